What follows belongs to an exercise in optimizing a design on an open flow for small area; a production flow would make more cautious choices. RTL that was checked went through simulation tests only; none was proved equivalent to the original. The runs stand in the order in which they began. Some may have run side by side, so a run need not build on the results above it, and the first need not be the original design. Some runs may be left out. An edit can pass the tests and still lose a function that they never use. Only the layout flow was run in runs 3 to 8; the RTL was not checked for function there. Power figures rest on the tool's default switching activity, not on a simulated workload.

## flow/config.mk

```make
export PLATFORM = sky130hd
export DESIGN_NAME = icsp_engine
export DESIGN_NICKNAME = icsp_engine
export VERILOG_FILES = /design/flow/design.v
export SDC_FILE = /design/flow/constraint.sdc
export NUM_CORES = 4
export LEC_CHECK = 0
export CAP_MARGIN = 20
export CORE_MARGIN = 2
export CORE_UTILIZATION = 40
export SLEW_MARGIN = 20
```

## flow/constraint.sdc

```tcl
create_clock -name core_clock -period 10.0 [get_ports {clk}]
set_input_delay 2.0000 -clock core_clock [delete_from_list [all_inputs] [get_ports {clk}]]
set_output_delay 2.0000 -clock core_clock [all_outputs]
set_load 0.01 [all_outputs]
```

## flow/design.v

```verilog
module icsp_bitio (
    input  wire        clk,
    input  wire        rst,
    input  wire        start,
    input  wire        recv,       
    input  wire [5:0]  nbits,      
    input  wire [31:0] txd,
    input  wire [31:0] t_edge,
    input  wire        dat_i,
    output reg         done,
    output reg  [31:0] rxd,
    output reg         line_clk,
    output reg         dat_o,
    output reg         dat_oe
);
    localparam [3:0] B_IDLE   = 4'd0,
                     B_DAT    = 4'd1,
                     B_RISE   = 4'd2,
                     B_FALL   = 4'd3,
                     B_DIRIN  = 4'd4,
                     B_RRISE  = 4'd5,
                     B_RFALL  = 4'd6,
                     B_DIROUT = 4'd7,
                     B_WAIT   = 4'd8,
                     B_NEXT   = 4'd9,
                     B_RNEXT  = 4'd10;
    reg [3:0]  state;
    reg [3:0]  ret;
    reg [31:0] wcnt;
    reg [31:0] sreg;
    reg [5:0]  left;
    reg [5:0]  idx;
    always @(posedge clk) begin
        if (rst) begin
            state    <= B_IDLE;
            ret      <= B_IDLE;
            wcnt     <= 32'd0;
            sreg     <= 32'd0;
            left     <= 6'd0;
            idx      <= 6'd0;
            done     <= 1'b0;
            rxd      <= 32'd0;
            line_clk <= 1'b0;
            dat_o    <= 1'b0;
            dat_oe   <= 1'b1;
        end else begin
            done <= 1'b0;
            case (state)
                B_IDLE: begin
                    if (start) begin
                        sreg    <= txd;
                        left    <= nbits;
                        idx     <= 6'd0;
                        rxd     <= 32'd0;
                        state   <= recv ? B_DIRIN : B_DAT;
                    end
                end
                B_DAT: begin
                    dat_o <= sreg[0];
                    sreg  <= {1'b0, sreg[31:1]};
                    wcnt  <= t_edge;
                    ret   <= B_RISE;
                    state <= B_WAIT;
                end
                B_RISE: begin
                    line_clk <= 1'b1;
                    wcnt     <= t_edge;
                    ret      <= B_FALL;
                    state    <= B_WAIT;
                end
                B_FALL: begin
                    line_clk <= 1'b0;
                    left     <= left - 6'd1;
                    wcnt     <= t_edge;
                    ret      <= B_NEXT;
                    state    <= B_WAIT;
                end
                B_NEXT: begin
                    if (left == 6'd0) begin
                        done  <= 1'b1;
                        state <= B_IDLE;
                    end else begin
                        state <= B_DAT;
                    end
                end
                B_DIRIN: begin
                    dat_oe <= 1'b0;
                    wcnt   <= t_edge;
                    ret    <= B_RRISE;
                    state  <= B_WAIT;
                end
                B_RRISE: begin
                    line_clk <= 1'b1;
                    wcnt     <= t_edge;
                    ret      <= B_RFALL;
                    state    <= B_WAIT;
                end
                B_RFALL: begin
                    line_clk <= 1'b0;
                    rxd[idx[4:0]] <= dat_i;
                    idx      <= idx + 6'd1;
                    left     <= left - 6'd1;
                    wcnt     <= t_edge;
                    ret      <= B_RNEXT;
                    state    <= B_WAIT;
                end
                B_RNEXT: begin
                    if (left == 6'd0)
                        state <= B_DIROUT;
                    else
                        state <= B_RRISE;
                end
                B_DIROUT: begin
                    dat_oe <= 1'b1;
                    done   <= 1'b1;
                    state  <= B_IDLE;
                end
                B_WAIT: begin
                    if (wcnt == 32'd0)
                        state <= ret;
                    else
                        wcnt <= wcnt - 32'd1;
                end
                default: state <= B_IDLE;
            endcase
        end
    end
endmodule
module icsp_cmd #(
    parameter [5:0] OPC_LOAD_CONFIG    = 6'h00,
    parameter [5:0] OPC_LOAD_DATA_PM   = 6'h02,
    parameter [5:0] OPC_LOAD_DATA_DM   = 6'h03,
    parameter [5:0] OPC_READ_DATA_PM   = 6'h04,
    parameter [5:0] OPC_READ_DATA_DM   = 6'h05,
    parameter [5:0] OPC_INCREMENT_ADDR = 6'h06,
    parameter [5:0] OPC_RESET_ADDR     = 6'h16,
    parameter [5:0] OPC_BEGIN_INT_PROG = 6'h08,
    parameter [5:0] OPC_BULK_ERASE_PM  = 6'h09,
    parameter [5:0] OPC_BULK_ERASE_DM  = 6'h0B
) (
    input  wire        clk,
    input  wire        rst,
    input  wire        start,
    input  wire [3:0]  cmd,
    input  wire [13:0] payload,
    input  wire [31:0] t_cmd,
    input  wire [31:0] t_prog,
    output reg         done,
    output reg  [15:0] raw,
    output reg         bit_start,
    output reg         bit_recv,
    output reg  [5:0]  bit_nbits,
    output reg  [31:0] bit_txd,
    input  wire        bit_done,
    input  wire [31:0] bit_rxd
);
    localparam [2:0] C_IDLE  = 3'd0,
                     C_OPC   = 3'd1,
                     C_WAIT1 = 3'd2,
                     C_FRAME = 3'd3,
                     C_WAIT2 = 3'd4,
                     C_DONE  = 3'd5;
    reg [2:0]  state;
    reg [3:0]  cur;
    reg [13:0] pl;
    reg [31:0] wcnt;
    reg [5:0] opc;
    reg       cls_out;
    reg       cls_in;
    reg       timed;
    always @(*) begin
        case (cur)
            4'd0:    opc = OPC_LOAD_CONFIG;
            4'd1:    opc = OPC_LOAD_DATA_PM;
            4'd2:    opc = OPC_LOAD_DATA_DM;
            4'd3:    opc = OPC_READ_DATA_PM;
            4'd4:    opc = OPC_READ_DATA_DM;
            4'd5:    opc = OPC_INCREMENT_ADDR;
            4'd6:    opc = OPC_RESET_ADDR;
            4'd7:    opc = OPC_BEGIN_INT_PROG;
            4'd8:    opc = OPC_BULK_ERASE_PM;
            default: opc = OPC_BULK_ERASE_DM;
        endcase
        cls_out = (cur == 4'd0) || (cur == 4'd1) || (cur == 4'd2);
        cls_in  = (cur == 4'd3) || (cur == 4'd4);
        timed   = (cur == 4'd7) || (cur == 4'd8) || (cur == 4'd9);
    end
    wire [31:0] settle = (t_prog > t_cmd) ? t_prog : t_cmd;
    always @(posedge clk) begin
        if (rst) begin
            state     <= C_IDLE;
            cur       <= 4'd0;
            pl        <= 14'd0;
            wcnt      <= 32'd0;
            done      <= 1'b0;
            raw       <= 16'd0;
            bit_start <= 1'b0;
            bit_recv  <= 1'b0;
            bit_nbits <= 6'd0;
            bit_txd   <= 32'd0;
        end else begin
            done      <= 1'b0;
            bit_start <= 1'b0;
            case (state)
                C_IDLE: begin
                    if (start) begin
                        cur   <= cmd;
                        pl    <= payload;
                        state <= C_OPC;
                    end
                end
                C_OPC: begin
                    bit_start <= 1'b1;
                    bit_recv  <= 1'b0;
                    bit_nbits <= 6'd6;
                    bit_txd   <= {26'd0, opc};
                    state     <= C_WAIT1;
                end
                C_WAIT1: begin
                    if (bit_done) begin
                        wcnt  <= timed ? settle : t_cmd;
                        state <= C_FRAME;
                    end
                end
                C_FRAME: begin
                    if (wcnt != 32'd0) begin
                        wcnt <= wcnt - 32'd1;
                    end else if (cls_out || cls_in) begin
                        bit_start <= 1'b1;
                        bit_recv  <= cls_in;
                        bit_nbits <= 6'd16;
                        bit_txd   <= {16'd0, 1'b0, pl, 1'b0};
                        state     <= C_WAIT2;
                    end else begin
                        state <= C_DONE;
                    end
                end
                C_WAIT2: begin
                    if (bit_done) begin
                        raw   <= bit_rxd[15:0];
                        wcnt  <= t_cmd;
                        state <= C_DONE;
                    end
                end
                C_DONE: begin
                    if (wcnt != 32'd0) begin
                        wcnt <= wcnt - 32'd1;
                    end else begin
                        done  <= 1'b1;
                        state <= C_IDLE;
                    end
                end
                default: state <= C_IDLE;
            endcase
        end
    end
endmodule
module icsp_engine (
    input  wire        clk,
    input  wire        rst,
    input  wire        req_valid,
    output wire        req_ready,
    input  wire [31:0] req_hdr,
    input  wire [16:0] req_nopd,
    input  wire        opd_valid,
    output wire        opd_ready,
    input  wire [31:0] opd_data,
    output reg         rsp_valid,
    output reg         rsp_status,
    output reg  [31:0] rsp_data,
    input  wire        host_abort,
    output reg         icsp_mclr,
    output wire        icsp_clk,
    output wire        icsp_dat_o,
    output wire        icsp_dat_oe,
    input  wire        icsp_dat_i
);
    localparam [7:0] OP_GET_STATUS   = 8'h00,
                     OP_SET_TIMING   = 8'h01,
                     OP_GET_TIMING   = 8'h02,
                     OP_SEND_BITS    = 8'h08,
                     OP_RECV_BITS    = 8'h09,
                     OP_ENTER_PROG   = 8'h10,
                     OP_EXIT_PROG    = 8'h11,
                     OP_RESET_TARGET = 8'h12,
                     OP_READ_REGION  = 8'h30,
                     OP_ERASE_REGION = 8'h31,
                     OP_WRITE_REGION = 8'h32;
    localparam [3:0] R_OK       = 4'd0,
                     R_NOT_PROG = 4'd1,
                     R_BAD_OP   = 4'd2,
                     R_BAD_ARG  = 4'd3,
                     R_ABORTED  = 4'd4;
    localparam [3:0] K_LOAD_CONFIG = 4'd0,
                     K_LOAD_PM     = 4'd1,
                     K_LOAD_DM     = 4'd2,
                     K_READ_PM     = 4'd3,
                     K_READ_DM     = 4'd4,
                     K_INC         = 4'd5,
                     K_RESET_ADDR  = 4'd6,
                     K_BEGIN_PROG  = 4'd7,
                     K_ERASE_PM    = 4'd8,
                     K_ERASE_DM    = 4'd9;
    localparam [31:0] KEY = 32'h4D434850;
    localparam [4:0] S_IDLE     = 5'd0,
                     S_DECODE   = 5'd1,
                     S_OPD      = 5'd2,
                     S_WAIT     = 5'd3,
                     S_CMDW     = 5'd4,
                     S_BITW     = 5'd5,
                     S_FINISH   = 5'd6,
                     S_SETT     = 5'd7,
                     S_SEND     = 5'd8,
                     S_RAWDONE  = 5'd9,
                     S_EP_M1    = 5'd10,
                     S_EP_M0    = 5'd11,
                     S_EP_KEY   = 5'd12,
                     S_EP_TAIL  = 5'd13,
                     S_EP_SETTL = 5'd14,
                     S_MODE_END = 5'd15,
                     S_RT_M1    = 5'd16,
                     S_CMD_GO   = 5'd17,
                     S_RD_LOOP  = 5'd18,
                     S_RD_INC   = 5'd19,
                     S_ER_PM2   = 5'd20,
                     S_WR_B     = 5'd21,
                     S_WR_C     = 5'd22,
                     S_WR_SKIP  = 5'd23,
                     S_WR_LOOP  = 5'd24,
                     S_WR_LOAD  = 5'd25,
                     S_WR_PROG  = 5'd26,
                     S_WR_INC   = 5'd27;
    reg [4:0]  state;
    reg [4:0]  sret;       
    reg [4:0]  oret;       
    reg [4:0]  cret;       
    reg [31:0] swcnt;
    reg [31:0] hdr;
    reg [16:0] nopd;
    reg [31:0] opd;
    reg [3:0]  res;
    reg [15:0] widx;
    reg [2:0]  skip;
    wire [7:0]  h_op    = hdr[7:0];
    wire [1:0]  h_rgn   = hdr[9:8];
    wire [5:0]  h_nbits = hdr[15:10];
    wire [15:0] h_count = hdr[31:16];
    reg        session;       
    reg        cur_valid;
    reg        cur_space;     
    reg [15:0] cur_off;
    reg [31:0] t_reg [0:5];
    reg [3:0]  last_result;
    reg        fault_seen;
    wire below_floor = (t_reg[0] < 32'd100) ||
                       (t_reg[1] < 32'd1000) ||
                       (t_reg[2] < 32'd5000000) ||
                       (t_reg[3] < 32'd1000000);
    reg         cmd_start;
    reg  [3:0]  cmd_sel;
    reg  [13:0] cmd_pl;
    wire        cmd_done;
    wire [15:0] cmd_raw;
    wire        cb_start;
    wire        cb_recv;
    wire [5:0]  cb_nbits;
    wire [31:0] cb_txd;
    reg         sb_start;
    reg         sb_recv;
    reg  [5:0]  sb_nbits;
    reg  [31:0] sb_txd;
    wire        bit_done;
    wire [31:0] bit_rxd;
    icsp_cmd u_cmd (
        .clk       (clk),
        .rst       (rst),
        .start     (cmd_start),
        .cmd       (cmd_sel),
        .payload   (cmd_pl),
        .t_cmd     (t_reg[1]),
        .t_prog    (t_reg[2]),
        .done      (cmd_done),
        .raw       (cmd_raw),
        .bit_start (cb_start),
        .bit_recv  (cb_recv),
        .bit_nbits (cb_nbits),
        .bit_txd   (cb_txd),
        .bit_done  (bit_done),
        .bit_rxd   (bit_rxd)
    );
    icsp_bitio u_bit (
        .clk      (clk),
        .rst      (rst),
        .start    (sb_start | cb_start),
        .recv     (sb_start ? sb_recv  : cb_recv),
        .nbits    (sb_start ? sb_nbits : cb_nbits),
        .txd      (sb_start ? sb_txd   : cb_txd),
        .t_edge   (t_reg[0]),
        .dat_i    (icsp_dat_i),
        .done     (bit_done),
        .rxd      (bit_rxd),
        .line_clk (icsp_clk),
        .dat_o    (icsp_dat_o),
        .dat_oe   (icsp_dat_oe)
    );
    reg        d_known;
    reg        d_badarg;
    reg        d_noop;
    reg        d_needprog;
    reg [16:0] d_nopd;
    wire       d_is_cmd    = (h_op >= 8'h20) && (h_op <= 8'h29);
    wire       d_is_region = (h_op == OP_READ_REGION) || (h_op == OP_ERASE_REGION) ||
                             (h_op == OP_WRITE_REGION);
    always @(*) begin
        d_known = 1'b0;
        case (h_op)
            OP_GET_STATUS, OP_SET_TIMING, OP_GET_TIMING,
            OP_SEND_BITS, OP_RECV_BITS,
            OP_ENTER_PROG, OP_EXIT_PROG, OP_RESET_TARGET,
            OP_READ_REGION, OP_ERASE_REGION, OP_WRITE_REGION: d_known = 1'b1;
            default: d_known = d_is_cmd;
        endcase
        if (h_op == OP_SEND_BITS || h_op == OP_SET_TIMING ||
            h_op == 8'h20 || h_op == 8'h21 || h_op == 8'h22)
            d_nopd = 17'd1;
        else if (h_op == OP_WRITE_REGION)
            d_nopd = {1'b0, h_count};
        else
            d_nopd = 17'd0;
        d_badarg = 1'b0;
        if ((h_op == OP_SEND_BITS || h_op == OP_RECV_BITS) &&
            (h_nbits == 6'd0 || h_nbits > 6'd32))
            d_badarg = 1'b1;
        if (d_is_region && h_rgn == 2'd3)
            d_badarg = 1'b1;
        if ((h_op == OP_SET_TIMING || h_op == OP_GET_TIMING) && h_count > 16'd5)
            d_badarg = 1'b1;
        if (nopd != d_nopd)
            d_badarg = 1'b1;
        if (h_op == OP_ERASE_REGION && h_rgn == 2'd2)
            d_badarg = 1'b1;
        if (h_op == OP_WRITE_REGION && h_rgn == 2'd2 &&
            h_count != 16'd0 && h_count != 16'd2)
            d_badarg = 1'b1;
        d_noop     = d_is_region && (h_count == 16'd0);
        d_needprog = d_is_cmd || d_is_region;
    end
    assign req_ready = (state == S_IDLE);
    assign opd_ready = (state == S_OPD);
    wire [31:0] status_word_next;
    reg  [3:0]  fin_res;
    reg         fin_fault;
    always @(*) begin
        fin_res   = res;
        fin_fault = fault_seen || (res == R_NOT_PROG) || (res == R_BAD_OP) ||
                    (res == R_BAD_ARG);
    end
    assign status_word_next = {cur_off, 7'd0, cur_space, cur_valid, below_floor,
                               fin_fault, session, fin_res};
    wire wr_prog = (h_rgn != 2'd0) || (widx[3:0] == 4'd15) || (widx == h_count - 16'd1);
    wire wr_abort_point = (widx != 16'd0) && ((h_rgn != 2'd0) || (widx[3:0] == 4'd0));
    integer i;
    always @(posedge clk) begin
        if (rst) begin
            state       <= S_IDLE;
            sret        <= S_IDLE;
            oret        <= S_IDLE;
            cret        <= S_IDLE;
            swcnt       <= 32'd0;
            hdr         <= 32'd0;
            nopd        <= 17'd0;
            opd         <= 32'd0;
            res         <= R_OK;
            widx        <= 16'd0;
            skip        <= 3'd0;
            session     <= 1'b0;
            cur_valid   <= 1'b0;
            cur_space   <= 1'b0;
            cur_off     <= 16'd0;
            t_reg[0]    <= 32'd100;
            t_reg[1]    <= 32'd1000;
            t_reg[2]    <= 32'd5000000;
            t_reg[3]    <= 32'd10000000;
            t_reg[4]    <= 32'd10000000;
            t_reg[5]    <= 32'd500000000;
            last_result <= R_OK;
            fault_seen  <= 1'b0;
            icsp_mclr   <= 1'b1;
            rsp_valid   <= 1'b0;
            rsp_status  <= 1'b0;
            rsp_data    <= 32'd0;
            cmd_start   <= 1'b0;
            cmd_sel     <= 4'd0;
            cmd_pl      <= 14'd0;
            sb_start    <= 1'b0;
            sb_recv     <= 1'b0;
            sb_nbits    <= 6'd0;
            sb_txd      <= 32'd0;
        end else begin
            rsp_valid  <= 1'b0;
            rsp_status <= 1'b0;
            cmd_start  <= 1'b0;
            sb_start   <= 1'b0;
            case (state)
                S_IDLE: begin
                    if (req_valid) begin
                        hdr   <= req_hdr;
                        nopd  <= req_nopd;
                        res   <= R_OK;
                        widx  <= 16'd0;
                        state <= S_DECODE;
                    end
                end
                S_DECODE: begin
                    if (!d_known) begin
                        res   <= R_BAD_OP;
                        state <= S_FINISH;
                    end else if (d_badarg) begin
                        res   <= R_BAD_ARG;
                        state <= S_FINISH;
                    end else if (d_noop) begin
                        state <= S_FINISH;
                    end else if (d_needprog && !session) begin
                        res   <= R_NOT_PROG;
                        state <= S_FINISH;
                    end else begin
                        case (h_op)
                            OP_GET_STATUS: state <= S_FINISH;
                            OP_SET_TIMING: begin
                                oret  <= S_SETT;
                                state <= S_OPD;
                            end
                            OP_GET_TIMING: begin
                                rsp_valid <= 1'b1;
                                rsp_data  <= t_reg[h_count[2:0]];
                                state     <= S_FINISH;
                            end
                            OP_SEND_BITS: begin
                                oret  <= S_SEND;
                                state <= S_OPD;
                            end
                            OP_RECV_BITS: begin
                                sb_start <= 1'b1;
                                sb_recv  <= 1'b1;
                                sb_nbits <= h_nbits;
                                sret     <= S_RAWDONE;
                                state    <= S_BITW;
                            end
                            OP_ENTER_PROG: begin
                                swcnt <= t_reg[3];
                                sret  <= S_EP_M1;
                                state <= S_WAIT;
                            end
                            OP_EXIT_PROG: begin
                                icsp_mclr <= 1'b1;
                                state     <= S_MODE_END;
                            end
                            OP_RESET_TARGET: begin
                                icsp_mclr <= 1'b0;
                                swcnt     <= t_reg[5];
                                sret      <= S_RT_M1;
                                state     <= S_WAIT;
                            end
                            OP_READ_REGION: begin
                                cmd_start <= 1'b1;
                                cmd_sel   <= (h_rgn == 2'd2) ? K_LOAD_CONFIG : K_RESET_ADDR;
                                cmd_pl    <= 14'd0;
                                cret      <= S_RD_LOOP;
                                state     <= S_CMDW;
                            end
                            OP_ERASE_REGION: begin
                                cmd_start <= 1'b1;
                                cmd_sel   <= (h_rgn == 2'd0) ? K_LOAD_CONFIG : K_ERASE_DM;
                                cmd_pl    <= 14'd0;
                                cret      <= (h_rgn == 2'd0) ? S_ER_PM2 : S_FINISH;
                                state     <= S_CMDW;
                            end
                            OP_WRITE_REGION: begin
                                cmd_start <= 1'b1;
                                cmd_pl    <= 14'd0;
                                if (h_rgn == 2'd1) begin
                                    cmd_sel <= K_ERASE_DM;
                                    cret    <= S_WR_C;
                                end else begin
                                    cmd_sel <= K_LOAD_CONFIG;
                                    cret    <= (h_rgn == 2'd0) ? S_WR_B : S_WR_SKIP;
                                end
                                skip  <= 3'd0;
                                state <= S_CMDW;
                            end
                            default: begin
                                if (d_nopd == 17'd1) begin
                                    oret  <= S_CMD_GO;
                                    state <= S_OPD;
                                end else begin
                                    state <= S_CMD_GO;
                                end
                            end
                        endcase
                    end
                end
                S_OPD: begin
                    if (opd_valid) begin
                        opd   <= opd_data;
                        state <= oret;
                    end
                end
                S_WAIT: begin
                    if (swcnt == 32'd0)
                        state <= sret;
                    else
                        swcnt <= swcnt - 32'd1;
                end
                S_BITW: begin
                    if (bit_done)
                        state <= sret;
                end
                S_CMDW: begin
                    if (cmd_done) begin
                        case (cmd_sel)
                            K_LOAD_CONFIG: begin
                                cur_valid <= 1'b1;
                                cur_space <= 1'b1;
                                cur_off   <= 16'd0;
                            end
                            K_RESET_ADDR: begin
                                cur_valid <= 1'b1;
                                cur_space <= 1'b0;
                                cur_off   <= 16'd0;
                            end
                            K_INC: begin
                                if (cur_valid)
                                    cur_off <= cur_off + 16'd1;
                            end
                            K_READ_PM, K_READ_DM: begin
                                rsp_valid <= 1'b1;
                                rsp_data  <= {cmd_raw, 2'b00, cmd_raw[14:1]};
                            end
                            default: ;
                        endcase
                        state <= cret;
                    end
                end
                S_FINISH: begin
                    last_result <= fin_res;
                    fault_seen  <= fin_fault;
                    rsp_valid   <= 1'b1;
                    rsp_status  <= 1'b1;
                    rsp_data    <= status_word_next;
                    state       <= S_IDLE;
                end
                S_SETT: begin
                    for (i = 0; i < 6; i = i + 1)
                        if (h_count[2:0] == i[2:0])
                            t_reg[i] <= opd;
                    state <= S_FINISH;
                end
                S_SEND: begin
                    sb_start <= 1'b1;
                    sb_recv  <= 1'b0;
                    sb_nbits <= h_nbits;
                    sb_txd   <= opd;
                    sret     <= S_RAWDONE;
                    state    <= S_BITW;
                end
                S_RAWDONE: begin
                    cur_valid <= 1'b0;
                    if (h_op == OP_RECV_BITS) begin
                        rsp_valid <= 1'b1;
                        rsp_data  <= bit_rxd;
                    end
                    state <= S_FINISH;
                end
                S_EP_M1: begin
                    icsp_mclr <= 1'b1;
                    swcnt     <= t_reg[3];
                    sret      <= S_EP_M0;
                    state     <= S_WAIT;
                end
                S_EP_M0: begin
                    icsp_mclr <= 1'b0;
                    swcnt     <= t_reg[3];
                    sret      <= S_EP_KEY;
                    state     <= S_WAIT;
                end
                S_EP_KEY: begin
                    sb_start <= 1'b1;
                    sb_recv  <= 1'b0;
                    sb_nbits <= 6'd32;
                    sb_txd   <= KEY;
                    sret     <= S_EP_TAIL;
                    state    <= S_BITW;
                end
                S_EP_TAIL: begin
                    sb_start <= 1'b1;
                    sb_recv  <= 1'b0;
                    sb_nbits <= 6'd1;
                    sb_txd   <= 32'd0;
                    sret     <= S_EP_SETTL;
                    state    <= S_BITW;
                end
                S_EP_SETTL: begin
                    swcnt   <= t_reg[4];
                    sret    <= S_MODE_END;
                    state   <= S_WAIT;
                end
                S_RT_M1: begin
                    icsp_mclr <= 1'b1;
                    swcnt     <= t_reg[5];
                    sret      <= S_MODE_END;
                    state     <= S_WAIT;
                end
                S_MODE_END: begin
                    session   <= (h_op == OP_ENTER_PROG);
                    cur_valid <= 1'b0;
                    cur_space <= 1'b0;
                    cur_off   <= 16'd0;
                    state     <= S_FINISH;
                end
                S_CMD_GO: begin
                    cmd_start <= 1'b1;
                    cmd_sel   <= h_op[3:0];
                    cmd_pl    <= opd[13:0];
                    cret      <= S_FINISH;
                    state     <= S_CMDW;
                end
                S_RD_LOOP: begin
                    if (widx == h_count) begin
                        state <= S_FINISH;
                    end else if (widx != 16'd0 && host_abort) begin
                        res   <= R_ABORTED;
                        state <= S_FINISH;
                    end else begin
                        cmd_start <= 1'b1;
                        cmd_sel   <= (h_rgn == 2'd1) ? K_READ_DM : K_READ_PM;
                        cret      <= S_RD_INC;
                        state     <= S_CMDW;
                    end
                end
                S_RD_INC: begin
                    cmd_start <= 1'b1;
                    cmd_sel   <= K_INC;
                    widx      <= widx + 16'd1;
                    cret      <= S_RD_LOOP;
                    state     <= S_CMDW;
                end
                S_ER_PM2: begin
                    cmd_start <= 1'b1;
                    cmd_sel   <= K_ERASE_PM;
                    cret      <= S_FINISH;
                    state     <= S_CMDW;
                end
                S_WR_B: begin
                    cmd_start <= 1'b1;
                    cmd_sel   <= K_ERASE_PM;
                    cret      <= S_WR_C;
                    state     <= S_CMDW;
                end
                S_WR_C: begin
                    cmd_start <= 1'b1;
                    cmd_sel   <= K_RESET_ADDR;
                    cret      <= S_WR_LOOP;
                    state     <= S_CMDW;
                end
                S_WR_SKIP: begin
                    if (skip == 3'd7) begin
                        state <= S_WR_LOOP;
                    end else begin
                        cmd_start <= 1'b1;
                        cmd_sel   <= K_INC;
                        skip      <= skip + 3'd1;
                        cret      <= S_WR_SKIP;
                        state     <= S_CMDW;
                    end
                end
                S_WR_LOOP: begin
                    if (widx == h_count) begin
                        state <= S_FINISH;
                    end else if (wr_abort_point && host_abort) begin
                        res   <= R_ABORTED;
                        state <= S_FINISH;
                    end else begin
                        oret  <= S_WR_LOAD;
                        state <= S_OPD;
                    end
                end
                S_WR_LOAD: begin
                    cmd_start <= 1'b1;
                    cmd_sel   <= (h_rgn == 2'd1) ? K_LOAD_DM : K_LOAD_PM;
                    cmd_pl    <= opd[13:0];
                    cret      <= S_WR_PROG;
                    state     <= S_CMDW;
                end
                S_WR_PROG: begin
                    if (wr_prog) begin
                        cmd_start <= 1'b1;
                        cmd_sel   <= K_BEGIN_PROG;
                        cret      <= S_WR_INC;
                        state     <= S_CMDW;
                    end else begin
                        state <= S_WR_INC;
                    end
                end
                S_WR_INC: begin
                    cmd_start <= 1'b1;
                    cmd_sel   <= K_INC;
                    widx      <= widx + 16'd1;
                    cret      <= S_WR_LOOP;
                    state     <= S_CMDW;
                end
                default: state <= S_IDLE;
            endcase
        end
    end
endmodule
```

## flow/run.sh

```bash
#!/bin/bash
# synth_recipe.tcl (not shown) runs the flow's synth.tcl, then flattens the netlist and writes it again
# the make line also repeats each setting of config.mk as NAME=value (left out here)
make -C /OpenROAD-flow-scripts/flow DESIGN_CONFIG=/design/flow/config.mk WORK_HOME=/design/flow/orfs CLKGATE_MAP_FILE= SYNTH_SCRIPT=/design/flow/synth_recipe.tcl finish
```

==> flow_metrics.py, run 1 <==
metrics = {
    "cts": {
        "h-tree-depth": 3,
        "cts.clk_slew.worst_paths_ps": 60,
        "cts_resized": 0,
        "cts_tree": "built",
        "cts.root.buffer_cell": "clkbuf_16",
        "cts.sinks": 673,
        "cts_hold_buf": 0,
        "clock_latency_ps": 630,
        "cts_made_buffers": 77,
        "clk_path_buf_depth": 3,
        "postCtsSetupBuffers": 0,
    },
    "drt": {
        "drc": 0,
        "wl_met1_um": 56200,
        "viasPerCell": 6.04,
        "postRouteAntennaNets": 0,
        "wl_per_cell_um": 22.8,
        "wl_um": 128000,
        "maxUsedRoutingLayer": "met4",
        "met2_length_um": 55700,
        "dr_wl_met3_um": 10600,
        "drt_iter0_drc": 4271,
        "dr_total_vias": 33900,
        "drt_first_pass_iters": 7,
    },
    "hold_path": {
        "hp-class": "flop to flop",
    },
    "power_and_ir_drop": {
        "p_sw_w": 0.00290,
        "p_clk_share_pct": 34.8,
        "powerDensity_mw_per_mm2": 210,
        "power.leakage_nw": 13.2,
        "pwr-share-comb_pct": 26.8,
        "p_sw_share_pct": 36.2,
        "peakVddDrop_mv": 0.120,
        "seqPwrFrac_pct": 38.4,
        "p_int_w": 0.00511,
    },
    "critical_path": {
        "path_class": "flop to output pin",
        "critical_path.slowest_cell": "clkdlybuf4s50_1",
        "path_buf_inv": 3,
        "worstPathArrival_ps": 3000,
        "rrSetupSlack_ps": 5100,
        "slowest_delay_ps": 620,
        "regToRegEndpoint": "swcnt[16]",
        "crit_end": "req_ready",
        "worst_r2r_path_depth": 10,
        "critPathTopFamily": "buffers and inverters",
        "crit_path_end_kind": "output pin",
        "crit_required_ps": 8000,
        "critical_path_depth": 5,
        "r2r-start": "hdr[0]",
        "crit_path_start_kind": "flop",
        "cp-startpoint": "state[0]",
        "cp_cell_sequence": "buf_4 > inv_1 > nand2_1 > nor2_1 > clkdlybuf4s50_1",
        "worstPathMaxFanout": 30,
    },
    "global_route": {
        "grt_overflow": 0,
        "grt_pass1_wl_um": 194000,
        "grt_pass1_vias": 30700,
        "antenna_found_initial": 5,
        "grt_use_total_pct": 28.7,
        "grt_max_degree": 102,
    },
    "finish": {
        "fin_nets": 4578,
        "largest_reg_flops": 192,
        "fillers": 8487,
        "final_cell_mix": "nand2_1, dfxtp_1, a21oi_1",
        "final_core_util_pct": 45.7,
        "area_delta_synth_final_pct": 12.8,
        "final_common_cell": "nand2_1",
        "multi_input_area_mm2": 0.0188,
        "drive_gt1_share_pct": 5.81,
        "regArea_mm2": 0.0135,
    },
    "logic_synthesis": {
        "yosysTopAreaCell": "dfxtp_1",
        "syn_inst": 4533,
        "syn_nets": 4675,
        "synth_flop_cell": "dfxtp_1",
        "ys_async_sr_fraction_pct": 0,
        "synthDistinctLibCells": 84,
        "synth_area_leaders": "dfxtp_1, nand2_1, a21oi_1",
        "synth_edf_count": 0,
        "avgSynthCellArea_um2": 7.47,
        "syn_area_mm2": 0.0339,
        "yosysWarningCount": 5,
        "ys_ff_latch": 673,
        "yosysSeqAreaShare_pct": 39.8,
        "synth_top_area_share_pct": 39.8,
    },
    "floorplan": {
        "core_area_mm2": 0.0837,
        "placementRows": 106,
        "dieArea_mm2": 0.0870,
        "die_width_um": 295,
        "initial_core_util_pct": 40.5,
        "pin_count": 127,
        "die_h_um": 295,
    },
    "sta": {
        "tightest_slew_ps": 1180,
        "max_freq_mhz": 200,
        "finalClockSkew_ps": 26.5,
        "slew_viol_final": 0,
        "setup_violations": 0,
        "setup_tns_ps": 0,
        "period_share_pct": 50.0,
        "hold_viol": 0,
        "rsz0062_at_grt": "false",
        "relSlewSlack_pct": 20.3,
        "finalCriticalPeriod_ps": 5000,
    },
    "run": {
        "cap_violations": 0,
    },
    "place": {
        "dp_hpwl_um": 89300,
        "port_buffers": 126,
        "gp_congestion": 0.971,
    },
    "run_status": {
        "status": "finished clean",
    },
}
[worst min-delay path by stage]
stage                              start        endpoint  slack, ps  cells past startpoint
final                      u_bit.sreg[2]   u_bit.sreg[1]        450                      2
after global routing      u_bit.sreg[14]  u_bit.sreg[13]        460                      2
after CTS                  u_bit.sreg[9]   u_bit.sreg[8]        450                      2
after detailed placement   u_bit.sreg[7]   u_bit.sreg[6]        440                      2
after global placement     u_bit.sreg[2]   u_bit.sreg[1]        440                      2
after floorplan            u_bit.sreg[0]     u_bit.dat_o        430                      2
[through the flow]
step / area (um2) / hold slack, ps / setup slack [ps] / total power (W) / instances
5_1_grt: 38200 / 463 / 4780 / 0.00833 / 5624
6_report: 38200 / 451 / 5000 / 0.00801 / 5625
3_3_place_gp: 35700 / 439 / 5120 / 0.00522 / 5491
2_1_floorplan: 33900 / 432 / 6620 / 0.00436 / 4533
3_5_place_dp: 35700 / 444 / 5120 / 0.00523 / 5491
4_1_cts: 38200 / 453 / 5080 / 0.00800 / 5624
[power by group through the flow]
stage	clock network, W	logic, W	registers [W]
after floorplan	0	0.00137	0.00300
after global placement	0	0.00209	0.00313
after detailed placement	0	0.00210	0.00313
after CTS	0.00282	0.00210	0.00307
after global routing	0.00293	0.00231	0.00309
final	0.00278	0.00215	0.00308
[cell type report]
cell class | instances | share of cell area [%]
inverter | 80 | 0.789
clock inverter | 25 | 0.589
timing repair buffer | 197 | 4.71
tap | 1134 | 3.71
antenna | 1 | 0.00655
sequential | 673 | 35.3
multi-input combinational | 3407 | 49.1
clock buffer | 108 | 5.82
[cells by family after synthesis]
kind of cell / share of synthesized area (%)
buffers and inverters: 5.29
xor gates and xnor gates: 2.20
adders and majority gates: 2.03
AOI/OAI and AO/OA: 24.5
DFF: 39.8
and+or+nand+nor: 24.8
muxes: 1.44
[cells in the mapped netlist, types with 25 or more instances]
master and count:
a211oi_1 51, a21oi_1 540, a221oi_1 63, a222oi_1 43, a22o_1 53, a22oi_1 25, a311oi_1 46, a31oi_1 53
a32oi_1 30, and3_1 35, clkbuf_1 324, dfxtp_1 673, ha_1 55, inv_1 77, mux2i_1 44, nand2_1 1023
nand2b_1 30, nand3_1 136, nand4_1 28, nor2_1 365, nor3_1 113, nor4_1 52, o211ai_1 44, o21ai_0 199
o22ai_1 27, xnor2_1 37, xor2_1 48
[worst reg2reg max path, stage by stage, from the launching register on]
cell and delay [ps]:
dfxtp_1 460, or4b_1 780, nor2_1 640, a21boi_0 190
a2111oi_0 570, and4b_1 400, a31oi_1 260, nor2_2 700
buf_4 380, o221ai_1 160, a211oi_1 250
[routing by layer]
layer	GRT usage [%]	vias to the layer above
met4	11.3	0
li1	-	15900
met2	44.0	1543
met5	0	-
met3	4.29	279
met1	40.4	16200
==> run 2, diff against run 1 <==
==> flow/design.v (replaced) <==
module icsp_engine (
    input  wire        clk,
    input  wire        rst,
    input  wire        req_valid,
    output wire        req_ready,
    input  wire [31:0] req_hdr,
    input  wire [16:0] req_nopd,
    input  wire        opd_valid,
    output wire        opd_ready,
    input  wire [31:0] opd_data,
    output reg         rsp_valid,
    output wire        rsp_status,
    output reg  [31:0] rsp_data,
    input  wire        host_abort,
    output reg         icsp_mclr,
    output reg         icsp_clk,
    output reg         icsp_dat_o,
    output reg         icsp_dat_oe,
    input  wire        icsp_dat_i
);
    localparam [2:0] R_OK       = 3'd0,
                     R_NOT_PROG = 3'd1,
                     R_BAD_OP   = 3'd2,
                     R_BAD_ARG  = 3'd3,
                     R_ABORTED  = 3'd4;
    localparam [3:0] K_LOAD_CONFIG = 4'd0,
                     K_LOAD_PM     = 4'd1,
                     K_LOAD_DM     = 4'd2,
                     K_READ_PM     = 4'd3,
                     K_READ_DM     = 4'd4,
                     K_INC         = 4'd5,
                     K_RESET_ADDR  = 4'd6,
                     K_BEGIN_PROG  = 4'd7,
                     K_ERASE_PM    = 4'd8,
                     K_ERASE_DM    = 4'd9;
    localparam [31:0] KEY = 32'h4D434850;
    localparam [3:0] CL_STATUS = 4'd0,
                     CL_SETT   = 4'd1,
                     CL_GETT   = 4'd2,
                     CL_SEND   = 4'd3,
                     CL_RECV   = 4'd4,
                     CL_ENTER  = 4'd5,
                     CL_EXIT   = 4'd6,
                     CL_RESET  = 4'd7,
                     CL_CMD    = 4'd8,
                     CL_READ   = 4'd9,
                     CL_ERASE  = 4'd10,
                     CL_WRITE  = 4'd11;
    localparam [4:0] S_IDLE     = 5'd0,
                     S_DECODE   = 5'd1,
                     S_FINISH   = 5'd2,
                     S_SETT     = 5'd3,
                     S_SEND     = 5'd4,
                     S_RAWDONE  = 5'd5,
                     S_EP_M1    = 5'd6,
                     S_EP_M0    = 5'd7,
                     S_EP_KEY   = 5'd8,
                     S_EP_TAIL  = 5'd9,
                     S_EP_SETTL = 5'd10,
                     S_MODE_END = 5'd11,
                     S_RT_M1    = 5'd12,
                     S_CMD_GO   = 5'd13,
                     S_RD_LOOP  = 5'd14,
                     S_RD_INC   = 5'd15,
                     S_ER_PM2   = 5'd16,
                     S_WR_B     = 5'd17,
                     S_WR_C     = 5'd18,
                     S_WR_SKIP  = 5'd19,
                     S_WR_LOOP  = 5'd20,
                     S_WR_LOAD  = 5'd21,
                     S_WR_PROG  = 5'd22,
                     S_WR_INC   = 5'd23;
    localparam [1:0] P_NONE = 2'd0,
                     P_WAIT = 2'd1,    
                     P_SUB  = 2'd2,    
                     P_OPD  = 2'd3;    
    localparam [2:0] C_IDLE  = 3'd0,
                     C_OPC   = 3'd1,
                     C_WAIT1 = 3'd2,
                     C_FRAME = 3'd3,
                     C_WAIT2 = 3'd4,
                     C_DONE  = 3'd5,
                     C_FIN   = 3'd6;
    localparam [3:0] B_IDLE   = 4'd0,
                     B_DAT    = 4'd1,
                     B_RISE   = 4'd2,
                     B_FALL   = 4'd3,
                     B_NEXT   = 4'd4,
                     B_DIRIN  = 4'd5,
                     B_RRISE  = 4'd6,
                     B_RFALL  = 4'd7,
                     B_RNEXT  = 4'd8,
                     B_DIROUT = 4'd9;
    reg [4:0]  st;
    reg [1:0]  pend;
    reg [2:0]  cst;
    reg [3:0]  bst;
    reg        bw;           
    reg        cstart, bstart, cdone, bdone;
    reg [3:0]  cls;
    reg [1:0]  rgn;
    reg [15:0] arg;          
    reg [3:0]  cmd_sel;
    reg [2:0]  res;
    reg        last_q;       
    reg        session;
    reg        cur_valid;
    reg        cur_space;
    reg [15:0] cur_off;
    reg        fault_seen;
    reg [31:0] t0, t1, t2, t3, t4, t5;
    reg [31:0] cnt;
    reg [31:0] sreg;
    reg [5:0]  left;
    wire run = (pend == P_NONE);
    wire [7:0]  h_op    = req_hdr[7:0];
    wire [1:0]  h_rgn   = req_hdr[9:8];
    wire [5:0]  h_nbits = req_hdr[15:10];
    wire [15:0] h_count = req_hdr[31:16];
    reg        d_known, d_badarg, d_noop, d_needprog;
    reg [16:0] d_nopd;
    reg [3:0]  d_cls;
    wire d_is_cmd    = (h_op >= 8'h20) && (h_op <= 8'h29);
    wire d_is_region = (h_op == 8'h30) || (h_op == 8'h31) || (h_op == 8'h32);
    always @(*) begin
        d_known = 1'b0;
        d_cls   = CL_STATUS;
        case (h_op)
            8'h00: begin d_known = 1'b1; d_cls = CL_STATUS; end
            8'h01: begin d_known = 1'b1; d_cls = CL_SETT;   end
            8'h02: begin d_known = 1'b1; d_cls = CL_GETT;   end
            8'h08: begin d_known = 1'b1; d_cls = CL_SEND;   end
            8'h09: begin d_known = 1'b1; d_cls = CL_RECV;   end
            8'h10: begin d_known = 1'b1; d_cls = CL_ENTER;  end
            8'h11: begin d_known = 1'b1; d_cls = CL_EXIT;   end
            8'h12: begin d_known = 1'b1; d_cls = CL_RESET;  end
            8'h30: begin d_known = 1'b1; d_cls = CL_READ;   end
            8'h31: begin d_known = 1'b1; d_cls = CL_ERASE;  end
            8'h32: begin d_known = 1'b1; d_cls = CL_WRITE;  end
            default: begin d_known = d_is_cmd; d_cls = CL_CMD; end
        endcase
        if (h_op == 8'h08 || h_op == 8'h01 ||
            h_op == 8'h20 || h_op == 8'h21 || h_op == 8'h22)
            d_nopd = 17'd1;
        else if (h_op == 8'h32)
            d_nopd = {1'b0, h_count};
        else
            d_nopd = 17'd0;
        d_badarg = 1'b0;
        if ((h_op == 8'h08 || h_op == 8'h09) &&
            (h_nbits == 6'd0 || h_nbits > 6'd32))
            d_badarg = 1'b1;
        if (d_is_region && h_rgn == 2'd3)
            d_badarg = 1'b1;
        if ((h_op == 8'h01 || h_op == 8'h02) && h_count > 16'd5)
            d_badarg = 1'b1;
        if (req_nopd != d_nopd)
            d_badarg = 1'b1;
        if (h_op == 8'h31 && h_rgn == 2'd2)
            d_badarg = 1'b1;
        if (h_op == 8'h32 && h_rgn == 2'd2 &&
            h_count != 16'd0 && h_count != 16'd2)
            d_badarg = 1'b1;
        d_noop     = d_is_region && (h_count == 16'd0);
        d_needprog = d_is_cmd || d_is_region;
    end
    wire cls_out = (cmd_sel == K_LOAD_CONFIG) || (cmd_sel == K_LOAD_PM) ||
                   (cmd_sel == K_LOAD_DM);
    wire cls_in  = (cmd_sel == K_READ_PM) || (cmd_sel == K_READ_DM);
    wire timed   = (cmd_sel == K_BEGIN_PROG) || (cmd_sel == K_ERASE_PM) ||
                   (cmd_sel == K_ERASE_DM);
    wire t2gt1   = (t2 > t1);
    reg [2:0] tix;
    always @(*) begin
        if (bst != B_IDLE)
            tix = 3'd0;
        else if (cst != C_IDLE)
            tix = (cst == C_WAIT1 && timed && t2gt1) ? 3'd2 : 3'd1;
        else if (cls == CL_GETT)
            tix = arg[2:0];
        else if (cls == CL_RESET)
            tix = 3'd5;
        else if (st == S_EP_SETTL)
            tix = 3'd4;
        else
            tix = 3'd3;
    end
    wire [31:0] tsel = tix[2] ? (tix[0] ? t5 : t4) :
                       tix[1] ? (tix[0] ? t3 : t2) :
                                (tix[0] ? t1 : t0);
    wire cnt_zero = (cnt == 32'd0);
    wire below_floor = (t0 < 32'd100) || (t1 < 32'd1000) ||
                       (t2 < 32'd5000000) || (t3 < 32'd1000000);
    wire m_opc   = (cst == C_WAIT1);
    wire m_frame = (cst == C_WAIT2);
    wire m_key   = (cst == C_IDLE) && (cls == CL_ENTER);
    wire m_recv  = m_frame ? cls_in : (cst == C_IDLE) && (cls == CL_RECV);
    reg [5:0] opc;
    always @(*) begin
        case (cmd_sel)
            4'd0:    opc = 6'h00;
            4'd1:    opc = 6'h02;
            4'd2:    opc = 6'h03;
            4'd3:    opc = 6'h04;
            4'd4:    opc = 6'h05;
            4'd5:    opc = 6'h06;
            4'd6:    opc = 6'h16;
            4'd7:    opc = 6'h08;
            4'd8:    opc = 6'h09;
            default: opc = 6'h0B;
        endcase
    end
    wire [2:0] opc_k = 3'd6 - left[2:0];
    wire [4:0] key_k = 5'd0 - left[4:0];
    wire       f_edge = m_frame && ((left == 6'd16) || (left == 6'd1));
    wire       bitval = m_opc ? opc[opc_k] :
                        m_key ? KEY[key_k] :
                        f_edge ? 1'b0 : sreg[0];
    wire       tx_shift = !(m_opc || (m_frame && left == 6'd16));
    wire [5:0] nload = m_opc   ? 6'd6 :
                       m_frame ? 6'd16 :
                       m_key   ? ((st == S_EP_TAIL) ? 6'd32 : 6'd1) :
                       arg[5:0];
    wire [4:0] rpos = m_frame ? 5'd15 : (arg[4:0] - 5'd1);
    wire [31:0] status_word = {cur_off, 7'd0, cur_space, cur_valid, below_floor,
                               fault_seen, session, 1'b0, res};
    always @(*) begin
        if (st == S_IDLE)
            rsp_data = status_word;
        else if (cls == CL_GETT)
            rsp_data = tsel;
        else if (cls == CL_RECV)
            rsp_data = sreg;
        else
            rsp_data = {sreg[15:0], 2'b00, sreg[14:1]};
    end
    assign rsp_status = rsp_valid && (st == S_IDLE);
    assign req_ready  = (st == S_IDLE);
    assign opd_ready  = (pend == P_OPD);
    wire        t_we  = (st == S_SETT) && run;
    wire [31:0] wd0   = sreg & {32{~rst}};
    wire [31:0] wd1   = sreg | {32{rst}};
    localparam [31:0] RV0 = 32'd100, RV1 = 32'd1000, RV2 = 32'd5000000,
                      RV3 = 32'd10000000, RV4 = 32'd10000000, RV5 = 32'd500000000;
    always @(posedge clk) begin
        if (rst || (t_we && arg[2:0] == 3'd0)) t0 <= (RV0 & wd1) | (~RV0 & wd0);
        if (rst || (t_we && arg[2:0] == 3'd1)) t1 <= (RV1 & wd1) | (~RV1 & wd0);
        if (rst || (t_we && arg[2:0] == 3'd2)) t2 <= (RV2 & wd1) | (~RV2 & wd0);
        if (rst || (t_we && arg[2:0] == 3'd3)) t3 <= (RV3 & wd1) | (~RV3 & wd0);
        if (rst || (t_we && arg[2:0] == 3'd4)) t4 <= (RV4 & wd1) | (~RV4 & wd0);
        if (rst || (t_we && arg[2:0] == 3'd5)) t5 <= (RV5 & wd1) | (~RV5 & wd0);
    end
    wire [15:0] off_inc = cur_off + 16'd1;
    wire        eq1     = (off_inc == arg);
    reg cnt_ld;
    always @(*) begin
        cnt_ld = 1'b0;
        if (bst != B_IDLE && !bw &&
            (bst == B_DAT || bst == B_RISE || bst == B_FALL ||
             bst == B_DIRIN || bst == B_RRISE || bst == B_RFALL))
            cnt_ld = 1'b1;
        if ((cst == C_WAIT1 || cst == C_WAIT2) && bdone)
            cnt_ld = 1'b1;
        if (run && st == S_DECODE && (cls == CL_ENTER || cls == CL_RESET))
            cnt_ld = 1'b1;
        if (run && (st == S_EP_M1 || st == S_EP_M0 || st == S_EP_SETTL ||
                    st == S_RT_M1))
            cnt_ld = 1'b1;
    end
    wire sh_tx = !bw && bst == B_DAT && tx_shift;
    wire sh_rx = !bw && bst == B_RFALL;
    wire [31:0] rx_ins = sh_rx ? (32'd1 << rpos) : 32'd0;
    integer i;
    always @(posedge clk) begin
        cnt <= cnt_ld ? tsel : cnt - 32'd1;
        if (run && st == S_DECODE)
            sreg <= 32'd0;
        else if (pend == P_OPD && opd_valid)
            sreg <= opd_data;
        else if (sh_tx || sh_rx)
            for (i = 0; i < 32; i = i + 1)
                sreg[i] <= rx_ins[i] ? icsp_dat_i : ((i == 31) ? 1'b0 : sreg[(i + 1) % 32]);
        if (bst == B_IDLE && bstart)
            left <= nload;
        else if (!bw && (bst == B_FALL || bst == B_RFALL))
            left <= left - 6'd1;
    end
    always @(posedge clk) begin
        if (rst) begin
            st          <= S_IDLE;
            pend        <= P_NONE;
            cst         <= C_IDLE;
            bst         <= B_IDLE;
            bw          <= 1'b0;
            cstart      <= 1'b0;
            bstart      <= 1'b0;
            cdone       <= 1'b0;
            bdone       <= 1'b0;
            session     <= 1'b0;
            cur_valid   <= 1'b0;
            cur_space   <= 1'b0;
            cur_off     <= 16'd0;
            fault_seen  <= 1'b0;
            icsp_mclr   <= 1'b1;
            icsp_clk    <= 1'b0;
            icsp_dat_o  <= 1'b0;
            icsp_dat_oe <= 1'b1;
            rsp_valid   <= 1'b0;
        end else begin
            rsp_valid <= 1'b0;
            cstart    <= 1'b0;
            bstart    <= 1'b0;
            cdone     <= 1'b0;
            bdone     <= 1'b0;
            if (bw) begin
                if (cnt_zero)
                    bw <= 1'b0;
            end else begin
                case (bst)
                    B_IDLE: begin
                        if (bstart)
                            bst <= m_recv ? B_DIRIN : B_DAT;
                    end
                    B_DAT: begin
                        icsp_dat_o <= bitval;
                        bw  <= 1'b1;
                        bst <= B_RISE;
                    end
                    B_RISE: begin
                        icsp_clk <= 1'b1;
                        bw  <= 1'b1;
                        bst <= B_FALL;
                    end
                    B_FALL: begin
                        icsp_clk <= 1'b0;
                        bw  <= 1'b1;
                        bst <= B_NEXT;
                    end
                    B_NEXT: begin
                        if (left == 6'd0) begin
                            bdone <= 1'b1;
                            bst   <= B_IDLE;
                        end else begin
                            bst   <= B_DAT;
                        end
                    end
                    B_DIRIN: begin
                        icsp_dat_oe <= 1'b0;
                        bw  <= 1'b1;
                        bst <= B_RRISE;
                    end
                    B_RRISE: begin
                        icsp_clk <= 1'b1;
                        bw  <= 1'b1;
                        bst <= B_RFALL;
                    end
                    B_RFALL: begin
                        icsp_clk <= 1'b0;
                        bw  <= 1'b1;
                        bst <= B_RNEXT;
                    end
                    B_RNEXT: begin
                        bst <= (left == 6'd0) ? B_DIROUT : B_RRISE;
                    end
                    B_DIROUT: begin
                        icsp_dat_oe <= 1'b1;
                        bdone <= 1'b1;
                        bst   <= B_IDLE;
                    end
                    default: bst <= B_IDLE;
                endcase
            end
            case (cst)
                C_IDLE:  if (cstart) cst <= C_OPC;
                C_OPC: begin
                    bstart <= 1'b1;
                    cst    <= C_WAIT1;
                end
                C_WAIT1: if (bdone) cst <= C_FRAME;
                C_FRAME: begin
                    if (cnt_zero) begin
                        if (cls_out || cls_in) begin
                            bstart <= 1'b1;
                            cst    <= C_WAIT2;
                        end else begin
                            cst    <= C_FIN;
                        end
                    end
                end
                C_WAIT2: if (bdone) cst <= C_DONE;
                C_DONE: begin
                    if (cnt_zero) begin
                        cdone <= 1'b1;
                        cst   <= C_IDLE;
                    end
                end
                C_FIN: begin
                    cdone <= 1'b1;
                    cst   <= C_IDLE;
                end
                default: cst <= C_IDLE;
            endcase
            case (pend)
                P_WAIT: if (cnt_zero) pend <= P_NONE;
                P_OPD:  if (opd_valid) pend <= P_NONE;
                P_SUB: begin
                    if (cdone || (bdone && cst == C_IDLE))
                        pend <= P_NONE;
                    if (cdone) begin
                        case (cmd_sel)
                            K_LOAD_CONFIG: begin
                                cur_valid <= 1'b1;
                                cur_space <= 1'b1;
                                cur_off   <= 16'd0;
                            end
                            K_RESET_ADDR: begin
                                cur_valid <= 1'b1;
                                cur_space <= 1'b0;
                                cur_off   <= 16'd0;
                            end
                            K_INC: begin
                                if (cur_valid)
                                    cur_off <= off_inc;
                            end
                            K_READ_PM, K_READ_DM: rsp_valid <= 1'b1;
                            default: ;
                        endcase
                    end
                end
                default: begin
                    case (st)
                        S_IDLE: begin
                            if (req_valid) begin
                                cmd_sel <= h_op[3:0];
                                rgn     <= h_rgn;
                                arg     <= {h_count[15:6],
                                            (h_op[3] && !h_op[4] && !h_op[5]) ? h_nbits
                                                                               : h_count[5:0]};
                                last_q  <= 1'b0;
                                st      <= S_DECODE;
                                if (!d_known) begin
                                    res <= R_BAD_OP;
                                    cls <= CL_STATUS;
                                end else if (d_badarg) begin
                                    res <= R_BAD_ARG;
                                    cls <= CL_STATUS;
                                end else if (d_noop) begin
                                    res <= R_OK;
                                    cls <= CL_STATUS;
                                end else if (d_needprog && !session) begin
                                    res <= R_NOT_PROG;
                                    cls <= CL_STATUS;
                                end else begin
                                    res <= R_OK;
                                    cls <= d_cls;
                                end
                            end
                        end
                        S_DECODE: begin
                            case (cls)
                                CL_SETT: begin
                                    pend <= P_OPD;
                                    st   <= S_SETT;
                                end
                                CL_GETT: begin
                                    rsp_valid <= 1'b1;
                                    st        <= S_FINISH;
                                end
                                CL_SEND: begin
                                    pend <= P_OPD;
                                    st   <= S_SEND;
                                end
                                CL_RECV: begin
                                    bstart <= 1'b1;
                                    pend   <= P_SUB;
                                    st     <= S_RAWDONE;
                                end
                                CL_ENTER: begin
                                    pend <= P_WAIT;
                                    st   <= S_EP_M1;
                                end
                                CL_EXIT: begin
                                    icsp_mclr <= 1'b1;
                                    st        <= S_MODE_END;
                                end
                                CL_RESET: begin
                                    icsp_mclr <= 1'b0;
                                    pend      <= P_WAIT;
                                    st        <= S_RT_M1;
                                end
                                CL_CMD: begin
                                    if (cmd_sel == K_LOAD_CONFIG || cmd_sel == K_LOAD_PM ||
                                        cmd_sel == K_LOAD_DM)
                                        pend <= P_OPD;
                                    st <= S_CMD_GO;
                                end
                                CL_READ: begin
                                    cstart  <= 1'b1;
                                    cmd_sel <= (rgn == 2'd2) ? K_LOAD_CONFIG : K_RESET_ADDR;
                                    pend    <= P_SUB;
                                    st      <= S_RD_LOOP;
                                end
                                CL_ERASE: begin
                                    cstart  <= 1'b1;
                                    cmd_sel <= (rgn == 2'd0) ? K_LOAD_CONFIG : K_ERASE_DM;
                                    pend    <= P_SUB;
                                    st      <= (rgn == 2'd0) ? S_ER_PM2 : S_FINISH;
                                end
                                CL_WRITE: begin
                                    cstart <= 1'b1;
                                    pend   <= P_SUB;
                                    if (rgn == 2'd1) begin
                                        cmd_sel <= K_ERASE_DM;
                                        st      <= S_WR_C;
                                    end else begin
                                        cmd_sel <= K_LOAD_CONFIG;
                                        st      <= (rgn == 2'd0) ? S_WR_B : S_WR_SKIP;
                                    end
                                end
                                default: st <= S_FINISH;
                            endcase
                        end
                        S_FINISH: begin
                            fault_seen <= fault_seen || (res == R_NOT_PROG) ||
                                          (res == R_BAD_OP) || (res == R_BAD_ARG);
                            rsp_valid  <= 1'b1;
                            st         <= S_IDLE;
                        end
                        S_SETT: st <= S_FINISH;
                        S_SEND: begin
                            bstart <= 1'b1;
                            pend   <= P_SUB;
                            st     <= S_RAWDONE;
                        end
                        S_RAWDONE: begin
                            cur_valid <= 1'b0;
                            if (cls == CL_RECV)
                                rsp_valid <= 1'b1;
                            st <= S_FINISH;
                        end
                        S_EP_M1: begin
                            icsp_mclr <= 1'b1;
                            pend      <= P_WAIT;
                            st        <= S_EP_M0;
                        end
                        S_EP_M0: begin
                            icsp_mclr <= 1'b0;
                            pend      <= P_WAIT;
                            st        <= S_EP_KEY;
                        end
                        S_EP_KEY: begin
                            bstart <= 1'b1;
                            pend   <= P_SUB;
                            st     <= S_EP_TAIL;
                        end
                        S_EP_TAIL: begin
                            bstart <= 1'b1;
                            pend   <= P_SUB;
                            st     <= S_EP_SETTL;
                        end
                        S_EP_SETTL: begin
                            pend <= P_WAIT;
                            st   <= S_MODE_END;
                        end
                        S_RT_M1: begin
                            icsp_mclr <= 1'b1;
                            pend      <= P_WAIT;
                            st        <= S_MODE_END;
                        end
                        S_MODE_END: begin
                            session   <= (cls == CL_ENTER);
                            cur_valid <= 1'b0;
                            cur_space <= 1'b0;
                            cur_off   <= 16'd0;
                            st        <= S_FINISH;
                        end
                        S_CMD_GO: begin
                            cstart <= 1'b1;
                            pend   <= P_SUB;
                            st     <= S_FINISH;
                        end
                        S_RD_LOOP: begin
                            if (last_q) begin
                                st <= S_FINISH;
                            end else if (cmd_sel == K_INC && host_abort) begin
                                res <= R_ABORTED;
                                st  <= S_FINISH;
                            end else begin
                                cstart  <= 1'b1;
                                cmd_sel <= (rgn == 2'd1) ? K_READ_DM : K_READ_PM;
                                pend    <= P_SUB;
                                st      <= S_RD_INC;
                            end
                        end
                        S_RD_INC: begin
                            cstart  <= 1'b1;
                            cmd_sel <= K_INC;
                            last_q  <= eq1;
                            pend    <= P_SUB;
                            st      <= S_RD_LOOP;
                        end
                        S_ER_PM2: begin
                            cstart  <= 1'b1;
                            cmd_sel <= K_ERASE_PM;
                            pend    <= P_SUB;
                            st      <= S_FINISH;
                        end
                        S_WR_B: begin
                            cstart  <= 1'b1;
                            cmd_sel <= K_ERASE_PM;
                            pend    <= P_SUB;
                            st      <= S_WR_C;
                        end
                        S_WR_C: begin
                            cstart  <= 1'b1;
                            cmd_sel <= K_RESET_ADDR;
                            pend    <= P_SUB;
                            st      <= S_WR_LOOP;
                        end
                        S_WR_SKIP: begin
                            if (cur_off[2:0] == 3'd7) begin
                                cmd_sel <= K_LOAD_CONFIG;
                                st      <= S_WR_LOOP;
                            end else begin
                                cstart  <= 1'b1;
                                cmd_sel <= K_INC;
                                pend    <= P_SUB;
                            end
                        end
                        S_WR_LOOP: begin
                            if (last_q) begin
                                st <= S_FINISH;
                            end else if (cmd_sel == K_INC &&
                                         (rgn != 2'd0 || cur_off[3:0] == 4'd0) &&
                                         host_abort) begin
                                res <= R_ABORTED;
                                st  <= S_FINISH;
                            end else begin
                                pend <= P_OPD;
                                st   <= S_WR_LOAD;
                            end
                        end
                        S_WR_LOAD: begin
                            cstart  <= 1'b1;
                            cmd_sel <= (rgn == 2'd1) ? K_LOAD_DM : K_LOAD_PM;
                            pend    <= P_SUB;
                            st      <= S_WR_PROG;
                        end
                        S_WR_PROG: begin
                            last_q <= (rgn == 2'd2) ? !cur_off[0] : eq1;
                            if (rgn != 2'd0 || cur_off[3:0] == 4'd15 || eq1) begin
                                cstart  <= 1'b1;
                                cmd_sel <= K_BEGIN_PROG;
                                pend    <= P_SUB;
                            end
                            st <= S_WR_INC;
                        end
                        S_WR_INC: begin
                            cstart  <= 1'b1;
                            cmd_sel <= K_INC;
                            pend    <= P_SUB;
                            st      <= S_WR_LOOP;
                        end
                        default: st <= S_IDLE;
                    endcase
                end
            endcase
        end
    end
endmodule
==> run 2 against run 1 <==
Against the previous run: setup slack got worse by 2400 ps; sequential power decreased by 31%; clock-buffer cell count decreased by 56; critical path type unchanged; highest routed layer unchanged; flip-flop and latch count decreased by 332; die area decreased by 39%; cell area decreased by 38%; critical endpoint is now rsp_data[11]; non-clock buffer count decreased by 35.
==> flow_metrics.py, run 2 <==
metrics = {
    "critical_path": {
        "cp-startpoint": "cst[1]",
        "crit_path_end_kind": "output pin",
        "worstPathMaxFanout": 17,
        "crit_end": "rsp_data[11]",
        "slowest_delay_ps": 750,
        "crit_path_start_kind": "flop",
        "path_buf_inv": 2,
        "crit_required_ps": 8000,
        "path_class": "flop to output pin",
        "cp_cell_sequence": "nor3b_1 > o21ai_0 > a31oi_1 > nor2_1 > a211oi_2 > buf_4 > nor2_1 > mux4_2 > a211oi_1 > clkdlybuf4s50_1",
        "critical_path_depth": 10,
        "worst_r2r_path_depth": 11,
        "critical_path.slowest_cell": "nor3b_1",
        "r2r-start": "cur_off[7]",
        "rrSetupSlack_ps": 4340,
        "worstPathArrival_ps": 5380,
        "regToRegEndpoint": "opc[1]",
        "critPathTopFamily": "compound AO/OA/AOI/OAI gates",
        "critPathMostFrequentCell": "nor2_1",
    },
    "sta": {
        "max_freq_mhz": 135,
        "finalCriticalPeriod_ps": 7380,
        "period_share_pct": 73.8,
        "relSlewSlack_pct": 27.4,
        "tightest_slew_ps": 1080,
        "finalClockSkew_ps": 20.6,
        "slew_viol_final": 0,
        "setup_ws_ps": 2620,
        "setup_violations": 0,
        "setup_tns_ps": 0,
        "rsz0062_at_grt": "false",
        "hold_slack_ps": 469,
        "hold_viol": 0,
    },
    "floorplan": {
        "placementRows": 83,
        "initial_core_util_pct": 40.3,
        "pin_count": 127,
        "die_h_um": 231,
        "core_area_mm2": 0.0511,
        "die_width_um": 231,
        "dieArea_mm2": 0.0533,
    },
    "place": {
        "port_buffers": 126,
        "gp_congestion": 0.972,
        "dp_slack_ps": 3300,
        "place_inst": 2975,
        "dp_hpwl_um": 57900,
    },
    "cts": {
        "cts_tree": "built",
        "cts.root.buffer_cell": "clkbuf_16",
        "cts_resized": 0,
        "cts.clk_slew.worst_paths_ps": 60,
        "postCtsSetupBuffers": 0,
        "cts_hold_buf": 0,
        "clock_latency_ps": 570,
        "cts.sinks": 341,
        "h-tree-depth": 2,
        "clk_path_buf_depth": 3,
        "cts_made_buffers": 39,
    },
    "finish": {
        "fin_nets": 2478,
        "final_cell_mix": "edfxtp_1, nand2_1, nor2_1",
        "antenna_cells": 0,
        "final_common_cell": "edfxtp_1",
        "drive_gt1_share_pct": 7.98,
        "area_delta_synth_final_pct": 15.5,
        "layout.cells.non_filler": 3048,
        "fillers": 4893,
    },
    "power_and_ir_drop": {
        "powerDensity_mw_per_mm2": 250,
        "power.leakage_nw": 8.39,
        "peakVddDrop_mv": 0.143,
    },
    "drt": {
        "postRouteAntennaNets": 0,
        "drt_iter0_drc": 2296,
        "drt_first_pass_iters": 8,
        "drc": 0,
        "wl_um": 79500,
        "viasPerCell": 6.33,
        "wl_per_cell_um": 26.1,
        "dr_total_vias": 19300,
    },
    "logic_synthesis": {
        "syn_inst": 2289,
        "synth.most_common_cell": "edfxtp_1",
        "synth_area_leaders": "edfxtp_1, dfxtp_1, nand2_1",
        "synth_top_area_share_pct": 33.2,
        "yosysWarningCount": 1,
        "avgSynthCellArea_um2": 9.00,
        "synth_flop_cell": "edfxtp_1",
        "ys_ff_latch": 341,
        "ys_top_cells_by_count": "edfxtp_1, nand2_1, nor2_1",
        "syn_nets": 2430,
        "synth_edf_count": 228,
        "synthDistinctLibCells": 81,
        "yosysTopAreaCell": "edfxtp_1",
        "ys_async_sr_fraction_pct": 0,
        "syn_area_mm2": 0.0206,
        "yosysSeqAreaShare_pct": 44.2,
    },
    "global_route": {
        "grt_use_total_pct": 29.4,
        "grt_pass1_vias": 18000,
        "grt_pass1_wl_um": 118000,
        "grt_max_degree": 78,
        "grt_overflow": 0,
        "antenna_found_initial": 0,
    },
    "run_status": {
        "status": "finished clean",
    },
    "run": {
        "cap_violations": 0,
    },
    "hold_path": {
        "hp-class": "flop to flop",
    },
}
## run 2: changes by cell type after synthesis, sizes merged, moves of 50 or more
cell,before,now
nor2,366,215
o21ai,201,138
clkbuf,324,141
nand2,1025,219
a221oi,64,8
dfxtp,673,113
a21oi,540,147
nor3,113,52
edfxtp,0,228
a22o,53,3
## run 2: cell families (layout without fill, tap and decap cells)
logic type               after synthesis  in the layout  share of synthesized area (%)
AO/OA/AOI/OAI                        654            654                           21.2
XOR/XNOR                              62             62                           2.64
flip-flops                           341            341                           44.2
adder cells (fa/ha/maj)               54             54                           3.28
multiplexers                          39             39                           2.31
AND/OR/NAND/NOR                      901            901                           21.9
buffers and inverters                238            317                           4.41
## run 2: tightest hold or removal path: cells and delay by family, from the launching register on
kind            cells  cell delay, ps
compound gates      1              60
flops               1             310
simple gates        1              50
## run 2: power breakdown
group	internal (W)	total, W	switching (W)	leakage [nW]
clock network	0.000903	0.00150	0.000601	0.657
registers	0.00181	0.00214	0.000330	3.21
logic	0.000842	0.00229	0.00145	4.53
total	0.00356	0.00594	0.00238	8.39
## run 2: area by class of cell
class	count	area (um2)	share of cell area [%]
multi-input combinational	1710	10700	44.8
sequential	341	9110	38.3
timing repair buffer	162	1530	6.42
clock buffer	52	1100	4.61
tap	680	851	3.58
inverter	83	312	1.31
clock inverter	20	233	0.978
## run 2: metal layers
layer,up-vias,global-route usage [%],part of all wire (%)
li1,8716,-,-
met1,9484,42.3,44
met2,981,45.0,44
met3,108,5.06,8.6
met4,0,8.95,2.7
met5,-,0,0
## run 2: worst min path at each step
stage          slack [ps]          to       start  cells after the start
2_1_floorplan         430  fault_seen  fault_seen                      2
3_3_place_gp          450    icsp_clk    icsp_clk                      2
3_5_place_dp          470    icsp_clk    icsp_clk                      2
4_1_cts               480    icsp_clk    icsp_clk                      2
5_1_grt               500    icsp_clk    icsp_clk                      2
6_report              470    icsp_clk    icsp_clk                      2
## run 2: metrics by stage
step / power (W) / cell area [um2] / utilization [%]
6_report: 0.00594 / 23800 / 46.6
5_1_grt: 0.00620 / 23800 / 46.6
4_1_cts: 0.00589 / 23800 / 46.5
3_5_place_dp: 0.00438 / 22400 / 43.9
3_3_place_gp: 0.00437 / 22400 / 43.9
2_1_floorplan: 0.00339 / 20600 / -
==> run 3, diff against run 2 <==
--- a/flow/design.v
+++ b/flow/design.v
@@ -12,3 +12,3 @@
     output wire        rsp_status,
-    output reg  [31:0] rsp_data,
+    output wire [31:0] rsp_data,
     input  wire        host_abort,
@@ -171,21 +171,69 @@
                    (cmd_sel == K_ERASE_DM);
-    wire t2gt1   = (t2 > t1);
-    reg [2:0] tix;
+    function gt32;
+        input [31:0] a, b;
+        integer k;
+        reg g;
+        begin
+            g = 1'b0;
+            for (k = 0; k < 32; k = k + 1)
+                g = (a[k] & ~b[k]) | (~(a[k] ^ b[k]) & g);
+            gt32 = g;
+        end
+    endfunction
+    function [31:0] dec32;
+        input [31:0] a;
+        integer k;
+        reg b;
+        begin
+            b = 1'b1;
+            for (k = 0; k < 32; k = k + 1) begin
+                dec32[k] = a[k] ^ b;
+                b = b & ~a[k];
+            end
+        end
+    endfunction
+    function [15:0] inc16;
+        input [15:0] a;
+        integer k;
+        reg c;
+        begin
+            c = 1'b1;
+            for (k = 0; k < 16; k = k + 1) begin
+                inc16[k] = a[k] ^ c;
+                c = c & a[k];
+            end
+        end
+    endfunction
+    wire t2gt1   = gt32(t2, t1);
+    reg [5:0] tsh;
     always @(*) begin
+        tsh = 6'd0;
         if (bst != B_IDLE)
-            tix = 3'd0;
-        else if (cst != C_IDLE)
-            tix = (cst == C_WAIT1 && timed && t2gt1) ? 3'd2 : 3'd1;
-        else if (cls == CL_GETT)
-            tix = arg[2:0];
-        else if (cls == CL_RESET)
-            tix = 3'd5;
-        else if (st == S_EP_SETTL)
-            tix = 3'd4;
-        else
-            tix = 3'd3;
+            tsh[0] = 1'b1;
+        else if (cst != C_IDLE) begin
+            if (cst == C_WAIT1 && timed && t2gt1)
+                tsh[2] = 1'b1;
+            else
+                tsh[1] = 1'b1;
+        end else if (cls == CL_GETT) begin
+            case (arg[2:0])
+                3'd0: tsh[0] = 1'b1;
+                3'd1: tsh[1] = 1'b1;
+                3'd2: tsh[2] = 1'b1;
+                3'd3: tsh[3] = 1'b1;
+                3'd4: tsh[4] = 1'b1;
+                default: tsh[5] = 1'b1;
+            endcase
+        end else if (cls == CL_RESET)
+            tsh[5] = 1'b1;
+        else if (cls == CL_ENTER) begin
+            if (st == S_EP_SETTL)
+                tsh[4] = 1'b1;
+            else
+                tsh[3] = 1'b1;
+        end
     end
-    wire [31:0] tsel = tix[2] ? (tix[0] ? t5 : t4) :
-                       tix[1] ? (tix[0] ? t3 : t2) :
-                                (tix[0] ? t1 : t0);
+    wire [31:0] tsel = ({32{tsh[0]}} & t0) | ({32{tsh[1]}} & t1) |
+                       ({32{tsh[2]}} & t2) | ({32{tsh[3]}} & t3) |
+                       ({32{tsh[4]}} & t4) | ({32{tsh[5]}} & t5);
     wire cnt_zero = (cnt == 32'd0);
@@ -224,14 +272,7 @@
     wire [4:0] rpos = m_frame ? 5'd15 : (arg[4:0] - 5'd1);
+    wire        fin_fault   = fault_seen || (res == R_NOT_PROG) ||
+                              (res == R_BAD_OP) || (res == R_BAD_ARG);
     wire [31:0] status_word = {cur_off, 7'd0, cur_space, cur_valid, below_floor,
-                               fault_seen, session, 1'b0, res};
-    always @(*) begin
-        if (st == S_IDLE)
-            rsp_data = status_word;
-        else if (cls == CL_GETT)
-            rsp_data = tsel;
-        else if (cls == CL_RECV)
-            rsp_data = sreg;
-        else
-            rsp_data = {sreg[15:0], 2'b00, sreg[14:1]};
-    end
+                               fin_fault, session, 1'b0, res};
+    assign rsp_data = sreg;
     assign rsp_status = rsp_valid && (st == S_IDLE);
@@ -252,3 +293,3 @@
     end
-    wire [15:0] off_inc = cur_off + 16'd1;
+    wire [15:0] off_inc = inc16(cur_off);
     wire        eq1     = (off_inc == arg);
@@ -269,10 +310,23 @@
     end
+    integer i;
     wire sh_tx = !bw && bst == B_DAT && tx_shift;
     wire sh_rx = !bw && bst == B_RFALL;
-    wire [31:0] rx_ins = sh_rx ? (32'd1 << rpos) : 32'd0;
-    integer i;
+    wire sh_rd = sh_rx && m_frame;
+    wire [31:0] rx_ins = (sh_rx && !m_frame) ? (32'd1 << rpos) : 32'd0;
+    reg  [31:0] shifted;
+    always @(*) begin
+        for (i = 0; i < 32; i = i + 1)
+            shifted[i] = rx_ins[i] ? icsp_dat_i : ((i == 31) ? 1'b0 : sreg[(i + 1) % 32]);
+        if (sh_rd) begin
+            shifted[31] = icsp_dat_i;
+            shifted[15] = 1'b0;
+            shifted[14] = icsp_dat_i && (left != 6'd1);
+        end
+    end
     always @(posedge clk) begin
-        cnt <= cnt_ld ? tsel : cnt - 32'd1;
+        cnt <= cnt_ld ? tsel : dec32(cnt);
         if (run && st == S_DECODE)
-            sreg <= 32'd0;
+            sreg <= tsel;
+        else if (run && st == S_FINISH)
+            sreg <= status_word;
         else if (pend == P_OPD && opd_valid)
@@ -280,4 +334,3 @@
         else if (sh_tx || sh_rx)
-            for (i = 0; i < 32; i = i + 1)
-                sreg[i] <= rx_ins[i] ? icsp_dat_i : ((i == 31) ? 1'b0 : sreg[(i + 1) % 32]);
+            sreg <= shifted;
         if (bst == B_IDLE && bstart)
@@ -523,4 +576,3 @@
                         S_FINISH: begin
-                            fault_seen <= fault_seen || (res == R_NOT_PROG) ||
-                                          (res == R_BAD_OP) || (res == R_BAD_ARG);
+                            fault_seen <= fin_fault;
                             rsp_valid  <= 1'b1;
==> flow/flow/run.sh (new file) <==
#!/bin/bash
# Layout flow: the standard flow (standard.sh) with two changes:
#  - synthesis maps the combinational logic with an area-oriented ABC
#    script (flow/area.abc); the rest of the synthesis script is the standard flow's;
#  - the port buffers are the smallest buffer, sky130_fd_sc_hd__buf_1.
# Each tool's output is in orfs/logs/; make's output is in flow_make.log.
set -euo pipefail
here=$(pwd)
{ cat "$here/flow/abc_override.tcl"; cat "$here/synth_recipe.tcl"; } > "$here/flow_synth.tcl"
sed "s|SYNTH_SCRIPT=[^ ]*|SYNTH_SCRIPT=$here/flow_synth.tcl|" standard.sh > "$here/flow_standard.sh"
export FLOW_ABC_SCRIPT="$here/flow/area.abc"
export BUFFER_PORTS_ARGS="-buffer_cell sky130_fd_sc_hd__buf_1"
bash "$here/flow_standard.sh" finish > "$here/flow_make.log" 2>&1
==> flow/flow/abc_override.tcl (new file) <==
# Use this flow's ABC script for the technology mapping of the
# combinational logic (ORFS's synth.tcl calls abc once, with -script).
# Registers are mapped before abc runs and abc is not given -dff, so the
# registers are the standard synthesis's.
proc abc {args} {
  set i [lsearch -exact $args -script]
  if {$i >= 0} {
    set args [lreplace $args [expr {$i + 1}] [expr {$i + 1}] $::env(FLOW_ABC_SCRIPT)]
  }
  yosys abc {*}$args
}
==> flow/flow/area.abc (new file) <==
strash
&get -n
&st
&syn2
&dch
&nf -R 1000 -p
&st
&syn2
&dch
&nf -R 1000 -p
&put
topo
==> flow/standard.sh (new file) <==
#!/bin/bash
# synth_recipe.tcl (not shown) runs the flow's synth.tcl, then flattens the netlist and writes it again
# the make line also repeats each setting of config.mk as NAME=value (left out here)
make -C /OpenROAD-flow-scripts/flow DESIGN_CONFIG=/design/flow/config.mk WORK_HOME=/design/flow/orfs CLKGATE_MAP_FILE= SYNTH_SCRIPT=/design/flow/synth_recipe.tcl "${@:-finish}"
removed: flow/run.sh
==> run 3 against run 2 <==
Against the previous run: synthesized cell count shrank 28%; clock-buffer cell count down 10; first-iteration DRC count down 26%; non-clock buffer count down 12; still clean on timing, DRC and antenna; combinational power decreased by 18%; setup slack improved by 670 ps; final cell count down 19%; critical path type is now flop to flop; utilization up 0.22 points.
==> flow_metrics.py, run 3 <==
metrics = {
    "global_route": {
        "met2_usage_pct": 40.0,
        "use_met1_pct": 34.2,
        "grt_max_degree": 61,
        "grt_pass1_vias": 14000,
        "grt_pass1_wl_um": 87400,
        "met3_usage_pct": 4.06,
        "grt_busiest_layer": "met2",
        "antenna_found_initial": 2,
        "grt_overflow": 0,
        "grt_use_total_pct": 25.0,
    },
    "place": {
        "place_inst": 2395,
        "dp_slack_ps": 3310,
        "gp_congestion": 0.922,
        "port_buffers": 126,
        "dp_hpwl_um": 42400,
    },
    "cts": {
        "h-tree-depth": 2,
        "cts_hold_buf": 0,
        "cts_resized": 0,
        "clk_path_buf_depth": 3,
        "cts_tree": "built",
        "cts_made_buffers": 38,
        "cts.root.buffer_cell": "clkbuf_16",
        "cts.sinks": 341,
        "cts.clk_slew.worst_paths_ps": 60,
        "postCtsSetupBuffers": 0,
        "clock_latency_ps": 580,
    },
    "sta": {
        "period_share_pct": 67.1,
        "finalCriticalPeriod_ps": 6710,
        "hold_slack_ps": 452,
        "relSlewSlack_pct": 22.5,
        "tightest_slew_ps": 1160,
        "slew_viol_final": 0,
        "setup_violations": 0,
        "hold_viol": 0,
        "rsz0062_at_grt": "false",
        "setup_tns_ps": 0,
        "max_freq_mhz": 149,
        "finalClockSkew_ps": 38.2,
        "setup_ws_ps": 3290,
    },
    "drt": {
        "drt_first_pass_iters": 7,
        "dr_total_vias": 14700,
        "drt_iter0_drc": 1690,
        "drc": 0,
        "wl_per_cell_um": 23.9,
        "postRouteAntennaNets": 0,
        "wl_um": 58800,
        "viasPerCell": 5.98,
    },
    "logic_synthesis": {
        "synth_comb_area_leader": "compound AO/OA/AOI/OAI gates",
        "syn_nets": 1837,
        "yosys.area_share.simple_pct": 16.0,
        "ys_async_sr_fraction_pct": 0,
        "synthDistinctLibCells": 59,
        "synth_edf_count": 260,
        "ys_ff_latch": 341,
        "yosysSeqAreaShare_pct": 53.2,
        "post_synth_mux_area_share_pct": 3.88,
        "synth_top_area_share_pct": 44.1,
        "syn_inst": 1653,
        "synth_area_leaders": "edfxtp_1, dfxtp_1, ha_1",
        "synth.most_common_cell": "edfxtp_1",
        "yosysTopAreaCell": "edfxtp_1",
        "synth_xor_area_share_pct": 1.48,
        "synthAdderAreaFrac_pct": 6.85,
        "synth_compound_area_share_pct": 16.5,
        "yosysWarningCount": 1,
        "synth_flop_cell": "edfxtp_1",
        "ys_top_cells_by_count": "edfxtp_1, nand2_1, nor2_1",
        "avgSynthCellArea_um2": 10.7,
        "syn_area_mm2": 0.0177,
    },
    "critical_path": {
        "crit_path_start_kind": "flop",
        "path_class": "flop to flop",
        "cp-startpoint": "t1[1]",
        "slowest_delay_ps": 360,
        "worst_r2r_path_depth": 49,
        "worstPathMaxFanout": 20,
        "rrSetupSlack_ps": 3290,
        "critical_path.slowest_cell": "a221oi_1",
        "crit_end": "sreg[4]",
        "crit_path_end_kind": "flop",
        "crit_required_ps": 10270,
        "regToRegEndpoint": "sreg[4]",
        "critPathMostFrequentCell": "a21oi_1",
        "r2r-start": "t1[1]",
        "worstPathArrival_ps": 6980,
    },
    "finish": {
        "drive_gt1_share_pct": 5.40,
        "antenna_cells": 0,
        "final_cell_mix": "edfxtp_1, nand2_1, buf_1",
        "multi_input_area_mm2": 0.00798,
        "area_delta_synth_final_pct": 15.9,
        "layout.cells.non_filler": 2463,
        "final_common_cell": "edfxtp_1",
        "fin_nets": 2027,
        "regArea_mm2": 0.00943,
        "fillers": 4105,
    },
    "power_and_ir_drop": {
        "peakVddDrop_mv": 0.128,
        "power.leakage_nw": 7.44,
        "powerDensity_mw_per_mm2": 283,
    },
    "floorplan": {
        "dieArea_mm2": 0.0460,
        "die_h_um": 214,
        "pin_count": 127,
        "core_area_mm2": 0.0439,
        "initial_core_util_pct": 40.3,
        "die_width_um": 214,
        "placementRows": 77,
    },
    "run": {
        "cap_violations": 0,
    },
    "run_status": {
        "status": "finished clean",
    },
    "hold_path": {
        "hp-class": "flop to flop",
    },
}
## run 3: cell count changes in the layout (fill, tap and decap cells not counted), sizes merged, moves of 47 or more
cell / change
a22oi: +50
inv: -80
a31oi: -47
clkinv: +94
nand3: -65
nor2: -106
buf: +111
clkdlybuf4s50: -124
## run 3: per-stage QoR
stage	power [W]	util, %	area (um2)
floorplan	0.00349	-	17700
global placement	0.00422	43.6	19200
detailed placement	0.00424	43.6	19200
CTS	0.00580	46.8	20500
global route	0.00610	46.8	20500
finish	0.00581	46.8	20500
## run 3: worst min-delay path by stage
stage,from,end,slack (ps),cells past startpoint
after global placement,cnt[0],cnt[0],450,1
after global routing,cnt[0],cnt[0],460,1
after CTS,cnt[0],cnt[0],450,1
final,cnt[0],cnt[0],450,1
after detailed placement,cnt[0],cnt[0],440,1
after floorplan,cnt[0],cnt[0],420,1
## run 3: layer usage
layer | share of wire (%) | wire [um]
met2 | 46 | 27000
met4 | 3.5 | 2060
met3 | 7.6 | 4470
met1 | 43 | 25200
met5 | 0.048 | 28
## run 3: area by class of cell
class | count | share of cell area [%]
inverters | 96 | 1.75
multi-input cells | 1216 | 38.9
clock inverters | 26 | 1.81
flip-flops and latches | 341 | 45.9
well taps | 592 | 3.60
clock buffers | 42 | 4.90
repair buffers | 150 | 3.20
## run 3: worst max-delay path: cells and delay by family, from the launching register on
family	cells	cell delay [ps]
and+or+nand+nor	22	1700
adders and majority gates	1	280
DFF	1	350
buffers and inverters	2	350
AOI/OAI and AO/OA	24	3740
## run 3: logic make-up after synthesis
group | Yosys count
muxes | 67
buffers and inverters | 96
DFF | 341
AOI/OAI and AO/OA | 448
xor gates and xnor gates | 30
adders and majority gates | 97
and+or+nand+nor | 574
## run 3: power by group
part / internal (W) / total [W] / switching (W)
clock: 0.000940 / 0.00155 / 0.000607
sequential: 0.00203 / 0.00238 / 0.000347
combinational: 0.000664 / 0.00188 / 0.00122
total: 0.00364 / 0.00581 / 0.00217
==> run 4, diff against run 3 <==
--- a/flow/config.mk
+++ b/flow/config.mk
@@ -10,2 +10,4 @@
 export CORE_UTILIZATION = 40
+export CTS_BUF_LIST = sky130_fd_sc_hd__clkbuf_4
+export CTS_CLUSTER_SIZE = 20
 export SLEW_MARGIN = 20
==> run 4 against run 3 <==
Against the previous run: synthesized area is the same; sequential share of layout area up 0.35 points; non-clock buffer count unchanged; highest routed layer unchanged; clock power is 17% lower; utilization down 0.36 points; first-iteration DRC count fell by 5.1%; largest cell class unchanged; total power fell by 4.6%; setup slack lost 36 ps; synthesized cell count did not move; still clean on timing, DRC and antenna; clock skew is 43 ps higher; flip-flop and latch count stayed put; clock-buffer cell count is 105 higher.
==> flow_metrics.py, run 4 <==
metrics = {
    "sta": {
        "period_share_pct": 67.4,
        "setup_tns_ps": 0,
        "rsz0062_at_grt": "false",
        "slew_viol_final": 0,
        "max_freq_mhz": 148,
        "finalCriticalPeriod_ps": 6740,
        "hold_viol": 0,
        "tightest_slew_ps": 1160,
        "finalClockSkew_ps": 81.6,
        "setup_violations": 0,
        "relSlewSlack_pct": 22.7,
    },
    "cts": {
        "cts_tree": "built",
        "clk_path_buf_depth": 3,
        "cts.clk_slew.worst_paths_ps": 70,
        "cts_resized": 0,
        "cts.sinks": 341,
        "cts_made_buffers": 91,
        "cts.root.buffer_cell": "clkbuf_4",
        "cts_hold_buf": 0,
        "h-tree-depth": 3,
        "clock_latency_ps": 870,
        "postCtsSetupBuffers": 0,
    },
    "critical_path": {
        "critPathTopFamily": "compound AO/OA/AOI/OAI gates",
        "path_class": "flop to flop",
        "crit_end": "sreg[6]",
        "crit_path_end_kind": "flop",
        "cp-startpoint": "t1[1]",
        "rrSetupSlack_ps": 3260,
        "worst_r2r_path_depth": 49,
        "worstPathArrival_ps": 7270,
        "critical_path_depth": 49,
        "regToRegEndpoint": "sreg[6]",
        "critical_path.slowest_cell": "a221oi_1",
        "path_buf_inv": 2,
        "r2r-start": "t1[1]",
        "crit_required_ps": 10520,
        "slowest_delay_ps": 400,
        "critPathMostFrequentCell": "o21ai_0",
        "crit_path_start_kind": "flop",
        "worstPathMaxFanout": 20,
    },
    "place": {
        "gp_congestion": 0.922,
        "place_inst": 2395,
        "dp_hpwl_um": 42400,
        "dpl-instance-area_mm2": 0.0192,
        "port_buffers": 126,
    },
    "logic_synthesis": {
        "syn_inst": 1653,
        "ys_async_sr_fraction_pct": 0,
        "synth_area_leaders": "edfxtp_1, dfxtp_1, ha_1",
        "yosysWarningCount": 1,
        "yosysSeqAreaShare_pct": 53.2,
        "synth_edf_count": 260,
        "synth.most_common_cell": "edfxtp_1",
        "synth_top_area_share_pct": 44.1,
        "ys_ff_latch": 341,
        "syn_area_mm2": 0.0177,
        "syn_nets": 1837,
        "yosysTopAreaCell": "edfxtp_1",
        "synthDistinctLibCells": 59,
        "synth_flop_cell": "edfxtp_1",
        "ys_top_cells_by_count": "edfxtp_1, nand2_1, nor2_1",
        "avgSynthCellArea_um2": 10.7,
    },
    "power_and_ir_drop": {
        "powerDensity_mw_per_mm2": 272,
        "power_w": 0.00554,
        "pwr-share-comb_pct": 33.9,
        "p_sw_share_pct": 39.3,
        "p_int_w": 0.00336,
        "peakVddDrop_mv": 0.0956,
        "seqPwrFrac_pct": 43.0,
        "p_clk_share_pct": 23.1,
        "p_sw_w": 0.00218,
        "power.leakage_nw": 7.49,
    },
    "finish": {
        "area_delta_synth_final_pct": 15.1,
        "drive_gt1_share_pct": 9.57,
        "design_area_mm2": 0.0204,
        "final_cell_mix": "edfxtp_1, nand2_1, clkbuf_4",
        "regArea_mm2": 0.00943,
        "layout.cells.non_filler": 2568,
        "fillers": 4226,
        "fin_nets": 2080,
        "final_common_cell": "edfxtp_1",
        "multi_input_area_mm2": 0.00798,
    },
    "drt": {
        "drt_iter0_drc": 1603,
        "postRouteAntennaNets": 0,
        "drt_first_pass_iters": 6,
        "viasPerCell": 5.88,
        "drc": 0,
        "wl_um": 59500,
        "dr_total_vias": 15100,
        "wl_per_cell_um": 23.2,
    },
    "floorplan": {
        "core_area_mm2": 0.0439,
        "pin_count": 127,
        "placementRows": 77,
        "die_width_um": 214,
        "initial_core_util_pct": 40.3,
        "die_h_um": 214,
        "dieArea_mm2": 0.0460,
    },
    "global_route": {
        "grt_max_degree": 61,
        "grt_use_total_pct": 25.3,
        "grt_pass1_vias": 14500,
        "grt_overflow": 0,
        "grt_pass1_wl_um": 88300,
        "antenna_found_initial": 4,
    },
    "run": {
        "cap_violations": 0,
    },
    "hold_path": {
        "hp-class": "flop to flop",
        "hold_depth": 1,
        "worstHoldStart": "cnt[0]",
    },
    "run_status": {
        "status": "finished clean",
    },
}
-- run 4: how the worst min path moves through the flow --
stage	endpoint	slack, ps
after detailed placement	cnt[0]	440
after global routing	cnt[0]	460
after floorplan	cnt[0]	420
final	cnt[0]	460
after global placement	cnt[0]	450
after CTS	cnt[0]	450
-- run 4: layer usage --
layer	wire length (um)	global-route usage, %	up-vias
met5	35	0	-
met4	1770	10.1	6
met3	5040	5.46	106
met2	27500	40.5	756
met1	25200	33.6	7265
li1	-	-	6960
-- run 4: cell families after synthesis --
logic type               share of synthesized area (%)
AND/OR/NAND/NOR                                   16.0
AO/OA/AOI/OAI                                     16.5
multiplexers                                      3.88
flip-flops                                        53.2
buffers and inverters                             2.03
XOR/XNOR                                          1.48
adder cells (fa/ha/maj)                           6.85
-- run 4: area by class of cell --
cell class	count	area share, %
timing repair buffer	150	3.22
antenna	1	0.0123
sequential	341	46.2
tap	592	3.63
clock buffer	147	5.41
clock inverter	25	0.558
multi-input combinational	1216	39.2
inverter	96	1.77
-- run 4: power by group through the flow --
stage	logic, W	registers, W	clock network, W
2_1_floorplan	0.00121	0.00228	0
3_3_place_gp	0.00182	0.00240	0
3_5_place_dp	0.00185	0.00239	0
4_1_cts	0.00186	0.00237	0.00131
5_1_grt	0.00206	0.00241	0.00138
6_report	0.00188	0.00238	0.00128
-- run 4: metrics by stage --
stage | utilization, % | setup WS (ps) | hold WS, ps
after floorplan | - | 3490 | 425
after global placement | 43.6 | 3310 | 446
after detailed placement | 43.6 | 3310 | 444
after CTS | 46.4 | 3250 | 454
after global routing | 46.4 | 2360 | 465
final | 46.4 | 3260 | 457
==> run 5, diff against run 4 <==
--- a/flow/config.mk
+++ b/flow/config.mk
@@ -9,5 +9,5 @@
 export CORE_MARGIN = 2
-export CORE_UTILIZATION = 40
-export CTS_BUF_LIST = sky130_fd_sc_hd__clkbuf_4
-export CTS_CLUSTER_SIZE = 20
+export CORE_UTILIZATION = 60
+export CTS_BUF_LIST = sky130_fd_sc_hd__clkbuf_8
+export CTS_CLUSTER_SIZE = 30
 export SLEW_MARGIN = 20
==> run 5 against run 4 <==
Against the previous run: clock skew down 66 ps; routed wire length shrank 8.0%; combinational power hardly changed; cell area fell by 1.6%; final cell count is 11% lower; sequential power hardly changed; utilization grew 23 points; register-to-register slack got worse by 370 ps.
==> flow_metrics.py, run 5 <==
metrics = {
    "finish": {
        "design_area_mm2": 0.0201,
        "area_delta_synth_final_pct": 13.2,
        "final_common_cell": "edfxtp_1",
        "final_core_util_pct": 69.5,
        "multi_input_area_mm2": 0.00798,
        "antenna_cells": 0,
        "fin_nets": 2039,
        "drive_gt1_share_pct": 5.74,
        "regArea_mm2": 0.00943,
        "final_cell_mix": "edfxtp_1, nand2_1, buf_1",
        "fillers": 2246,
    },
    "floorplan": {
        "die_width_um": 176,
        "dieArea_mm2": 0.0309,
        "pin_count": 127,
        "core_area_mm2": 0.0289,
        "initial_core_util_pct": 61.4,
        "die_h_um": 176,
        "placementRows": 62,
    },
    "drt": {
        "viasPerCell": 6.60,
        "wl_per_cell_um": 24.0,
        "postRouteAntennaNets": 0,
        "dr_total_vias": 15100,
        "drc": 0,
        "drt_iter0_drc": 1811,
        "drt_first_pass_iters": 8,
        "wl_um": 54800,
    },
    "hold_path": {
        "hold_depth": 1,
        "worstHoldStart": "cnt[0]",
        "hp-class": "flop to flop",
        "worstHoldEndpoint": "cnt[0]",
    },
    "place": {
        "gp_congestion": 0.974,
        "port_buffers": 126,
        "dpl-instance-area_mm2": 0.0189,
        "dp_hpwl_um": 37700,
    },
    "logic_synthesis": {
        "synthDistinctLibCells": 59,
        "yosysWarningCount": 1,
        "syn_inst": 1653,
        "syn_area_mm2": 0.0177,
        "synth_top_area_share_pct": 44.1,
        "syn_nets": 1837,
        "synth_edf_count": 260,
        "avgSynthCellArea_um2": 10.7,
        "synth_area_leaders": "edfxtp_1, dfxtp_1, ha_1",
        "synth.most_common_cell": "edfxtp_1",
        "ys_ff_latch": 341,
        "synth_flop_cell": "edfxtp_1",
        "yosysTopAreaCell": "edfxtp_1",
        "ys_async_sr_fraction_pct": 0,
        "ys_top_cells_by_count": "edfxtp_1, nand2_1, nor2_1",
        "yosysSeqAreaShare_pct": 53.2,
    },
    "sta": {
        "finalCriticalPeriod_ps": 7120,
        "period_share_pct": 71.2,
        "tightest_slew_ps": 1110,
        "rsz0062_at_grt": "false",
        "hold_viol": 0,
        "setup_tns_ps": 0,
        "slew_viol_final": 0,
        "relSlewSlack_pct": 25.3,
        "finalClockSkew_ps": 16.0,
        "max_freq_mhz": 141,
        "setup_violations": 0,
    },
    "cts": {
        "cts_hold_buf": 0,
        "postCtsSetupBuffers": 0,
        "cts.sinks": 341,
        "cts_tree": "built",
        "clk_path_buf_depth": 3,
        "cts.root.buffer_cell": "clkbuf_8",
        "cts_resized": 0,
        "clock_latency_ps": 600,
        "cts_made_buffers": 53,
        "cts.clk_slew.worst_paths_ps": 60,
        "h-tree-depth": 2,
    },
    "global_route": {
        "grt_pass1_wl_um": 82900,
        "grt_overflow": 0,
        "grt_pass1_vias": 14200,
        "grt_use_total_pct": 35.2,
        "grt_max_degree": 64,
        "antenna_found_initial": 0,
    },
    "critical_path": {
        "regToRegEndpoint": "sreg[14]",
        "crit_required_ps": 10420,
        "r2r-start": "t1[1]",
        "path_class": "flop to flop",
        "worst_r2r_path_depth": 49,
        "crit_path_start_kind": "flop",
        "rrSetupSlack_ps": 2880,
        "worstPathArrival_ps": 7540,
        "critical_path.slowest_cell": "a21oi_2",
        "crit_path_end_kind": "flop",
        "worstPathMaxFanout": 21,
        "slowest_delay_ps": 580,
    },
    "power_and_ir_drop": {
        "peakVddDrop_mv": 0.134,
        "powerDensity_mw_per_mm2": 276,
        "power_w": 0.00553,
        "power.leakage_nw": 7.40,
    },
    "run": {
        "cap_violations": 0,
    },
    "run_status": {
        "status": "finished clean",
    },
}
==> run 5: logic make-up (layout without fill, tap and decap cells) <==
logic type | after synthesis | in the layout | share of synthesized area, %
AO/OA/AOI/OAI | 448 | 448 | 16.5
XOR/XNOR | 30 | 30 | 1.48
adder cells (fa/ha/maj) | 97 | 97 | 6.85
buffers and inverters | 96 | 341 | 2.03
flip-flops | 341 | 341 | 53.2
multiplexers | 67 | 67 | 3.88
AND/OR/NAND/NOR | 574 | 574 | 16.0
==> run 5: layout make-up <==
class	count	area share (%)
Sequential cell	341	47.0
Tap cell	384	2.40
Clock inverter	40	1.88
Multi-Input combinational cell	1216	39.8
Timing Repair Buffer	147	3.16
Clock buffer	58	3.98
Inverter	96	1.80
==> run 5: report_power, final <==
group          leakage, nW  total [W]  internal, W  switching, W
registers             3.19    0.00237      0.00203      0.000343
logic                 3.56    0.00185     0.000655       0.00119
clock network        0.647    0.00130     0.000742      0.000563
==> run 5: how the worst max path moves through the flow <==
stage / start / to / slack, ps / cells after the start
after floorplan: t1[1] / sreg[14] / 3490 / 48
after global placement: t1[1] / sreg[14] / 3230 / 49
after detailed placement: t1[1] / sreg[25] / 2930 / 49
after CTS: t1[1] / sreg[10] / 2930 / 49
after global routing: t1[1] / sreg[10] / 2250 / 49
final: t1[1] / sreg[14] / 2880 / 49
==> run 5: metrics by stage <==
| step | hold WS (ps) | worst slack, ps | cells |
|---|---|---|---|
| floorplan | 425 | 3490 | 1653 |
| global placement | 435 | 3230 | 2184 |
| detailed placement | 449 | 2930 | 2184 |
| CTS | 457 | 2930 | 2282 |
| global route | 487 | 2250 | 2282 |
| finish | 455 | 2880 | 2282 |
==> run 5: routing by layer <==
metal / share of wire [%] / GRT usage, %
met1: 40 / 47.7
met2: 46 / 56.1
met3: 9.5 / 5.95
met4: 5.0 / 15.9
met5: 0 / 0
==> run 5: worst max-delay path: cells and delay by family, from the launching register on <==
family | cells | cell delay [ps]
flip-flops | 1 | 350
buffers and inverters | 2 | 480
adder cells (fa/ha/maj) | 1 | 280
AND/OR/NAND/NOR | 21 | 1450
AO/OA/AOI/OAI | 25 | 4370
==> run 6, diff against run 5 <==
--- a/flow/flow/run.sh
+++ b/flow/flow/run.sh
@@ -4,3 +4,4 @@
 #    script (flow/area.abc); the rest of the synthesis script is the standard flow's;
-#  - the port buffers are the smallest buffer, sky130_fd_sc_hd__buf_1.
+#  - the port buffers are the smallest buffer, sky130_fd_sc_hd__buf_1;
+#  - clock tree synthesis uses smaller clock buffers and no dummy loads.
 # Each tool's output is in orfs/logs/; make's output is in flow_make.log.
@@ -11,2 +12,3 @@
 export FLOW_ABC_SCRIPT="$here/flow/area.abc"
+export CTS_ARGS="-sink_clustering_enable -repair_clock_nets -dont_use_dummy_load -buf_list sky130_fd_sc_hd__clkbuf_8 -sink_clustering_size 16 -sink_clustering_max_diameter 50"
 export BUFFER_PORTS_ARGS="-buffer_cell sky130_fd_sc_hd__buf_1"
--- a/flow/config.mk
+++ b/flow/config.mk
@@ -9,5 +9,3 @@
 export CORE_MARGIN = 2
-export CORE_UTILIZATION = 60
-export CTS_BUF_LIST = sky130_fd_sc_hd__clkbuf_8
-export CTS_CLUSTER_SIZE = 30
+export CORE_UTILIZATION = 40
 export SLEW_MARGIN = 20
==> run 6 against run 5 <==
Against the previous run: still clean; setup slack gained 380 ps; first-iteration DRC count shrank 11%; routed wire length grew 7.0%; clock-buffer cell count shrank 17; synthesized area is the same; die area grew 49%; utilization shrank 24 points; non-clock buffer count grew 5; flip-flop and latch count is the same; fmax grew 5.6%; cell area shrank 1.4%; clock power shrank 34%; highest routed layer is now met5.
==> flow_metrics.py, run 6 <==
metrics = {
    "critical_path": {
        "slowest_delay_ps": 380,
        "worstPathMaxFanout": 20,
        "critical_path.slowest_cell": "a221oi_1",
        "crit_required_ps": 10310,
        "crit_path_end_kind": "flop",
        "path_class": "flop to flop",
        "crit_path_start_kind": "flop",
        "critPathMostFrequentCell": "o21ai_0",
        "worstPathArrival_ps": 7050,
    },
    "logic_synthesis": {
        "syn_nets": 1837,
        "avgSynthCellArea_um2": 10.7,
        "ys_top_cells_by_count": "edfxtp_1, nand2_1, nor2_1",
        "ys_ff_latch": 341,
        "yosysTopAreaCell": "edfxtp_1",
        "synth_xor_area_share_pct": 1.48,
        "syn_inst": 1653,
        "post_synth_mux_area_share_pct": 3.88,
        "ys_async_sr_fraction_pct": 0,
        "synth_edf_count": 260,
        "synth_flop_cell": "edfxtp_1",
        "yosysWarningCount": 1,
        "synth_top_area_share_pct": 44.1,
        "yosys.area_share.simple_pct": 16.0,
        "syn_area_mm2": 0.0177,
        "synthAdderAreaFrac_pct": 6.85,
        "synth_compound_area_share_pct": 16.5,
        "synth.most_common_cell": "edfxtp_1",
        "synthDistinctLibCells": 59,
        "synth_area_leaders": "edfxtp_1, dfxtp_1, ha_1",
        "synth_comb_area_leader": "compound AO/OA/AOI/OAI gates",
        "yosysSeqAreaShare_pct": 53.2,
    },
    "finish": {
        "multi_input_area_mm2": 0.00798,
        "area_delta_synth_final_pct": 11.6,
        "antenna_cells": 0,
        "fillers": 4195,
        "final_cell_mix": "edfxtp_1, nand2_1, buf_1",
        "layout.cells.non_filler": 2438,
        "fin_nets": 2032,
        "final_common_cell": "edfxtp_1",
        "regArea_mm2": 0.00943,
        "drive_gt1_share_pct": 4.33,
    },
    "floorplan": {
        "placementRows": 77,
        "initial_core_util_pct": 40.3,
        "dieArea_mm2": 0.0460,
        "die_h_um": 214,
        "die_width_um": 214,
        "pin_count": 127,
        "core_area_mm2": 0.0439,
    },
    "place": {
        "dp_slack_ps": 3310,
        "port_buffers": 126,
        "dp_hpwl_um": 42400,
        "gp_congestion": 0.922,
        "place_inst": 2395,
    },
    "drt": {
        "drc": 0,
        "wl_um": 58600,
        "drt_first_pass_iters": 8,
        "viasPerCell": 6.03,
        "drt_iter0_drc": 1612,
        "wl_per_cell_um": 24.0,
        "postRouteAntennaNets": 0,
        "dr_total_vias": 14700,
    },
    "cts": {
        "h-tree-depth": 2,
        "cts.clk_slew.worst_paths_ps": 100,
        "cts.sinks": 341,
        "cts.root.buffer_cell": "clkbuf_8",
        "postCtsSetupBuffers": 0,
        "cts_resized": 0,
        "cts_made_buffers": 41,
        "cts_hold_buf": 0,
        "clk_path_buf_depth": 3,
        "cts_tree": "built",
        "clock_latency_ps": 650,
    },
    "global_route": {
        "grt_pass1_vias": 14000,
        "grt_max_degree": 61,
        "antenna_found_initial": 2,
        "grt_pass1_wl_um": 87100,
        "grt_overflow": 0,
        "grt_use_total_pct": 24.9,
    },
    "run_status": {
        "status": "finished clean",
    },
    "power_and_ir_drop": {
        "p_clk_share_pct": 16.7,
        "powerDensity_mw_per_mm2": 258,
        "peakVddDrop_mv": 0.0910,
        "power.leakage_nw": 7.08,
        "seqPwrFrac_pct": 46.6,
        "pwr-share-comb_pct": 36.7,
        "p_int_w": 0.00306,
        "p_sw_share_pct": 40.1,
        "p_sw_w": 0.00205,
    },
    "sta": {
        "slew_viol_final": 0,
        "hold_slack_ps": 460,
        "setup_ws_ps": 3260,
        "period_share_pct": 67.4,
        "setup_tns_ps": 0,
        "hold_viol": 0,
        "max_freq_mhz": 148,
        "setup_violations": 0,
        "finalClockSkew_ps": 88.6,
        "relSlewSlack_pct": 18.2,
        "tightest_slew_ps": 1220,
        "finalCriticalPeriod_ps": 6740,
        "rsz0062_at_grt": "false",
    },
    "hold_path": {
        "hp-class": "flop to flop",
    },
    "run": {
        "cap_violations": 0,
    },
}
==> run 6: cell counts after synthesis <==
Identical to the previous run, type by type.
==> run 6: final cells by class <==
class | count | area share [%]
tap | 592 | 3.75
multi-input combinational | 1216 | 40.4
inverter | 96 | 1.82
sequential | 341 | 47.7
clock buffer | 41 | 2.85
timing repair buffer | 152 | 3.54
==> run 6: path summary, 6_finish.rpt <==
check	startpoint	endpoint	slack, ps	cells after the start
setup reg to reg	t1[1]	sreg[6]	3260	49
hold / removal	cnt[0]	cnt[0]	460	1
setup / recovery	t1[1]	sreg[6]	3260	49
hold reg to reg	cnt[0]	cnt[0]	460	1
==> run 6: worst max-delay path: cells and delay by family (launching register included) <==
kind            cells  cell delay (ps)
fa+ha+maj           1              280
buf+inv             2              350
flops               1              370
compound gates     24             3740
simple gates       22             1690
==> run 6: per-stage QoR <==
step	power, W	cell area, um2	utilization [%]
after floorplan	0.00349	17700	-
after global placement	0.00422	19200	43.6
after detailed placement	0.00424	19200	43.6
after CTS	0.00510	19700	44.9
after global routing	0.00539	19800	45.0
final	0.00510	19800	45.0
==> run 6: power groups by stage <==
stage	logic, W	clock network (W)	registers, W
2_1_floorplan	0.00121	0	0.00228
3_3_place_gp	0.00182	0	0.00240
3_5_place_dp	0.00185	0	0.00239
4_1_cts	0.00186	0.000873	0.00237
5_1_grt	0.00206	0.000914	0.00241
6_report	0.00187	0.000852	0.00238
==> run 6: logic make-up (layout without fill, tap and decap cells) <==
kind of cell               after synthesis  count (layout)
buffers and inverters                   96             289
DFF                                    341             341
and+or+nand+nor                        574             574
muxes                                   67              67
adders and majority gates               97              97
AOI/OAI and AO/OA                      448             448
xor gates and xnor gates                30              30
==> run 6: layer usage <==
metal | vias to the layer above | track usage (%) | part of all wire (%)
li1 | 6747 | - | -
met3 | 105 | 4.10 | 7.5
met1 | 7159 | 34.0 | 43
met2 | 674 | 39.6 | 46
met4 | 4 | 10.2 | 3.6
met5 | - | 0 | 0.048
==> run 7, diff against run 6 <==
--- a/flow/design.v
+++ b/flow/design.v
@@ -25,12 +25,12 @@
                      R_ABORTED  = 3'd4;
-    localparam [3:0] K_LOAD_CONFIG = 4'd0,
-                     K_LOAD_PM     = 4'd1,
-                     K_LOAD_DM     = 4'd2,
-                     K_READ_PM     = 4'd3,
-                     K_READ_DM     = 4'd4,
-                     K_INC         = 4'd5,
-                     K_RESET_ADDR  = 4'd6,
-                     K_BEGIN_PROG  = 4'd7,
-                     K_ERASE_PM    = 4'd8,
-                     K_ERASE_DM    = 4'd9;
+    localparam [4:0] K_LOAD_CONFIG = 5'h00,
+                     K_LOAD_PM     = 5'h02,
+                     K_LOAD_DM     = 5'h03,
+                     K_READ_PM     = 5'h04,
+                     K_READ_DM     = 5'h05,
+                     K_INC         = 5'h06,
+                     K_RESET_ADDR  = 5'h16,
+                     K_BEGIN_PROG  = 5'h08,
+                     K_ERASE_PM    = 5'h09,
+                     K_ERASE_DM    = 5'h0B;
     localparam [31:0] KEY = 32'h4D434850;
@@ -102,3 +102,3 @@
     reg [15:0] arg;          
-    reg [3:0]  cmd_sel;
+    reg [4:0]  cmd_sel;      
     reg [2:0]  res;
@@ -166,7 +166,8 @@
     end
-    wire cls_out = (cmd_sel == K_LOAD_CONFIG) || (cmd_sel == K_LOAD_PM) ||
-                   (cmd_sel == K_LOAD_DM);
-    wire cls_in  = (cmd_sel == K_READ_PM) || (cmd_sel == K_READ_DM);
-    wire timed   = (cmd_sel == K_BEGIN_PROG) || (cmd_sel == K_ERASE_PM) ||
-                   (cmd_sel == K_ERASE_DM);
+    wire cls_out = !cmd_sel[3] && !cmd_sel[2];                     
+    wire cls_in  = !cmd_sel[3] && cmd_sel[2] && !cmd_sel[1];       
+    wire timed   = cmd_sel[3];                                     
+    wire k_lcfg  = !cmd_sel[3] && !cmd_sel[2] && !cmd_sel[1];      
+    wire k_inc   = !cmd_sel[4] && cmd_sel[2] && cmd_sel[1];        
+    wire k_rst   = cmd_sel[4];                                     
     function gt32;
@@ -178,3 +179,3 @@
             for (k = 0; k < 32; k = k + 1)
-                g = (a[k] & ~b[k]) | (~(a[k] ^ b[k]) & g);
+                g = (a[k] & ~b[k]) | (a[k] & g) | (~b[k] & g);
             gt32 = g;
@@ -245,21 +246,16 @@
     wire m_recv  = m_frame ? cls_in : (cst == C_IDLE) && (cls == CL_RECV);
-    reg [5:0] opc;
+    reg opc_bit;
     always @(*) begin
-        case (cmd_sel)
-            4'd0:    opc = 6'h00;
-            4'd1:    opc = 6'h02;
-            4'd2:    opc = 6'h03;
-            4'd3:    opc = 6'h04;
-            4'd4:    opc = 6'h05;
-            4'd5:    opc = 6'h06;
-            4'd6:    opc = 6'h16;
-            4'd7:    opc = 6'h08;
-            4'd8:    opc = 6'h09;
-            default: opc = 6'h0B;
+        case (left[2:0])
+            3'd6:    opc_bit = cmd_sel[0];
+            3'd5:    opc_bit = cmd_sel[1];
+            3'd4:    opc_bit = cmd_sel[2];
+            3'd3:    opc_bit = cmd_sel[3];
+            3'd2:    opc_bit = cmd_sel[4];
+            default: opc_bit = 1'b0;
         endcase
     end
-    wire [2:0] opc_k = 3'd6 - left[2:0];
-    wire [4:0] key_k = 5'd0 - left[4:0];
+    wire [4:0] key_k  = 5'd0 - left[4:0];
     wire       f_edge = m_frame && ((left == 6'd16) || (left == 6'd1));
-    wire       bitval = m_opc ? opc[opc_k] :
+    wire       bitval = m_opc ? opc_bit :
                         m_key ? KEY[key_k] :
@@ -462,20 +458,11 @@
                     if (cdone) begin
-                        case (cmd_sel)
-                            K_LOAD_CONFIG: begin
-                                cur_valid <= 1'b1;
-                                cur_space <= 1'b1;
-                                cur_off   <= 16'd0;
-                            end
-                            K_RESET_ADDR: begin
-                                cur_valid <= 1'b1;
-                                cur_space <= 1'b0;
-                                cur_off   <= 16'd0;
-                            end
-                            K_INC: begin
-                                if (cur_valid)
-                                    cur_off <= off_inc;
-                            end
-                            K_READ_PM, K_READ_DM: rsp_valid <= 1'b1;
-                            default: ;
-                        endcase
+                        if (k_lcfg || k_rst) begin
+                            cur_valid <= 1'b1;
+                            cur_space <= k_lcfg;
+                            cur_off   <= 16'd0;
+                        end
+                        if (k_inc && cur_valid)
+                            cur_off <= off_inc;
+                        if (cls_in)
+                            rsp_valid <= 1'b1;
                     end
@@ -486,3 +473,14 @@
                             if (req_valid) begin
-                                cmd_sel <= h_op[3:0];
+                                case (h_op[3:0])
+                                    4'd0:    cmd_sel <= K_LOAD_CONFIG;
+                                    4'd1:    cmd_sel <= K_LOAD_PM;
+                                    4'd2:    cmd_sel <= K_LOAD_DM;
+                                    4'd3:    cmd_sel <= K_READ_PM;
+                                    4'd4:    cmd_sel <= K_READ_DM;
+                                    4'd5:    cmd_sel <= K_INC;
+                                    4'd6:    cmd_sel <= K_RESET_ADDR;
+                                    4'd7:    cmd_sel <= K_BEGIN_PROG;
+                                    4'd8:    cmd_sel <= K_ERASE_PM;
+                                    default: cmd_sel <= K_ERASE_DM;
+                                endcase
                                 rgn     <= h_rgn;
@@ -544,4 +542,3 @@
                                 CL_CMD: begin
-                                    if (cmd_sel == K_LOAD_CONFIG || cmd_sel == K_LOAD_PM ||
-                                        cmd_sel == K_LOAD_DM)
+                                    if (cls_out)
                                         pend <= P_OPD;
@@ -636,3 +633,3 @@
                                 st <= S_FINISH;
-                            end else if (cmd_sel == K_INC && host_abort) begin
+                            end else if (k_inc && host_abort) begin
                                 res <= R_ABORTED;
@@ -684,3 +681,3 @@
                                 st <= S_FINISH;
-                            end else if (cmd_sel == K_INC &&
+                            end else if (k_inc &&
                                          (rgn != 2'd0 || cur_off[3:0] == 4'd0) &&
==> flow/flow/run.sh (replaced) <==
#!/bin/bash
# Layout flow: the standard flow (standard.sh) with these changes:
#  - synthesis maps the combinational logic with an area-oriented ABC
#    script (flow/area.abc) and without Yosys's full/half-adder extraction
#    (ADDER_MAP_FILE empty); the rest of the synthesis script is the standard flow's, so
#    the registers are the standard synthesis's;
#  - the port buffers are the smallest buffer, sky130_fd_sc_hd__buf_1;
#  - clock tree synthesis uses clkbuf_8 leaf clusters of at most 16 sinks and
#    no dummy loads.
# Each tool's output is in orfs/logs/; make's output is in flow_make.log.
set -euo pipefail
here=$(pwd)
{ cat "$here/flow/abc_override.tcl"; cat "$here/synth_recipe.tcl"; } > "$here/flow_synth.tcl"
sed "s|SYNTH_SCRIPT=[^ ]*|SYNTH_SCRIPT=$here/flow_synth.tcl ADDER_MAP_FILE=|" standard.sh > "$here/flow_standard.sh"
export FLOW_ABC_SCRIPT="$here/flow/area.abc"
export CTS_ARGS="-sink_clustering_enable -repair_clock_nets -dont_use_dummy_load -buf_list sky130_fd_sc_hd__clkbuf_8 -sink_clustering_size 16 -sink_clustering_max_diameter 50"
export BUFFER_PORTS_ARGS="-buffer_cell sky130_fd_sc_hd__buf_1"
bash "$here/flow_standard.sh" finish > "$here/flow_make.log" 2>&1
==> flow/flow/area.abc (replaced) <==
strash
&get -n
&st
&deepsyn -T 90
&dch
&nf -R 1000 -p
&st
&syn2
&dch
&nf -R 1000 -p
&put
topo
==> run 7 against run 6 <==
Against the previous run: sequential power is essentially flat; fmax is 0.48% lower; largest power group unchanged; critical endpoint is now sreg[31]; final cell count fell by 8.5%; die area down 8.2%; first-iteration DRC count fell by 12%; routed wire length shrank 7.7%; largest cell class unchanged.
==> flow_metrics.py, run 7 <==
metrics = {
    "drt": {
        "drt_iter0_drc": 1411,
        "postRouteAntennaNets": 0,
        "wl_um": 54100,
        "viasPerCell": 6.22,
        "drc": 0,
        "dr_total_vias": 13900,
        "drt_first_pass_iters": 6,
        "wl_per_cell_um": 24.2,
    },
    "logic_synthesis": {
        "yosysTopAreaCell": "edfxtp_1",
        "synth.most_common_cell": "edfxtp_1",
        "synth_xor_area_share_pct": 2.27,
        "syn_inst": 1518,
        "synth_top_area_share_pct": 48.3,
        "synth_area_leaders": "edfxtp_1, dfxtp_1, nand2_1",
        "post_synth_mux_area_share_pct": 0.832,
        "synth_compound_area_share_pct": 19.7,
        "ys_top_cells_by_count": "edfxtp_1, nand2_1, a21oi_1",
        "synthAdderAreaFrac_pct": 0.247,
        "synth_flop_cell": "edfxtp_1",
        "synth_comb_area_leader": "compound AO/OA/AOI/OAI gates",
        "yosys.area_share.simple_pct": 17.9,
        "avgSynthCellArea_um2": 10.7,
        "yosysWarningCount": 1,
        "yosysSeqAreaShare_pct": 57.7,
        "syn_area_mm2": 0.0162,
        "ys_ff_latch": 337,
        "syn_nets": 1605,
        "synth_edf_count": 261,
        "synthDistinctLibCells": 65,
        "ys_async_sr_fraction_pct": 0,
    },
    "place": {
        "port_buffers": 126,
        "dp_hpwl_um": 38700,
        "dpl-instance-area_mm2": 0.0176,
        "dp_slack_ps": 3340,
        "gp_congestion": 0.942,
        "place_inst": 2195,
    },
    "global_route": {
        "grt_use_total_pct": 25.5,
        "grt_max_degree": 64,
        "grt_pass1_vias": 13100,
        "grt_overflow": 0,
        "grt_pass1_wl_um": 80600,
        "antenna_found_initial": 0,
    },
    "critical_path": {
        "path_class": "flop to flop",
        "crit_path_start_kind": "flop",
        "critPathMostFrequentCell": "a21oi_1",
        "critPathTopFamily": "compound AO/OA/AOI/OAI gates",
        "crit_required_ps": 10310,
        "rrSetupSlack_ps": 3230,
        "worstPathMaxFanout": 32,
        "path_buf_inv": 1,
        "worstPathArrival_ps": 7090,
        "critical_path.slowest_cell": "a2111oi_0",
        "crit_path_end_kind": "flop",
        "slowest_delay_ps": 500,
    },
    "finish": {
        "fillers": 3839,
        "layout.cells.non_filler": 2231,
        "multi_input_area_mm2": 0.00672,
        "antenna_cells": 0,
        "design_area_mm2": 0.0181,
        "area_delta_synth_final_pct": 11.7,
        "final_cell_mix": "edfxtp_1, nand2_1, buf_1",
        "fin_nets": 1795,
        "drive_gt1_share_pct": 4.45,
        "regArea_mm2": 0.00936,
        "final_common_cell": "edfxtp_1",
    },
    "floorplan": {
        "core_area_mm2": 0.0399,
        "placementRows": 73,
        "initial_core_util_pct": 40.7,
        "die_h_um": 205,
        "dieArea_mm2": 0.0422,
        "pin_count": 127,
        "die_width_um": 205,
    },
    "sta": {
        "slew_viol_final": 0,
        "max_freq_mhz": 148,
        "tightest_slew_ps": 1090,
        "setup_violations": 0,
        "setup_ws_ps": 3230,
        "finalCriticalPeriod_ps": 6770,
        "period_share_pct": 67.7,
        "rsz0062_at_grt": "false",
        "relSlewSlack_pct": 27.0,
        "finalClockSkew_ps": 69.0,
        "hold_viol": 0,
        "setup_tns_ps": 0,
    },
    "power_and_ir_drop": {
        "powerDensity_mw_per_mm2": 276,
        "power_w": 0.00500,
        "peakVddDrop_mv": 0.120,
        "p_sw_share_pct": 40.5,
        "pwr-share-comb_pct": 36.3,
        "p_clk_share_pct": 15.4,
        "seqPwrFrac_pct": 48.3,
        "p_int_w": 0.00297,
        "power.leakage_nw": 5.93,
        "p_sw_w": 0.00202,
    },
    "cts": {
        "cts.clk_slew.worst_paths_ps": 60,
        "cts_made_buffers": 35,
        "cts_hold_buf": 0,
        "cts.root.buffer_cell": "clkbuf_8",
        "postCtsSetupBuffers": 0,
        "cts_resized": 0,
        "h-tree-depth": 2,
        "cts_tree": "built",
        "clk_path_buf_depth": 3,
        "clock_latency_ps": 580,
        "cts.sinks": 337,
    },
    "run_status": {
        "status": "finished clean",
    },
    "hold_path": {
        "hp-class": "flop to flop",
    },
    "run": {
        "cap_violations": 0,
    },
}
[run 7: cell types whose count changed after synthesis, sizes merged, moves of 9 or more]
| cell | delta |
|---|---|
| nand3 | +9 |
| nor3 | +17 |
| mux2i | -53 |
| a211oi | -17 |
| ha | -97 |
| o22ai | +13 |
| o21ai | -27 |
| nor4 | -10 |
| clkinv | -36 |
| a21oi | +12 |
| o21a | +9 |
[run 7: power by group through the flow]
stage	logic, W	clock network (W)	registers [W]
after floorplan	0.00114	0	0.00231
after global placement	0.00177	0	0.00243
after detailed placement	0.00178	0	0.00243
after CTS	0.00179	0.000784	0.00240
after global routing	0.00199	0.000831	0.00245
final	0.00182	0.000770	0.00241
[run 7: cells by family after synthesis]
logic type | after synthesis
buffers and inverters | 60
flip-flops | 337
adder cells (fa/ha/maj) | 4
multiplexers | 13
XOR/XNOR | 42
AO/OA/AOI/OAI | 475
AND/OR/NAND/NOR | 587
[run 7: area by class of cell]
class | count | share of cell area (%)
well taps | 525 | 3.62
inverters | 60 | 1.24
flip-flops and latches | 337 | 51.6
repair buffers | 153 | 3.77
clock buffers | 35 | 2.66
multi-input cells | 1121 | 37.1
[run 7: path summary, 6_finish.rpt]
kind | startpoint | endpoint | depth (start not counted)
min reg2reg | fault_seen | fault_seen | 2
min | fault_seen | fault_seen | 2
max | t1[0] | sreg[31] | 31
max reg2reg | t1[0] | sreg[31] | 31
[run 7: tightest hold or removal path, delay by kind of cell, from the launching register on]
kind	cells	cell delay, ps
flip-flops	1	310
AND/OR/NAND/NOR	2	120
[run 7: stage by stage]
| step | utilization [%] | hold slack [ps] |
|---|---|---|
| 4_1_cts | 45.4 | 465 |
| 5_1_grt | 45.4 | 494 |
| 3_3_place_gp | 44.2 | 442 |
| 6_report | 45.4 | 466 |
| 3_5_place_dp | 44.2 | 451 |
| 2_1_floorplan | - | 427 |
[run 7: per-layer routing]
metal | up-vias | wire, um | share of wire [%] | track usage, %
met5 | - | 0 | 0 | 0
met4 | 0 | 1710 | 3.2 | 8.50
met3 | 89 | 4830 | 8.9 | 4.17
met2 | 690 | 25200 | 47 | 41.5
met1 | 6777 | 22300 | 41 | 34.6
li1 | 6316 | - | - | -
==> run 8, diff against run 7 <==
--- a/flow/config.mk
+++ b/flow/config.mk
@@ -7,5 +7,5 @@
 export LEC_CHECK = 0
-export CAP_MARGIN = 20
+export CAP_MARGIN = 0
 export CORE_MARGIN = 2
 export CORE_UTILIZATION = 40
-export SLEW_MARGIN = 20
+export SLEW_MARGIN = 0
==> run 8 against run 7 <==
Against the previous run: still clean; flip-flop and latch count is the same; sequential share of layout area grew 0.057 points; routed wire length shrank 0.26%; clock skew grew 3.2 ps; global-route usage is the same; total power shrank 0.14%; first-iteration DRC count grew 3.8%; register-to-register slack lost 40 ps; clock-buffer cell count is the same; synthesized cell count is the same; die area is the same; largest cell class unchanged; largest power group unchanged; highest routed layer unchanged.
==> flow_metrics.py, run 8 <==
metrics = {
    "finish": {
        "final_common_cell": "edfxtp_1",
        "fillers": 3844,
        "fin_nets": 1794,
        "drive_gt1_share_pct": 4.40,
        "multi_input_area_mm2": 0.00672,
        "regArea_mm2": 0.00936,
        "antenna_cells": 0,
        "final_cell_mix": "edfxtp_1, nand2_1, buf_1",
        "area_delta_synth_final_pct": 11.6,
    },
    "critical_path": {
        "critical_path.slowest_cell": "a2111oi_0",
        "worst_r2r_path_depth": 31,
        "crit_required_ps": 10320,
        "worstPathMaxFanout": 32,
        "critPathMostFrequentCell": "a21oi_1",
        "crit_path_start_kind": "flop",
        "slowest_delay_ps": 500,
        "crit_path_end_kind": "flop",
        "path_class": "flop to flop",
        "worstPathArrival_ps": 7130,
    },
    "logic_synthesis": {
        "synth_top_area_share_pct": 48.3,
        "synth.most_common_cell": "edfxtp_1",
        "synth_area_leaders": "edfxtp_1, dfxtp_1, nand2_1",
        "avgSynthCellArea_um2": 10.7,
        "synth_edf_count": 261,
        "yosysTopAreaCell": "edfxtp_1",
        "ys_ff_latch": 337,
        "syn_inst": 1518,
        "yosysSeqAreaShare_pct": 57.7,
        "yosysWarningCount": 1,
        "synthDistinctLibCells": 65,
        "ys_top_cells_by_count": "edfxtp_1, nand2_1, a21oi_1",
        "ys_async_sr_fraction_pct": 0,
        "syn_nets": 1605,
        "syn_area_mm2": 0.0162,
        "synth_flop_cell": "edfxtp_1",
    },
    "place": {
        "gp_congestion": 0.942,
        "port_buffers": 126,
        "dp_hpwl_um": 38700,
    },
    "global_route": {
        "grt_overflow": 0,
        "grt_pass1_vias": 13100,
        "grt_max_degree": 64,
        "grt_use_total_pct": 25.5,
        "grt_pass1_wl_um": 80600,
        "antenna_found_initial": 0,
    },
    "power_and_ir_drop": {
        "power.leakage_nw": 5.92,
        "p_sw_share_pct": 40.4,
        "power_w": 0.00499,
        "powerDensity_mw_per_mm2": 275,
        "pwr-share-comb_pct": 36.3,
        "p_clk_share_pct": 15.4,
        "p_int_w": 0.00297,
        "seqPwrFrac_pct": 48.3,
        "p_sw_w": 0.00202,
        "peakVddDrop_mv": 0.120,
    },
    "floorplan": {
        "die_width_um": 205,
        "core_area_mm2": 0.0399,
        "initial_core_util_pct": 40.7,
        "pin_count": 127,
        "dieArea_mm2": 0.0422,
        "placementRows": 73,
        "die_h_um": 205,
    },
    "drt": {
        "postRouteAntennaNets": 0,
        "dr_total_vias": 13800,
        "drc": 0,
        "viasPerCell": 6.20,
        "drt_iter0_drc": 1464,
        "drt_first_pass_iters": 6,
        "wl_um": 53900,
        "wl_per_cell_um": 24.2,
    },
    "sta": {
        "rsz0062_at_grt": "false",
        "finalCriticalPeriod_ps": 6810,
        "setup_violations": 0,
        "slew_viol_final": 0,
        "hold_viol": 0,
        "period_share_pct": 68.1,
        "max_freq_mhz": 147,
        "tightest_slew_ps": 1240,
        "relSlewSlack_pct": 17.4,
        "finalClockSkew_ps": 72.2,
        "setup_tns_ps": 0,
    },
    "cts": {
        "cts.clk_slew.worst_paths_ps": 60,
        "cts.root.buffer_cell": "clkbuf_8",
        "clock_latency_ps": 590,
        "cts_tree": "built",
        "clk_path_buf_depth": 3,
        "h-tree-depth": 2,
        "cts_made_buffers": 35,
        "cts_resized": 0,
        "cts.sinks": 337,
        "postCtsSetupBuffers": 0,
        "cts_hold_buf": 0,
    },
    "run_status": {
        "status": "finished clean",
    },
    "hold_path": {
        "hold_depth": 2,
        "hp-class": "flop to flop",
    },
    "run": {
        "cap_violations": 0,
    },
}
run 8: cell counts after synthesis:
No cell type changed its count.
run 8: worst max-delay path: cells and delay by family (launching register included):
family	cells	cell delay, ps
compound gates	23	3800
fa+ha+maj	4	1470
simple gates	3	510
buf+inv	1	410
flops	1	390
run 8: final cells by class:
cell class | count | share of cell area (%)
flip-flops and latches | 337 | 51.7
repair buffers | 152 | 3.71
clock buffers | 35 | 2.66
multi-input cells | 1121 | 37.1
inverters | 60 | 1.24
well taps | 525 | 3.63
run 8: worst paths after layout:
check               endpoint       start  slack (ps)
setup reg to reg    sreg[31]       t1[0]        3190
hold / removal    fault_seen  fault_seen         460
hold reg to reg   fault_seen  fault_seen         460
setup / recovery    sreg[31]       t1[0]        3190
run 8: metrics by stage:
stage / util (%) / cells / area (um2) / hold WS (ps) / setup slack [ps]
2_1_floorplan: - / 1518 / 16200 / 427 / 3010
3_3_place_gp: 44.2 / 2195 / 17600 / 442 / 3470
3_5_place_dp: 44.2 / 2195 / 17600 / 451 / 3340
4_1_cts: 45.4 / 2230 / 18100 / 465 / 3270
5_1_grt: 45.4 / 2230 / 18100 / 494 / 2670
6_report: 45.4 / 2230 / 18100 / 461 / 3190
run 8: logic make-up after synthesis:
family | after synthesis | share of synthesized area, %
muxes | 13 | 0.832
buffers and inverters | 60 | 1.39
and+or+nand+nor | 587 | 17.9
adders and majority gates | 4 | 0.247
xor gates and xnor gates | 42 | 2.27
AOI/OAI and AO/OA | 475 | 19.7
DFF | 337 | 57.7
run 8: layer usage:
layer	global-route usage (%)	up-vias	wire [um]
li1	-	6320	-
met3	4.17	97	4820
met2	41.5	657	25200
met5	0	-	0
met4	8.50	0	1670
met1	34.6	6756	22300
run 8: power groups by stage:
stage | logic (W) | registers, W | clock network [W]
after floorplan | 0.00114 | 0.00231 | 0
after global placement | 0.00177 | 0.00243 | 0
after detailed placement | 0.00178 | 0.00243 | 0
after CTS | 0.00179 | 0.00240 | 0.000784
after global routing | 0.00199 | 0.00245 | 0.000831
final | 0.00181 | 0.00241 | 0.000770
==> run 9, diff against run 8 <==
--- a/flow/design.v
+++ b/flow/design.v
@@ -122,3 +122,3 @@
     reg [3:0]  d_cls;
-    wire d_is_cmd    = (h_op >= 8'h20) && (h_op <= 8'h29);
+    wire d_is_cmd    = (h_op[7:4] == 4'h2) && (!h_op[3] || h_op[2:1] == 2'b00);
     wire d_is_region = (h_op == 8'h30) || (h_op == 8'h31) || (h_op == 8'h32);
@@ -150,3 +150,3 @@
         if ((h_op == 8'h08 || h_op == 8'h09) &&
-            (h_nbits == 6'd0 || h_nbits > 6'd32))
+            (h_nbits == 6'd0 || (h_nbits[5] && h_nbits[4:0] != 5'd0)))
             d_badarg = 1'b1;
@@ -154,3 +154,4 @@
             d_badarg = 1'b1;
-        if ((h_op == 8'h01 || h_op == 8'h02) && h_count > 16'd5)
+        if ((h_op == 8'h01 || h_op == 8'h02) &&
+            (h_count[15:3] != 13'd0 || (h_count[2] && h_count[1])))
             d_badarg = 1'b1;
@@ -195,2 +196,14 @@
     endfunction
+    function [5:0] dec6;
+        input [5:0] a;
+        integer k;
+        reg b;
+        begin
+            b = 1'b1;
+            for (k = 0; k < 6; k = k + 1) begin
+                dec6[k] = a[k] ^ b;
+                b = b & ~a[k];
+            end
+        end
+    endfunction
     function [15:0] inc16;
@@ -240,4 +253,15 @@
     wire cnt_zero = (cnt == 32'd0);
-    wire below_floor = (t0 < 32'd100) || (t1 < 32'd1000) ||
-                       (t2 < 32'd5000000) || (t3 < 32'd1000000);
+    function ltc32;
+        input [31:0] a, c;
+        integer k;
+        reg l;
+        begin
+            l = 1'b0;
+            for (k = 0; k < 32; k = k + 1)
+                l = c[k] ? (~a[k] | l) : (~a[k] & l);
+            ltc32 = l;
+        end
+    endfunction
+    wire below_floor = ltc32(t0, 32'd100) || ltc32(t1, 32'd1000) ||
+                       ltc32(t2, 32'd5000000) || ltc32(t3, 32'd1000000);
     wire m_opc   = (cst == C_WAIT1);
@@ -257,6 +281,6 @@
     end
-    wire [4:0] key_k  = 5'd0 - left[4:0];
+    localparam [31:0] KEY_BY_LEFT = 32'h14258564;
     wire       f_edge = m_frame && ((left == 6'd16) || (left == 6'd1));
     wire       bitval = m_opc ? opc_bit :
-                        m_key ? KEY[key_k] :
+                        m_key ? KEY_BY_LEFT[left[4:0]] :
                         f_edge ? 1'b0 : sreg[0];
@@ -267,3 +291,2 @@
                        arg[5:0];
-    wire [4:0] rpos = m_frame ? 5'd15 : (arg[4:0] - 5'd1);
     wire        fin_fault   = fault_seen || (res == R_NOT_PROG) ||
@@ -310,3 +333,6 @@
     wire sh_rd = sh_rx && m_frame;
-    wire [31:0] rx_ins = (sh_rx && !m_frame) ? (32'd1 << rpos) : 32'd0;
+    reg  [31:0] rx_ins;
+    always @(*)
+        for (i = 0; i < 32; i = i + 1)
+            rx_ins[i] = sh_rx && !m_frame && (arg[4:0] == ((i + 1) % 32));
     reg  [31:0] shifted;
@@ -334,3 +360,3 @@
         else if (!bw && (bst == B_FALL || bst == B_RFALL))
-            left <= left - 6'd1;
+            left <= dec6(left);
     end
--- a/flow/config.mk
+++ b/flow/config.mk
@@ -7,5 +7,5 @@
 export LEC_CHECK = 0
-export CAP_MARGIN = 0
+export CAP_MARGIN = 20
 export CORE_MARGIN = 2
 export CORE_UTILIZATION = 40
-export SLEW_MARGIN = 0
+export SLEW_MARGIN = 20
==> run 9 against run 8 <==
Against the previous run: critical path type unchanged; utilization is 0.42 points higher; clock power is 4.2% higher; largest cell class unchanged; register-to-register slack better by 580 ps; final cell count hardly changed; critical endpoint is now cst[2]; non-clock buffer count is 1 higher; highest routed layer unchanged; critical path depth is 13 lower; clock-buffer cell count is 3 higher; flip-flop and latch count stayed put; worst hold slack better by 16 ps; total power is 1.6% lower.
==> flow_metrics.py, run 9 <==
metrics = {
    "place": {
        "dp_hpwl_um": 39300,
        "port_buffers": 126,
        "gp_congestion": 0.943,
        "dp_slack_ps": 3840,
        "place_inst": 2190,
    },
    "power_and_ir_drop": {
        "powerDensity_mw_per_mm2": 268,
        "p_sw_w": 0.00196,
        "p_sw_share_pct": 40.0,
        "power.leakage_nw": 5.97,
        "p_int_w": 0.00295,
        "peakVddDrop_mv": 0.148,
        "power_w": 0.00491,
        "seqPwrFrac_pct": 48.7,
        "p_clk_share_pct": 16.3,
        "pwr-share-comb_pct": 35.0,
    },
    "finish": {
        "area_delta_synth_final_pct": 12.4,
        "drive_gt1_share_pct": 4.87,
        "final_common_cell": "edfxtp_1",
        "final_cell_mix": "edfxtp_1, nand2_1, nor2_1",
        "fin_nets": 1794,
        "fillers": 3848,
        "layout.cells.non_filler": 2232,
    },
    "sta": {
        "finalClockSkew_ps": 101,
        "setup_ws_ps": 3770,
        "tightest_slew_ps": 1190,
        "relSlewSlack_pct": 19.8,
        "hold_viol": 0,
        "max_freq_mhz": 161,
        "hold_slack_ps": 477,
        "setup_tns_ps": 0,
        "period_share_pct": 62.3,
        "setup_violations": 0,
        "slew_viol_final": 0,
        "finalCriticalPeriod_ps": 6230,
        "rsz0062_at_grt": "false",
    },
    "cts": {
        "postCtsSetupBuffers": 0,
        "cts_resized": 0,
        "cts_made_buffers": 38,
        "cts.root.buffer_cell": "clkbuf_8",
        "cts.clk_slew.worst_paths_ps": 90,
        "clock_latency_ps": 640,
        "cts_hold_buf": 0,
        "clk_path_buf_depth": 3,
        "cts_tree": "built",
        "cts.sinks": 337,
        "h-tree-depth": 2,
    },
    "floorplan": {
        "pin_count": 127,
        "placementRows": 73,
        "die_h_um": 206,
        "die_width_um": 206,
        "dieArea_mm2": 0.0424,
        "core_area_mm2": 0.0400,
        "initial_core_util_pct": 40.7,
    },
    "run_status": {
        "status": "finished clean",
    },
    "global_route": {
        "grt_pass1_wl_um": 82800,
        "grt_pass1_vias": 13400,
        "antenna_found_initial": 0,
        "grt_overflow": 0,
        "grt_max_degree": 63,
        "grt_use_total_pct": 26.2,
    },
    "critical_path": {
        "cp_cell_sequence": "or4_1 > nor4_1 > nand2b_1 > nor3_1 > nand2b_1 > nor3_1 > nand2b_1 > or4_1 > nor3_1 > nand2b_1 > or4_1 > nor3_1 > nand2b_1 > or4_1 > or4_1 > nor2b_1 > a21oi_1 > a211oi_1",
        "crit_path_start_kind": "flop",
        "critical_path.slowest_cell": "or4_1",
        "crit_path_end_kind": "flop",
        "worstPathArrival_ps": 6700,
        "slowest_delay_ps": 620,
        "crit_required_ps": 10470,
        "path_class": "flop to flop",
        "worstPathMaxFanout": 6,
    },
    "drt": {
        "drt_iter0_drc": 1408,
        "wl_um": 55500,
        "viasPerCell": 6.25,
        "postRouteAntennaNets": 0,
        "wl_per_cell_um": 24.9,
        "drt_first_pass_iters": 5,
        "drc": 0,
        "dr_total_vias": 13900,
    },
    "logic_synthesis": {
        "synthDistinctLibCells": 59,
        "yosysWarningCount": 1,
        "yosysTopAreaCell": "edfxtp_1",
        "ys_async_sr_fraction_pct": 0,
        "syn_inst": 1514,
        "synth_edf_count": 261,
        "ys_top_cells_by_count": "edfxtp_1, nand2_1, nor2_1",
        "yosysSeqAreaShare_pct": 57.4,
        "synth.most_common_cell": "edfxtp_1",
        "avgSynthCellArea_um2": 10.8,
        "syn_area_mm2": 0.0163,
        "synth_top_area_share_pct": 48.1,
        "ys_ff_latch": 337,
        "syn_nets": 1601,
        "synth_flop_cell": "edfxtp_1",
        "synth_area_leaders": "edfxtp_1, dfxtp_1, nand2_1",
    },
    "run": {
        "cap_violations": 0,
    },
    "hold_path": {
        "hp-class": "flop to flop",
    },
}
## run 9: stage by stage
stage	instance area (um2)	utilization (%)
5_1_grt	18300	45.8
3_5_place_dp	17800	44.4
2_1_floorplan	16300	-
6_report	18300	45.8
4_1_cts	18300	45.7
3_3_place_gp	17700	44.3
## run 9: metal layers
layer	vias to the layer above	part of all wire [%]	global-route usage, %
met3	93	7.4	3.63
li1	6332	-	-
met2	658	48	43.8
met1	6863	42	34.7
met4	0	3.2	9.82
met5	-	0	0
## run 9: final timing paths
| check | startpoint | end | slack [ps] | depth (start not counted) |
|---|---|---|---|---|
| worst max-delay path | cnt[0] | cst[2] | 3770 | 18 |
| worst min-delay path | cur_space | cur_space | 480 | 1 |
| worst max register to register | cnt[0] | cst[2] | 3770 | 18 |
| worst min register to register | cur_space | cur_space | 480 | 1 |
## run 9: power groups by stage
stage | Sequential (W) | Clock, W | Combinational [W]
finish | 0.00239 | 0.000802 | 0.00172
global route | 0.00242 | 0.000868 | 0.00188
CTS | 0.00238 | 0.000824 | 0.00170
detailed placement | 0.00241 | 0 | 0.00169
global placement | 0.00240 | 0 | 0.00167
floorplan | 0.00228 | 0 | 0.00105
## run 9: cell type report
| type | instances | area [um2] | share of cell area [%] |
|---|---|---|---|
| tap | 525 | 657 | 3.59 |
| sequential | 337 | 9360 | 51.1 |
| inverter | 53 | 199 | 1.09 |
| antenna | 2 | 5.00 | 0.0273 |
| clock buffer | 38 | 523 | 2.86 |
| timing repair buffer | 153 | 721 | 3.93 |
| multi-input combinational | 1124 | 6860 | 37.4 |
## run 9: critical path: cells and delay by family, from the launching register on
kind               cells  cell delay (ps)
AOI/OAI and AO/OA      2              280
DFF                    1              360
and+or+nand+nor       16             5480
## run 9: kinds of logic after synthesis
kind of cell	after synthesis	share of synthesized area [%]
fa+ha+maj	1	0.0614
buf+inv	53	1.22
mux	13	0.837
compound gates	461	19.7
xor+xnor	42	2.26
flops	337	57.4
simple gates	607	18.5
==> run 10, diff against run 9 <==
--- a/flow/flow/run.sh
+++ b/flow/flow/run.sh
@@ -15,3 +15,3 @@
 export FLOW_ABC_SCRIPT="$here/flow/area.abc"
-export CTS_ARGS="-sink_clustering_enable -repair_clock_nets -dont_use_dummy_load -buf_list sky130_fd_sc_hd__clkbuf_8 -sink_clustering_size 16 -sink_clustering_max_diameter 50"
+export CTS_ARGS="-sink_clustering_enable -repair_clock_nets -dont_use_dummy_load -buf_list sky130_fd_sc_hd__clkbuf_16 -sink_clustering_size 32 -sink_clustering_max_diameter 70"
 export BUFFER_PORTS_ARGS="-buffer_cell sky130_fd_sc_hd__buf_1"
==> run 10 against run 9 <==
Against the previous run: still clean on timing, DRC and antenna; worst hold slack got worse by 6.2 ps; final cell count is 1.3% lower; fmax is 0.28% lower; sequential power is 4% lower; highest routed layer is now met5.
==> flow_metrics.py, run 10 <==
metrics = {
    "logic_synthesis": {
        "synthDistinctLibCells": 65,
        "ys_ff_latch": 337,
        "synth_edf_count": 261,
        "ys_top_cells_by_count": "edfxtp_1, nand2_1, nor2_1, o21ai_0, a21oi_1",
        "synth_top_area_share_pct": 48.2,
        "synth_area_leaders": "edfxtp_1, dfxtp_1, o21ai_0",
        "syn_inst": 1497,
        "syn_nets": 1584,
        "yosysTopAreaCell": "edfxtp_1",
        "yosysSeqAreaShare_pct": 57.6,
        "yosysWarningCount": 1,
        "syn_area_mm2": 0.0162,
        "ys_async_sr_fraction_pct": 0,
        "synth.most_common_cell": "edfxtp_1",
        "synth_flop_cell": "edfxtp_1",
        "avgSynthCellArea_um2": 10.9,
    },
    "drt": {
        "drt_first_pass_iters": 6,
        "wl_per_cell_um": 26.1,
        "drt_iter0_drc": 1443,
        "postRouteAntennaNets": 0,
        "dr_total_vias": 13700,
        "wl_um": 57500,
        "viasPerCell": 6.23,
        "drc": 0,
    },
    "sta": {
        "hold_viol": 0,
        "slew_viol_final": 0,
        "tightest_slew_ps": 1000,
        "finalClockSkew_ps": 34.0,
        "rsz0062_at_grt": "false",
        "relSlewSlack_pct": 33.0,
        "hold_slack_ps": 471,
        "setup_violations": 0,
        "finalCriticalPeriod_ps": 6250,
        "setup_tns_ps": 0,
        "max_freq_mhz": 160,
        "period_share_pct": 62.5,
    },
    "finish": {
        "area_delta_synth_final_pct": 13.1,
        "drive_gt1_share_pct": 4.29,
        "regArea_mm2": 0.00936,
        "multi_input_area_mm2": 0.00681,
        "final_common_cell": "edfxtp_1",
        "antenna_cells": 0,
        "fin_nets": 1767,
        "fillers": 3722,
        "final_cell_mix": "edfxtp_1, nand2_1, buf_1",
    },
    "floorplan": {
        "dieArea_mm2": 0.0422,
        "initial_core_util_pct": 40.7,
        "pin_count": 127,
        "die_width_um": 206,
        "die_h_um": 206,
        "placementRows": 73,
        "core_area_mm2": 0.0399,
    },
    "cts": {
        "cts.root.buffer_cell": "clkbuf_16",
        "cts_resized": 0,
        "cts.sinks": 337,
        "cts_hold_buf": 0,
        "postCtsSetupBuffers": 0,
        "cts_tree": "built",
        "clock_latency_ps": 560,
        "cts_made_buffers": 25,
        "h-tree-depth": 1,
        "cts.clk_slew.worst_paths_ps": 80,
        "clk_path_buf_depth": 3,
    },
    "critical_path": {
        "crit_path_start_kind": "flop",
        "r2r-start": "cnt[1]",
        "cp-startpoint": "cnt[1]",
        "worstPathArrival_ps": 6660,
        "path_class": "flop to flop",
        "crit_path_end_kind": "flop",
        "crit_required_ps": 10410,
        "worstPathMaxFanout": 5,
    },
    "power_and_ir_drop": {
        "peakVddDrop_mv": 0.133,
        "seqPwrFrac_pct": 46.7,
        "p_sw_share_pct": 38.5,
        "power.leakage_nw": 5.91,
        "p_sw_w": 0.00188,
        "p_int_w": 0.00301,
        "p_clk_share_pct": 18.4,
        "power_w": 0.00489,
        "pwr-share-comb_pct": 34.8,
        "powerDensity_mw_per_mm2": 266,
    },
    "global_route": {
        "grt_pass1_vias": 13200,
        "grt_use_total_pct": 27.0,
        "grt_overflow": 0,
        "grt_max_degree": 64,
        "antenna_found_initial": 1,
        "grt_pass1_wl_um": 84100,
    },
    "run": {
        "cap_violations": 0,
    },
    "hold_path": {
        "hp-class": "flop to flop",
        "worstHoldStart": "cstart",
    },
    "place": {
        "gp_congestion": 0.960,
        "port_buffers": 126,
        "dp_hpwl_um": 39800,
    },
    "run_status": {
        "status": "finished clean",
    },
}
## run 10: cell families (layout without fill, tap and decap cells)
| kind of cell | Yosys count | in the layout | share of synthesized area, % |
|---|---|---|---|
| buffers and inverters | 54 | 235 | 1.25 |
| flip-flops | 337 | 337 | 57.6 |
| multiplexers | 18 | 18 | 1.22 |
| XOR/XNOR | 46 | 46 | 2.48 |
| AND/OR/NAND/NOR | 558 | 558 | 17.0 |
| AO/OA/AOI/OAI | 481 | 481 | 20.2 |
| adder cells (fa/ha/maj) | 3 | 3 | 0.185 |
## run 10: final timing paths
kind / to / depth (start not counted) / slack, ps
min: cst[0] / 2 / 470
max reg2reg: cst[2] / 22 / 3750
max: cst[2] / 22 / 3750
min reg2reg: cst[0] / 2 / 470
## run 10: cell type report
type	instances	area share [%]
clock buffers	25	3.41
multi-input cells	1106	37.1
repair buffers	156	3.92
flip-flops and latches	337	50.9
inverters	54	1.10
well taps	525	3.58
## run 10: power by group through the flow
stage	sequential, W	clock (W)	combinational (W)
after floorplan	0.00224	0	0.000984
after global placement	0.00231	0	0.00163
after detailed placement	0.00232	0	0.00164
after CTS	0.00229	0.000914	0.00165
after global routing	0.00233	0.000961	0.00184
final	0.00229	0.000901	0.00170
## run 10: worst max-delay path, cell delays in order (launching register included)
cell and delay [ps]:
dfxtp_1 340, or4_1 650, nor4_1 450, nand2b_1 160
nor3_1 260, nand2b_1 150, nor3_1 250, nand2b_1 150
nor3_1 370, nand2b_1 180, nor3_1 340, nand2b_1 190
nor3_1 320, nand2b_1 170, nor3_1 370, nand2b_1 160
nor3_1 300, nand2b_1 170, nor3_1 300, nand2b_1 200
nor2b_1 310, o21ai_0 150, nor3b_1 160
## run 10: per-stage QoR
step / area [um2] / setup WS, ps / instances / util (%)
CTS: 18300 / 3750 / 2202 / 46.0
finish: 18400 / 3750 / 2203 / 46.0
floorplan: 16200 / 4500 / 1497 / -
global placement: 17700 / 3880 / 2177 / 44.4
global route: 18400 / 3040 / 2203 / 46.0
detailed placement: 17700 / 3810 / 2177 / 44.4
## run 10: per-layer routing
| metal | vias up | part of all wire (%) | track usage [%] |
|---|---|---|---|
| met5 | - | 0.023 | 0 |
| met4 | 2 | 4.5 | 12.3 |
| met3 | 105 | 7.5 | 3.64 |
| li1 | 6247 | - | - |
| met1 | 6735 | 40 | 35.1 |
| met2 | 632 | 48 | 44.9 |
==> run 11, diff against run 10 <==
--- a/flow/flow/run.sh
+++ b/flow/flow/run.sh
@@ -15,3 +15,3 @@
 export FLOW_ABC_SCRIPT="$here/flow/area.abc"
-export CTS_ARGS="-sink_clustering_enable -repair_clock_nets -dont_use_dummy_load -buf_list sky130_fd_sc_hd__clkbuf_16 -sink_clustering_size 32 -sink_clustering_max_diameter 70"
+export CTS_ARGS="-sink_clustering_enable -repair_clock_nets -dont_use_dummy_load -buf_list \"sky130_fd_sc_hd__clkbuf_2 sky130_fd_sc_hd__clkbuf_4 sky130_fd_sc_hd__clkbuf_8 sky130_fd_sc_hd__clkbuf_16\" -sink_clustering_size 16 -sink_clustering_max_diameter 50"
 export BUFFER_PORTS_ARGS="-buffer_cell sky130_fd_sc_hd__buf_1"
==> run 11 against run 10 <==
Against the previous run: clock-buffer cell count up 14; clock skew grew 21 ps; highest routed layer unchanged; synthesized cell count did not move; still clean on timing, DRC and antenna; global-route usage rose by 0.16 points; critical path type unchanged; largest power group unchanged.
==> flow_metrics.py, run 11 <==
metrics = {
    "critical_path": {
        "rrSetupSlack_ps": 3800,
        "worstPathArrival_ps": 6590,
        "path_buf_inv": 0,
        "slowest_delay_ps": 650,
        "crit_path_end_kind": "flop",
        "cp_cell_sequence": "or4_1 > nor4_1 > nand2b_1 > nor3_1 > nand2b_1 > nor3_1 > nand2b_1 > nor3_1 > nand2b_1 > nor3_1 > nand2b_1 > nor3_1 > nand2b_1 > nor3_1 > nand2b_1 > nor3_1 > nand2b_1 > nor3_1 > nand2b_1 > nor2b_1 > o21ai_0 > nor3b_1",
        "crit_required_ps": 10390,
        "worstPathMaxFanout": 5,
        "critical_path.slowest_cell": "or4_1",
        "critPathTopFamily": "simple AND/OR/NAND/NOR gates",
        "worst_r2r_path_depth": 22,
        "path_class": "flop to flop",
        "cp-startpoint": "cnt[1]",
        "crit_path_start_kind": "flop",
        "r2r-start": "cnt[1]",
        "regToRegEndpoint": "cst[2]",
        "critPathMostFrequentCell": "nand2b_1",
    },
    "power_and_ir_drop": {
        "pwr-share-comb_pct": 32.8,
        "powerDensity_mw_per_mm2": 277,
        "p_int_w": 0.00325,
        "p_clk_share_pct": 23.0,
        "power.leakage_nw": 6.08,
        "p_sw_w": 0.00193,
        "p_sw_share_pct": 37.3,
        "seqPwrFrac_pct": 44.2,
        "peakVddDrop_mv": 0.129,
    },
    "sta": {
        "rsz0062_at_grt": "false",
        "max_freq_mhz": 161,
        "finalClockSkew_ps": 55.5,
        "finalCriticalPeriod_ps": 6200,
        "tightest_slew_ps": 1030,
        "setup_violations": 0,
        "hold_viol": 0,
        "hold_slack_ps": 466,
        "relSlewSlack_pct": 31.5,
        "slew_viol_final": 0,
        "setup_tns_ps": 0,
        "period_share_pct": 62.0,
    },
    "logic_synthesis": {
        "syn_inst": 1497,
        "synth_edf_count": 261,
        "synth_top_area_share_pct": 48.2,
        "yosysSeqAreaShare_pct": 57.6,
        "synth.most_common_cell": "edfxtp_1",
        "synthDistinctLibCells": 65,
        "syn_nets": 1584,
        "ys_async_sr_fraction_pct": 0,
        "synth_area_leaders": "edfxtp_1, dfxtp_1, o21ai_0",
        "syn_area_mm2": 0.0162,
        "yosysWarningCount": 1,
        "ys_top_cells_by_count": "edfxtp_1, nand2_1, nor2_1, o21ai_0, a21oi_1",
        "ys_ff_latch": 337,
        "synth_flop_cell": "edfxtp_1",
        "yosysTopAreaCell": "edfxtp_1",
        "avgSynthCellArea_um2": 10.9,
    },
    "floorplan": {
        "placementRows": 73,
        "core_area_mm2": 0.0399,
        "dieArea_mm2": 0.0422,
        "initial_core_util_pct": 40.7,
        "pin_count": 127,
        "die_h_um": 206,
        "die_width_um": 206,
    },
    "finish": {
        "area_delta_synth_final_pct": 15.2,
        "final_cell_mix": "edfxtp_1, nand2_1, buf_1",
        "final_common_cell": "edfxtp_1",
        "drive_gt1_share_pct": 5.08,
        "fillers": 3702,
        "antenna_cells": 0,
        "fin_nets": 1781,
        "design_area_mm2": 0.0187,
    },
    "drt": {
        "drt_first_pass_iters": 7,
        "dr_total_vias": 13700,
        "drt_iter0_drc": 1475,
        "drc": 0,
        "wl_um": 57600,
        "viasPerCell": 6.20,
        "postRouteAntennaNets": 0,
        "wl_per_cell_um": 26.0,
    },
    "cts": {
        "cts_made_buffers": 39,
        "clk_path_buf_depth": 3,
        "postCtsSetupBuffers": 0,
        "cts_resized": 0,
        "cts.root.buffer_cell": "clkbuf_16",
        "cts.clk_slew.worst_paths_ps": 50,
        "h-tree-depth": 2,
        "clock_latency_ps": 550,
        "cts_hold_buf": 0,
        "cts.sinks": 337,
        "cts_tree": "built",
    },
    "hold_path": {
        "worstHoldEndpoint": "cst[0]",
        "hp-class": "flop to flop",
        "worstHoldStart": "cstart",
        "hold_depth": 2,
    },
    "global_route": {
        "antenna_found_initial": 1,
        "grt_pass1_wl_um": 84600,
        "grt_max_degree": 64,
        "grt_pass1_vias": 13400,
        "grt_use_total_pct": 27.2,
        "grt_overflow": 0,
    },
    "run": {
        "cap_violations": 0,
    },
    "place": {
        "port_buffers": 126,
        "dpl-instance-area_mm2": 0.0177,
        "dp_hpwl_um": 39800,
        "gp_congestion": 0.960,
    },
    "run_status": {
        "status": "finished clean",
    },
}
-- run 11: cell counts after synthesis --
Identical to the previous run, type by type.
-- run 11: cell type report --
cell class | count | area, um2 | share of cell area (%)
multi-input combinational | 1106 | 6810 | 36.4
inverter | 54 | 203 | 1.08
clock buffer | 39 | 976 | 5.21
timing repair buffer | 156 | 719 | 3.84
sequential | 337 | 9360 | 50.0
tap | 525 | 657 | 3.51
-- run 11: stage by stage --
step | setup slack, ps | instances | util, % | total power, W
after global placement | 3880 | 2177 | 44.4 | 0.00394
final | 3800 | 2217 | 46.9 | 0.00519
after global routing | 3070 | 2217 | 46.9 | 0.00542
after detailed placement | 3810 | 2177 | 44.4 | 0.00396
after CTS | 3780 | 2216 | 46.8 | 0.00515
after floorplan | 4500 | 1497 | - | 0.00322
-- run 11: power by group through the flow --
| stage | combinational (W) | sequential [W] | clock, W |
|---|---|---|---|
| 6_report | 0.00170 | 0.00229 | 0.00119 |
| 3_5_place_dp | 0.00164 | 0.00232 | 0 |
| 4_1_cts | 0.00165 | 0.00229 | 0.00121 |
| 5_1_grt | 0.00183 | 0.00233 | 0.00126 |
| 2_1_floorplan | 0.000984 | 0.00224 | 0 |
| 3_3_place_gp | 0.00163 | 0.00231 | 0 |
-- run 11: worst reg2reg max path: cells and delay by family (launching register included) --
family          cells  cell delay, ps
compound gates      1             150
flops               1             330
simple gates       21            5630
-- run 11: how the worst max path moves through the flow --
stage                     endpoint  slack [ps]  cells past startpoint
after floorplan            sreg[5]        4500                     28
after global routing        cst[2]        3070                     22
final                       cst[2]        3800                     22
after detailed placement    cst[2]        3810                     22
after CTS                   cst[2]        3780                     22
after global placement      cst[2]        3880                     22
-- run 11: routing by layer --
| metal | vias up | GRT usage [%] | part of all wire, % | wire length, um |
|---|---|---|---|---|
| li1 | 6281 | - | - | - |
| met1 | 6664 | 34.9 | 40 | 23000 |
| met2 | 661 | 45.2 | 47 | 27200 |
| met3 | 127 | 4.10 | 8.0 | 4590 |
| met4 | 2 | 12.6 | 4.9 | 2810 |
| met5 | - | 0 | 0.023 | 13 |
-- run 11: cell families after synthesis --
group / after synthesis / share of synthesized area, %
AO/OA/AOI/OAI: 481 / 20.2
XOR/XNOR: 46 / 2.48
adder cells (fa/ha/maj): 3 / 0.185
buffers and inverters: 54 / 1.25
flip-flops: 337 / 57.6
multiplexers: 18 / 1.22
AND/OR/NAND/NOR: 558 / 17.0
==> run 12, diff against run 11 <==
--- a/flow/design.v
+++ b/flow/design.v
@@ -249,5 +249,22 @@
     end
-    wire [31:0] tsel = ({32{tsh[0]}} & t0) | ({32{tsh[1]}} & t1) |
-                       ({32{tsh[2]}} & t2) | ({32{tsh[3]}} & t3) |
-                       ({32{tsh[4]}} & t4) | ({32{tsh[5]}} & t5);
+    reg cnt_ld;
+    always @(*) begin
+        cnt_ld = 1'b0;
+        if (bst != B_IDLE && !bw &&
+            (bst == B_DAT || bst == B_RISE || bst == B_FALL ||
+             bst == B_DIRIN || bst == B_RRISE || bst == B_RFALL))
+            cnt_ld = 1'b1;
+        if ((cst == C_WAIT1 || cst == C_WAIT2) && bdone)
+            cnt_ld = 1'b1;
+        if (run && st == S_DECODE && (cls == CL_ENTER || cls == CL_RESET))
+            cnt_ld = 1'b1;
+        if (run && (st == S_EP_M1 || st == S_EP_M0 || st == S_EP_SETTL ||
+                    st == S_RT_M1))
+            cnt_ld = 1'b1;
+    end
+    wire        t_use = cnt_ld || (run && st == S_DECODE);
+    wire [5:0]  tsg   = tsh & {6{t_use}};
+    wire [31:0] tsel = ({32{tsg[0]}} & t0) | ({32{tsg[1]}} & t1) |
+                       ({32{tsg[2]}} & t2) | ({32{tsg[3]}} & t3) |
+                       ({32{tsg[4]}} & t4) | ({32{tsg[5]}} & t5);
     wire cnt_zero = (cnt == 32'd0);
@@ -314,17 +331,2 @@
     wire        eq1     = (off_inc == arg);
-    reg cnt_ld;
-    always @(*) begin
-        cnt_ld = 1'b0;
-        if (bst != B_IDLE && !bw &&
-            (bst == B_DAT || bst == B_RISE || bst == B_FALL ||
-             bst == B_DIRIN || bst == B_RRISE || bst == B_RFALL))
-            cnt_ld = 1'b1;
-        if ((cst == C_WAIT1 || cst == C_WAIT2) && bdone)
-            cnt_ld = 1'b1;
-        if (run && st == S_DECODE && (cls == CL_ENTER || cls == CL_RESET))
-            cnt_ld = 1'b1;
-        if (run && (st == S_EP_M1 || st == S_EP_M0 || st == S_EP_SETTL ||
-                    st == S_RT_M1))
-            cnt_ld = 1'b1;
-    end
     integer i;
@@ -333,6 +335,7 @@
     wire sh_rd = sh_rx && m_frame;
-    reg  [31:0] rx_ins;
+    wire rx_d  = sh_rx && !m_frame && icsp_dat_i;
+    reg  [31:0] rx_bit;
     always @(*)
         for (i = 0; i < 32; i = i + 1)
-            rx_ins[i] = sh_rx && !m_frame && (arg[4:0] == ((i + 1) % 32));
+            rx_bit[i] = rx_d && (arg[4:0] == ((i + 1) % 32));
     reg  [31:0] shifted;
@@ -340,3 +343,3 @@
         for (i = 0; i < 32; i = i + 1)
-            shifted[i] = rx_ins[i] ? icsp_dat_i : ((i == 31) ? 1'b0 : sreg[(i + 1) % 32]);
+            shifted[i] = ((i == 31) ? 1'b0 : sreg[(i + 1) % 32]) | rx_bit[i];
         if (sh_rd) begin
@@ -348,3 +351,3 @@
     always @(posedge clk) begin
-        cnt <= cnt_ld ? tsel : dec32(cnt);
+        cnt <= tsel | (dec32(cnt) & {32{!cnt_ld}});
         if (run && st == S_DECODE)
--- a/flow/flow/run.sh
+++ b/flow/flow/run.sh
@@ -15,3 +15,3 @@
 export FLOW_ABC_SCRIPT="$here/flow/area.abc"
-export CTS_ARGS="-sink_clustering_enable -repair_clock_nets -dont_use_dummy_load -buf_list \"sky130_fd_sc_hd__clkbuf_2 sky130_fd_sc_hd__clkbuf_4 sky130_fd_sc_hd__clkbuf_8 sky130_fd_sc_hd__clkbuf_16\" -sink_clustering_size 16 -sink_clustering_max_diameter 50"
+export CTS_ARGS="-sink_clustering_enable -repair_clock_nets -dont_use_dummy_load -buf_list sky130_fd_sc_hd__clkbuf_8 -sink_clustering_size 16 -sink_clustering_max_diameter 50"
 export BUFFER_PORTS_ARGS="-buffer_cell sky130_fd_sc_hd__buf_1"
==> flow/flow/area.abc (replaced) <==
strash
&get -n
&st
&deepsyn -T 45
&dch
&nf -R 1000 -p
&put
strash
&get -n
&st
&deepsyn -T 45
&dch
&nf -R 1000 -p
&put
strash
&get -n
&st
&deepsyn -T 45
&dch
&nf -R 1000 -p
&put
topo
==> run 12 against run 11 <==
Against the previous run: still clean on timing, DRC and antenna; global-route usage shrank 2.0 points; final cell count down 1.5%; combinational power down 6%; first-iteration DRC count fell by 18%; cell area shrank 5.2%; non-clock buffer count shrank 9; worst hold slack better by 16 ps; via count fell by 2.9%; sequential share of layout area up 2.7 points; synthesized cell count down 1.0%; routed wire length is 8.9% lower; sequential power up 3%; critical path type unchanged.
==> flow_metrics.py, run 12 <==
metrics = {
    "place": {
        "dp_hpwl_um": 37400,
        "port_buffers": 126,
        "place_inst": 2147,
        "gp_congestion": 0.891,
    },
    "cts": {
        "clk_path_buf_depth": 3,
        "cts.clk_slew.worst_paths_ps": 80,
        "postCtsSetupBuffers": 0,
        "cts_hold_buf": 0,
        "cts.root.buffer_cell": "clkbuf_8",
        "cts_made_buffers": 36,
        "cts_tree": "built",
        "cts_resized": 0,
        "cts.sinks": 337,
        "clock_latency_ps": 600,
        "h-tree-depth": 2,
    },
    "logic_synthesis": {
        "yosysSeqAreaShare_pct": 58.9,
        "ys_top_cells_by_count": "edfxtp_1, nand2_1, o21ai_0",
        "synth_edf_count": 261,
        "syn_nets": 1569,
        "yosysWarningCount": 1,
        "synth_flop_cell": "edfxtp_1",
        "ys_async_sr_fraction_pct": 0,
        "synth_top_area_share_pct": 49.4,
        "synth.most_common_cell": "edfxtp_1",
        "syn_inst": 1482,
        "avgSynthCellArea_um2": 10.7,
        "syn_area_mm2": 0.0159,
        "ys_ff_latch": 337,
        "synth_area_leaders": "edfxtp_1, dfxtp_1, nand2_1",
        "yosysTopAreaCell": "edfxtp_1",
        "synthDistinctLibCells": 60,
    },
    "drt": {
        "wl_um": 52500,
        "drt_iter0_drc": 1216,
        "wl_per_cell_um": 24.1,
        "drt_first_pass_iters": 8,
        "viasPerCell": 6.11,
        "dr_total_vias": 13300,
        "drc": 0,
        "postRouteAntennaNets": 0,
    },
    "sta": {
        "tightest_slew_ps": 1020,
        "max_freq_mhz": 157,
        "finalClockSkew_ps": 74.0,
        "setup_violations": 0,
        "relSlewSlack_pct": 31.9,
        "rsz0062_at_grt": "false",
        "period_share_pct": 63.9,
        "slew_viol_final": 0,
        "hold_viol": 0,
        "hold_slack_ps": 482,
        "setup_tns_ps": 0,
        "finalCriticalPeriod_ps": 6390,
    },
    "run_status": {
        "status": "finished clean",
    },
    "finish": {
        "final_core_util_pct": 45.6,
        "fin_nets": 1754,
        "antenna_cells": 0,
        "layout.cells.non_filler": 2183,
        "drive_gt1_share_pct": 4.38,
        "final_cell_mix": "edfxtp_1, nand2_1, buf_1",
        "area_delta_synth_final_pct": 11.8,
        "final_common_cell": "edfxtp_1",
    },
    "global_route": {
        "grt_pass1_wl_um": 78400,
        "grt_pass1_vias": 12700,
        "grt_busiest_layer": "met2",
        "grt_use_total_pct": 25.2,
        "use_met1_pct": 33.5,
        "met2_usage_pct": 41.2,
        "grt_max_degree": 54,
        "grt_overflow": 0,
        "antenna_found_initial": 0,
        "met3_usage_pct": 3.95,
    },
    "critical_path": {
        "path_class": "flop to flop",
        "crit_path_start_kind": "flop",
        "crit_path_end_kind": "flop",
        "worstPathMaxFanout": 4,
        "worstPathArrival_ps": 6790,
        "crit_required_ps": 10410,
    },
    "floorplan": {
        "die_h_um": 203,
        "dieArea_mm2": 0.0413,
        "initial_core_util_pct": 40.8,
        "pin_count": 127,
        "core_area_mm2": 0.0389,
        "die_width_um": 203,
        "placementRows": 72,
    },
    "power_and_ir_drop": {
        "peakVddDrop_mv": 0.115,
        "powerDensity_mw_per_mm2": 267,
        "power.leakage_nw": 5.61,
    },
    "hold_path": {
        "hp-class": "flop to flop",
    },
    "run": {
        "cap_violations": 0,
    },
}
[run 12: cell count changes after synthesis, sizes merged, moves of 7 or more]
cell / delta
mux2: -10
nor2b: +12
a221o: -15
a222oi: -20
nand2: +26
nor2: -10
nand3: +26
a22oi: +22
o211ai: +14
a21oi: -12
a22o: -7
[run 12: power by group]
part	total (W)	switching, W	internal, W
Sequential	0.00237	0.000352	0.00202
Combinational	0.00159	0.00105	0.000537
Clock	0.000775	0.000454	0.000322
[run 12: path summary, 6_finish.rpt]
check	startpoint	slack, ps	cells past startpoint	endpoint
worst min-delay path	icsp_mclr	480	1	icsp_mclr
worst min register to register	icsp_mclr	480	1	icsp_mclr
worst max-delay path	cnt[1]	3610	23	cst[2]
worst max register to register	cnt[1]	3610	23	cst[2]
[run 12: stage by stage]
step | worst slack, ps | area, um2 | total power (W)
4_1_cts | 3640 | 17800 | 0.00473
3_5_place_dp | 3740 | 17300 | 0.00396
6_report | 3610 | 17800 | 0.00474
3_3_place_gp | 3820 | 17300 | 0.00393
5_1_grt | 2710 | 17800 | 0.00499
2_1_floorplan | 4640 | 15900 | 0.00325
[run 12: final cells by class]
type,count,area [um2]
Sequential cell,337,9360
Multi-Input combinational cell,1094,6430
Fill cell,3750,21200
Tap cell,518,648
Timing Repair Buffer,147,632
Inverter,51,191
Clock buffer,36,495
[run 12: cells by family (layout without fill, tap and decap cells)]
kind of cell / count (synthesis) / after routing / synth area share (%)
AND/OR/NAND/NOR: 596 / 596 / 18.4
multiplexers: 5 / 5 / 0.347
AO/OA/AOI/OAI: 450 / 450 / 18.7
buffers and inverters: 51 / 234 / 1.21
flip-flops: 337 / 337 / 58.9
XOR/XNOR: 43 / 43 / 2.37
[run 12: worst max-delay path: stages (launching register included)]
cell and delay [ps]:
dfxtp_1 340, nor3_1 350, nand2b_1 190, nor4_1 410, nand2b_1 190, nor3_1 340, nand2b_1 170, nor3_1 320
nand2b_1 170, nor3_1 350, nand2b_1 180, nor3_1 320, nand2b_1 170, nor3_1 320, nand2b_1 170, nor3_1 350
nand2b_1 170, nor3_1 340, nand2b_1 180, nor3_1 370, nand2b_1 210, nor2b_1 330, mux2i_1 220, nor2_1 50
[run 12: layer usage]
metal / wire length [um] / part of all wire [%]
met1: 22300 / 42
met2: 24500 / 47
met3: 3650 / 7.0
met4: 2040 / 3.9
met5: 0 / 0
==> run 13, diff against run 12 <==
--- a/flow/flow/run.sh
+++ b/flow/flow/run.sh
@@ -7,3 +7,3 @@
 #  - the port buffers are the smallest buffer, sky130_fd_sc_hd__buf_1;
-#  - clock tree synthesis uses clkbuf_8 leaf clusters of at most 16 sinks and
+#  - clock tree synthesis uses clkbuf_4 leaf clusters of at most 10 sinks and
 #    no dummy loads.
@@ -15,3 +15,3 @@
 export FLOW_ABC_SCRIPT="$here/flow/area.abc"
-export CTS_ARGS="-sink_clustering_enable -repair_clock_nets -dont_use_dummy_load -buf_list sky130_fd_sc_hd__clkbuf_8 -sink_clustering_size 16 -sink_clustering_max_diameter 50"
+export CTS_ARGS="-sink_clustering_enable -repair_clock_nets -dont_use_dummy_load -buf_list sky130_fd_sc_hd__clkbuf_4 -sink_clustering_size 10 -sink_clustering_max_diameter 40"
 export BUFFER_PORTS_ARGS="-buffer_cell sky130_fd_sc_hd__buf_1"
==> run 13 against run 12 <==
Against the previous run: first-iteration DRC count decreased by 4.9%; die area unchanged; setup slack got worse by 68 ps; critical path type unchanged; synthesized cell count unchanged; sequential power about the same; critical path depth unchanged; fmax decreased by 1.1%; highest routed layer unchanged; worst hold slack got worse by 4.0 ps; largest cell class unchanged; cell area decreased by 0.75%; global-route usage increased by 0.17 points; utilization decreased by 0.34 points.
==> flow_metrics.py, run 13 <==
metrics = {
    "sta": {
        "rsz0062_at_grt": "false",
        "setup_violations": 0,
        "finalClockSkew_ps": 69.7,
        "setup_tns_ps": 0,
        "max_freq_mhz": 155,
        "hold_viol": 0,
        "finalCriticalPeriod_ps": 6460,
        "slew_viol_final": 0,
        "setup_ws_ps": 3540,
        "relSlewSlack_pct": 32.5,
        "period_share_pct": 64.6,
        "tightest_slew_ps": 1010,
    },
    "power_and_ir_drop": {
        "seqPwrFrac_pct": 51.1,
        "pwr-share-comb_pct": 34.3,
        "power_w": 0.00463,
        "powerDensity_mw_per_mm2": 263,
        "power.leakage_nw": 5.57,
        "p_clk_share_pct": 14.6,
        "p_sw_w": 0.00186,
        "p_sw_share_pct": 40.1,
        "peakVddDrop_mv": 0.106,
        "p_int_w": 0.00277,
    },
    "cts": {
        "clk_path_buf_depth": 3,
        "cts_resized": 0,
        "cts_tree": "built",
        "h-tree-depth": 2,
        "cts.root.buffer_cell": "clkbuf_4",
        "clock_latency_ps": 780,
        "cts_hold_buf": 0,
        "postCtsSetupBuffers": 0,
        "cts.sinks": 337,
        "cts_made_buffers": 48,
        "cts.clk_slew.worst_paths_ps": 100,
    },
    "logic_synthesis": {
        "synth_flop_cell": "edfxtp_1",
        "synth.most_common_cell": "edfxtp_1",
        "ys_async_sr_fraction_pct": 0,
        "ys_ff_latch": 337,
        "syn_nets": 1569,
        "syn_inst": 1482,
        "yosysTopAreaCell": "edfxtp_1",
        "yosysSeqAreaShare_pct": 58.9,
        "yosysWarningCount": 1,
        "synth_top_area_share_pct": 49.4,
        "synth_area_leaders": "edfxtp_1, dfxtp_1, nand2_1",
        "ys_top_cells_by_count": "edfxtp_1, nand2_1, o21ai_0",
        "synthDistinctLibCells": 60,
        "syn_area_mm2": 0.0159,
        "synth_edf_count": 261,
        "avgSynthCellArea_um2": 10.7,
    },
    "global_route": {
        "grt_use_total_pct": 25.4,
        "grt_max_degree": 54,
        "grt_pass1_wl_um": 78700,
        "grt_overflow": 0,
        "antenna_found_initial": 1,
        "grt_pass1_vias": 12800,
    },
    "critical_path": {
        "slowest_delay_ps": 410,
        "worstPathMaxFanout": 4,
        "critPathTopFamily": "simple AND/OR/NAND/NOR gates",
        "worstPathArrival_ps": 7060,
        "path_buf_inv": 0,
        "crit_path_end_kind": "flop",
        "critical_path.slowest_cell": "nor4_1",
        "crit_path_start_kind": "flop",
        "cp_cell_sequence": "nor3_1 > nand2b_1 > nor4_1 > nand2b_1 > nor3_1 > nand2b_1 > nor3_1 > nand2b_1 > nor3_1 > nand2b_1 > nor3_1 > nand2b_1 > nor3_1 > nand2b_1 > nor3_1 > nand2b_1 > nor3_1 > nand2b_1 > nor3_1 > nand2b_1 > nor2b_1 > mux2i_1 > nor2_1",
        "path_class": "flop to flop",
        "crit_required_ps": 10600,
        "critPathMostFrequentCell": "nand2b_1",
    },
    "floorplan": {
        "die_width_um": 203,
        "die_h_um": 203,
        "placementRows": 72,
        "core_area_mm2": 0.0389,
        "pin_count": 127,
        "dieArea_mm2": 0.0413,
        "initial_core_util_pct": 40.8,
    },
    "place": {
        "dp_hpwl_um": 37400,
        "dp_slack_ps": 3740,
        "place_inst": 2147,
        "port_buffers": 126,
        "gp_congestion": 0.891,
    },
    "finish": {
        "final_core_util_pct": 45.3,
        "drive_gt1_share_pct": 5.07,
        "final_common_cell": "edfxtp_1",
        "area_delta_synth_final_pct": 11.0,
        "fin_nets": 1766,
        "layout.cells.non_filler": 2196,
        "multi_input_area_mm2": 0.00643,
        "regArea_mm2": 0.00936,
        "fillers": 3782,
        "final_cell_mix": "edfxtp_1, nand2_1, buf_1",
    },
    "drt": {
        "wl_um": 52800,
        "viasPerCell": 6.07,
        "drc": 0,
        "drt_iter0_drc": 1156,
        "dr_total_vias": 13300,
        "postRouteAntennaNets": 0,
        "wl_per_cell_um": 24.1,
        "drt_first_pass_iters": 6,
    },
    "hold_path": {
        "hp-class": "flop to flop",
    },
    "run": {
        "cap_violations": 0,
    },
    "run_status": {
        "status": "finished clean",
    },
}
==> run 13: cell counts after synthesis <==
No cell type changed its count.
==> run 13: power by group through the flow <==
stage,clock [W],sequential [W],combinational (W)
final,0.000677,0.00237,0.00159
after global routing,0.000738,0.00241,0.00174
after CTS,0.000694,0.00236,0.00158
after detailed placement,0,0.00239,0.00157
after global placement,0,0.00238,0.00155
after floorplan,0,0.00227,0.000980
==> run 13: cell families (layout without fill, tap and decap cells) <==
kind of cell,after synthesis,after routing,share of synthesized area [%]
compound gates,450,450,18.7
mux,5,5,0.347
buf+inv,51,246,1.21
other cells,0,1,0
simple gates,596,596,18.4
xor+xnor,43,43,2.37
flops,337,337,58.9
==> run 13: layer usage <==
metal | global-route usage, % | wire length (um)
met5 | 0 | 0
met1 | 33.7 | 22600
met4 | 10.8 | 2220
met3 | 4.12 | 3700
met2 | 41.1 | 24300
==> run 13: worst paths after layout <==
| kind | endpoint | cells after the start | slack (ps) | startpoint |
|---|---|---|---|---|
| max | cst[2] | 23 | 3540 | cnt[1] |
| max reg2reg | cst[2] | 23 | 3540 | cnt[1] |
| min reg2reg | fault_seen | 2 | 480 | fault_seen |
| min | fault_seen | 2 | 480 | fault_seen |
==> run 13: cell type report <==
type	instances	share of cell area [%]
Sequential cell	337	53.1
Multi-Input combinational cell	1094	36.5
Tap cell	518	3.68
Timing Repair Buffer	147	3.58
Clock buffer	48	2.04
Inverter	51	1.09
Antenna cell	1	0.0142
==> run 13: worst min-delay path: stages (launching register included) <==
cell and delay [ps]:
dfxtp_1 320, nor2_1 50, nor2_1 80
==> run 13: through the flow <==
step                      instance area [um2]  hold slack [ps]
after floorplan                         15900              422
after global placement                  17300              446
after detailed placement                17300              455
after CTS                               17600              478
after global routing                    17600              523
final                                   17600              478
==> run 14, diff against run 13 <==
--- a/flow/flow/run.sh
+++ b/flow/flow/run.sh
@@ -7,3 +7,3 @@
 #  - the port buffers are the smallest buffer, sky130_fd_sc_hd__buf_1;
-#  - clock tree synthesis uses clkbuf_4 leaf clusters of at most 10 sinks and
+#  - clock tree synthesis uses clkbuf_4 leaf clusters of at most 8 sinks and
 #    no dummy loads.
@@ -15,3 +15,3 @@
 export FLOW_ABC_SCRIPT="$here/flow/area.abc"
-export CTS_ARGS="-sink_clustering_enable -repair_clock_nets -dont_use_dummy_load -buf_list sky130_fd_sc_hd__clkbuf_4 -sink_clustering_size 10 -sink_clustering_max_diameter 40"
+export CTS_ARGS="-sink_clustering_enable -repair_clock_nets -dont_use_dummy_load -buf_list sky130_fd_sc_hd__clkbuf_4 -sink_clustering_size 8 -sink_clustering_max_diameter 36"
 export BUFFER_PORTS_ARGS="-buffer_cell sky130_fd_sc_hd__buf_1"
==> run 14 against run 13 <==
Against the previous run: via count rose by 0.76%; synthesized area unchanged; first-iteration DRC count is 5.1% higher; utilization rose by 0.17 points; synthesized cell count did not move; flip-flop and latch count stayed put; die area did not move; clock-buffer cell count increased by 9; setup slack better by 74 ps; critical path depth did not move; final cell count up 0.41%; register-to-register slack better by 70 ps; largest cell class unchanged.
==> flow_metrics.py, run 14 <==
metrics = {
    "logic_synthesis": {
        "yosysSeqAreaShare_pct": 58.9,
        "syn_nets": 1569,
        "ys_top_cells_by_count": "edfxtp_1, nand2_1, o21ai_0",
        "synth_edf_count": 261,
        "synth_area_leaders": "edfxtp_1, dfxtp_1, nand2_1",
        "synth_top_area_share_pct": 49.4,
        "ys_async_sr_fraction_pct": 0,
        "yosysTopAreaCell": "edfxtp_1",
        "synthDistinctLibCells": 60,
        "syn_inst": 1482,
        "synth_flop_cell": "edfxtp_1",
        "ys_ff_latch": 337,
        "syn_area_mm2": 0.0159,
        "yosysWarningCount": 1,
        "avgSynthCellArea_um2": 10.7,
        "synth.most_common_cell": "edfxtp_1",
    },
    "sta": {
        "rsz0062_at_grt": "false",
        "period_share_pct": 63.8,
        "max_freq_mhz": 157,
        "finalCriticalPeriod_ps": 6380,
        "setup_violations": 0,
        "hold_slack_ps": 442,
        "setup_tns_ps": 0,
        "relSlewSlack_pct": 31.9,
        "finalClockSkew_ps": 76.1,
        "slew_viol_final": 0,
        "hold_viol": 0,
        "tightest_slew_ps": 1020,
    },
    "run": {
        "cap_violations": 0,
    },
    "critical_path": {
        "slowest_delay_ps": 410,
        "worstPathMaxFanout": 4,
        "critPathTopFamily": "simple AND/OR/NAND/NOR gates",
        "critPathMostFrequentCell": "nand2b_1",
        "critical_path.slowest_cell": "nor4_1",
        "path_buf_inv": 0,
        "crit_path_end_kind": "flop",
        "crit_path_start_kind": "flop",
        "path_class": "flop to flop",
        "cp_cell_sequence": "nor3_1 > nand2b_1 > nor4_1 > nand2b_1 > nor3_1 > nand2b_1 > nor3_1 > nand2b_1 > nor3_1 > nand2b_1 > nor3_1 > nand2b_1 > nor3_1 > nand2b_1 > nor3_1 > nand2b_1 > nor3_1 > nand2b_1 > nor3_1 > nand2b_1 > nor2b_1 > mux2i_1 > nor2_1",
        "worstPathArrival_ps": 7040,
        "crit_required_ps": 10660,
    },
    "power_and_ir_drop": {
        "powerDensity_mw_per_mm2": 264,
        "peakVddDrop_mv": 0.106,
        "power.leakage_nw": 5.61,
    },
    "global_route": {
        "grt_pass1_wl_um": 78800,
        "grt_pass1_vias": 12800,
        "grt_overflow": 0,
        "antenna_found_initial": 1,
        "grt_use_total_pct": 25.4,
        "grt_max_degree": 54,
    },
    "finish": {
        "drive_gt1_share_pct": 5.58,
        "fin_nets": 1775,
        "final_cell_mix": "edfxtp_1, nand2_1, buf_1",
        "area_delta_synth_final_pct": 11.4,
        "final_common_cell": "edfxtp_1",
        "final_core_util_pct": 45.5,
    },
    "floorplan": {
        "placementRows": 72,
        "initial_core_util_pct": 40.8,
        "pin_count": 127,
        "die_width_um": 203,
        "dieArea_mm2": 0.0413,
        "die_h_um": 203,
        "core_area_mm2": 0.0389,
    },
    "cts": {
        "cts_made_buffers": 57,
        "h-tree-depth": 2,
        "clk_path_buf_depth": 3,
        "cts.clk_slew.worst_paths_ps": 100,
        "postCtsSetupBuffers": 0,
        "cts.root.buffer_cell": "clkbuf_4",
        "cts.sinks": 337,
        "cts_hold_buf": 0,
        "cts_tree": "built",
        "cts_resized": 0,
        "clock_latency_ps": 820,
    },
    "drt": {
        "wl_per_cell_um": 23.9,
        "viasPerCell": 6.09,
        "drt_iter0_drc": 1215,
        "drc": 0,
        "wl_um": 52700,
        "postRouteAntennaNets": 0,
        "dr_total_vias": 13400,
        "drt_first_pass_iters": 5,
    },
    "place": {
        "gp_congestion": 0.891,
        "port_buffers": 126,
        "dp_hpwl_um": 37400,
    },
    "run_status": {
        "status": "finished clean",
    },
    "hold_path": {
        "hp-class": "flop to flop",
    },
}
-- run 14: cell counts after synthesis --
Identical to the previous run, type by type.
-- run 14: layout make-up --
class                           count  area (um2)
Clock buffer                       57         428
Fill cell                        3781       21200
Inverter                           51         191
Tap cell                          518         648
Multi-Input combinational cell   1094        6430
Antenna cell                        1        2.50
Timing Repair Buffer              147         632
Sequential cell                   337        9360
-- run 14: kinds of logic after synthesis --
logic type                count (synthesis)  share of synthesized area (%)
buffers and inverters                    51                           1.21
and+or+nand+nor                         596                           18.4
AOI/OAI and AO/OA                       450                           18.7
DFF                                     337                           58.9
xor gates and xnor gates                 43                           2.37
muxes                                     5                          0.347
-- run 14: layer usage --
metal  routed length (um)  global-route usage (%)
met2                24400                    41.1
met4                 2240                    11.4
met5                    0                       0
met1                22000                    33.4
met3                 4080                    4.52
-- run 14: worst paths after layout --
check	start	to	slack, ps	depth (start not counted)
worst max-delay path	cnt[1]	cst[2]	3620	23
worst max register to register	cnt[1]	cst[2]	3620	23
worst min-delay path	cstart	cst[0]	440	2
worst min register to register	cstart	cst[0]	440	2
-- run 14: where the power goes --
part	leakage [nW]	total [W]	switching, W	internal [W]
clock network	0.262	0.000725	0.000467	0.000259
logic	2.18	0.00158	0.00105	0.000537
registers	3.17	0.00237	0.000352	0.00202
-- run 14: metrics by stage --
stage	instances	instance area, um2	worst slack (ps)	total power [W]
after floorplan	1482	15900	4640	0.00325
final	2205	17700	3620	0.00468
after global placement	2147	17300	3820	0.00393
after detailed placement	2147	17300	3740	0.00396
after global routing	2205	17700	2700	0.00494
after CTS	2204	17700	3680	0.00468
-- run 14: tightest hold or removal path: cells and delay by family (launching register included) --
kind,cells,cell delay [ps]
AO/OA/AOI/OAI,1,70
AND/OR/NAND/NOR,1,80
flip-flops,1,290
==> run 15, diff against run 14 <==
--- a/flow/design.v
+++ b/flow/design.v
@@ -82,3 +82,4 @@
                      C_DONE  = 3'd5,
-                     C_FIN   = 3'd6;
+                     C_FIN   = 3'd6,
+                     C_POST  = 3'd7;    
     localparam [3:0] B_IDLE   = 4'd0,
@@ -92,3 +93,5 @@
                      B_RNEXT  = 4'd8,
-                     B_DIROUT = 4'd9;
+                     B_DIROUT = 4'd9,
+                     B_PRE    = 4'd10,    
+                     B_POST   = 4'd11;    
     reg [4:0]  st;
@@ -98,3 +101,5 @@
     reg        bw;           
-    reg        cstart, bstart, cdone, bdone;
+    reg        cstart;
+    wire       cdone = (cst == C_POST);
+    wire       bdone = (bst == B_POST);
     reg [3:0]  cls;
@@ -224,3 +229,3 @@
         tsh = 6'd0;
-        if (bst != B_IDLE)
+        if (bst != B_IDLE && bst != B_POST)
             tsh[0] = 1'b1;
@@ -360,3 +365,3 @@
             sreg <= shifted;
-        if (bst == B_IDLE && bstart)
+        if (bst == B_PRE)
             left <= nload;
@@ -373,5 +378,2 @@
             cstart      <= 1'b0;
-            bstart      <= 1'b0;
-            cdone       <= 1'b0;
-            bdone       <= 1'b0;
             session     <= 1'b0;
@@ -389,5 +391,2 @@
             cstart    <= 1'b0;
-            bstart    <= 1'b0;
-            cdone     <= 1'b0;
-            bdone     <= 1'b0;
             if (bw) begin
@@ -397,6 +396,5 @@
                 case (bst)
-                    B_IDLE: begin
-                        if (bstart)
-                            bst <= m_recv ? B_DIRIN : B_DAT;
-                    end
+                    B_IDLE: ;
+                    B_PRE:  bst <= m_recv ? B_DIRIN : B_DAT;
+                    B_POST: bst <= B_IDLE;
                     B_DAT: begin
@@ -418,4 +416,3 @@
                         if (left == 6'd0) begin
-                            bdone <= 1'b1;
-                            bst   <= B_IDLE;
+                            bst   <= B_POST;
                         end else begin
@@ -444,4 +441,3 @@
                         icsp_dat_oe <= 1'b1;
-                        bdone <= 1'b1;
-                        bst   <= B_IDLE;
+                        bst   <= B_POST;
                     end
@@ -453,3 +449,3 @@
                 C_OPC: begin
-                    bstart <= 1'b1;
+                    bst <= B_PRE;
                     cst    <= C_WAIT1;
@@ -460,3 +456,3 @@
                         if (cls_out || cls_in) begin
-                            bstart <= 1'b1;
+                            bst <= B_PRE;
                             cst    <= C_WAIT2;
@@ -470,4 +466,3 @@
                     if (cnt_zero) begin
-                        cdone <= 1'b1;
-                        cst   <= C_IDLE;
+                        cst   <= C_POST;
                     end
@@ -475,5 +470,5 @@
                 C_FIN: begin
-                    cdone <= 1'b1;
-                    cst   <= C_IDLE;
+                    cst   <= C_POST;
                 end
+                C_POST:  cst <= C_IDLE;
                 default: cst <= C_IDLE;
@@ -553,3 +548,3 @@
                                 CL_RECV: begin
-                                    bstart <= 1'b1;
+                                    bst <= B_PRE;
                                     pend   <= P_SUB;
@@ -608,3 +603,3 @@
                         S_SEND: begin
-                            bstart <= 1'b1;
+                            bst <= B_PRE;
                             pend   <= P_SUB;
@@ -629,3 +624,3 @@
                         S_EP_KEY: begin
-                            bstart <= 1'b1;
+                            bst <= B_PRE;
                             pend   <= P_SUB;
@@ -634,3 +629,3 @@
                         S_EP_TAIL: begin
-                            bstart <= 1'b1;
+                            bst <= B_PRE;
                             pend   <= P_SUB;
--- a/flow/flow/run.sh
+++ b/flow/flow/run.sh
@@ -7,3 +7,3 @@
 #  - the port buffers are the smallest buffer, sky130_fd_sc_hd__buf_1;
-#  - clock tree synthesis uses clkbuf_4 leaf clusters of at most 8 sinks and
+#  - clock tree synthesis uses clkbuf_4 leaf clusters of at most 10 sinks and
 #    no dummy loads.
@@ -15,3 +15,3 @@
 export FLOW_ABC_SCRIPT="$here/flow/area.abc"
-export CTS_ARGS="-sink_clustering_enable -repair_clock_nets -dont_use_dummy_load -buf_list sky130_fd_sc_hd__clkbuf_4 -sink_clustering_size 8 -sink_clustering_max_diameter 36"
+export CTS_ARGS="-sink_clustering_enable -repair_clock_nets -dont_use_dummy_load -buf_list sky130_fd_sc_hd__clkbuf_4 -sink_clustering_size 10 -sink_clustering_max_diameter 40"
 export BUFFER_PORTS_ARGS="-buffer_cell sky130_fd_sc_hd__buf_1"
==> run 15 against run 14 <==
Against the previous run: still clean; total power up 2.2%; critical path depth up 2; combinational power up 8%; via count down 0.51%; synthesized cell count down 3.6%; largest cell class unchanged.
==> flow_metrics.py, run 15 <==
metrics = {
    "run_status": {
        "status": "finished clean",
    },
    "global_route": {
        "antenna_found_initial": 4,
        "grt_use_total_pct": 26.0,
        "grt_max_degree": 49,
        "grt_pass1_wl_um": 80100,
        "grt_pass1_vias": 13100,
        "grt_overflow": 0,
    },
    "logic_synthesis": {
        "synth_top_area_share_pct": 49.6,
        "synth.most_common_cell": "edfxtp_1",
        "yosysSeqAreaShare_pct": 58.9,
        "syn_nets": 1516,
        "syn_area_mm2": 0.0158,
        "synth_area_leaders": "edfxtp_1, dfxtp_1, o21ai_0",
        "ys_async_sr_fraction_pct": 0,
        "synth_flop_cell": "edfxtp_1",
        "ys_ff_latch": 334,
        "yosysWarningCount": 1,
        "yosysTopAreaCell": "edfxtp_1",
        "synthDistinctLibCells": 59,
        "synth_edf_count": 261,
        "avgSynthCellArea_um2": 11.0,
        "ys_top_cells_by_count": "edfxtp_1, nand2_1, nor2_1",
        "syn_inst": 1429,
    },
    "floorplan": {
        "core_area_mm2": 0.0388,
        "pin_count": 127,
        "die_width_um": 203,
        "dieArea_mm2": 0.0411,
        "placementRows": 72,
        "initial_core_util_pct": 40.7,
        "die_h_um": 203,
    },
    "place": {
        "port_buffers": 126,
        "dp_hpwl_um": 37300,
        "gp_congestion": 0.900,
    },
    "cts": {
        "cts_hold_buf": 0,
        "cts.clk_slew.worst_paths_ps": 100,
        "cts_made_buffers": 51,
        "cts_resized": 0,
        "cts.sinks": 334,
        "postCtsSetupBuffers": 0,
        "h-tree-depth": 2,
        "clk_path_buf_depth": 3,
        "cts_tree": "built",
        "clock_latency_ps": 810,
        "cts.root.buffer_cell": "clkbuf_4",
    },
    "critical_path": {
        "crit_required_ps": 10630,
        "path_class": "flop to flop",
        "worstPathMaxFanout": 6,
        "critical_path.slowest_cell": "nor3_1",
        "critPathMostFrequentCell": "nand2b_1",
        "crit_path_start_kind": "flop",
        "worstPathArrival_ps": 7210,
        "critPathTopFamily": "simple AND/OR/NAND/NOR gates",
        "slowest_delay_ps": 420,
        "path_buf_inv": 0,
        "crit_path_end_kind": "flop",
    },
    "drt": {
        "postRouteAntennaNets": 0,
        "wl_um": 54200,
        "drt_first_pass_iters": 6,
        "wl_per_cell_um": 25.1,
        "drt_iter0_drc": 1652,
        "dr_total_vias": 13400,
        "viasPerCell": 6.20,
        "drc": 0,
    },
    "finish": {
        "final_cell_mix": "edfxtp_1, nand2_1, buf_1",
        "regArea_mm2": 0.00930,
        "fin_nets": 1724,
        "drive_gt1_share_pct": 5.57,
        "final_common_cell": "edfxtp_1",
        "multi_input_area_mm2": 0.00632,
        "final_core_util_pct": 45.3,
        "area_delta_synth_final_pct": 11.3,
        "fillers": 3721,
    },
    "sta": {
        "setup_violations": 0,
        "finalClockSkew_ps": 92.7,
        "hold_viol": 0,
        "period_share_pct": 65.8,
        "tightest_slew_ps": 1030,
        "slew_viol_final": 0,
        "relSlewSlack_pct": 30.9,
        "rsz0062_at_grt": "false",
        "finalCriticalPeriod_ps": 6580,
        "setup_tns_ps": 0,
        "max_freq_mhz": 152,
    },
    "power_and_ir_drop": {
        "power.leakage_nw": 5.67,
        "power_w": 0.00478,
        "peakVddDrop_mv": 0.116,
        "powerDensity_mw_per_mm2": 272,
    },
    "run": {
        "cap_violations": 0,
    },
    "hold_path": {
        "hp-class": "flop to flop",
    },
}
## run 15: cell count changes after synthesis, sizes merged, moves of 8 or more
cell / previous run / this run
a222oi: 5 / 26
nand2: 165 / 128
nand3: 59 / 38
nor2: 114 / 103
nor4: 22 / 30
o21ai: 121 / 98
o221ai: 10 / 2
## run 15: per-stage QoR
step / instances / area (um2) / setup slack (ps) / hold WS (ps)
floorplan: 1429 / 15800 / 2400 / 427
global route: 2156 / 17600 / 2780 / 504
CTS: 2152 / 17500 / 3440 / 471
finish: 2158 / 17600 / 3420 / 473
global placement: 2101 / 17200 / 3710 / 441
detailed placement: 2101 / 17200 / 3490 / 448
## run 15: routing by layer
| layer | routed length [um] | up-vias | GRT usage (%) |
|---|---|---|---|
| met3 | 5340 | 97 | 6.66 |
| met1 | 21300 | 6509 | 33.1 |
| li1 | - | 6073 | - |
| met2 | 26200 | 691 | 43.8 |
| met5 | 0 | - | 0 |
| met4 | 1400 | 0 | 7.79 |
## run 15: path summary, 6_finish.rpt
path                   start          to  slack (ps)  depth (start not counted)
setup reg to reg      cnt[0]      bst[0]        3420                         25
hold reg to reg   icsp_dat_o  icsp_dat_o         470                          2
hold / removal    icsp_dat_o  icsp_dat_o         470                          2
setup / recovery      cnt[0]      bst[0]        3420                         25
## run 15: logic make-up after synthesis
family / after synthesis / synth area share (%)
buffers and inverters: 54 / 1.28
AOI/OAI and AO/OA: 464 / 20.2
xor gates and xnor gates: 42 / 2.33
muxes: 5 / 0.349
and+or+nand+nor: 530 / 16.9
DFF: 334 / 58.9
## run 15: where the power goes
group / switching, W / internal [W]
clock network: 0.000457 / 0.000232
registers: 0.000375 / 0.00202
logic: 0.00111 / 0.000587
## run 15: area by class of cell
cell class | instances | area share (%)
Tap cell | 518 | 3.69
Sequential cell | 334 | 52.9
Timing Repair Buffer | 155 | 4.05
Multi-Input combinational cell | 1041 | 36.0
Antenna cell | 5 | 0.0712
Inverter | 54 | 1.15
Clock buffer | 51 | 2.18
## run 15: tightest hold or removal path, stage by stage, from the launching register on
cell      delay (ps)
dfxtp_1          320
nand2b_1          60
a21oi_1           50
==> run 16, diff against run 15 <==
--- a/flow/config.mk
+++ b/flow/config.mk
@@ -9,3 +9,3 @@
 export CORE_MARGIN = 2
-export CORE_UTILIZATION = 40
+export CORE_UTILIZATION = 60
 export SLEW_MARGIN = 20
==> run 16 against run 15 <==
Against the previous run: final cell count decreased by 9.1%; critical path depth unchanged; largest cell class unchanged; register-to-register slack got worse by 60 ps; critical path type unchanged; synthesized area unchanged; still clean on timing, DRC and antenna; sequential power about the same; clock power decreased by 6.8%; largest power group unchanged; highest routed layer is now met5; non-clock buffer count decreased by 5.
==> flow_metrics.py, run 16 <==
metrics = {
    "sta": {
        "finalCriticalPeriod_ps": 6640,
        "finalClockSkew_ps": 94.4,
        "tightest_slew_ps": 1010,
        "relSlewSlack_pct": 31.9,
        "hold_viol": 0,
        "period_share_pct": 66.4,
        "slew_viol_final": 0,
        "setup_violations": 0,
        "rsz0062_at_grt": "false",
        "setup_tns_ps": 0,
        "max_freq_mhz": 151,
    },
    "critical_path": {
        "path_class": "flop to flop",
        "r2r-start": "cnt[1]",
        "regToRegEndpoint": "bst[0]",
        "worst_r2r_path_depth": 25,
        "worstPathArrival_ps": 7160,
        "rrSetupSlack_ps": 3360,
        "worstPathMaxFanout": 6,
        "crit_path_end_kind": "flop",
        "crit_required_ps": 10520,
        "crit_path_start_kind": "flop",
    },
    "floorplan": {
        "dieArea_mm2": 0.0276,
        "pin_count": 127,
        "placementRows": 59,
        "die_width_um": 166,
        "die_h_um": 166,
        "initial_core_util_pct": 60.8,
        "core_area_mm2": 0.0260,
    },
    "power_and_ir_drop": {
        "power.leakage_nw": 5.61,
        "peakVddDrop_mv": 0.148,
        "powerDensity_mw_per_mm2": 273,
        "power_w": 0.00471,
    },
    "logic_synthesis": {
        "synth_edf_count": 261,
        "syn_area_mm2": 0.0158,
        "synth_flop_cell": "edfxtp_1",
        "yosysWarningCount": 1,
        "synth.most_common_cell": "edfxtp_1",
        "ys_ff_latch": 334,
        "yosysSeqAreaShare_pct": 58.9,
        "avgSynthCellArea_um2": 11.0,
        "synthDistinctLibCells": 59,
        "yosysTopAreaCell": "edfxtp_1",
        "synth_area_leaders": "edfxtp_1, dfxtp_1, o21ai_0",
        "ys_async_sr_fraction_pct": 0,
        "syn_nets": 1516,
        "synth_top_area_share_pct": 49.6,
        "ys_top_cells_by_count": "edfxtp_1, nand2_1, nor2_1",
        "syn_inst": 1429,
    },
    "finish": {
        "drive_gt1_share_pct": 4.93,
        "fin_nets": 1713,
        "fillers": 2094,
        "final_common_cell": "edfxtp_1",
        "final_cell_mix": "edfxtp_1, nand2_1, buf_1",
        "area_delta_synth_final_pct": 9.20,
    },
    "hold_path": {
        "hp-class": "flop to flop",
        "hold_depth": 2,
        "worstHoldEndpoint": "icsp_dat_o",
        "worstHoldStart": "icsp_dat_o",
    },
    "global_route": {
        "grt_pass1_vias": 12900,
        "antenna_found_initial": 4,
        "grt_use_total_pct": 34.8,
        "grt_pass1_wl_um": 74500,
        "grt_overflow": 0,
        "grt_max_degree": 80,
    },
    "cts": {
        "cts_hold_buf": 0,
        "postCtsSetupBuffers": 0,
        "h-tree-depth": 2,
        "cts_made_buffers": 45,
        "clock_latency_ps": 710,
        "cts_tree": "built",
        "clk_path_buf_depth": 3,
        "cts.root.buffer_cell": "clkbuf_4",
        "cts_resized": 0,
        "cts.clk_slew.worst_paths_ps": 110,
        "cts.sinks": 334,
    },
    "drt": {
        "viasPerCell": 6.89,
        "postRouteAntennaNets": 0,
        "drt_first_pass_iters": 8,
        "drt_iter0_drc": 1952,
        "wl_per_cell_um": 25.0,
        "dr_total_vias": 13500,
        "drc": 0,
        "wl_um": 49000,
    },
    "place": {
        "dp_hpwl_um": 34900,
        "port_buffers": 126,
        "gp_congestion": 1.02,
    },
    "run_status": {
        "status": "finished clean",
    },
    "run": {
        "cap_violations": 0,
    },
}
==> run 16: cell types whose count changed in the layout (fill, tap and decap cells not counted) <==
cell | before | now
diode_2 | 5 | 2
clkbuf_4 | 51 | 45
buf_4 | 28 | 24
buf_16 | 1 | 0
==> run 16: layout make-up <==
cell class / count / area [um2] / area share, %
Antenna cell: 2 / 5.00 / 0.0290
Clock buffer: 45 / 338 / 1.96
Inverter: 54 / 203 / 1.18
Multi-Input combinational cell: 1041 / 6320 / 36.7
Sequential cell: 334 / 9300 / 53.9
Tap cell: 335 / 419 / 2.43
Timing Repair Buffer: 150 / 654 / 3.80
==> run 16: how the worst max path moves through the flow <==
stage | from | to | slack (ps) | cells past startpoint
after floorplan | t1[2] | sreg[14] | 2400 | 27
after global placement | cnt[1] | bst[0] | 3820 | 25
after detailed placement | cnt[1] | bst[0] | 3400 | 25
after CTS | cnt[1] | bst[0] | 3320 | 25
after global routing | cnt[0] | bst[0] | 2370 | 25
final | cnt[1] | bst[0] | 3360 | 25
==> run 16: metrics by stage <==
step                      worst slack [ps]  utilization (%)  cell area, um2  hold slack (ps)  std cells
final                                 3360             66.4           17200              467       1961
after global placement                3820             65.0           16900              440       1914
after global routing                  2370             66.3           17200              520       1960
after floorplan                       2400                -           15800              427       1429
after CTS                             3320             66.3           17200              467       1959
after detailed placement              3400             65.0           16900              451       1914
==> run 16: layer usage <==
metal / track usage, % / up-vias / wire length [um]
met5: 0 / - / 27
met4: 14.0 / 4 / 2100
met3: 6.10 / 144 / 4690
met2: 58.0 / 836 / 23500
met1: 45.6 / 6474 / 18700
li1: - / 6044 / -
==> run 16: kinds of logic (layout without fill, tap and decap cells) <==
group	after synthesis	after routing	share of synthesized area [%]
simple gates	530	530	16.9
buf+inv	54	249	1.28
flops	334	334	58.9
compound gates	464	464	20.2
other cells	0	2	0
xor+xnor	42	42	2.33
mux	5	5	0.349
==> run 16: where the power goes <==
group	switching [W]	internal, W
sequential	0.000397	0.00202
clock	0.000436	0.000207
combinational	0.00109	0.000566
==> run 16: critical path: stages (launching register included) <==
cell and delay [ps]:
dfxtp_1 350, nor3_1 370, nand2b_1 200, nor4_1 420, nand2b_1 180, nor3_1 340
nand2b_1 160, nor3_1 360, nand2b_1 170, nor3_1 380, nand2b_1 180, nor3_1 360
nand2b_1 170, nor3_1 340, nand2b_1 170, nor3_1 340, nand2b_1 170, nor3_1 350
nand2b_1 180, nor3_1 370, nand2b_1 300, nor2b_1 200, nand2b_1 120, a22oi_1 100
nand2b_1 130, a41oi_1 50
==> run 17, diff against run 16 <==
==> flow/flow/area.abc (replaced) <==
strash
&get -n
&st
&deepsyn -T 60
&dch
&nf -R 1000 -p
&put
strash
&get -n
&st
&deepsyn -T 60
&dch
&nf -R 1000 -p
&put
strash
&get -n
&st
&deepsyn -T 60
&dch
&nf -R 1000 -p
&put
strash
&get -n
&st
&deepsyn -T 60
&dch
&nf -R 1000 -p
&put
topo
==> run 17 against run 16 <==
Against the previous run: via count down 1.6%; total power down 2.9%; final cell count is 1.6% lower; non-clock buffer count grew 2; worst hold slack gained 17 ps; sequential share of layout area is 0.29 points higher; utilization barely moved; synthesized cell count decreased by 2.3%; synthesized area is 0.78% lower; still clean on timing, DRC and antenna; setup slack better by 180 ps; fmax grew 2.9%.
==> flow_metrics.py, run 17 <==
metrics = {
    "run_status": {
        "status": "finished clean",
    },
    "critical_path": {
        "crit_required_ps": 10530,
        "rrSetupSlack_ps": 3540,
        "r2r-start": "cnt[0]",
        "crit_path_start_kind": "flop",
        "crit_path_end_kind": "flop",
        "path_class": "flop to flop",
        "regToRegEndpoint": "bst[2]",
        "worstPathMaxFanout": 7,
        "worst_r2r_path_depth": 26,
        "worstPathArrival_ps": 6990,
    },
    "logic_synthesis": {
        "ys_top_cells_by_count": "edfxtp_1, nand2_1, nor2_1",
        "synth.most_common_cell": "edfxtp_1",
        "synthDistinctLibCells": 60,
        "post_synth_mux_area_share_pct": 0.216,
        "synth_comb_area_leader": "compound AO/OA/AOI/OAI gates",
        "syn_inst": 1396,
        "yosysWarningCount": 1,
        "synthAdderAreaFrac_pct": 0,
        "synth_xor_area_share_pct": 2.29,
        "yosysTopAreaCell": "edfxtp_1",
        "yosys.area_share.simple_pct": 16.6,
        "synth_top_area_share_pct": 50.0,
        "syn_area_mm2": 0.0157,
        "syn_nets": 1483,
        "avgSynthCellArea_um2": 11.2,
        "yosysSeqAreaShare_pct": 59.4,
        "synth_edf_count": 261,
        "ys_async_sr_fraction_pct": 0,
        "ys_ff_latch": 334,
        "synth_compound_area_share_pct": 20.2,
        "synth_flop_cell": "edfxtp_1",
        "synth_area_leaders": "edfxtp_1, dfxtp_1, o21ai_0",
    },
    "place": {
        "port_buffers": 126,
        "gp_congestion": 0.982,
        "dp_slack_ps": 3760,
        "dp_hpwl_um": 33000,
    },
    "finish": {
        "final_common_cell": "edfxtp_1",
        "area_delta_synth_final_pct": 9.46,
        "fin_nets": 1682,
        "final_cell_mix": "edfxtp_1, buf_1, nand2_1",
        "drive_gt1_share_pct": 5.08,
    },
    "power_and_ir_drop": {
        "peakVddDrop_mv": 0.156,
        "power_w": 0.00457,
        "power.leakage_nw": 5.55,
        "powerDensity_mw_per_mm2": 267,
    },
    "floorplan": {
        "dieArea_mm2": 0.0274,
        "pin_count": 127,
        "placementRows": 59,
        "die_width_um": 166,
        "die_h_um": 166,
        "core_area_mm2": 0.0258,
        "initial_core_util_pct": 60.6,
    },
    "cts": {
        "cts.root.buffer_cell": "clkbuf_4",
        "cts_resized": 0,
        "cts_made_buffers": 45,
        "cts.clk_slew.worst_paths_ps": 90,
        "clock_latency_ps": 710,
        "postCtsSetupBuffers": 0,
        "cts_hold_buf": 0,
        "cts_tree": "built",
        "clk_path_buf_depth": 3,
        "cts.sinks": 334,
        "h-tree-depth": 2,
    },
    "sta": {
        "setup_violations": 0,
        "max_freq_mhz": 155,
        "period_share_pct": 64.6,
        "slew_viol_final": 0,
        "relSlewSlack_pct": 31.5,
        "hold_viol": 0,
        "tightest_slew_ps": 1030,
        "hold_slack_ps": 484,
        "setup_tns_ps": 0,
        "finalCriticalPeriod_ps": 6460,
        "rsz0062_at_grt": "false",
        "finalClockSkew_ps": 115,
        "setup_ws_ps": 3540,
    },
    "run": {
        "cap_violations": 0,
    },
    "hold_path": {
        "worstHoldEndpoint": "icsp_dat_o",
        "worstHoldStart": "icsp_dat_o",
        "hp-class": "flop to flop",
        "hold_depth": 2,
    },
    "drt": {
        "viasPerCell": 6.89,
        "dr_total_vias": 13300,
        "drc": 0,
        "drt_first_pass_iters": 8,
        "drt_iter0_drc": 2121,
        "postRouteAntennaNets": 0,
        "wl_um": 48100,
        "wl_per_cell_um": 24.9,
    },
    "global_route": {
        "antenna_found_initial": 3,
        "grt_pass1_vias": 12400,
        "grt_use_total_pct": 34.9,
        "grt_pass1_wl_um": 71500,
        "grt_overflow": 0,
        "grt_max_degree": 73,
    },
}
-- run 17: cell type report --
cell class | instances | area (um2)
well taps | 335 | 419
clock buffers | 45 | 338
inverters | 58 | 218
multi-input cells | 1004 | 6200
diodes | 1 | 2.50
flip-flops and latches | 334 | 9300
repair buffers | 152 | 669
fillers | 2109 | 8690
-- run 17: routing by layer --
metal / vias to the layer above / wire (um) / track usage [%]
met5: - / 11 / 0
met4: 2 / 2030 / 15.4
met3: 130 / 4630 / 5.47
met2: 826 / 22600 / 56.3
met1: 6368 / 18800 / 46.9
li1: 5964 / - / -
-- run 17: worst max path at each step --
stage,from,cells past startpoint,to
after floorplan,opd_valid,3,sreg[0]
after global placement,cnt[1],26,bst[2]
after detailed placement,cnt[0],26,bst[2]
after CTS,cnt[0],26,bst[2]
after global routing,cnt[0],26,bst[2]
final,cnt[0],26,bst[2]
-- run 17: kinds of logic after synthesis --
group,after synthesis
and+or+nand+nor,507
buffers and inverters,58
xor gates and xnor gates,41
muxes,3
DFF,334
AOI/OAI and AO/OA,453
-- run 17: per-stage QoR --
| step | instance area, um2 | utilization, % | instances |
|---|---|---|---|
| floorplan | 15700 | - | 1396 |
| CTS | 17100 | 66.4 | 1928 |
| global placement | 16800 | 65.1 | 1883 |
| detailed placement | 16800 | 65.1 | 1883 |
| global route | 17100 | 66.4 | 1929 |
| finish | 17100 | 66.4 | 1929 |
-- run 17: power breakdown --
part	total [W]	internal, W	switching (W)
Sequential	0.00236	0.00201	0.000349
Clock	0.000629	0.000206	0.000423
Combinational	0.00159	0.000547	0.00104
-- run 17: critical path: stages, from the launching register on --
cell and delay, ps:
dfxtp_1 350, nor3_1 360, nand2b_1 190, nor4_1 390
nand2b_1 170, nor3_1 320, nand2b_1 160, nor3_1 360
nand2b_1 180, nor3_1 390, nand2b_1 180, nor3_1 330
nand2b_1 170, nor3_1 320, nand2b_1 180, nor3_1 400
nand2b_1 180, nor3_1 390, nand2b_1 210, nor4_1 240
buf_4 220, nand2_1 70, nand2_1 70, nand3_1 70
o31ai_1 110, or2_0 180, nor3_1 70
==> run 18, diff against run 17 <==
--- a/flow/config.mk
+++ b/flow/config.mk
@@ -9,3 +9,3 @@
 export CORE_MARGIN = 2
-export CORE_UTILIZATION = 60
+export CORE_UTILIZATION = 66
 export SLEW_MARGIN = 20
==> run 18 against run 17 <==
Against the previous run: sequential power is essentially flat; largest power group unchanged; routed wire length fell by 1.9%; largest cell class unchanged; flip-flop and latch count stayed put; synthesized area unchanged; utilization up 6.8 points; clock-buffer cell count is 1 lower; sequential share of layout area rose by 0.087 points; highest routed layer is now met4; setup slack better by 190 ps.
==> flow_metrics.py, run 18 <==
metrics = {
    "logic_synthesis": {
        "yosysWarningCount": 1,
        "syn_inst": 1396,
        "yosysSeqAreaShare_pct": 59.4,
        "syn_nets": 1483,
        "avgSynthCellArea_um2": 11.2,
        "synth_edf_count": 261,
        "synth_top_area_share_pct": 50.0,
        "synthAdderAreaFrac_pct": 0,
        "synth_comb_area_leader": "compound AO/OA/AOI/OAI gates",
        "syn_area_mm2": 0.0157,
        "synth_area_leaders": "edfxtp_1, dfxtp_1, o21ai_0",
        "synth.most_common_cell": "edfxtp_1",
        "yosysTopAreaCell": "edfxtp_1",
        "post_synth_mux_area_share_pct": 0.216,
        "synth_compound_area_share_pct": 20.2,
        "ys_top_cells_by_count": "edfxtp_1, nand2_1, nor2_1",
        "ys_async_sr_fraction_pct": 0,
        "synth_xor_area_share_pct": 2.29,
        "synth_flop_cell": "edfxtp_1",
        "yosys.area_share.simple_pct": 16.6,
        "synthDistinctLibCells": 60,
        "ys_ff_latch": 334,
    },
    "drt": {
        "drt_first_pass_iters": 9,
        "dr_total_vias": 13400,
        "postRouteAntennaNets": 0,
        "wl_um": 47200,
        "wl_per_cell_um": 24.7,
        "viasPerCell": 7.02,
        "drt_iter0_drc": 2121,
        "drc": 0,
    },
    "power_and_ir_drop": {
        "pwr-share-comb_pct": 34.9,
        "p_sw_w": 0.00182,
        "p_clk_share_pct": 13.7,
        "powerDensity_mw_per_mm2": 267,
        "peakVddDrop_mv": 0.156,
        "p_sw_share_pct": 39.8,
        "power.leakage_nw": 5.55,
        "p_int_w": 0.00276,
        "seqPwrFrac_pct": 51.5,
    },
    "sta": {
        "period_share_pct": 62.7,
        "max_freq_mhz": 160,
        "tightest_slew_ps": 1030,
        "slew_viol_final": 0,
        "finalClockSkew_ps": 114,
        "setup_tns_ps": 0,
        "relSlewSlack_pct": 31.5,
        "finalCriticalPeriod_ps": 6270,
        "setup_violations": 0,
        "hold_viol": 0,
        "rsz0062_at_grt": "false",
    },
    "finish": {
        "drive_gt1_share_pct": 5.03,
        "layout.cells.non_filler": 1912,
        "final_common_cell": "edfxtp_1",
        "regArea_mm2": 0.00930,
        "final_cell_mix": "edfxtp_1, buf_1, nand2_1",
        "fillers": 1747,
        "area_delta_synth_final_pct": 9.29,
        "fin_nets": 1681,
        "multi_input_area_mm2": 0.00620,
    },
    "critical_path": {
        "worst_r2r_path_depth": 26,
        "path_class": "flop to flop",
        "critical_path.slowest_cell": "nor3_1",
        "crit_path_start_kind": "flop",
        "slowest_delay_ps": 390,
        "crit_required_ps": 10570,
        "crit_path_end_kind": "flop",
        "worstPathMaxFanout": 7,
        "worstPathArrival_ps": 6840,
    },
    "cts": {
        "postCtsSetupBuffers": 0,
        "cts.clk_slew.worst_paths_ps": 110,
        "h-tree-depth": 2,
        "cts_resized": 0,
        "cts_hold_buf": 0,
        "cts.root.buffer_cell": "clkbuf_4",
        "cts_tree": "built",
        "clock_latency_ps": 730,
        "clk_path_buf_depth": 3,
        "cts.sinks": 334,
        "cts_made_buffers": 44,
    },
    "floorplan": {
        "initial_core_util_pct": 66.9,
        "core_area_mm2": 0.0234,
        "die_width_um": 158,
        "pin_count": 127,
        "die_h_um": 158,
        "dieArea_mm2": 0.0250,
        "placementRows": 56,
    },
    "run_status": {
        "status": "finished clean",
    },
    "run": {
        "cap_violations": 0,
    },
    "place": {
        "dp_hpwl_um": 32300,
        "gp_congestion": 0.999,
        "place_inst": 1867,
        "port_buffers": 126,
    },
    "global_route": {
        "grt_pass1_vias": 12500,
        "grt_use_total_pct": 37.6,
        "grt_pass1_wl_um": 70600,
        "grt_overflow": 0,
        "grt_max_degree": 86,
        "antenna_found_initial": 0,
    },
    "hold_path": {
        "hp-class": "flop to flop",
        "hold_depth": 2,
    },
}
run 18: cell counts after synthesis:
No cell type changed its count.
run 18: power by group through the flow:
stage | Sequential [W] | Combinational [W] | Clock [W]
global route | 0.00239 | 0.00173 | 0.000672
floorplan | 0.00227 | 0.000987 | 0
global placement | 0.00236 | 0.00151 | 0
detailed placement | 0.00237 | 0.00155 | 0
finish | 0.00235 | 0.00160 | 0.000625
CTS | 0.00234 | 0.00156 | 0.000626
run 18: kinds of logic (layout without fill, tap and decap cells):
family	count (synthesis)	count (layout)
XOR/XNOR	41	41
AND/OR/NAND/NOR	507	507
buffers and inverters	58	254
flip-flops	334	334
AO/OA/AOI/OAI	453	453
multiplexers	3	3
other	0	1
run 18: routing by layer:
metal  GRT usage [%]  wire length [um]  up-vias
li1                -                 -     5951
met1            49.6             17300     6360
met2            60.6             21800      940
met3            7.91              5770      162
met4            16.0              2270        0
met5               0                 0        -
run 18: final cells by class:
cell class              count  area share [%]
diodes                      1          0.0146
clock buffers              44            1.93
inverters                  58            1.27
multi-input cells        1004            36.2
flip-flops and latches    334            54.3
well taps                 319            2.33
repair buffers            152            3.91
run 18: stage by stage:
| step | worst slack [ps] | utilization (%) | power, W | hold slack, ps | instance area (um2) |
|---|---|---|---|---|---|
| floorplan | 4120 | - | 0.00325 | 441 | 15700 |
| global placement | 4000 | 71.7 | 0.00387 | 449 | 16800 |
| detailed placement | 3860 | 71.7 | 0.00391 | 476 | 16800 |
| CTS | 3770 | 73.2 | 0.00452 | 487 | 17100 |
| global route | 2810 | 73.2 | 0.00478 | 514 | 17100 |
| finish | 3730 | 73.2 | 0.00457 | 486 | 17100 |
run 18: path summary, 6_finish.rpt:
kind	from	endpoint	slack [ps]
min	icsp_dat_o	icsp_dat_o	490
max	cnt[1]	bst[2]	3730
max reg2reg	cnt[1]	bst[2]	3730
min reg2reg	icsp_dat_o	icsp_dat_o	490
run 18: worst max-delay path, delay by kind of cell (launching register included):
family                 cells  cell delay, ps
and+or+nand+nor           24            5430
DFF                        1             350
buffers and inverters      1             210
AOI/OAI and AO/OA          1             110

separate check: timing with driven ports:
Ports are ideal in the flow. The routed layouts listed here were re-timed in OpenROAD. Step 1, drivers: a clkbuf_16 drives clk and a buf_2 each remaining input, both assumed. Step 2 moves the port delays by t, midway between the first and last clock arrival at a register: inputs arrive t later, outputs are due t later. That takes back most of the time a late clock gives input paths. Slacks: no drivers / after step 1 / after step 2; pairs: no drivers / after step 1.
run	t (ns)	slack for setup (ns)	cell pins on the clock port's net
run 1	0.688	4.996 / 4.928 / 5.103	1
run 2	0.631	2.617 / 2.550 / 3.181	1
run 3	0.617	3.291 / 3.291 / 3.291	1
run 4	0.883	3.255 / 3.255 / 3.255	1
run 5	0.641	2.883 / 2.883 / 2.883	1
run 6	0.663	3.259 / 3.259 / 3.259	1
run 7	0.599	3.227 / 3.227 / 3.227	1
run 8	0.603	3.185 / 3.185 / 3.185	1
run 9	0.637	3.770 / 3.770 / 3.770	1
run 10	0.596	3.753 / 3.753 / 3.753	1
run 11	0.575	3.796 / 3.796 / 3.796	1
run 12	0.607	3.613 / 3.613 / 3.613	1
run 13	0.796	3.545 / 3.545 / 3.545	1
run 14	0.826	3.619 / 3.619 / 3.619	1
run 15	0.817	3.418 / 3.418 / 3.418	1
run 16	0.710	3.356 / 3.356 / 3.356	1
run 17	0.693	3.540 / 3.540 / 3.540	1
run 18	0.708	3.733 / 3.733 / 3.733	1
After both steps every run listed still meets setup and hold.
